Source: an optimization exercise on an open RTL-to-GDS flow (aim: small area and few clock cycles). Production flows keep margins and buffers that such runs may drop.
Where RTL was checked, it was by simulation tests only, not by an equivalence proof against the original.
Runs are listed by start time; runs that overlapped did not see each other's results, and the first one shown may already differ from the original design.
The series may have gaps, and a smaller design here may also do less where the tests do not look.
Function not checked in runs 11 and 17: the RTL went through the layout flow alone.
No driver is modelled on the clock port, so clocking that relies on it looks cheaper here than on a real chip.
No activity file was given, so power comes from the tool's default toggle rates.

--- design/flow/config.mk ---
export PLATFORM = sky130hd
export DESIGN_NAME = spi_flash_seq
export DESIGN_NICKNAME = spi_flash_seq
export VERILOG_FILES = /design/flow/design.v
export SDC_FILE = /design/flow/constraint.sdc
export NUM_CORES = 4
export LEC_CHECK = 0
export CAP_MARGIN = 20
export CORE_MARGIN = 2
export CORE_UTILIZATION = 40
export SLEW_MARGIN = 20
--- design/flow/constraint.sdc ---
create_clock -name core_clock -period 10.0 [get_ports {clk}]
set_input_delay 2.0000 -clock core_clock [delete_from_list [all_inputs] [get_ports {clk}]]
set_output_delay 2.0000 -clock core_clock [all_outputs]
set_load 0.01 [all_outputs]
--- design/flow/design.v ---
module spi_flash_seq (
    input  wire        clk,
    input  wire        rst,
    input  wire        req_valid,
    output wire        req_ready,
    input  wire [2:0]  req_op,
    input  wire [23:0] req_addr,
    input  wire [15:0] req_len,
    input  wire [15:0] req_rd_len,
    input  wire [7:0]  req_dummy,
    input  wire [15:0] req_page_size,
    output wire [15:0] pl_addr,
    input  wire [7:0]  pl_data,
    output reg         out_valid,
    output reg  [7:0]  out_data,
    output reg         resp_valid,
    output reg  [3:0]  resp_code,
    output wire        tx_valid,
    output wire [7:0]  tx_data,
    output wire        tx_last,
    input  wire        tx_ready,
    input  wire        wr_done,
    input  wire        wr_err,
    input  wire [31:0] wr_count,
    output reg         rx_req,
    output reg  [15:0] rx_max,
    input  wire        rx_valid,
    input  wire [7:0]  rx_data,
    input  wire        rx_last,
    input  wire        rx_err
);
    localparam [3:0] E_OK        = 4'd0,
                     E_MALFORMED = 4'd1,
                     E_LENMISMATCH = 4'd2,
                     E_SHORTWRITE  = 4'd3,
                     E_STATUS      = 4'd4,
                     E_LENACCT     = 4'd5,
                     E_RBLEN       = 4'd6,
                     E_TRANSPORT   = 4'd7,
                     E_INVALID     = 4'd9;
    localparam [2:0] OP_RESET = 3'd0, OP_READ_ID = 3'd1, OP_READ_UID = 3'd2,
                     OP_READ_DATA = 3'd3, OP_ERASE = 3'd4, OP_PROGRAM_PAGE = 3'd5,
                     OP_PROGRAM = 3'd6, OP_TRANSACT = 3'd7;
    localparam [31:0] CMD_SET_REGISTER  = 32'h0002_0000,
                      CMD_READ_REGISTER = 32'h0002_0001,
                      CMD_READ_DATA     = 32'h0002_0002;
    localparam [31:0] DEF_TRANSFER_FORMAT = 32'h0002_0780;
    localparam [31:0] STATUS_SENTINEL     = 32'h0040_4000;
    localparam [3:0] MODE_WRITE_ONLY = 4'h1, MODE_READ_ONLY = 4'h2,
                     MODE_WRITE_THEN_READ = 4'h3, MODE_WRITE_DUMMY_READ = 4'h5,
                     MODE_NO_DATA = 4'h7;
    localparam [6:0] MAX_XFER = 7'h50;
    reg [2:0]  r_op;
    reg [23:0] r_addr;
    reg [15:0] r_len;
    reg [15:0] r_rd_len;
    reg [7:0]  r_dummy;
    reg [15:0] r_page_size;
    reg        d_reset;       
    reg [2:0]  d_pre_len;     
    reg [31:0] d_pre;         
    reg [15:0] d_pl_base;     
    reg [15:0] d_pl_len;      
    reg [15:0] d_rd_len;
    reg [7:0]  d_dummy;
    reg        d_emit;        
    wire [16:0] wr_len  = {14'd0, d_pre_len} + {1'b0, d_pl_len};
    wire [1:0]  padding = 2'd0 - wr_len[1:0];
    wire [16:0] wp_len  = wr_len + {15'd0, padding};
    reg  [3:0]  t_mode;
    reg  [8:0]  t_wrcnt;
    reg  [8:0]  t_rdcnt;
    reg  [1:0]  t_dmycnt;
    always @(*) begin
        t_mode   = 4'h0;
        t_wrcnt  = 9'd0;
        t_rdcnt  = 9'd0;
        t_dmycnt = 2'd0;
        if (d_reset) begin
            t_mode = MODE_NO_DATA;
        end else if (d_rd_len == 16'd0) begin
            t_mode  = MODE_WRITE_ONLY;
            t_wrcnt = wr_len[8:0] - 9'd1;
        end else if (wr_len == 17'd0) begin
            t_mode  = MODE_READ_ONLY;
            t_rdcnt = d_rd_len[8:0] - 9'd1;
        end else begin
            t_rdcnt = d_rd_len[8:0] - 9'd1;
            if (d_dummy == 8'd0 || d_dummy <= {6'd0, padding}) begin
                t_mode  = MODE_WRITE_THEN_READ;
                t_wrcnt = wr_len[8:0] - 9'd1 + {1'b0, d_dummy};
            end else begin
                t_mode   = MODE_WRITE_DUMMY_READ;
                t_dmycnt = d_dummy[1:0] - 2'd1 - padding;
                t_wrcnt  = wr_len[8:0] - 9'd1 + {7'd0, padding};
            end
        end
    end
    wire [31:0] tc_word   = {4'd0, t_mode, 3'd0, t_wrcnt, 1'b0, t_dmycnt, t_rdcnt};
    wire [31:0] ctl_word  = d_reset ? 32'h0000_0007 : 32'h0000_0000;
    wire [9:0]  rd_expect = {1'b0, t_rdcnt} + 10'd1;
    localparam [2:0] T_IDLE = 3'd0, T_TX = 3'd1, T_ACK = 3'd2, T_REQ = 3'd3,
                     T_RX = 3'd4, T_DONE = 3'd5;
    localparam [1:0] K_SETREG = 2'd0, K_RDDATA = 2'd1, K_RDREG = 2'd2;
    reg  [2:0]  tstate;
    reg  [1:0]  tkind;
    reg  [16:0] tx_idx;
    reg  [3:0]  t_code;
    reg         t_start;
    reg         t_done;
    reg  [15:0] rx_cnt;
    reg  [31:0] rx_declared;
    reg         rx_status_bad;
    reg         poll_wip;      
    wire [31:0] pkt_cmd = (tkind == K_SETREG) ? CMD_SET_REGISTER :
                          (tkind == K_RDDATA) ? CMD_READ_DATA : CMD_READ_REGISTER;
    wire [16:0] pkt_payload_len = (tkind == K_SETREG) ? (17'd40 + wp_len) : 17'd0;
    wire [16:0] pkt_len = pkt_payload_len + 17'd8;
    function [31:0] block_word;
        input [3:0] slot;
        begin
            case (slot)
                4'd0: block_word = ctl_word;
                4'd1: block_word = DEF_TRANSFER_FORMAT;
                4'd2: block_word = tc_word;
                4'd6: block_word = STATUS_SENTINEL;
                default: block_word = 32'h0000_0000;
            endcase
        end
    endfunction
    function [7:0] le_byte;
        input [31:0] w;
        input [1:0]  i;
        begin
            case (i)
                2'd0: le_byte = w[7:0];
                2'd1: le_byte = w[15:8];
                2'd2: le_byte = w[23:16];
                default: le_byte = w[31:24];
            endcase
        end
    endfunction
    wire [16:0] blk_off = tx_idx - 17'd8;
    wire [16:0] wr_off  = tx_idx - 17'd48;
    wire [16:0] pl_off  = wr_off - {14'd0, d_pre_len};
    wire [15:0] tx_pl_addr = d_pl_base + pl_off[15:0];
    reg [7:0] tx_byte;
    always @(*) begin
        if (tx_idx < 17'd4)
            tx_byte = le_byte(pkt_cmd, tx_idx[1:0]);
        else if (tx_idx < 17'd8)
            tx_byte = le_byte({15'd0, pkt_payload_len}, tx_idx[1:0]);
        else if (tx_idx < 17'd48)
            tx_byte = le_byte(block_word(blk_off[5:2]), blk_off[1:0]);
        else if (wr_off < {14'd0, d_pre_len})
            tx_byte = (wr_off[1:0] == 2'd0) ? d_pre[31:24] :
                      (wr_off[1:0] == 2'd1) ? d_pre[23:16] :
                      (wr_off[1:0] == 2'd2) ? d_pre[15:8]  : d_pre[7:0];
        else if (wr_off < wr_len)
            tx_byte = pl_data;
        else
            tx_byte = 8'hFF;
    end
    assign tx_valid = (tstate == T_TX);
    assign tx_data  = tx_byte;
    assign tx_last  = (tstate == T_TX) && (tx_idx == pkt_len - 17'd1);
    wire [15:0] rx_total   = rx_cnt + 16'd1;
    wire [15:0] rx_payload = rx_total - 16'd8;
    wire [15:0] rx_pidx    = rx_cnt - 16'd8;
    wire [31:0] rx_decl_now = (rx_cnt == 16'd7) ? {rx_data, rx_declared[23:0]} : rx_declared;
    always @(posedge clk) begin
        if (rst) begin
            tstate     <= T_IDLE;
            t_done     <= 1'b0;
            t_code     <= E_OK;
            rx_req     <= 1'b0;
            rx_max     <= 16'd0;
            out_valid  <= 1'b0;
            out_data   <= 8'd0;
            tkind      <= K_SETREG;
            tx_idx     <= 17'd0;
            rx_cnt     <= 16'd0;
            rx_declared <= 32'd0;
            rx_status_bad <= 1'b0;
            poll_wip   <= 1'b0;
        end else begin
            t_done    <= 1'b0;
            rx_req    <= 1'b0;
            out_valid <= 1'b0;
            case (tstate)
                T_IDLE: begin
                    if (t_start) begin
                        tkind  <= K_SETREG;
                        tx_idx <= 17'd0;
                        tstate <= T_TX;
                    end
                end
                T_TX: begin
                    if (tx_ready) begin
                        if (tx_last) begin
                            tstate <= T_ACK;
                        end else begin
                            tx_idx <= tx_idx + 17'd1;
                        end
                    end
                end
                T_ACK: begin
                    if (wr_done) begin
                        if (wr_err) begin
                            t_code <= E_TRANSPORT;
                            tstate <= T_DONE;
                        end else if (wr_count != {15'd0, pkt_len}) begin
                            t_code <= E_SHORTWRITE;
                            tstate <= T_DONE;
                        end else if (tkind == K_SETREG) begin
                            if (d_reset) begin
                                t_code <= E_OK;
                                tstate <= T_DONE;
                            end else begin
                                tkind  <= (d_rd_len != 16'd0) ? K_RDDATA : K_RDREG;
                                tx_idx <= 17'd0;
                                tstate <= T_TX;
                            end
                        end else begin
                            tstate <= T_REQ;
                        end
                    end
                end
                T_REQ: begin
                    rx_req <= 1'b1;
                    rx_max <= (tkind == K_RDDATA) ? ({6'd0, rd_expect} + 16'd8) : 16'd48;
                    rx_cnt <= 16'd0;
                    rx_declared   <= 32'd0;
                    rx_status_bad <= 1'b0;
                    tstate <= T_RX;
                end
                T_RX: begin
                    if (rx_valid) begin
                        if (rx_err) begin
                            t_code <= E_TRANSPORT;
                            tstate <= T_DONE;
                        end else begin
                            rx_cnt <= rx_cnt + 16'd1;
                            case (rx_cnt)
                                16'd4: rx_declared[7:0]   <= rx_data;
                                16'd5: rx_declared[15:8]  <= rx_data;
                                16'd6: rx_declared[23:16] <= rx_data;
                                16'd7: rx_declared[31:24] <= rx_data;
                                default: ;
                            endcase
                            if (rx_cnt >= 16'd8) begin
                                if (tkind == K_RDDATA) begin
                                    if (d_emit) begin
                                        out_valid <= 1'b1;
                                        out_data  <= rx_data;
                                    end
                                    if (rx_pidx == 16'd0)
                                        poll_wip <= rx_data[0];
                                end else begin
                                    if (rx_pidx >= 16'd24 && rx_pidx < 16'd28 &&
                                        rx_data != le_byte(STATUS_SENTINEL, rx_pidx[1:0]))
                                        rx_status_bad <= 1'b1;
                                end
                            end
                            if (rx_last) begin
                                if (rx_total < 16'd8) begin
                                    t_code <= E_MALFORMED;
                                    tstate <= T_DONE;
                                end else if (rx_decl_now != {16'd0, rx_payload}) begin
                                    t_code <= E_LENMISMATCH;
                                    tstate <= T_DONE;
                                end else if (tkind == K_RDDATA) begin
                                    if (rx_payload != {6'd0, rd_expect}) begin
                                        t_code <= E_LENACCT;
                                        tstate <= T_DONE;
                                    end else begin
                                        tkind  <= K_RDREG;
                                        tx_idx <= 17'd0;
                                        tstate <= T_TX;
                                    end
                                end else begin
                                    if (rx_payload != 16'd40)
                                        t_code <= E_RBLEN;
                                    else if (rx_status_bad)
                                        t_code <= E_STATUS;
                                    else
                                        t_code <= E_OK;
                                    tstate <= T_DONE;
                                end
                            end
                        end
                    end
                end
                T_DONE: begin
                    t_done <= 1'b1;
                    tstate <= T_IDLE;
                end
                default: tstate <= T_IDLE;
            endcase
        end
    end
    localparam [3:0] S_IDLE = 4'd0, S_DISPATCH = 4'd1, S_WAIT = 4'd2,
                     S_RDCHUNK = 4'd3, S_WREN = 4'd4, S_BODY = 4'd5,
                     S_POLL = 4'd6, S_WRDI = 4'd7, S_SCOPE_END = 4'd8,
                     S_PG_NEXT = 4'd9, S_SCAN = 4'd10, S_RESP = 4'd11;
    localparam [2:0] PH_FINAL = 3'd0, PH_RDCHUNK = 3'd1, PH_WREN = 3'd2,
                     PH_BODY = 3'd3, PH_POLL = 3'd4, PH_WRDI = 3'd5;
    reg [3:0]  state;
    reg [2:0]  phase;
    reg [3:0]  code;           
    reg [3:0]  pend;           
    reg [15:0] done_len;       
    reg [16:0] pg_off;         
    reg [15:0] pg_chunk;       
    reg [15:0] scan_idx;
    reg [23:0] page_addr;      
    assign req_ready = (state == S_IDLE);
    assign pl_addr   = (state == S_SCAN) ? scan_idx : tx_pl_addr;
    wire [24:0] range_end  = {1'b0, r_addr} + {9'd0, r_len};
    wire        range_bad  = range_end > 25'h100_0000;
    wire [15:0] rd_remain  = r_len - done_len;
    wire [15:0] rd_chunk   = (rd_remain > {9'd0, MAX_XFER}) ? {9'd0, MAX_XFER} : rd_remain;
    wire [23:0] rd_addr    = r_addr + {8'd0, done_len};
    wire [16:0] pg_remain  = {1'b0, r_len} - pg_off;
    wire [15:0] pg_len     = (pg_remain > {1'b0, r_page_size}) ? r_page_size : pg_remain[15:0];
    wire [15:0] scan_end   = pg_off[15:0] + pg_chunk - 16'd1;
    always @(posedge clk) begin
        if (rst) begin
            state      <= S_IDLE;
            phase      <= PH_FINAL;
            code       <= E_OK;
            pend       <= E_OK;
            resp_valid <= 1'b0;
            resp_code  <= E_OK;
            t_start    <= 1'b0;
            r_op       <= 3'd0;
            r_addr     <= 24'd0;
            r_len      <= 16'd0;
            r_rd_len   <= 16'd0;
            r_dummy    <= 8'd0;
            r_page_size <= 16'd0;
            d_reset    <= 1'b0;
            d_pre_len  <= 3'd0;
            d_pre      <= 32'd0;
            d_pl_base  <= 16'd0;
            d_pl_len   <= 16'd0;
            d_rd_len   <= 16'd0;
            d_dummy    <= 8'd0;
            d_emit     <= 1'b0;
            done_len   <= 16'd0;
            pg_off     <= 17'd0;
            pg_chunk   <= 16'd0;
            scan_idx   <= 16'd0;
            page_addr  <= 24'd0;
        end else begin
            resp_valid <= 1'b0;
            t_start    <= 1'b0;
            case (state)
                S_IDLE: begin
                    if (req_valid) begin
                        r_op        <= req_op;
                        r_addr      <= req_addr;
                        r_len       <= req_len;
                        r_rd_len    <= req_rd_len;
                        r_dummy     <= req_dummy;
                        r_page_size <= req_page_size;
                        state       <= S_DISPATCH;
                    end
                end
                S_DISPATCH: begin
                    d_reset   <= 1'b0;
                    d_pre_len <= 3'd1;
                    d_pre     <= 32'd0;
                    d_pl_base <= 16'd0;
                    d_pl_len  <= 16'd0;
                    d_rd_len  <= 16'd0;
                    d_dummy   <= 8'd0;
                    d_emit    <= 1'b0;
                    pend      <= E_OK;
                    case (r_op)
                        OP_RESET: begin
                            d_reset   <= 1'b1;
                            d_pre_len <= 3'd0;
                            t_start   <= 1'b1;
                            phase     <= PH_FINAL;
                            state     <= S_WAIT;
                        end
                        OP_READ_ID: begin
                            d_pre    <= {8'h9F, 24'd0};
                            d_rd_len <= 16'd3;
                            d_emit   <= 1'b1;
                            t_start  <= 1'b1;
                            phase    <= PH_FINAL;
                            state    <= S_WAIT;
                        end
                        OP_READ_UID: begin
                            d_pre    <= {8'h4B, 24'd0};
                            d_rd_len <= 16'd16;
                            d_dummy  <= 8'd4;
                            d_emit   <= 1'b1;
                            t_start  <= 1'b1;
                            phase    <= PH_FINAL;
                            state    <= S_WAIT;
                        end
                        OP_READ_DATA: begin
                            done_len <= 16'd0;
                            if (range_bad) begin
                                code  <= E_INVALID;
                                state <= S_RESP;
                            end else if (r_len == 16'd0) begin
                                code  <= E_OK;
                                state <= S_RESP;
                            end else begin
                                state <= S_RDCHUNK;
                            end
                        end
                        OP_ERASE, OP_PROGRAM_PAGE: begin
                            page_addr <= r_addr;
                            d_pl_base <= 16'd0;
                            pg_chunk  <= r_len;
                            state     <= S_WREN;
                        end
                        OP_PROGRAM: begin
                            pg_off <= 17'd0;
                            if (r_page_size == 16'd0 || range_bad) begin
                                code  <= E_INVALID;
                                state <= S_RESP;
                            end else begin
                                state <= S_PG_NEXT;
                            end
                        end
                        OP_TRANSACT: begin
                            if (r_len == 16'd0 && r_rd_len == 16'd0) begin
                                code  <= E_OK;
                                state <= S_RESP;
                            end else begin
                                d_pre_len <= 3'd0;
                                d_pl_len  <= r_len;
                                d_rd_len  <= r_rd_len;
                                d_dummy   <= r_dummy;
                                d_emit    <= 1'b1;
                                t_start   <= 1'b1;
                                phase     <= PH_FINAL;
                                state     <= S_WAIT;
                            end
                        end
                        default: state <= S_IDLE;
                    endcase
                end
                S_RDCHUNK: begin
                    d_pre_len <= 3'd4;
                    d_pre     <= {8'h0B, rd_addr};
                    d_pl_len  <= 16'd0;
                    d_rd_len  <= rd_chunk;
                    d_dummy   <= 8'd1;
                    d_emit    <= 1'b1;
                    t_start   <= 1'b1;
                    phase     <= PH_RDCHUNK;
                    state     <= S_WAIT;
                end
                S_WREN: begin
                    d_pre_len <= 3'd1;
                    d_pre     <= {8'h06, 24'd0};
                    d_pl_len  <= 16'd0;
                    d_rd_len  <= 16'd0;
                    d_dummy   <= 8'd0;
                    d_emit    <= 1'b0;
                    pend      <= E_OK;
                    t_start   <= 1'b1;
                    phase     <= PH_WREN;
                    state     <= S_WAIT;
                end
                S_BODY: begin
                    d_pre_len <= 3'd4;
                    d_rd_len  <= 16'd0;
                    d_dummy   <= 8'd0;
                    d_emit    <= 1'b0;
                    if (r_op == OP_ERASE) begin
                        d_pre    <= {8'hD8, page_addr};
                        d_pl_len <= 16'd0;
                    end else begin
                        d_pre    <= {8'h02, page_addr};
                        d_pl_len <= pg_chunk;
                    end
                    t_start   <= 1'b1;
                    phase     <= PH_BODY;
                    state     <= S_WAIT;
                end
                S_POLL: begin
                    d_pre_len <= 3'd1;
                    d_pre     <= {8'h05, 24'd0};
                    d_pl_len  <= 16'd0;
                    d_rd_len  <= 16'd1;
                    d_dummy   <= 8'd0;
                    d_emit    <= 1'b0;
                    t_start   <= 1'b1;
                    phase     <= PH_POLL;
                    state     <= S_WAIT;
                end
                S_WRDI: begin
                    d_pre_len <= 3'd1;
                    d_pre     <= {8'h04, 24'd0};
                    d_pl_len  <= 16'd0;
                    d_rd_len  <= 16'd0;
                    d_dummy   <= 8'd0;
                    d_emit    <= 1'b0;
                    t_start   <= 1'b1;
                    phase     <= PH_WRDI;
                    state     <= S_WAIT;
                end
                S_WAIT: begin
                    if (t_done) begin
                        case (phase)
                            PH_FINAL: begin
                                code  <= t_code;
                                state <= S_RESP;
                            end
                            PH_RDCHUNK: begin
                                if (t_code != E_OK) begin
                                    code  <= t_code;
                                    state <= S_RESP;
                                end else if (done_len + d_rd_len == r_len) begin
                                    code  <= E_OK;
                                    state <= S_RESP;
                                end else begin
                                    done_len <= done_len + d_rd_len;
                                    state    <= S_RDCHUNK;
                                end
                            end
                            PH_WREN: begin
                                if (t_code != E_OK) begin
                                    code  <= t_code;
                                    state <= S_RESP;
                                end else begin
                                    state <= S_BODY;
                                end
                            end
                            PH_BODY: begin
                                pend  <= t_code;
                                state <= S_POLL;
                            end
                            PH_POLL: begin
                                if (t_code != E_OK) begin
                                    if (pend == E_OK)
                                        pend <= t_code;
                                    state <= S_SCOPE_END;
                                end else if (poll_wip) begin
                                    state <= S_POLL;
                                end else begin
                                    state <= S_WRDI;
                                end
                            end
                            default: begin  
                                if (t_code != E_OK && pend == E_OK)
                                    pend <= t_code;
                                state <= S_SCOPE_END;
                            end
                        endcase
                    end
                end
                S_SCOPE_END: begin
                    if (pend != E_OK) begin
                        code  <= pend;
                        state <= S_RESP;
                    end else if (r_op == OP_PROGRAM) begin
                        pg_off <= pg_off + {1'b0, r_page_size};
                        state  <= S_PG_NEXT;
                    end else begin
                        code  <= E_OK;
                        state <= S_RESP;
                    end
                end
                S_PG_NEXT: begin
                    if (pg_off >= {1'b0, r_len}) begin
                        code  <= E_OK;
                        state <= S_RESP;
                    end else begin
                        pg_chunk <= pg_len;
                        scan_idx <= pg_off[15:0];
                        state    <= S_SCAN;
                    end
                end
                S_SCAN: begin
                    if (pl_data != 8'hFF) begin
                        page_addr <= r_addr + {7'd0, pg_off};
                        d_pl_base <= pg_off[15:0];
                        state     <= S_WREN;
                    end else if (scan_idx == scan_end) begin
                        pg_off <= pg_off + {1'b0, r_page_size};
                        state  <= S_PG_NEXT;
                    end else begin
                        scan_idx <= scan_idx + 16'd1;
                    end
                end
                S_RESP: begin
                    resp_valid <= 1'b1;
                    resp_code  <= code;
                    state      <= S_IDLE;
                end
                default: state <= S_IDLE;
            endcase
        end
    end
endmodule
--- design/flow/run.sh ---
#!/bin/bash
# synth_recipe.tcl (not shown) runs the flow's synth.tcl, then flattens the netlist and writes it again
# the make line also repeats each setting of config.mk as NAME=value (left out here)
make -C /OpenROAD-flow-scripts/flow DESIGN_CONFIG=/design/flow/config.mk WORK_HOME=/design/flow/orfs CLKGATE_MAP_FILE= SYNTH_SCRIPT=/design/flow/synth_recipe.tcl finish
==> results.py, run 1 <==
metrics = {
    "sta": {
        "worstMarginPinSlew_ns": 1.10,
        "tns_ns": 0,
        "whs_ns": 0.456,
        "fin_crit_ns": 8.25,
        "max_freq_mhz": 121,
        "clock_skew_ns": 0.0348,
        "rsz0062_at_grt": "no",
        "hold_viol": 0,
        "setup_violations": 0,
        "max_slew_margin": 0.264,
        "drv_slew": 0,
        "period_share": 0.825,
    },
    "synth": {
        "seq_area_frac_synth": 0.247,
        "synth_seq_cells": 379,
        "async_flop_share": 0,
        "yosys-top-cells-area": "dfxtp_1, ha_1, a21oi_1, nand2_1, xnor2_1",
        "synth_ff_type": "dfxtp_1",
        "syn_avg_cell_area_sq_um": 7.56,
        "synth_edf_count": 0,
        "syn_inst": 4065,
        "ys.warnings.count": 1,
        "synth_top_cell_by_area": "dfxtp_1",
        "synthesis.area_sq_mm": 0.0307,
        "synth_top_cell_area_share": 0.247,
        "ys_types": 119,
    },
    "layout": {
        "nNetsFinal": 4529,
        "layout-drive-gt1-share": 0.0511,
        "areaGrowthSynthToFinish_pct": 14.0,
    },
    "detailed_routing": {
        "first_iter_violations": 2668,
        "viasPerCell": 5.81,
        "drt_pass1_iterations": 7,
        "wl_microns": 113000,
        "drc": 0,
        "antenna_left": 0,
        "num_vias": 30214,
        "drt-wirelength-per-cell_microns": 21.7,
    },
    "setup_path": {
        "crit_start": "d_pre_len[2]",
        "cp_max_fo": 18,
        "rr_worst_depth": 21,
        "cp.required_ns": 8.00,
        "crit_type": "flip-flop to output pin",
        "timing.rr.end": "tx_idx[4]",
        "critPathArrivalTime_ns": 6.25,
        "ff2ff_setup_slack_ns": 2.75,
        "end_kind": "output pin",
        "reg2reg_from": "d_rd_len[0]",
        "start_kind": "flip-flop",
    },
    "die": {
        "rows": 101,
        "start_util": 0.405,
        "fp.dieW_microns": 281,
        "die_y_microns": 281,
        "die-area_sq_mm": 0.0790,
        "io_pins": 198,
        "core-area_sq_mm": 0.0759,
    },
    "power": {
        "seqPwrFrac": 0.238,
        "clkPwrFrac": 0.210,
        "p_int_w": 0.00453,
        "leakage_nw": 13.8,
        "p_switching_w": 0.00396,
        "swShare": 0.467,
        "powerDensity_mw_per_mm2": 242,
        "p_comb_frac": 0.553,
        "vdd_ir_drop_max_uv": 177,
    },
    "grt": {
        "grt.overflow.total": 0,
        "met3_usage": 0.0656,
        "track_usage": 0.279,
        "grt_pass1_vias": 28099,
        "gr-usage-met2": 0.426,
        "busiest_layer": "met2",
        "grt_pass1_wl_microns": 170000,
        "use_met1": 0.376,
        "grt_max_degree": 154,
        "grt_antenna_before_repair": 2,
    },
    "clock_network": {
        "cts_tree": "built",
        "worstSkewPairLatency_ns": 0.60,
        "clk_pin_slew_ns": 0.06,
        "post_cts_buffers": 0,
        "clk_path_buf_depth": 3,
        "cts_resized": 0,
        "clock_sinks": 379,
        "htreeDepth": 2,
        "cts_buffers": 45,
        "ctsHoldBuffers": 0,
        "cts_root_buf": "clkbuf_16",
    },
    "placed_design": {
        "io_buffers": 192,
        "hpwl_microns": 86500,
        "place.gp.congestion": 0.958,
    },
    "job": {
        "drv_cap": 0,
    },
    "hold_path": {
        "min_from": "d_pl_base[12]",
        "hold_end": "d_pl_base[12]",
        "holdPathStages": 2,
        "hold_class": "flip-flop to flip-flop",
    },
    "outcome": {
        "outcome": "complete, no violations",
    },
}
## cells in the final DEF (no fill, tap or decap), types with 72 or more instances in the layout
cell,count
nor3_1,98
nand3_1,104
dfxtp_1,379
nand4_1,72
a21oi_1,351
inv_1,269
o21ai_0,194
xor2_1,94
ha_1,243
nand2_1,446
xnor2_1,173
mux2i_1,92
nor2_1,394
clkdlybuf4s50_1,191
## cells in the mapped netlist (all sizes together), types with 94 or more instances
cell type	count
ha	243
dfxtp	379
o21ai	202
nand3	105
inv	273
nand2	449
a21oi	355
nor2	400
clkbuf	180
xnor2	174
nor3	102
xor2	94
## how the worst max path moves through the flow
stage | endpoint | slack (ns) | cells after the start
3_3_place_gp | tx_last | 2.48 | 15
5_1_grt | tx_last | 1.42 | 15
3_5_place_dp | tx_last | 2.48 | 15
4_1_cts | tx_last | 1.80 | 15
2_1_floorplan | tx_data[4] | 3.66 | 24
6_report | tx_last | 1.75 | 15
## routing by layer
metal  up-vias  wire (microns)
met1     14135           50200
met3       224            9510
li1      14732               -
met4         0            5070
met5         -               0
met2      1123           48000
## power groups by stage
stage / clock [W] / combinational [W] / sequential [W]
after global placement: 0 / 0.00460 / 0.00204
final: 0.00178 / 0.00469 / 0.00202
after detailed placement: 0 / 0.00461 / 0.00204
after global routing: 0.00187 / 0.00512 / 0.00203
after CTS: 0.00181 / 0.00463 / 0.00200
after floorplan: 0 / 0.00347 / 0.00182
## worst max-delay path, stage by stage, from the launching register on
cell             delay [ns]
dfxtp_1                0.36
ha_1                   0.52
a31oi_2                0.27
o221ai_2               0.65
inv_2                  0.31
a2111oi_0              0.61
xnor2_1                0.28
nand4_2                0.23
o41ai_2                0.42
xor2_1                 0.35
xnor2_1                0.10
and3_1                 0.18
a311o_1                0.36
o2111a_1               0.32
and2_1                 0.19
clkdlybuf4s50_1        0.49
## per-stage QoR
stage / power (W) / util / cell area, sq um / std cells / setup WS (ns)
floorplan: 0.00528 / - / 30800 / 4075 / 3.66
global placement: 0.00664 / 0.440 / 33400 / 5117 / 2.48
detailed placement: 0.00664 / 0.440 / 33400 / 5117 / 2.48
CTS: 0.00844 / 0.461 / 35000 / 5200 / 1.80
global route: 0.00902 / 0.461 / 35000 / 5201 / 1.42
finish: 0.00849 / 0.461 / 35000 / 5202 / 1.75
## flip-flops by register name, indices dropped and copies added, names as in the netlist, 8 cells and up
signal	count
scan_idx	16
r_page_size	16
pg_chunk	16
page_addr	24
pg_off	17
rx_declared	32
rx_max	11
tx_idx	17
r_addr	24
d_pl_len	16
done_len	16
d_rd_len	16
rx_cnt	16
d_pl_base	16
d_dummy	8
out_data	8
r_len	16
r_rd_len	16
r_dummy	8
d_pre	30
## area by class of cell
class	instances	area, sq um
Clock buffer	64	1340
Fill cell	7743	40900
Inverter	273	1020
Antenna cell	1	2.50
Timing Repair Buffer	232	2240
Multi-Input combinational cell	3204	21300
Clock inverter	19	254
Tap cell	1030	1290
Sequential cell	379	7590
## cell families after synthesis
kind of cell / share of synthesized area
compound gates: 0.230
xor+xnor: 0.0854
fa+ha+maj: 0.106
buf+inv: 0.0629
flops: 0.247
mux: 0.0330
other cells: 0.000244
simple gates: 0.235
Testbench counts, summed over its fixed seeds: cycles 1,115,836.
==> inputs of run 2 (changes only) <==
==> design/flow/design.v (replaced) <==
module spi_flash_seq (
    input  wire        clk,
    input  wire        rst,
    input  wire        req_valid,
    output wire        req_ready,
    input  wire [2:0]  req_op,
    input  wire [23:0] req_addr,
    input  wire [15:0] req_len,
    input  wire [15:0] req_rd_len,
    input  wire [7:0]  req_dummy,
    input  wire [15:0] req_page_size,
    output wire [15:0] pl_addr,
    input  wire [7:0]  pl_data,
    output wire        out_valid,
    output wire [7:0]  out_data,
    output wire        resp_valid,
    output wire [3:0]  resp_code,
    output wire        tx_valid,
    output wire [7:0]  tx_data,
    output wire        tx_last,
    input  wire        tx_ready,
    input  wire        wr_done,
    input  wire        wr_err,
    input  wire [31:0] wr_count,
    output wire        rx_req,
    output wire [15:0] rx_max,
    input  wire        rx_valid,
    input  wire [7:0]  rx_data,
    input  wire        rx_last,
    input  wire        rx_err
);
    localparam [3:0] S_IDLE = 4'd0, S_DISP = 4'd1, S_SCAN = 4'd2, S_ADV = 4'd3,
                     S_RESP = 4'd4, S_HDR = 4'd5, S_PRE = 4'd6, S_PL = 4'd7,
                     S_PAD = 4'd8, S_ACK = 4'd9, S_RXREQ = 4'd10, S_RX = 4'd11;
    localparam [1:0] K_SETREG = 2'd0, K_RDDATA = 2'd1, K_RDREG = 2'd2;
    localparam [1:0] T_MAIN = 2'd0, T_WREN = 2'd1, T_POLL = 2'd2, T_WRDI = 2'd3;
    reg [3:0]  st;
    reg [1:0]  pk;
    reg [1:0]  tk;
    reg [2:0]  op;
    reg [23:0] A;       
    reg [15:0] L;       
    reg [15:0] PS;      
    reg [15:0] S;       
    reg [15:0] P;       
    reg [5:0]  C;       
    reg [3:0]  code;
    reg        ovf, eq, sbad, wip;
    wire main    = (tk == T_MAIN);
    wire scope   = op[2] & ~(op[1] & op[0]);           
    wire is_rst  = main & (op == 3'd0);
    wire is_id   = main & (op == 3'd1);
    wire is_uid  = main & (op == 3'd2);
    wire is_rdc  = main & (op == 3'd3);
    wire is_tr   = main & (op == 3'd7);
    wire is_body = main & scope;
    wire is_poll = (tk == T_POLL);
    wire [16:0] ldiff = {1'b0, L} - {1'b0, PS};
    wire        last  = ldiff[16] | (ldiff[15:0] == 16'd0);    
    wire [15:0] M     = last ? L : PS;                          
    wire [15:0] PL    = (main & op[2]) ? M : 16'd0;             
    wire        pre4  = is_rdc | is_body;
    wire        pre0  = is_rst | is_tr;
    wire [1:0]  xlo   = PL[1:0] + {1'b0, ~pre0 & ~pre4};
    wire [1:0]  pad   = 2'd0 - xlo;
    wire [14:0] q4    = {1'b0, PL[15:2]} + {14'd0, |PL[1:0]};
    wire [14:0] nq    = q4 + (pre0 ? 15'd10 : 15'd11);          
    wire [16:0] N     = {nq, 2'b00};
    wire [7:0]  dm    = is_tr ? A[7:0] : is_uid ? 8'd4 : is_rdc ? 8'd1 : 8'd0;
    wire        tr_rd = (A[23:8] != 16'd0);
    wire        has_rd = is_id | is_uid | is_rdc | is_poll | (is_tr & tr_rd);
    wire [8:0]  R9    = is_tr ? A[16:8] : is_id ? 9'd3 : is_uid ? 9'd16 :
                        is_rdc ? M[8:0] : 9'd1;
    wire [9:0]  n     = {R9 == 9'd0, R9};
    wire [8:0]  rdc   = has_rd ? (R9 - 9'd1) : 9'd0;
    wire        x0    = pre0 & (PL == 16'd0);
    wire        dle   = (dm[7:2] == 6'd0) & (dm[1:0] <= pad);
    wire [3:0]  mode  = is_rst ? 4'h7 : ~has_rd ? 4'h1 : x0 ? 4'h2 : dle ? 4'h3 : 4'h5;
    wire        m5    = ~is_rst & has_rd & ~x0 & ~dle;
    wire        m3    = ~is_rst & has_rd & ~x0 & dle;
    wire [1:0]  add2  = m3 ? dm[1:0] : m5 ? pad : 2'd0;
    wire [8:0]  wrc   = (is_rst | (has_rd & x0)) ? 9'd0 :
                        (PL[8:0] + (pre4 ? 9'd3 : pre0 ? 9'h1FF : 9'd0) + {7'd0, add2});
    wire [1:0]  dmy   = m5 ? (dm[1:0] - 2'd1 - pad) : 2'd0;
    wire [7:0] opc = is_id  ? 8'h9F : is_uid ? 8'h4B : is_rdc ? 8'h0B :
                     is_body ? ((op == 3'd4) ? 8'hD8 : 8'h02) :
                     (tk == T_WREN) ? 8'h06 : is_poll ? 8'h05 : 8'h04;
    wire setreg = (pk == K_SETREG);
    reg [7:0] hdr;
    always @(*) begin
        case (C)
            6'd0:  hdr = {6'd0, pk[0], pk[1]};
            6'd2:  hdr = 8'h02;
            6'd4:  hdr = setreg ? N[7:0] : 8'h00;
            6'd5:  hdr = setreg ? N[15:8] : 8'h00;
            6'd6:  hdr = {7'd0, setreg & N[16]};
            6'd8:  hdr = {5'd0, is_rst, is_rst, is_rst};
            6'd12: hdr = 8'h80;
            6'd13: hdr = 8'h07;
            6'd14: hdr = 8'h02;
            6'd16: hdr = rdc[7:0];
            6'd17: hdr = {wrc[3:0], 1'b0, dmy, rdc[8]};
            6'd18: hdr = {3'd0, wrc[8:4]};
            6'd19: hdr = {4'd0, mode};
            6'd33: hdr = 8'h40;
            6'd34: hdr = 8'h40;
            default: hdr = 8'h00;
        endcase
    end
    reg [7:0] preb;
    always @(*) begin
        if (!pre4)
            preb = (C[1:0] == 2'd0) ? opc : 8'hFF;
        else case (C[1:0])
            2'd0: preb = opc;
            2'd1: preb = A[23:16];
            2'd2: preb = A[15:8];
            default: preb = A[7:0];
        endcase
    end
    wire [15:0] Pinc    = P + 16'd1;
    wire        pl_end  = (Pinc == PL);
    wire        pl_none = (PL == 16'd0);
    wire        hdr_end = setreg ? (C == 6'd47) : (C == 6'd7);
    wire        hdr_last = hdr_end & (~setreg | x0);
    wire        c3      = (C[1:0] == 2'd3);
    assign tx_valid = (st == S_HDR) | (st == S_PRE) | (st == S_PL) | (st == S_PAD);
    assign tx_data  = (st == S_HDR) ? hdr : (st == S_PRE) ? preb :
                      (st == S_PL) ? pl_data : 8'hFF;
    assign tx_last  = ((st == S_HDR) & hdr_last) | ((st == S_PRE) & c3 & pl_none) |
                      ((st == S_PL) & c3 & pl_end) | ((st == S_PAD) & c3);
    wire        cin   = (st == S_ADV);
    wire [15:0] Ssum  = S + P + {15'd0, cin};
    assign pl_addr = Ssum;
    wire [24:0] asum  = {1'b0, A} + {9'd0, (st == S_DISP) ? L : PS};
    wire        range_bad = asum[24] & (asum[23:0] != 24'd0);
    wire [9:0]  expct  = (pk == K_RDDATA) ? n : 10'd40;
    wire        wr_ok  = setreg ? (wr_count == {15'd0, N} + 32'd8) : (wr_count == 32'd8);
    wire        pay    = C[3];
    wire [3:0]  lencode = (pk == K_RDDATA) ? 4'd5 : 4'd6;
    reg  [3:0]  rxcode;
    always @(*) begin
        if (!C[3] && C[2:0] != 3'd7)
            rxcode = 4'd1;
        else if (!C[3])
            rxcode = (ovf | (rx_data != 8'd0) | (P != 16'hFFFF)) ? 4'd2 : lencode;
        else if (ovf | (P != 16'hFFFE))
            rxcode = 4'd2;
        else if (!eq)
            rxcode = lencode;
        else if ((pk == K_RDREG) & sbad)
            rxcode = 4'd4;
        else
            rxcode = 4'd0;
    end
    wire [7:0] sent = P[1] ? 8'h00 : 8'h40;
    wire       spos = (P[15:4] == 12'hFFE & P[3:0] == 4'hF) | (P[15:2] == 14'h3FFC & P[1:0] != 2'd3);
    assign rx_req    = (st == S_RXREQ);
    assign rx_max    = (pk == K_RDDATA) ? ({6'd0, n} + 16'd8) : 16'd48;
    wire   emit      = main & ((~op[2] & (op[1] | op[0])) | (op == 3'd7));
    assign out_valid = (st == S_RX) & rx_valid & ~rx_err & pay & (pk == K_RDDATA) & emit;
    assign out_data  = rx_data;
    assign resp_valid = (st == S_RESP);
    assign resp_code  = code;
    assign req_ready  = (st == S_IDLE);
    reg        tend;
    reg [3:0]  tcode;
    reg  [3:0] code_n;
    always @(posedge clk) begin
        if (rst) begin
            st <= S_IDLE;
        end else begin
            tend  = 1'b0;
            tcode = 4'd0;
            case (st)
                S_IDLE: begin
                    if (req_valid) begin
                        op   <= req_op;
                        A    <= (req_op == 3'd7) ? {req_rd_len, req_dummy} : req_addr;
                        L    <= (req_op == 3'd4) ? 16'd0 : req_len;
                        PS   <= (req_op == 3'd3) ? 16'd80 : (req_op == 3'd6) ? req_page_size : 16'hFFFF;
                        S    <= 16'd0;
                        P    <= 16'd0;
                        code <= 4'd0;
                        tk   <= (req_op == 3'd4 || req_op == 3'd5) ? T_WREN : T_MAIN;
                        st   <= S_DISP;
                    end
                end
                S_DISP: begin
                    pk <= K_SETREG;
                    C  <= 6'd0;
                    st <= S_HDR;
                    case (op)
                        3'd3: begin
                            if (range_bad) begin
                                code <= 4'd9;
                                st   <= S_RESP;
                            end else if (L == 16'd0)
                                st <= S_RESP;
                        end
                        3'd6: begin
                            if (PS == 16'd0 || range_bad) begin
                                code <= 4'd9;
                                st   <= S_RESP;
                            end else if (L == 16'd0)
                                st <= S_RESP;
                            else
                                st <= S_SCAN;
                        end
                        3'd7: begin
                            if (L == 16'd0 && !tr_rd)
                                st <= S_RESP;
                        end
                        default: ;
                    endcase
                end
                S_SCAN: begin
                    if (pl_data != 8'hFF) begin
                        tk <= T_WREN;
                        pk <= K_SETREG;
                        C  <= 6'd0;
                        st <= S_HDR;
                    end else if (pl_end) begin
                        st <= S_ADV;
                    end else begin
                        P <= Pinc;
                    end
                end
                S_ADV: begin
                    if (last) begin
                        st <= S_RESP;
                    end else begin
                        A  <= asum[23:0];
                        L  <= ldiff[15:0];
                        S  <= Ssum;
                        P  <= 16'd0;
                        tk <= T_MAIN;
                        pk <= K_SETREG;
                        C  <= 6'd0;
                        st <= (op == 3'd6) ? S_SCAN : S_HDR;
                    end
                end
                S_RESP: st <= S_IDLE;
                S_HDR: begin
                    if (setreg) P <= 16'd0;
                    if (tx_ready) begin
                        C <= C + 6'd1;
                        if (hdr_last)
                            st <= S_ACK;
                        else if (hdr_end)
                            st <= pre0 ? S_PL : S_PRE;
                    end
                end
                S_PRE: begin
                    if (tx_ready) begin
                        C <= C + 6'd1;
                        if (c3)
                            st <= pl_none ? S_ACK : S_PL;
                    end
                end
                S_PL: begin
                    if (tx_ready) begin
                        C <= C + 6'd1;
                        P <= Pinc;
                        if (pl_end)
                            st <= c3 ? S_ACK : S_PAD;
                    end
                end
                S_PAD: begin
                    if (tx_ready) begin
                        C <= C + 6'd1;
                        if (c3)
                            st <= S_ACK;
                    end
                end
                S_ACK: begin
                    if (setreg) begin
                        S <= Ssum;
                        P <= 16'd0;
                    end
                    if (wr_done) begin
                        C <= 6'd0;
                        if (wr_err) begin
                            tend  = 1'b1;
                            tcode = 4'd7;
                        end else if (!wr_ok) begin
                            tend  = 1'b1;
                            tcode = 4'd3;
                        end else if (setreg) begin
                            if (is_rst)
                                tend = 1'b1;
                            else begin
                                pk <= has_rd ? K_RDDATA : K_RDREG;
                                st <= S_HDR;
                            end
                        end else
                            st <= S_RXREQ;
                    end
                end
                S_RXREQ: begin
                    C    <= 6'd0;
                    sbad <= 1'b0;
                    st   <= S_RX;
                end
                S_RX: begin
                    if (rx_valid) begin
                        if (rx_err) begin
                            tend  = 1'b1;
                            tcode = 4'd7;
                        end else begin
                            if (!pay)
                                C <= C + 6'd1;
                            case (C[2:0])
                                3'd4: if (!pay) P[7:0] <= ~rx_data;
                                3'd5: if (!pay) begin
                                    P[15:8] <= ~rx_data;
                                    eq <= ({rx_data, ~P[7:0]} == {6'd0, expct});
                                end
                                3'd6: if (!pay) ovf <= (rx_data != 8'd0);
                                3'd7: if (!pay) ovf <= ovf | (rx_data != 8'd0);
                                default: ;
                            endcase
                            if (pay) begin
                                P <= Pinc;
                                if (pk == K_RDDATA) wip <= rx_data[0];
                                if (spos && rx_data != sent)
                                    sbad <= 1'b1;
                            end
                            if (rx_last) begin
                                if (rxcode != 4'd0 || pk == K_RDREG) begin
                                    tend  = 1'b1;
                                    tcode = rxcode;
                                end else begin
                                    pk <= K_RDREG;
                                    C  <= 6'd0;
                                    st <= S_HDR;
                                end
                            end
                        end
                    end
                end
                default: st <= S_IDLE;
            endcase
            code_n = (code == 4'd0) ? tcode : code;
            if (tend) begin
                code <= code_n;
                pk   <= K_SETREG;
                C    <= 6'd0;
                st   <= S_HDR;
                case (tk)
                    T_WREN: begin
                        if (tcode != 4'd0) st <= S_RESP;
                        else tk <= T_MAIN;
                    end
                    T_POLL: begin
                        if (tcode != 4'd0)
                            st <= (code_n != 4'd0 || op != 3'd6) ? S_RESP : S_ADV;
                        else if (!wip)
                            tk <= T_WRDI;
                    end
                    T_WRDI: begin
                        st <= (code_n != 4'd0 || op != 3'd6) ? S_RESP : S_ADV;
                    end
                    default: begin
                        if (scope)
                            tk <= T_POLL;
                        else if (op == 3'd3 && tcode == 4'd0)
                            st <= S_ADV;
                        else
                            st <= S_RESP;
                    end
                endcase
            end
        end
    end
endmodule
==> run 2 against run 1 <==
Still clean on timing, DRC and antenna. Fmax fell by 15%. Critical path depth grew 19. Power down 60%. Synthesized area is 55% lower. Die area is 55% lower. Synthesized cell count fell by 57%. Final area down 51%. Utilization increased by 4.6 points. Sequential share of layout area down 2.0 points. Non-clock buffer count is 25 higher. Clock-buffer cell count shrank 47. Clock skew fell by 0.025 ns. Largest cell class unchanged.
==> results.py, run 2 <==
metrics = {
    "synth": {
        "synth_top_cell_area_share": 0.239,
        "seq_area_frac_synth": 0.244,
        "ys_types": 103,
        "syn_avg_cell_area_sq_um": 7.80,
        "yosys-top-cells-area": "edfxtp_1, ha_1, o21ai_0, nor2_1, xnor2_1",
        "synth.most_common_cell": "nor2_1",
        "synth_top_cell_by_area": "edfxtp_1",
        "synthesis.area_sq_mm": 0.0137,
        "synth_ff_type": "edfxtp_1",
        "syn_inst": 1759,
        "async_flop_share": 0,
        "ys.warnings.count": 1,
        "synthTopCellsByCount": "nor2_1, nand2_1, o21ai_0",
        "synth_seq_cells": 113,
        "synth_edf_count": 109,
    },
    "placed_design": {
        "hpwl_microns": 41500,
        "place_inst": 2353,
        "place.gp.congestion": 0.936,
        "pre_cts_ws_ns": 0.0289,
        "io_buffers": 191,
        "post_dp_cell_area_sq_mm": 0.0162,
    },
    "sta": {
        "max_slew_margin": 0.312,
        "drv_slew": 0,
        "whs_ns": 0.565,
        "hold_viol": 0,
        "max_freq_mhz": 103,
        "worst_slack_ns": 0.316,
        "clock_skew_ns": 0.0100,
        "worstMarginPinSlew_ns": 1.03,
        "fin_crit_ns": 9.68,
        "period_share": 0.968,
        "setup_violations": 0,
    },
    "setup_path": {
        "ff2ff_setup_slack_ns": 1.77,
        "cp_max_fo": 7,
        "max_stage_delay_ns": 0.53,
        "path_buf_inv": 3,
        "critical_path.top_delay_family": "compound AO/OA/AOI/OAI gates",
        "rr_worst_depth": 27,
        "critPathArrivalTime_ns": 7.68,
        "start_kind": "flip-flop",
        "slowest_stage": "fa_2",
        "cp.required_ns": 8.00,
        "end_kind": "output pin",
        "worst-path-stages": 34,
        "crit_type": "flip-flop to output pin",
    },
    "detailed_routing": {
        "viasPerCell": 6.06,
        "drt_pass1_iterations": 6,
        "wl_microns": 52400,
        "drt-wirelength-per-cell_microns": 21.9,
        "antenna_left": 0,
        "num_vias": 14533,
        "first_iter_violations": 1298,
        "drc": 0,
    },
    "power": {
        "vdd_ir_drop_max_uv": 133,
        "finalPower_w": 0.00341,
        "powerDensity_mw_per_mm2": 200,
        "leakage_nw": 6.55,
    },
    "clock_network": {
        "clk_pin_slew_ns": 0.06,
        "cts_buffers": 17,
        "clock_sinks": 113,
        "clk_path_buf_depth": 2,
        "cts_tree": "built",
        "worstSkewPairLatency_ns": 0.46,
        "cts_root_buf": "clkbuf_16",
        "ctsHoldBuffers": 0,
        "htreeDepth": 4,
    },
    "layout": {
        "register_area_sq_mm": 0.00335,
        "areaGrowthSynthToFinish_pct": 24.4,
        "top_register": "A",
        "layout-drive-gt1-share": 0.100,
        "finalNonFillerCells": 2399,
        "fin_area_sq_mm": 0.0171,
        "final_common_cell": "clkdlybuf4s50_1",
        "antennaDiodeCount": 0,
        "nNetsFinal": 2162,
        "multi_input_area_sq_mm": 0.00971,
        "largest_reg_flops": 24,
        "fillCellCount": 3249,
        "mostFrequentLayoutCells": "clkdlybuf4s50_1, nor2_1, nand2_1",
    },
    "die": {
        "rows": 67,
        "fp.dieW_microns": 189,
        "start_util": 0.408,
        "io_pins": 198,
        "die-area_sq_mm": 0.0358,
        "die_y_microns": 189,
        "core-area_sq_mm": 0.0336,
    },
    "job": {
        "drv_cap": 0,
    },
    "hold_path": {
        "hold_class": "flip-flop to flip-flop",
        "holdPathStages": 2,
    },
    "grt": {
        "track_usage": 0.289,
        "grt_antenna_before_repair": 0,
        "grt_pass1_wl_microns": 79900,
        "grt_max_degree": 49,
        "grt.overflow.total": 0,
        "grt_pass1_vias": 13785,
    },
    "outcome": {
        "outcome": "complete, no violations",
    },
}
==> run 2: logic make-up (layout without fill, tap and decap cells) <==
family,count (synthesis),count (layout),share of synthesized area
AND/OR/NAND/NOR,670,670,0.241
XOR/XNOR,124,124,0.0824
adder cells (fa/ha/maj),84,84,0.0805
AO/OA/AOI/OAI,508,508,0.249
flip-flops,113,113,0.244
multiplexers,55,55,0.0417
buffers and inverters,204,391,0.0612
other,1,6,0.000273
==> run 2: path summary, 6_finish.rpt <==
| path | from | to |
|---|---|---|
| setup / recovery | L[4] | tx_data[4] |
| hold / removal | ovf | ovf |
| setup reg to reg | L[4] | C[5] |
| hold reg to reg | ovf | ovf |
==> run 2: per-layer routing <==
layer  track usage  up-vias  part of all wire
met3        0.0410      110             0.061
met2         0.476      609              0.47
met1         0.372     6967              0.43
met5             0        -                 0
met4         0.137        0             0.044
li1              -     6847                 -
==> run 2: final cells by class <==
type | instances | area share
Clock buffer | 17 | 0.0249
Clock inverter | 15 | 0.0127
Inverter | 102 | 0.0224
Sequential cell | 113 | 0.196
Tap cell | 448 | 0.0328
Timing Repair Buffer | 257 | 0.142
Multi-Input combinational cell | 1447 | 0.569
==> run 2: timing repair <==
| action | CTS | global route |
|---|---|---|
| resized for setup | 10 | 37 |
| endpoints found under the setup margin | 2 | 4 |
| setup buffers | 3 | 11 |
| pin swaps | 4 | 23 |
==> run 2: through the flow <==
step           setup TNS, ns   util
5_1_grt              -0.0193  0.508
6_report                   0  0.508
3_5_place_dp               0  0.481
4_1_cts                    0  0.502
2_1_floorplan              0      -
3_3_place_gp               0  0.481
==> run 2: worst register-to-register path, cell delays in order (launching register included) <==
cell and delay (ns):
edfxtp_1 0.49, ha_4 0.29, and2_1 0.15, a31o_2 0.22, or4_4 0.48, a222oi_1 0.30
o2111ai_2 0.20, nor4_4 0.35, buf_4 0.17, a31oi_2 0.16, buf_12 0.25, mux2i_2 0.19
nor2_1 0.33, xnor2_1 0.18, ha_1 0.22, nor2_1 0.08, ha_1 0.26, a2111oi_2 0.49
o21ai_1 0.17, xnor2_2 0.46, nand4_1 0.32, or4_1 0.48, o221ai_1 0.23, nor4bb_2 0.11
nand4_1 0.23, a2bb2oi_2 0.24, a31oi_1 0.06, nor3_1 0.75
==> run 2: report_power, final <==
part / internal [W] / switching, W
logic: 0.000807 / 0.00117
clock network: 0.000439 / 0.000249
registers: 0.000638 / 0.000110
Testbench counts for the RTL of run 2, summed over its fixed seeds: cycles 1,076,992.
==> inputs of run 3 (changes only) <==
--- a/design/flow/config.mk
+++ b/design/flow/config.mk
@@ -8,4 +8,7 @@
 export CAP_MARGIN = 20
 export CORE_MARGIN = 2
 export CORE_UTILIZATION = 40
+export CTS_BUF_LIST = sky130_fd_sc_hd__clkbuf_8
+export CTS_CLUSTER_DIAMETER = 100
+export CTS_CLUSTER_SIZE = 40
 export SLEW_MARGIN = 20
==> run 3 against run 2 <==
Non-clock buffer count decreased by 5. Combinational power about the same. Highest routed layer unchanged. Final area decreased by 1.4%. Global-route usage decreased by 0.15 points. Critical endpoint unchanged. First-iteration DRC count decreased by 3.1%. Clock-buffer cell count unchanged. Setup slack got worse by 0.036 ns.
==> results.py, run 3 <==
metrics = {
    "clock_network": {
        "clk_path_buf_depth": 2,
        "cts_buffers": 17,
        "htreeDepth": 4,
        "clk_pin_slew_ns": 0.08,
        "cts_root_buf": "clkbuf_8",
        "worstSkewPairLatency_ns": 0.51,
        "clock_sinks": 113,
        "cts_tree": "built",
    },
    "detailed_routing": {
        "antenna_left": 0,
        "viasPerCell": 6.01,
        "drt-wirelength-per-cell_microns": 21.7,
        "drc": 0,
        "num_vias": 14392,
        "wl_microns": 52000,
        "drt_pass1_iterations": 6,
        "first_iter_violations": 1258,
    },
    "job": {
        "drv_cap": 0,
    },
    "layout": {
        "mostFrequentLayoutCells": "clkdlybuf4s50_1, nor2_1, nand2_1",
        "multi_input_area_sq_mm": 0.00969,
        "nNetsFinal": 2157,
        "areaGrowthSynthToFinish_pct": 22.6,
        "final_common_cell": "clkdlybuf4s50_1",
        "register_area_sq_mm": 0.00335,
        "layout-drive-gt1-share": 0.0956,
        "fillCellCount": 3295,
        "top_register": "A",
        "largest_reg_flops": 24,
        "finalNonFillerCells": 2395,
    },
    "synth": {
        "ys.warnings.count": 1,
        "synth_edf_count": 109,
        "synth_top_cell_area_share": 0.239,
        "syn_inst": 1759,
        "synth_ff_type": "edfxtp_1",
        "syn_avg_cell_area_sq_um": 7.80,
        "yosys-top-cells-area": "edfxtp_1, ha_1, o21ai_0, nor2_1, xnor2_1",
        "synth_mux_area_frac": 0.0417,
        "synth_compound_gate_area_share": 0.249,
        "async_flop_share": 0,
        "synth_xor_area_frac": 0.0824,
        "synth_comb_area_leader": "compound AO/OA/AOI/OAI gates",
        "ys_types": 103,
        "synthAdderAreaFrac": 0.0805,
        "synth_seq_cells": 113,
        "seq_area_frac_synth": 0.244,
        "synth_top_cell_by_area": "edfxtp_1",
        "synthesis.area_sq_mm": 0.0137,
        "synthTopCellsByCount": "nor2_1, nand2_1, o21ai_0",
        "synth.most_common_cell": "nor2_1",
        "synthSimpleGateAreaFrac": 0.241,
    },
    "sta": {
        "max_freq_mhz": 103,
        "fin_crit_ns": 9.72,
        "period_share": 0.972,
        "whs_ns": 0.573,
        "hold_viol": 0,
        "setup_violations": 0,
        "max_slew_margin": 0.278,
        "clock_skew_ns": 0.0150,
        "rsz0062_at_grt": "yes",
        "worstMarginPinSlew_ns": 1.08,
        "drv_slew": 0,
    },
    "setup_path": {
        "end_kind": "output pin",
        "cp-endpoint": "tx_data[4]",
        "start_kind": "flip-flop",
        "critPathArrivalTime_ns": 7.72,
        "reg2reg_from": "L[1]",
        "cp.required_ns": 8.00,
        "timing.rr.end": "C[5]",
        "crit_start": "L[1]",
        "cp_common_cell": "ha_1",
        "cp_max_fo": 4,
        "rr_worst_depth": 27,
        "slowest_stage": "fa_2",
        "ff2ff_setup_slack_ns": 1.76,
        "max_stage_delay_ns": 0.54,
        "crit_type": "flip-flop to output pin",
    },
    "die": {
        "core-area_sq_mm": 0.0336,
        "rows": 67,
        "die_y_microns": 189,
        "io_pins": 198,
        "fp.dieW_microns": 189,
        "start_util": 0.408,
        "die-area_sq_mm": 0.0358,
    },
    "power": {
        "leakage_nw": 6.43,
        "powerDensity_mw_per_mm2": 192,
        "vdd_ir_drop_max_uv": 133,
    },
    "placed_design": {
        "hpwl_microns": 41500,
        "place.gp.congestion": 0.936,
        "io_buffers": 191,
        "place_inst": 2353,
    },
    "grt": {
        "grt.overflow.total": 0,
        "grt_pass1_vias": 13785,
        "grt_antenna_before_repair": 1,
        "grt_max_degree": 49,
        "grt_pass1_wl_microns": 79600,
        "track_usage": 0.287,
    },
    "hold_path": {
        "min_from": "ovf",
        "hold_class": "flip-flop to flip-flop",
    },
    "outcome": {
        "outcome": "complete, no violations",
    },
}
run 3: cell type report:
type,count,area share
flip-flops and latches,113,0.199
clock inverters,15,0.0129
repair buffers,252,0.141
inverters,102,0.0228
clock buffers,17,0.0139
diodes,1,0.000149
multi-input cells,1447,0.576
well taps,448,0.0333
run 3: layer usage:
| layer | share of wire | vias to the layer above | track usage | routed length, microns |
|---|---|---|---|---|
| met4 | 0.045 | 0 | 0.133 | 2320 |
| met1 | 0.43 | 6868 | 0.372 | 22600 |
| met3 | 0.056 | 105 | 0.0408 | 2900 |
| met2 | 0.47 | 587 | 0.473 | 24300 |
| met5 | 0 | - | 0 | 0 |
| li1 | - | 6832 | - | - |
run 3: where the power goes:
| part | switching [W] | total (W) | internal [W] | leakage [nW] |
|---|---|---|---|---|
| sequential | 0.000110 | 0.000747 | 0.000637 | 1.05 |
| combinational | 0.00116 | 0.00196 | 0.000802 | 5.16 |
| clock | 0.000230 | 0.000524 | 0.000294 | 0.225 |
run 3: worst min path at each step:
stage	end	slack [ns]	depth (start not counted)
after floorplan	ovf	0.52	2
after global placement	ovf	0.55	2
after detailed placement	ovf	0.55	2
after CTS	ovf	0.57	2
after global routing	ovf	0.60	2
final	ovf	0.57	2
run 3: what timing repair did:
action	in CTS	in global routing
gates resized for setup	11	28
setup buffers	3	6
setup endpoints to repair	2	6
pin swaps	4	15
hold buffers	0	0
run 3: worst max-delay path, delay by kind of cell, from the launching register on:
| kind | cells | cell delay [ns] |
|---|---|---|
| compound gates | 15 | 2.85 |
| xor+xnor | 3 | 0.49 |
| fa+ha+maj | 5 | 1.49 |
| buf+inv | 3 | 0.25 |
| flops | 1 | 0.41 |
| mux | 2 | 0.40 |
| simple gates | 6 | 1.32 |
run 3: kinds of logic (layout without fill, tap and decap cells):
family	Yosys count	after routing
flip-flops	113	113
adder cells (fa/ha/maj)	84	84
multiplexers	55	55
buffers and inverters	204	386
AO/OA/AOI/OAI	508	508
XOR/XNOR	124	124
AND/OR/NAND/NOR	670	670
other	1	7
run 3: per-stage QoR:
step                power [W]  setup slack [ns]  utilization  TNS (ns)  cell area (sq um)
detailed placement    0.00267            0.0289        0.481         0              16200
CTS                   0.00320            0.0656        0.496         0              16700
global route          0.00345            -0.110        0.500    -0.110              16800
global placement      0.00266             0.218        0.481         0              16200
floorplan             0.00198             0.872            -         0              13700
finish                0.00323             0.280        0.500         0              16800
==> inputs of run 4 (changes only) <==
==> design/flow/flow/run.sh (new file) <==
#!/bin/bash
# Standard ORFS layout; the only change is the cell used to buffer the ports.
export BUFFER_PORTS_ARGS="-buffer_cell sky130_fd_sc_hd__buf_1"
cp standard.sh standard_copy.sh.txt
bash standard.sh > standard.log 2>&1
==> design/flow/standard.sh (new file) <==
#!/bin/bash
# synth_recipe.tcl (not shown) runs the flow's synth.tcl, then flattens the netlist and writes it again
# the make line also repeats each setting of config.mk as NAME=value (left out here)
make -C /OpenROAD-flow-scripts/flow DESIGN_CONFIG=/design/flow/config.mk WORK_HOME=/design/flow/orfs CLKGATE_MAP_FILE= SYNTH_SCRIPT=/design/flow/synth_recipe.tcl "${@:-finish}"
--- a/design/flow/config.mk
+++ b/design/flow/config.mk
@@ -8,7 +8,4 @@
 export CAP_MARGIN = 20
 export CORE_MARGIN = 2
 export CORE_UTILIZATION = 40
-export CTS_BUF_LIST = sky130_fd_sc_hd__clkbuf_8
-export CTS_CLUSTER_DIAMETER = 100
-export CTS_CLUSTER_SIZE = 40
 export SLEW_MARGIN = 20
removed: design/flow/run.sh
==> run 4 against run 3 <==
Still clean. Clock-buffer cell count up 2. Sequential share of layout area rose by 1.2 points. Flip-flop and latch count did not move. Synthesized cell count unchanged. Critical path type unchanged. Largest power group unchanged. Highest routed layer unchanged.
==> results.py, run 4 <==
metrics = {
    "outcome": {
        "outcome": "complete, no violations",
    },
    "grt": {
        "grt.overflow.total": 0,
        "grt_pass1_vias": 13516,
        "track_usage": 0.283,
        "busiest_layer": "met2",
        "gr-usage-met2": 0.467,
        "use_met1": 0.373,
        "grt_max_degree": 49,
        "grt_pass1_wl_microns": 78600,
        "grt_antenna_before_repair": 0,
        "met3_usage": 0.0350,
    },
    "clock_network": {
        "clk_pin_slew_ns": 0.06,
        "cts_root_buf": "clkbuf_16",
        "cts_tree": "built",
        "cts_buffers": 17,
        "clk_path_buf_depth": 2,
        "clock_sinks": 113,
        "htreeDepth": 4,
        "worstSkewPairLatency_ns": 0.45,
        "ctsHoldBuffers": 0,
    },
    "setup_path": {
        "cp_max_fo": 8,
        "critPathArrivalTime_ns": 7.76,
        "start_kind": "flip-flop",
        "slowest_stage": "fa_2",
        "rr_worst_depth": 28,
        "cp.required_ns": 8.00,
        "end_kind": "output pin",
        "cp_common_cell": "a21o_1",
        "crit_type": "flip-flop to output pin",
        "max_stage_delay_ns": 0.57,
    },
    "layout": {
        "top_register": "A",
        "mostFrequentLayoutCells": "buf_1, nor2_1, nand2_1",
        "largest_reg_flops": 24,
        "fillCellCount": 3405,
        "antennaDiodeCount": 0,
        "layout-drive-gt1-share": 0.0982,
        "areaGrowthSynthToFinish_pct": 15.7,
        "nNetsFinal": 2158,
        "final_util": 0.472,
        "register_area_sq_mm": 0.00335,
        "final_common_cell": "buf_1",
        "multi_input_area_sq_mm": 0.00976,
        "finalNonFillerCells": 2393,
    },
    "sta": {
        "tns_ns": 0,
        "worstMarginPinSlew_ns": 1.08,
        "drv_slew": 0,
        "clock_skew_ns": 0.00734,
        "max_freq_mhz": 102,
        "max_slew_margin": 0.277,
        "period_share": 0.976,
        "hold_viol": 0,
        "worst_slack_ns": 0.242,
        "fin_crit_ns": 9.76,
        "setup_violations": 0,
    },
    "die": {
        "core-area_sq_mm": 0.0336,
        "rows": 67,
        "start_util": 0.408,
        "io_pins": 198,
        "die-area_sq_mm": 0.0358,
        "fp.dieW_microns": 189,
        "die_y_microns": 189,
    },
    "synth": {
        "ys.warnings.count": 1,
        "synth_seq_cells": 113,
        "yosys-top-cells-area": "edfxtp_1, ha_1, o21ai_0, nor2_1, xnor2_1",
        "syn_inst": 1759,
        "syn_avg_cell_area_sq_um": 7.80,
        "ys_types": 103,
        "seq_area_frac_synth": 0.244,
        "synth_edf_count": 109,
        "async_flop_share": 0,
        "synth_ff_type": "edfxtp_1",
        "synth.most_common_cell": "nor2_1",
        "synthesis.area_sq_mm": 0.0137,
        "synth_top_cell_by_area": "edfxtp_1",
        "synth_top_cell_area_share": 0.239,
        "synthTopCellsByCount": "nor2_1, nand2_1, o21ai_0",
    },
    "placed_design": {
        "io_buffers": 191,
        "place.gp.congestion": 0.997,
        "pre_cts_ws_ns": 0.0810,
        "hpwl_microns": 40700,
        "place_inst": 2342,
    },
    "hold_path": {
        "hold_class": "flip-flop to flip-flop",
        "holdPathStages": 2,
    },
    "power": {
        "vdd_ir_drop_max_uv": 134,
        "leakage_nw": 5.99,
        "powerDensity_mw_per_mm2": 206,
        "finalPower_w": 0.00328,
    },
    "job": {
        "drv_cap": 0,
    },
    "detailed_routing": {
        "viasPerCell": 6.03,
        "drt_pass1_iterations": 8,
        "first_iter_violations": 1352,
        "drt-wirelength-per-cell_microns": 21.6,
        "antenna_left": 0,
        "num_vias": 14431,
        "wl_microns": 51600,
        "drc": 0,
    },
}
-- run 4: path summary, 6_finish.rpt --
kind / from / endpoint / slack [ns]
hold reg to reg: ovf / ovf / 0.58
setup / recovery: PS[4] / tx_data[4] / 0.24
setup reg to reg: PS[4] / C[5] / 1.51
hold / removal: ovf / ovf / 0.58
-- run 4: per-stage QoR --
stage | hold WS, ns | instance area, sq um
2_1_floorplan | 0.521 | 13700
3_3_place_gp | 0.547 | 14900
3_5_place_dp | 0.557 | 14900
4_1_cts | 0.571 | 15600
5_1_grt | 0.614 | 15900
6_report | 0.576 | 15900
-- run 4: kinds of logic after synthesis --
kind of cell    Yosys count  share of synthesized area
compound gates          508                      0.249
xor+xnor                124                     0.0824
other cells               1                   0.000273
flops                   113                      0.244
fa+ha+maj                84                     0.0805
simple gates            670                      0.241
mux                      55                     0.0417
buf+inv                 204                     0.0612
-- run 4: cell type report --
type                       instances  area share
clock buffer                      19      0.0273
clock inverter                    11      0.0119
inverter                         102      0.0241
multi-input combinational       1447       0.615
sequential                       113       0.211
tap                              448      0.0353
timing repair buffer             253      0.0748
-- run 4: critical path: cells and delay by family, from the launching register on --
family	cells	cell delay [ns]
flops	1	0.41
compound gates	15	2.80
xor+xnor	3	0.45
mux	2	0.46
fa+ha+maj	5	1.46
buf+inv	4	0.36
simple gates	6	1.35
-- run 4: timing repair --
action,in CTS,in global routing
gates resized for setup,8,40
setup endpoints to repair,2,3
pin swaps,3,25
setup buffers,0,21
-- run 4: metal layers --
| layer | part of all wire | wire (microns) |
|---|---|---|
| met5 | 0 | 0 |
| met1 | 0.43 | 22300 |
| met2 | 0.47 | 24200 |
| met4 | 0.038 | 1970 |
| met3 | 0.061 | 3130 |
-- run 4: where the power goes --
group / internal (W) / total (W) / leakage, nW / switching [W]
logic: 0.000681 / 0.00184 / 4.65 / 0.00116
registers: 0.000638 / 0.000759 / 1.05 / 0.000121
clock network: 0.000437 / 0.000676 / 0.290 / 0.000239
==> inputs of run 5 (changes only) <==
==> design/flow/flow/run.sh (replaced) <==
#!/bin/bash
# Layout flow: the standard flow, with one extra step between synthesis
# and floorplan. The standard synthesis netlist is kept as is for every
# flip-flop (same instances, names and cell types); the combinational gates
# between them are re-mapped by ABC with an area-oriented script.
set -euo pipefail
R=orfs/results/sky130hd/spi_flash_seq/base
LOGS=orfs/logs/sky130hd/spi_flash_seq/base

# 1. standard synthesis
bash standard.sh synth > log_1_standard_synth.txt 2>&1

# 2. area re-mapping of the combinational logic
cp $R/1_2_yosys.v $R/1_2_yosys_standard.v
export REMAP_LIB=$FLOW_HOME/platforms/sky130hd/lib/sky130_fd_sc_hd__tt_025C_1v80.lib
export REMAP_IN=$R/1_2_yosys_standard.v
export REMAP_OUT=$R/1_2_yosys.v
export REMAP_SCRIPT=$PWD/flow/area.abc
export REMAP_STAT_IN=$PWD/remap_stat_in.txt
export REMAP_STAT_OUT=$PWD/remap_stat_out.txt
export REMAP_DONT_USE="$(grep -o -- '-dont_use [A-Za-z0-9_]*' $LOGS/1_2_yosys.log | awk '{print $2}' | sort -u | tr '\n' ' ')"
YOSYS=$(command -v yosys || echo $FLOW_HOME/../tools/install/yosys/bin/yosys)
$YOSYS -c flow/remap.tcl > log_2_remap.txt 2>&1
rm -f $R/1_synth.odb $R/1_synth.sdc

# 3. the rest of the standard flow on the re-mapped netlist
bash standard.sh finish > log_3_standard_finish.txt 2>&1
==> design/flow/flow/area.abc (new file) <==
strash
&get -n
&fraig -x
&put
scorr
dc2
strash
&get -n
&dch -f
&nf -a -R 1000
&put
strash
&get -n
&dch -f
&nf -a -R 1000
&put
==> design/flow/flow/remap.tcl (new file) <==
# Re-map the combinational logic of the standard synthesis netlist for area.
# Flip-flops and tie cells are kept as they are (same instances, names and
# cell types); only the gates between them are re-optimised with ABC.
yosys -import
set lib $::env(REMAP_LIB)
set in  $::env(REMAP_IN)
set out $::env(REMAP_OUT)
set script $::env(REMAP_SCRIPT)
read_liberty -ignore_miss_func $lib
read_verilog $in
hierarchy -top spi_flash_seq
foreach m [list sky130_fd_sc_hd__edfxtp_1 sky130_fd_sc_hd__dfxtp_1 sky130_fd_sc_hd__dfrtp_1 sky130_fd_sc_hd__conb_1] {
  catch { setattr -mod -set keep_hierarchy 1 $m }
}
tee -o $::env(REMAP_STAT_IN) stat -liberty $lib
flatten
yosys rename -hide {w:*.*}
opt_clean
set du {}
foreach c $::env(REMAP_DONT_USE) { lappend du -dont_use $c }
select spi_flash_seq
abc -liberty $lib {*}$du -script $script
opt_clean -purge
hilomap -singleton -hicell sky130_fd_sc_hd__conb_1 HI -locell sky130_fd_sc_hd__conb_1 LO
insbuf -buf sky130_fd_sc_hd__buf_4 A X
splitnets
opt_clean -purge
yosys rename -enumerate -pattern remap_%_ {w:$*} {c:$*}
select -clear
tee -o $::env(REMAP_STAT_OUT) stat -liberty $lib
select spi_flash_seq
write_verilog -noattr -nohex -nodec -selected $out
==> run 5 against run 4 <==
Synthesized cell count decreased by 19%. First-iteration DRC count increased by 3.6%. Flip-flop and latch count unchanged. Fmax increased by 2.3%. Cell count decreased by 17%. Register-to-register slack got worse by 0.43 ns. Power increased by 4.3%. Routed wire length decreased by 13%. Critical path type unchanged. Largest power group unchanged. Highest routed layer unchanged.
==> results.py, run 5 <==
metrics = {
    "clock_network": {
        "htreeDepth": 4,
        "cts_buffers": 17,
        "worstSkewPairLatency_ns": 0.43,
        "cts_tree": "built",
        "clock_sinks": 113,
        "clk_path_buf_depth": 2,
        "ctsHoldBuffers": 0,
        "cts_root_buf": "clkbuf_16",
        "clk_pin_slew_ns": 0.07,
    },
    "hold_path": {
        "hold_class": "flip-flop to flip-flop",
        "hold_end": "code[3]",
        "min_from": "code[3]",
        "holdPathStages": 2,
    },
    "detailed_routing": {
        "drt_pass1_iterations": 6,
        "wl_microns": 44800,
        "num_vias": 12358,
        "antenna_left": 0,
        "first_iter_violations": 1400,
        "viasPerCell": 6.19,
        "drc": 0,
        "drt-wirelength-per-cell_microns": 22.4,
    },
    "layout": {
        "layout-drive-gt1-share": 0.0386,
        "fin_area_sq_mm": 0.0141,
        "final_common_cell": "clkdlybuf4s50_1",
        "final_util": 0.524,
        "nNetsFinal": 1784,
        "fillCellCount": 2630,
        "areaGrowthSynthToFinish_pct": 28.8,
        "top_register": "A",
        "finalNonFillerCells": 1998,
        "largest_reg_flops": 24,
        "antennaDiodeCount": 0,
        "mostFrequentLayoutCells": "clkdlybuf4s50_1, nand2_1, nor2_1",
    },
    "setup_path": {
        "max_stage_delay_ns": 0.53,
        "cp.required_ns": 8.00,
        "reg2reg_from": "L[0]",
        "start_kind": "flip-flop",
        "cp_common_cell": "nand2_1",
        "rr_worst_depth": 40,
        "critPathArrivalTime_ns": 7.54,
        "timing.rr.end": "C[1]",
        "ff2ff_setup_slack_ns": 1.08,
        "crit_type": "flip-flop to output pin",
        "cp_max_fo": 7,
        "end_kind": "output pin",
        "slowest_stage": "clkdlybuf4s50_1",
    },
    "sta": {
        "fin_crit_ns": 9.54,
        "clock_skew_ns": 0.0140,
        "worst_slack_ns": 0.461,
        "drv_slew": 0,
        "max_slew_margin": 0.265,
        "setup_violations": 0,
        "hold_viol": 0,
        "period_share": 0.954,
        "worstMarginPinSlew_ns": 1.09,
        "max_freq_mhz": 105,
    },
    "power": {
        "p_comb_frac": 0.534,
        "leakage_nw": 4.65,
        "vdd_ir_drop_max_uv": 122,
        "seqPwrFrac": 0.254,
        "swShare": 0.446,
        "clkPwrFrac": 0.211,
        "powerDensity_mw_per_mm2": 242,
        "p_switching_w": 0.00153,
        "p_int_w": 0.00189,
    },
    "die": {
        "rows": 60,
        "fp.dieW_microns": 170,
        "die_y_microns": 170,
        "io_pins": 198,
        "core-area_sq_mm": 0.0270,
        "die-area_sq_mm": 0.0287,
        "start_util": 0.407,
    },
    "placed_design": {
        "hpwl_microns": 35100,
        "place_inst": 1963,
        "pre_cts_ws_ns": 0.584,
        "place.gp.congestion": 0.995,
        "io_buffers": 191,
        "post_dp_cell_area_sq_mm": 0.0134,
    },
    "grt": {
        "grt_pass1_wl_microns": 67200,
        "grt.overflow.total": 0,
        "grt_max_degree": 42,
        "grt_pass1_vias": 11506,
        "track_usage": 0.306,
        "grt_antenna_before_repair": 0,
    },
    "synth": {
        "ys.warnings.count": 1,
        "syn_inst": 1417,
        "syn_avg_cell_area_sq_um": 7.73,
        "synthesis.area_sq_mm": 0.0110,
    },
    "job": {
        "drv_cap": 0,
    },
    "outcome": {
        "outcome": "complete, no violations",
    },
}
[run 5: power by group through the flow]
stage               clock network (W)  registers [W]  logic (W)
CTS                          0.000724       0.000864    0.00180
detailed placement                  0       0.000873    0.00179
global route                 0.000743       0.000887    0.00198
global placement                    0       0.000871    0.00179
floorplan                           0       0.000816    0.00111
finish                       0.000722       0.000870    0.00183
[run 5: layer usage]
metal  share of wire  vias to the layer above  wire length (microns)  GRT usage
li1                -                     5776                      -          -
met2            0.46                      686                  20500      0.500
met1            0.42                     5778                  19000      0.407
met3           0.080                      118                   3560     0.0473
met5               0                        -                      0          0
met4           0.037                        0                   1660      0.120
[run 5: worst max-delay path by stage]
stage               startpoint    endpoint  cells after the start  slack [ns]
floorplan                 L[0]        C[0]                     35        1.08
global placement          L[0]  tx_data[7]                     30        0.77
detailed placement        L[0]  tx_data[7]                     30        0.58
CTS                       L[0]  tx_data[7]                     30        0.10
global route              L[0]  tx_data[7]                     31       -0.02
finish                    L[0]  tx_data[7]                     30        0.46
[run 5: final cells by class]
class / count / area, sq um / area share
sequential: 113 / 3350 / 0.238
timing repair buffer: 217 / 2110 / 0.149
clock buffer: 17 / 425 / 0.0301
multi-input combinational: 1264 / 7440 / 0.527
tap: 341 / 427 / 0.0302
inverter: 31 / 116 / 0.00825
clock inverter: 15 / 245 / 0.0174
[run 5: repair_timing]
action                                  in CTS  in global routing
endpoints found under the setup margin       0                  8
gates resized for setup                      0                  6
hold endpoints to repair                     0                  0
setup buffers                                0                  3
[run 5: critical path: cells and delay by family, from the launching register on]
kind	cells	cell delay, ns
AO/OA/AOI/OAI	10	2.21
XOR/XNOR	1	0.15
adder cells (fa/ha/maj)	1	0.41
buffers and inverters	1	0.53
flip-flops	1	0.49
multiplexers	1	0.37
AND/OR/NAND/NOR	16	2.96
[run 5: through the flow]
step	total power [W]	setup TNS, ns	hold slack, ns
after CTS	0.00339	0	0.624
after global placement	0.00266	0	0.594
after detailed placement	0.00267	0	0.608
final	0.00342	0	0.629
after global routing	0.00361	-0.0238	0.630
after floorplan	0.00193	0	0.511
==> inputs of run 6 (changes only) <==
==> design/flow/flow/run.sh (replaced) <==
#!/bin/bash
# Layout flow: the standard flow (standard.sh) with three changes.
#  1. Between synthesis and floorplan, the combinational gates of the
#     standard synthesis netlist are re-mapped by ABC with area-oriented
#     scripts (each flip-flop instance, its name and cell type are kept;
#     the smallest correct result is used).
#  2. Ports are buffered with sky130_fd_sc_hd__buf_1 instead of the default.
#  3. Clock tree synthesis without dummy loads, with clkbuf_8 buffers.
set -euo pipefail
R=orfs/results/sky130hd/spi_flash_seq/base
LOGS=orfs/logs/sky130hd/spi_flash_seq/base

export BUFFER_PORTS_ARGS="-buffer_cell sky130_fd_sc_hd__buf_1"
export CTS_ARGS="-sink_clustering_enable -repair_clock_nets -dont_use_dummy_load -buf_list sky130_fd_sc_hd__clkbuf_8 -sink_clustering_size 30 -sink_clustering_max_diameter 100"

# 1. standard synthesis
bash standard.sh synth > log_1_standard_synth.txt 2>&1

# 2. area re-mapping of the combinational logic
cp $R/1_2_yosys.v $R/1_2_yosys_standard.v
export REMAP_LIB=$FLOW_HOME/platforms/sky130hd/lib/sky130_fd_sc_hd__tt_025C_1v80.lib
export REMAP_IN=$R/1_2_yosys_standard.v
export REMAP_DONT_USE="$(grep -o -- '-dont_use [A-Za-z0-9_]*' $LOGS/1_2_yosys.log | awk '{print $2}' | sort -u | tr '\n' ' ')"
YOSYS=$(command -v yosys || echo $FLOW_HOME/../tools/install/yosys/bin/yosys)
best=""; best_area=""
for s in flow/abc_*.abc; do
  n=$(basename $s .abc)
  REMAP_SCRIPT=$PWD/$s REMAP_OUT=$PWD/remap_$n.v REMAP_STAT_IN=$PWD/remap_${n}_stat_in.txt \
    REMAP_STAT_OUT=$PWD/remap_${n}_stat_out.txt $YOSYS -c flow/remap.tcl > log_2_remap_$n.txt 2>&1 &
done
wait
for s in flow/abc_*.abc; do
  n=$(basename $s .abc)
  a=$(grep -m1 "Chip area for module '.spi_flash_seq'" remap_${n}_stat_out.txt 2>/dev/null | awk '{print $NF}') || true
  [[ -n "$a" && -s remap_$n.v ]] || continue
  if [[ -z "$best" ]] || awk -v a=$a -v b=$best_area 'BEGIN{exit !(a<b)}'; then best=$n; best_area=$a; fi
done
echo "remap: using $best ($best_area um2)" > log_2_remap_choice.txt
if [[ -n "$best" ]]; then cp remap_$best.v $R/1_2_yosys.v; fi
rm -f $R/1_synth.odb $R/1_synth.sdc

# 3. the rest of the standard flow on the re-mapped netlist
bash standard.sh finish > log_3_standard_finish.txt 2>&1
==> design/flow/flow/abc_deep.abc (new file) <==
strash
&get -n
&fraig -x
&put
scorr
dc2
dc2
dc2
strash
&get -n
&deepsyn -T 20
&put
strash
&get -n
&dch -f
&nf -a -R 1000
&put
strash
&get -n
&dch -f
&nf -a -R 1000
&put
==> design/flow/flow/abc_nf.abc (new file) <==
strash
&get -n
&fraig -x
&put
scorr
dc2
strash
&get -n
&dch -f
&nf -a -R 1000
&put
strash
&get -n
&dch -f
&nf -a -R 1000
&put
strash
&get -n
&dch -f
&nf -a -R 1000
&put
removed: design/flow/flow/area.abc
==> run 6 against run 5 <==
Synthesized cell count shrank 9.7%. Combinational power down 25%. Power shrank 26%. Utilization is 4.1 points lower. Flip-flop and latch count did not move. Final area decreased by 14%. Cell count decreased by 6.8%. Sequential power decreased by 7.8%. Setup slack gained 0.015 ns. Global-route usage is 1.6 points lower. Routed wire length fell by 12%. Critical endpoint is now tx_data[0]. Highest routed layer unchanged.
==> results.py, run 6 <==
metrics = {
    "hold_path": {
        "hold_class": "flip-flop to flip-flop",
    },
    "grt": {
        "grt_pass1_wl_microns": 59500,
        "track_usage": 0.290,
        "grt_max_degree": 37,
        "grt_antenna_before_repair": 0,
        "grt_pass1_vias": 10515,
        "grt.overflow.total": 0,
    },
    "clock_network": {
        "worstSkewPairLatency_ns": 0.45,
        "cts_tree": "built",
        "cts_root_buf": "clkbuf_8",
        "clock_sinks": 113,
        "ctsHoldBuffers": 0,
        "htreeDepth": 4,
        "cts_buffers": 17,
        "clk_path_buf_depth": 2,
        "clk_pin_slew_ns": 0.06,
    },
    "placed_design": {
        "post_dp_cell_area_sq_mm": 0.0117,
        "place.gp.congestion": 1.00,
        "hpwl_microns": 31000,
        "io_buffers": 191,
    },
    "sta": {
        "drv_slew": 0,
        "max_freq_mhz": 105,
        "clock_skew_ns": 0.0303,
        "setup_violations": 0,
        "max_slew_margin": 0.324,
        "period_share": 0.952,
        "hold_viol": 0,
        "worstMarginPinSlew_ns": 1.00,
        "fin_crit_ns": 9.52,
        "whs_ns": 0.623,
    },
    "outcome": {
        "outcome": "complete, no violations",
    },
    "power": {
        "leakage_nw": 3.94,
        "vdd_ir_drop_max_uv": 94.4,
        "powerDensity_mw_per_mm2": 207,
    },
    "setup_path": {
        "critPathArrivalTime_ns": 7.52,
        "cp.required_ns": 8.00,
        "path_buf_inv": 2,
        "max_stage_delay_ns": 0.44,
        "end_kind": "output pin",
        "cp_max_fo": 14,
        "cp_common_cell": "maj3_2",
        "crit_type": "flip-flop to output pin",
        "critical_path.top_delay_family": "adder cells",
        "start_kind": "flip-flop",
        "slowest_stage": "edfxtp_1",
    },
    "detailed_routing": {
        "viasPerCell": 6.04,
        "num_vias": 11245,
        "drt_pass1_iterations": 6,
        "wl_microns": 39600,
        "antenna_left": 0,
        "first_iter_violations": 1191,
        "drc": 0,
        "drt-wirelength-per-cell_microns": 21.2,
    },
    "job": {
        "drv_cap": 0,
    },
    "layout": {
        "fin_area_sq_mm": 0.0121,
        "mostFrequentLayoutCells": "buf_1, nor2_1, nand2_1",
        "largest_reg_flops": 24,
        "antennaDiodeCount": 0,
        "nNetsFinal": 1675,
        "areaGrowthSynthToFinish_pct": 18.6,
        "top_register": "A",
        "layout-drive-gt1-share": 0.0724,
        "final_common_cell": "buf_1",
    },
    "synth": {
        "syn_avg_cell_area_sq_um": 7.98,
        "syn_inst": 1279,
        "ys.warnings.count": 1,
        "synthesis.area_sq_mm": 0.0102,
    },
    "die": {
        "die_y_microns": 164,
        "rows": 58,
        "die-area_sq_mm": 0.0268,
        "core-area_sq_mm": 0.0251,
        "start_util": 0.407,
        "io_pins": 198,
        "fp.dieW_microns": 164,
    },
}
==> run 6: layout make-up <==
type	instances	area (sq um)
fill	2599	13000
multi-input combinational	1125	6840
sequential	113	3350
timing repair buffer	246	1150
tap	330	413
clock buffer	17	234
inverter	32	120
==> run 6: path summary, 6_finish.rpt <==
path,from,endpoint,slack (ns),cells past startpoint
worst min-delay path,ovf,ovf,0.62,2
worst max-delay path,PS[1],tx_data[0],0.48,35
worst min register to register,ovf,ovf,0.62,2
worst max register to register,PS[1],tk[0],0.64,47
==> run 6: layer usage <==
metal | part of all wire | track usage
met5 | 0 | 0
met4 | 0.046 | 0.145
met3 | 0.070 | 0.0336
met2 | 0.45 | 0.465
met1 | 0.43 | 0.388
==> run 6: worst min-delay path: cells and delay by family (launching register included) <==
family,cells,cell delay (ns)
simple gates,2,0.14
flops,1,0.37
==> run 6: report_power, final <==
group          switching (W)  leakage, nW  internal, W
sequential          0.000157         1.05     0.000644
combinational       0.000861         2.77     0.000517
clock               0.000183        0.122     0.000150
==> run 6: metrics by stage <==
step                utilization  cells  worst slack, ns  total power (W)  TNS [ns]
floorplan                     -   1284           0.0167          0.00165         0
global placement          0.465   1840          -0.0120          0.00213   -0.0151
detailed placement        0.465   1841           -0.233          0.00213    -0.686
CTS                       0.476   1858         -0.00635          0.00247  -0.00642
global route              0.482   1863          -0.0344          0.00266   -0.0577
finish                    0.482   1863            0.476          0.00251         0
==> run 6: repair_timing <==
| action | 4_1_cts | 5_1_grt |
|---|---|---|
| setup buffers | 0 | 5 |
| resized for setup | 14 | 31 |
| pin swaps | 0 | 14 |
| setup endpoints to repair | 11 | 31 |
==> inputs of run 7 (changes only) <==
--- a/design/flow/config.mk
+++ b/design/flow/config.mk
@@ -8,4 +8,5 @@
 export CAP_MARGIN = 20
 export CORE_MARGIN = 2
 export CORE_UTILIZATION = 40
+export GPL_TIMING_DRIVEN = 0
 export SLEW_MARGIN = 20
==> run 7 against run 6 <==
Still clean. Final area is 0.92% higher. Cell count is 0.43% higher. Die area is 0.24% lower. First-iteration DRC count is 0.17% higher. Synthesized area is 0.25% lower. Flip-flop and latch count stayed put. Utilization is 0.44 points higher. Global-route usage hardly changed. Critical path depth is 15 lower. Non-clock buffer count is 8 lower. Routed wire length is 0.71% higher. Combinational power is 5% lower. Highest routed layer unchanged.
==> results.py, run 7 <==
metrics = {
    "outcome": {
        "outcome": "complete, no violations",
    },
    "layout": {
        "register_area_sq_mm": 0.00336,
        "multi_input_area_sq_mm": 0.00699,
        "fin_area_sq_mm": 0.0122,
        "largest_reg_flops": 24,
        "mostFrequentLayoutCells": "buf_1, nand2_1, nor2_1",
        "fillCellCount": 2594,
        "antennaDiodeCount": 0,
        "layout-drive-gt1-share": 0.0831,
        "areaGrowthSynthToFinish_pct": 20.0,
        "top_register": "A",
        "nNetsFinal": 1683,
        "final_common_cell": "buf_1",
    },
    "detailed_routing": {
        "drc": 0,
        "wl_microns": 39900,
        "drt-wirelength-per-cell_microns": 21.3,
        "first_iter_violations": 1193,
        "num_vias": 11220,
        "antenna_left": 0,
        "viasPerCell": 6.00,
        "drt_pass1_iterations": 6,
    },
    "sta": {
        "max_slew_margin": 0.146,
        "worstMarginPinSlew_ns": 1.27,
        "worst_slack_ns": 0.376,
        "max_freq_mhz": 104,
        "setup_violations": 0,
        "drv_slew": 0,
        "clock_skew_ns": 0.0360,
        "hold_viol": 0,
        "fin_crit_ns": 9.62,
        "whs_ns": 0.610,
        "period_share": 0.962,
    },
    "die": {
        "fp.dieW_microns": 164,
        "start_util": 0.406,
        "core-area_sq_mm": 0.0251,
        "die_y_microns": 164,
        "rows": 58,
        "die-area_sq_mm": 0.0268,
        "io_pins": 198,
    },
    "setup_path": {
        "rr_worst_depth": 49,
        "cp-endpoint": "pl_addr[15]",
        "cp.required_ns": 8.00,
        "critPathArrivalTime_ns": 7.62,
        "end_kind": "output pin",
        "reg2reg_from": "PS[2]",
        "cp_max_fo": 12,
        "crit_start": "st[3]",
        "ff2ff_setup_slack_ns": 0.53,
        "start_kind": "flip-flop",
        "crit_type": "flip-flop to output pin",
        "timing.rr.end": "tk[0]",
    },
    "power": {
        "p_comb_frac": 0.530,
        "p_int_w": 0.00128,
        "p_switching_w": 0.00119,
        "seqPwrFrac": 0.334,
        "vdd_ir_drop_max_uv": 94.4,
        "swShare": 0.481,
        "powerDensity_mw_per_mm2": 202,
        "leakage_nw": 3.96,
        "clkPwrFrac": 0.135,
        "finalPower_w": 0.00247,
    },
    "clock_network": {
        "cts_tree": "built",
        "clock_sinks": 113,
        "clk_path_buf_depth": 2,
        "ctsHoldBuffers": 0,
        "cts_root_buf": "clkbuf_8",
        "cts_buffers": 17,
        "htreeDepth": 4,
        "worstSkewPairLatency_ns": 0.46,
        "clk_pin_slew_ns": 0.06,
    },
    "synth": {
        "ys.warnings.count": 1,
        "syn_avg_cell_area_sq_um": 7.88,
        "syn_inst": 1293,
        "synthesis.area_sq_mm": 0.0102,
    },
    "grt": {
        "grt_antenna_before_repair": 0,
        "grt_max_degree": 27,
        "grt.overflow.total": 0,
        "track_usage": 0.290,
        "grt_pass1_vias": 10444,
        "grt_pass1_wl_microns": 59200,
    },
    "placed_design": {
        "post_dp_cell_area_sq_mm": 0.0115,
        "hpwl_microns": 30500,
        "io_buffers": 191,
        "pre_cts_ws_ns": -1.75,
        "place.gp.congestion": 0.944,
    },
    "hold_path": {
        "hold_class": "flip-flop to flip-flop",
    },
    "job": {
        "drv_cap": 0,
    },
}
-- run 7: timing repair --
item | CTS | global route
gates cloned | 1 | 1
setup endpoints to repair | 39 | 36
resized for setup | 33 | 45
setup buffers | 8 | 17
pin swaps | 0 | 11
-- run 7: worst min path at each step --
| stage | startpoint | to | slack (ns) | depth (start not counted) |
|---|---|---|---|---|
| 2_1_floorplan | ovf | ovf | 0.54 | 2 |
| 3_3_place_gp | ovf | ovf | 0.58 | 2 |
| 3_5_place_dp | ovf | ovf | 0.59 | 2 |
| 4_1_cts | ovf | ovf | 0.61 | 2 |
| 5_1_grt | code[2] | code[2] | 0.63 | 1 |
| 6_report | code[2] | code[2] | 0.61 | 1 |
-- run 7: critical path, stage by stage, from the launching register on --
cell and delay [ns]:
dfxtp_2 0.48, nor2_1 0.27, nand3_4 0.32, o21ai_0 0.18
maj3_1 0.41, a21o_1 0.16, o21ai_0 0.10, o21ai_0 0.18
maj3_1 0.44, maj3_1 0.42, maj3_1 0.43, maj3_1 0.43
maj3_1 0.42, maj3_1 0.42, maj3_1 0.42, maj3_1 0.43
maj3_1 0.43, maj3_1 0.43, maj3_1 0.41, xnor2_1 0.23
buf_1 0.17
-- run 7: metrics by stage --
step / instances / setup TNS (ns) / util
6_report: 1871 / 0 / 0.487
5_1_grt: 1871 / -0.262 / 0.487
4_1_cts: 1853 / 0 / 0.473
3_5_place_dp: 1827 / -44.59 / 0.456
3_3_place_gp: 1819 / -43.53 / 0.451
2_1_floorplan: 1298 / 0 / -
-- run 7: final cells by class --
type                    instances  area share
multi-input cells            1140       0.572
flip-flops and latches        113       0.275
repair buffers                224      0.0816
well taps                     330      0.0338
clock buffers                  17      0.0191
inverters                      33      0.0101
plain buffers                  14     0.00860
-- run 7: routing by layer --
metal | wire length [microns] | vias up | track usage
li1 | - | 5333 | -
met1 | 16700 | 5243 | 0.382
met2 | 18400 | 544 | 0.470
met3 | 3000 | 100 | 0.0437
met4 | 1790 | 0 | 0.134
met5 | 0 | - | 0
-- run 7: power by group through the flow --
stage	Sequential (W)	Combinational [W]	Clock [W]
6_report	0.000825	0.00131	0.000333
3_3_place_gp	0.000825	0.00117	0
3_5_place_dp	0.000823	0.00121	0
4_1_cts	0.000813	0.00124	0.000336
2_1_floorplan	0.000760	0.000849	0
5_1_grt	0.000841	0.00142	0.000352
==> inputs of run 8 (changes only) <==
==> design/flow/flow/abc_amap.abc (new file) <==
strash
&get -n
&fraig -x
&put
scorr
dc2
dc2
dc2
strash
&get -n
&deepsyn -T 30
&put
strash
dch -f
amap
topo
==> design/flow/flow/abc_deep2.abc (new file) <==
strash
&get -n
&fraig -x
&put
scorr
dc2
dc2
dc2
strash
&get -n
&deepsyn -T 30
&put
strash
&get -n
&dch -f
&nf -a -R 1000
&put
strash
&get -n
&dch -f
&nf -a -R 1000
&put
strash
&get -n
&dch -f
&nf -a -R 1000
&put
--- a/design/flow/flow/remap.tcl
+++ b/design/flow/flow/remap.tcl
@@ -22,7 +22,7 @@
 abc -liberty $lib {*}$du -script $script
 opt_clean -purge
 hilomap -singleton -hicell sky130_fd_sc_hd__conb_1 HI -locell sky130_fd_sc_hd__conb_1 LO
-insbuf -buf sky130_fd_sc_hd__buf_4 A X
+insbuf -buf sky130_fd_sc_hd__buf_1 A X
 splitnets
 opt_clean -purge
 yosys rename -enumerate -pattern remap_%_ {w:$*} {c:$*}
--- a/design/flow/config.mk
+++ b/design/flow/config.mk
@@ -8,5 +8,4 @@
 export CAP_MARGIN = 20
 export CORE_MARGIN = 2
 export CORE_UTILIZATION = 40
-export GPL_TIMING_DRIVEN = 0
 export SLEW_MARGIN = 20
==> run 8 against run 7 <==
Critical path type unchanged. Sequential share of layout area grew 1.2 points. Clock power hardly changed. Worst hold slack improved by 0.024 ns. Critical endpoint is now tx_last. Cell count is 6.9% higher. Setup slack improved by 0.15 ns. Final area fell by 4.2%. Still clean on timing, DRC and antenna.
==> results.py, run 8 <==
metrics = {
    "setup_path": {
        "critPathArrivalTime_ns": 7.48,
        "critical_path.top_delay_family": "simple AND/OR/NAND/NOR gates",
        "reg2reg_from": "L[1]",
        "start_kind": "flip-flop",
        "crit_type": "flip-flop to output pin",
        "cp.required_ns": 8.00,
        "slowest_stage": "o22ai_1",
        "path_buf_inv": 6,
        "end_kind": "output pin",
        "cp_max_fo": 7,
        "max_stage_delay_ns": 0.53,
        "cp_common_cell": "nand2_1",
        "crit_start": "L[1]",
    },
    "detailed_routing": {
        "route.met3.wl_microns": 3240,
        "wl_met1_microns": 17600,
        "wl_microns": 41500,
        "antenna_left": 0,
        "drt_pass1_iterations": 7,
        "viasPerCell": 6.02,
        "first_iter_violations": 1215,
        "wl_met2_microns": 19200,
        "drc": 0,
        "num_vias": 12038,
        "drt-wirelength-per-cell_microns": 20.8,
        "highest_layer": "met4",
    },
    "clock_network": {
        "cts_root_buf": "clkbuf_8",
        "clock_sinks": 113,
        "clk_pin_slew_ns": 0.07,
        "cts_buffers": 17,
        "cts_tree": "built",
        "htreeDepth": 4,
        "clk_path_buf_depth": 2,
        "worstSkewPairLatency_ns": 0.47,
    },
    "die": {
        "rows": 57,
        "core-area_sq_mm": 0.0243,
        "die-area_sq_mm": 0.0261,
        "die_y_microns": 162,
        "io_pins": 198,
        "start_util": 0.408,
        "fp.dieW_microns": 162,
    },
    "outcome": {
        "outcome": "complete, no violations",
    },
    "layout": {
        "finalNonFillerCells": 2001,
        "top_register": "A",
        "fillCellCount": 2614,
        "final_common_cell": "nor2_1",
        "areaGrowthSynthToFinish_pct": 17.9,
        "layout-drive-gt1-share": 0.0555,
        "largest_reg_flops": 24,
        "mostFrequentLayoutCells": "nor2_1, clkinv_1, buf_1",
        "nNetsFinal": 1818,
    },
    "sta": {
        "fin_crit_ns": 9.48,
        "max_slew_margin": 0.315,
        "whs_ns": 0.634,
        "max_freq_mhz": 106,
        "worstMarginPinSlew_ns": 1.00,
        "hold_viol": 0,
        "drv_slew": 0,
        "worst_slack_ns": 0.523,
        "setup_violations": 0,
        "period_share": 0.948,
        "clock_skew_ns": 0.0368,
    },
    "grt": {
        "grt_antenna_before_repair": 0,
        "grt.overflow.total": 0,
        "track_usage": 0.312,
        "grt_pass1_wl_microns": 62700,
        "grt_pass1_vias": 10942,
        "grt_max_degree": 41,
    },
    "synth": {
        "syn_inst": 1441,
        "syn_avg_cell_area_sq_um": 6.89,
        "ys.warnings.count": 1,
        "synthesis.area_sq_mm": 0.00993,
    },
    "placed_design": {
        "io_buffers": 191,
        "hpwl_microns": 33300,
        "place_inst": 1972,
        "place.gp.congestion": 0.989,
        "pre_cts_ws_ns": 0.0348,
    },
    "job": {
        "drv_cap": 0,
    },
    "hold_path": {
        "hold_class": "flip-flop to flip-flop",
        "min_from": "st[3]",
    },
    "power": {
        "vdd_ir_drop_max_uv": 77.9,
        "leakage_nw": 3.65,
        "powerDensity_mw_per_mm2": 204,
    },
}
run 8: cell count changes in the layout (fill, tap and decap cells not counted), sizes merged, moves of 20 or more:
cell    change
clkinv    +191
nor2      +136
xnor2      -70
o21ai      +56
xor2       -38
nor2b      -34
nand2b     -28
nand3      -26
maj3       -22
and3       -20
run 8: stage by stage:
step	setup TNS, ns	power [W]	cell area (sq um)	util
global placement	0	0.00199	11200	0.462
floorplan	0	0.00153	9950	-
finish	0	0.00238	11700	0.482
detailed placement	0	0.00199	11200	0.462
global route	-0.0500	0.00253	11700	0.481
CTS	0	0.00233	11500	0.473
run 8: where the power goes:
group | leakage [nW] | switching [W] | total (W) | internal, W
Combinational | 2.48 | 0.000894 | 0.00129 | 0.000391
Sequential | 1.05 | 0.000121 | 0.000767 | 0.000645
Clock | 0.122 | 0.000184 | 0.000333 | 0.000149
run 8: repair_timing:
action,4_1_cts,5_1_grt
resized for setup,9,43
setup buffers,1,10
hold buffers,0,0
setup endpoints to repair,5,34
pin swaps,2,9
gates cloned,0,0
run 8: cell type report:
cell class              instances  area (sq um)  share of cell area
multi-input cells            1089          5860               0.500
flip-flops and latches        113          3350               0.286
repair buffers                227           987              0.0843
inverters                     230           868              0.0741
well taps                     324           405              0.0346
clock buffers                  17           234              0.0200
diodes                          1          2.50            0.000214
run 8: tightest hold or removal path: stages, from the launching register on:
cell       delay (ns)
dfxtp_1          0.37
clkinv_1         0.11
a2111oi_0        0.10
run 8: worst paths after layout:
| check | cells past startpoint | endpoint | slack, ns |
|---|---|---|---|
| hold / removal | 2 | st[3] | 0.63 |
| setup / recovery | 46 | tx_last | 0.52 |
| hold reg to reg | 2 | st[3] | 0.63 |
| setup reg to reg | 63 | tk[0] | 1.03 |
run 8: per-layer routing:
metal / GRT usage / vias to the layer above
met3: 0.0442 / 96
met5: 0 / -
li1: - / 5739
met4: 0.120 / 0
met2: 0.521 / 629
met1: 0.411 / 5574
==> inputs of run 9 (changes only) <==
--- a/design/flow/config.mk
+++ b/design/flow/config.mk
@@ -5,7 +5,7 @@
 export SDC_FILE = /design/flow/constraint.sdc
 export NUM_CORES = 4
 export LEC_CHECK = 0
-export CAP_MARGIN = 20
+export CAP_MARGIN = 0
 export CORE_MARGIN = 2
 export CORE_UTILIZATION = 40
-export SLEW_MARGIN = 20
+export SLEW_MARGIN = 0
==> run 9 against run 8 <==
Still clean. Cell count is the same. Routed wire length unchanged. Flip-flop and latch count unchanged. Largest cell class unchanged.
==> results.py, run 9 <==
metrics = {
    "die": {
        "fp.dieW_microns": 162,
        "start_util": 0.408,
        "core-area_sq_mm": 0.0243,
        "die_y_microns": 162,
        "rows": 57,
        "io_pins": 198,
        "die-area_sq_mm": 0.0261,
    },
    "setup_path": {
        "end_kind": "output pin",
        "path_buf_inv": 6,
        "crit_type": "flip-flop to output pin",
        "cp_common_cell": "nand2_1",
        "start_kind": "flip-flop",
        "cp.required_ns": 8.00,
        "critPathArrivalTime_ns": 7.48,
        "max_stage_delay_ns": 0.53,
        "slowest_stage": "o22ai_1",
        "critical_path.top_delay_family": "simple AND/OR/NAND/NOR gates",
        "cp_max_fo": 7,
    },
    "sta": {
        "worstMarginPinSlew_ns": 1.00,
        "max_freq_mhz": 106,
        "period_share": 0.948,
        "max_slew_margin": 0.315,
        "clock_skew_ns": 0.0368,
        "setup_violations": 0,
        "whs_ns": 0.634,
        "fin_crit_ns": 9.48,
        "drv_slew": 0,
        "hold_viol": 0,
    },
    "layout": {
        "largest_reg_flops": 24,
        "top_register": "A",
        "fillCellCount": 2614,
        "fin_area_sq_mm": 0.0117,
        "final_common_cell": "nor2_1",
        "nNetsFinal": 1818,
        "layout-drive-gt1-share": 0.0555,
        "mostFrequentLayoutCells": "nor2_1, clkinv_1, buf_1",
        "areaGrowthSynthToFinish_pct": 17.9,
        "final_util": 0.482,
    },
    "detailed_routing": {
        "drt_pass1_iterations": 7,
        "first_iter_violations": 1215,
        "drc": 0,
        "num_vias": 12038,
        "wl_microns": 41500,
        "antenna_left": 0,
        "viasPerCell": 6.02,
        "drt-wirelength-per-cell_microns": 20.8,
    },
    "grt": {
        "grt.overflow.total": 0,
        "grt_antenna_before_repair": 0,
        "track_usage": 0.312,
        "grt_max_degree": 41,
        "grt_pass1_wl_microns": 62700,
        "grt_pass1_vias": 10942,
    },
    "placed_design": {
        "place.gp.congestion": 0.989,
        "io_buffers": 191,
        "post_dp_cell_area_sq_mm": 0.0112,
        "hpwl_microns": 33300,
    },
    "clock_network": {
        "cts_root_buf": "clkbuf_8",
        "clk_path_buf_depth": 2,
        "cts_tree": "built",
        "cts_buffers": 17,
        "htreeDepth": 4,
        "worstSkewPairLatency_ns": 0.47,
        "clk_pin_slew_ns": 0.07,
        "ctsHoldBuffers": 0,
        "clock_sinks": 113,
    },
    "power": {
        "powerDensity_mw_per_mm2": 204,
        "leakage_nw": 3.65,
        "vdd_ir_drop_max_uv": 77.9,
    },
    "synth": {
        "syn_inst": 1441,
        "synthesis.area_sq_mm": 0.00993,
        "ys.warnings.count": 1,
        "syn_avg_cell_area_sq_um": 6.89,
    },
    "job": {
        "drv_cap": 0,
    },
    "hold_path": {
        "hold_class": "flip-flop to flip-flop",
    },
    "outcome": {
        "outcome": "complete, no violations",
    },
}
## run 9: cell counts in the layout (fill, tap and decap cells not counted)
Identical to the previous run, type by type.
## run 9: what timing repair did
item / 4_1_cts / 5_1_grt
cloned: 0 / 0
resized for setup: 9 / 43
pin swaps: 2 / 9
setup buffers: 1 / 10
setup endpoints to repair: 5 / 34
## run 9: power breakdown
group | internal (W) | switching (W)
Clock | 0.000149 | 0.000184
Combinational | 0.000391 | 0.000894
Sequential | 0.000645 | 0.000121
Total | 0.00119 | 0.00120
## run 9: layout make-up
| type | count | area (sq um) | share of cell area |
|---|---|---|---|
| Inverter | 230 | 868 | 0.0741 |
| Multi-Input combinational cell | 1089 | 5860 | 0.500 |
| Sequential cell | 113 | 3350 | 0.286 |
| Timing Repair Buffer | 227 | 987 | 0.0843 |
| Tap cell | 324 | 405 | 0.0346 |
| Clock buffer | 17 | 234 | 0.0200 |
| Antenna cell | 1 | 2.50 | 0.000214 |
## run 9: worst paths after layout
| kind | depth (start not counted) | slack [ns] | to | start |
|---|---|---|---|---|
| worst min-delay path | 2 | 0.63 | st[3] | st[3] |
| worst max-delay path | 46 | 0.52 | tx_last | L[1] |
| worst max register to register | 63 | 1.03 | tk[0] | L[1] |
| worst min register to register | 2 | 0.63 | st[3] | st[3] |
## run 9: metrics by stage
stage	std cells	setup TNS, ns	setup slack, ns	total power, W
floorplan	1446	0	1.19	0.00153
global placement	1972	0	0.395	0.00199
detailed placement	1972	0	0.0348	0.00199
CTS	1990	0	0.00526	0.00233
global route	2000	-0.0500	-0.0191	0.00253
finish	2001	0	0.523	0.00238
## run 9: worst min-delay path: cells and delay by family, from the launching register on
kind,cells,cell delay [ns]
compound gates,1,0.10
buf+inv,1,0.11
flops,1,0.37
## run 9: per-layer routing
layer | vias up | routed length, microns | track usage
met5 | - | 0 | 0
met4 | 0 | 1550 | 0.120
met3 | 96 | 3240 | 0.0442
met2 | 629 | 19200 | 0.521
met1 | 5574 | 17600 | 0.411
li1 | 5739 | - | -
==> inputs of run 10 (changes only) <==
==> design/flow/flow/abc_a0.abc (new file) <==
strash
&get -n
&fraig -x
&put
scorr
dc2
dc2
dc2
strash
&get -n
&deepsyn -T 20 -S 0
&put
strash
dch -f
amap
topo
==> design/flow/flow/abc_a1.abc (new file) <==
strash
&get -n
&fraig -x
&put
scorr
dc2
dc2
dc2
strash
&get -n
&deepsyn -T 20 -S 0
&put
strash
dch -f
amap -m -F 4 -A 10
topo
==> design/flow/flow/abc_a2.abc (new file) <==
strash
&get -n
&fraig -x
&put
scorr
dc2
dc2
dc2
strash
&get -n
&deepsyn -T 20 -S 3
&put
strash
dch -f
amap
topo
==> design/flow/flow/abc_a3.abc (new file) <==
strash
&get -n
&fraig -x
&put
scorr
dc2
dc2
dc2
strash
&get -n
&deepsyn -T 20 -S 7
&put
strash
dch -f
amap -m -F 4 -A 10
topo
--- a/design/flow/config.mk
+++ b/design/flow/config.mk
@@ -5,7 +5,7 @@
 export SDC_FILE = /design/flow/constraint.sdc
 export NUM_CORES = 4
 export LEC_CHECK = 0
-export CAP_MARGIN = 0
+export CAP_MARGIN = 20
 export CORE_MARGIN = 2
 export CORE_UTILIZATION = 40
-export SLEW_MARGIN = 0
+export SLEW_MARGIN = 20
removed: design/flow/flow/abc_amap.abc
removed: design/flow/flow/abc_deep.abc
removed: design/flow/flow/abc_deep2.abc
removed: design/flow/flow/abc_nf.abc
==> run 10 against run 9 <==
Still clean on timing, DRC and antenna. Via count increased by 1.3%. Critical path type unchanged. Flip-flop and latch count unchanged. Die area decreased by 0.24%. Highest routed layer unchanged. Synthesized area decreased by 0.24%. Clock skew decreased by 0.0070 ns.
==> results.py, run 10 <==
metrics = {
    "power": {
        "p_int_w": 0.00125,
        "p_switching_w": 0.00123,
        "seqPwrFrac": 0.307,
        "vdd_ir_drop_max_uv": 79.2,
        "finalPower_w": 0.00248,
        "powerDensity_mw_per_mm2": 208,
        "p_comb_frac": 0.559,
        "clkPwrFrac": 0.134,
        "swShare": 0.497,
        "leakage_nw": 3.74,
    },
    "setup_path": {
        "timing.rr.end": "tk[0]",
        "crit_type": "flip-flop to output pin",
        "slowest_stage": "edfxtp_1",
        "reg2reg_from": "L[1]",
        "ff2ff_setup_slack_ns": 0.76,
        "max_stage_delay_ns": 0.44,
        "end_kind": "output pin",
        "start_kind": "flip-flop",
        "cp.required_ns": 8.00,
        "critPathArrivalTime_ns": 7.55,
        "critical_path.top_delay_family": "compound AO/OA/AOI/OAI gates",
        "path_buf_inv": 6,
        "cp_max_fo": 14,
        "rr_worst_depth": 62,
    },
    "synth": {
        "synthesis.area_sq_mm": 0.00991,
        "syn_inst": 1402,
        "syn_avg_cell_area_sq_um": 7.07,
        "ys.warnings.count": 1,
    },
    "sta": {
        "max_freq_mhz": 105,
        "clock_skew_ns": 0.0297,
        "hold_viol": 0,
        "setup_violations": 0,
        "worstMarginPinSlew_ns": 1.11,
        "period_share": 0.955,
        "tns_ns": 0,
        "fin_crit_ns": 9.55,
        "max_slew_margin": 0.256,
        "worst_slack_ns": 0.445,
        "whs_ns": 0.609,
        "drv_slew": 0,
    },
    "layout": {
        "top_register": "A",
        "antennaDiodeCount": 0,
        "largest_reg_flops": 24,
        "mostFrequentLayoutCells": "nor2_1, clkinv_1, buf_1",
        "final_common_cell": "nor2_1",
        "layout-drive-gt1-share": 0.0845,
        "areaGrowthSynthToFinish_pct": 20.6,
        "nNetsFinal": 1799,
    },
    "detailed_routing": {
        "drt-wirelength-per-cell_microns": 21.1,
        "antenna_left": 0,
        "wl_microns": 41800,
        "viasPerCell": 6.16,
        "first_iter_violations": 1310,
        "drt_pass1_iterations": 6,
        "num_vias": 12194,
        "drc": 0,
    },
    "die": {
        "die_y_microns": 161,
        "core-area_sq_mm": 0.0243,
        "io_pins": 198,
        "fp.dieW_microns": 161,
        "rows": 57,
        "start_util": 0.407,
        "die-area_sq_mm": 0.0260,
    },
    "clock_network": {
        "ctsHoldBuffers": 0,
        "clk_pin_slew_ns": 0.07,
        "cts_root_buf": "clkbuf_8",
        "htreeDepth": 4,
        "clk_path_buf_depth": 2,
        "clock_sinks": 113,
        "cts_buffers": 17,
        "cts_tree": "built",
        "worstSkewPairLatency_ns": 0.46,
    },
    "grt": {
        "track_usage": 0.313,
        "grt_pass1_wl_microns": 62500,
        "grt_antenna_before_repair": 0,
        "grt_pass1_vias": 11097,
        "grt_max_degree": 41,
        "grt.overflow.total": 0,
    },
    "job": {
        "drv_cap": 0,
    },
    "hold_path": {
        "hold_class": "flip-flop to flip-flop",
        "min_from": "code[3]",
        "hold_end": "code[3]",
        "holdPathStages": 2,
    },
    "outcome": {
        "outcome": "complete, no violations",
    },
    "placed_design": {
        "pre_cts_ws_ns": 0.0529,
        "hpwl_microns": 32900,
        "place.gp.congestion": 1.01,
        "io_buffers": 191,
    },
}
## run 10: tightest hold or removal path: stages (launching register included)
cell and delay, ns:
edfxtp_1 0.38, nand2_1 0.06, nand2_1 0.06
## run 10: power by group through the flow
| stage | registers, W | logic, W | clock network (W) |
|---|---|---|---|
| final | 0.000762 | 0.00139 | 0.000333 |
| after global routing | 0.000775 | 0.00150 | 0.000352 |
| after CTS | 0.000757 | 0.00130 | 0.000338 |
| after detailed placement | 0.000766 | 0.00128 | 0 |
| after global placement | 0.000767 | 0.00128 | 0 |
| after floorplan | 0.000727 | 0.000844 | 0 |
## run 10: through the flow
step	util	instance area (sq um)	cells
5_1_grt	0.491	11900	1981
2_1_floorplan	-	9930	1407
3_3_place_gp	0.463	11300	1941
6_report	0.491	11900	1981
4_1_cts	0.475	11600	1961
3_5_place_dp	0.463	11300	1941
## run 10: worst max-delay path by stage
stage / start / to / slack [ns] / depth (start not counted)
floorplan: PS[0] / code[0] / 0.31 / 63
global placement: L[1] / tk[0] / 0.31 / 64
detailed placement: L[1] / tk[0] / 0.05 / 64
CTS: L[1] / tx_data[0] / 0.003 / 56
global route: L[1] / tk[0] / -0.16 / 65
finish: L[1] / tx_data[4] / 0.45 / 49
## run 10: layout make-up
type / count / area [sq um]
Clock buffer: 17 / 234
Fill cell: 2557 / 12400
Inverter: 212 / 800
Multi-Input combinational cell: 1068 / 5980
Sequential cell: 113 / 3350
Tap cell: 324 / 405
Timing Repair Buffer: 247 / 1170
## run 10: what timing repair did
| action | CTS | global route |
|---|---|---|
| setup buffers | 3 | 19 |
| setup endpoints to repair | 6 | 34 |
| cloned | 0 | 1 |
| pin swaps | 1 | 24 |
| endpoints found under the hold margin | 0 | 0 |
| resized for setup | 9 | 83 |
## run 10: per-layer routing
metal,wire length (microns),GRT usage
met1,17000,0.415
met2,18900,0.500
met3,3860,0.0490
met4,1920,0.149
met5,0,0
==> inputs of run 11 (changes only) <==
--- a/design/flow/design.v
+++ b/design/flow/design.v
@@ -45,7 +45,7 @@
     reg [15:0] P;       
     reg [5:0]  C;       
     reg [3:0]  code;
-    reg        ovf, eq, sbad, wip;
+    reg        eq, sbad;
     wire main    = (tk == T_MAIN);
     wire scope   = op[2] & ~(op[1] & op[0]);           
     wire is_rst  = main & (op == 3'd0);
@@ -89,7 +89,7 @@
     reg [7:0] hdr;
     always @(*) begin
         case (C)
-            6'd0:  hdr = {6'd0, pk[0], pk[1]};
+            6'd0:  hdr = {6'd0, ~pk[1] & pk[0], pk[1]};
             6'd2:  hdr = 8'h02;
             6'd4:  hdr = setreg ? N[7:0] : 8'h00;
             6'd5:  hdr = setreg ? N[15:8] : 8'h00;
@@ -134,6 +134,7 @@
     assign pl_addr = Ssum;
     wire [24:0] asum  = {1'b0, A} + {9'd0, (st == S_DISP) ? L : PS};
     wire        range_bad = asum[24] & (asum[23:0] != 24'd0);
+    wire        rdreg  = pk[1];
     wire [9:0]  expct  = (pk == K_RDDATA) ? n : 10'd40;
     wire        wr_ok  = setreg ? (wr_count == {15'd0, N} + 32'd8) : (wr_count == 32'd8);
     wire        pay    = C[3];
@@ -143,12 +144,12 @@
         if (!C[3] && C[2:0] != 3'd7)
             rxcode = 4'd1;
         else if (!C[3])
-            rxcode = (ovf | (rx_data != 8'd0) | (P != 16'hFFFF)) ? 4'd2 : lencode;
-        else if (ovf | (P != 16'hFFFE))
+            rxcode = ((rx_data != 8'd0) | (P != 16'hFFFF)) ? 4'd2 : lencode;
+        else if (P != 16'hFFFE)
             rxcode = 4'd2;
         else if (!eq)
             rxcode = lencode;
-        else if ((pk == K_RDREG) & sbad)
+        else if (rdreg & sbad)
             rxcode = 4'd4;
         else
             rxcode = 4'd0;
@@ -316,22 +317,20 @@
                                     P[15:8] <= ~rx_data;
                                     eq <= ({rx_data, ~P[7:0]} == {6'd0, expct});
                                 end
-                                3'd6: if (!pay) ovf <= (rx_data != 8'd0);
-                                3'd7: if (!pay) ovf <= ovf | (rx_data != 8'd0);
+                                3'd6, 3'd7: if (!pay && rx_data != 8'd0) P <= 16'd0;
                                 default: ;
                             endcase
                             if (pay) begin
                                 P <= Pinc;
-                                if (pk == K_RDDATA) wip <= rx_data[0];
                                 if (spos && rx_data != sent)
                                     sbad <= 1'b1;
                             end
                             if (rx_last) begin
-                                if (rxcode != 4'd0 || pk == K_RDREG) begin
+                                if (rxcode != 4'd0 || rdreg) begin
                                     tend  = 1'b1;
                                     tcode = rxcode;
                                 end else begin
-                                    pk <= K_RDREG;
+                                    pk <= {1'b1, rx_data[0]};
                                     C  <= 6'd0;
                                     st <= S_HDR;
                                 end
@@ -355,7 +354,7 @@
                     T_POLL: begin
                         if (tcode != 4'd0)
                             st <= (code_n != 4'd0 || op != 3'd6) ? S_RESP : S_ADV;
-                        else if (!wip)
+                        else if (!pk[0])
                             tk <= T_WRDI;
                     end
                     T_WRDI: begin
==> design/flow/flow/abc_amap.abc (new file) <==
strash
&get -n
&fraig -x
&put
scorr
dc2
dc2
dc2
strash
&get -n
&deepsyn -T 30
&put
strash
dch -f
amap
topo
==> design/flow/flow/abc_deep.abc (new file) <==
strash
&get -n
&fraig -x
&put
scorr
dc2
dc2
dc2
strash
&get -n
&deepsyn -T 20
&put
strash
&get -n
&dch -f
&nf -a -R 1000
&put
strash
&get -n
&dch -f
&nf -a -R 1000
&put
==> design/flow/flow/abc_deep2.abc (new file) <==
strash
&get -n
&fraig -x
&put
scorr
dc2
dc2
dc2
strash
&get -n
&deepsyn -T 30
&put
strash
&get -n
&dch -f
&nf -a -R 1000
&put
strash
&get -n
&dch -f
&nf -a -R 1000
&put
strash
&get -n
&dch -f
&nf -a -R 1000
&put
==> design/flow/flow/abc_nf.abc (new file) <==
strash
&get -n
&fraig -x
&put
scorr
dc2
strash
&get -n
&dch -f
&nf -a -R 1000
&put
strash
&get -n
&dch -f
&nf -a -R 1000
&put
strash
&get -n
&dch -f
&nf -a -R 1000
&put
removed: design/flow/flow/abc_a0.abc
removed: design/flow/flow/abc_a1.abc
removed: design/flow/flow/abc_a2.abc
removed: design/flow/flow/abc_a3.abc
==> run 11 against run 10 <==
Via count shrank 1.6%. Clock power decreased by about 30%. Synthesized area down 0.14%. Cell count is 0.81% higher. Sequential power shrank 7.5%.
==> results.py, run 11 <==
metrics = {
    "layout": {
        "largest_reg_flops": 24,
        "nNetsFinal": 1815,
        "top_register": "A",
        "fillCellCount": 2597,
        "final_common_cell": "nor2_1",
        "antennaDiodeCount": 0,
        "multi_input_area_sq_mm": 0.00597,
        "register_area_sq_mm": 0.00329,
        "mostFrequentLayoutCells": "nor2_1, clkinv_1, buf_1",
        "areaGrowthSynthToFinish_pct": 18.8,
        "layout-drive-gt1-share": 0.0741,
    },
    "hold_path": {
        "holdPathStages": 2,
        "min_from": "st[0]",
        "hold_class": "flip-flop to flip-flop",
        "hold_end": "st[0]",
    },
    "die": {
        "die-area_sq_mm": 0.0260,
        "die_y_microns": 161,
        "core-area_sq_mm": 0.0243,
        "fp.dieW_microns": 161,
        "start_util": 0.407,
        "rows": 57,
        "io_pins": 198,
    },
    "setup_path": {
        "timing.rr.end": "st[1]",
        "ff2ff_setup_slack_ns": 0.77,
        "slowest_stage": "edfxtp_1",
        "cp_max_fo": 7,
        "worst-path-stages": 55,
        "crit_type": "flip-flop to output pin",
        "path_buf_inv": 5,
        "max_stage_delay_ns": 0.44,
        "cp.required_ns": 8.00,
        "reg2reg_from": "L[1]",
        "rr_worst_depth": 68,
        "critical_path.top_delay_family": "compound AO/OA/AOI/OAI gates",
        "end_kind": "output pin",
        "critPathArrivalTime_ns": 7.46,
        "start_kind": "flip-flop",
        "crit_start": "L[1]",
        "cp_common_cell": "nand2_1",
    },
    "clock_network": {
        "clk_path_buf_depth": 2,
        "worstSkewPairLatency_ns": 0.40,
        "cts_tree": "built",
        "clk_pin_slew_ns": 0.09,
        "cts_root_buf": "clkbuf_8",
        "htreeDepth": 3,
        "clock_sinks": 111,
        "cts_buffers": 9,
    },
    "sta": {
        "worstMarginPinSlew_ns": 1.11,
        "fin_crit_ns": 9.46,
        "worst_slack_ns": 0.537,
        "max_slew_margin": 0.256,
        "clock_skew_ns": 0.0361,
        "drv_slew": 0,
        "period_share": 0.946,
        "hold_viol": 0,
        "setup_violations": 0,
        "max_freq_mhz": 106,
    },
    "power": {
        "vdd_ir_drop_max_uv": 74.1,
        "powerDensity_mw_per_mm2": 177,
        "finalPower_w": 0.00208,
        "leakage_nw": 3.72,
    },
    "synth": {
        "syn_inst": 1432,
        "ys.warnings.count": 1,
        "synthesis.area_sq_mm": 0.00989,
        "syn_avg_cell_area_sq_um": 6.91,
    },
    "placed_design": {
        "pre_cts_ws_ns": -0.0895,
        "place.gp.congestion": 0.981,
        "hpwl_microns": 32500,
        "io_buffers": 191,
    },
    "detailed_routing": {
        "wl_microns": 40700,
        "antenna_left": 0,
        "viasPerCell": 6.01,
        "drt_pass1_iterations": 7,
        "drt-wirelength-per-cell_microns": 20.4,
        "num_vias": 11994,
        "drc": 0,
        "first_iter_violations": 1178,
    },
    "grt": {
        "grt_pass1_vias": 10938,
        "grt.overflow.total": 0,
        "track_usage": 0.304,
        "grt_antenna_before_repair": 0,
        "grt_max_degree": 42,
        "grt_pass1_wl_microns": 61100,
    },
    "outcome": {
        "outcome": "complete, no violations",
    },
    "job": {
        "drv_cap": 0,
    },
}
## run 11: timing repair
action	4_1_cts	5_1_grt
hold buffers	0	0
gates resized for setup	22	69
pin swaps	3	21
gates cloned	1	0
setup buffers	5	17
endpoints found under the setup margin	19	34
## run 11: layer usage
layer,track usage,up-vias,routed length (microns)
met5,0,-,0
met4,0.119,0,1520
met3,0.0388,96,2950
met2,0.512,592,19100
met1,0.399,5562,17100
li1,-,5744,-
## run 11: worst max path at each step
stage | endpoint | slack [ns]
after floorplan | st[2] | 0.04
after global placement | tx_data[0] | 0.22
after detailed placement | st[2] | -0.09
after CTS | tx_data[3] | 0.003
after global routing | tx_data[0] | -0.1
final | tx_data[3] | 0.54
## run 11: per-stage QoR
step	util	cells	hold WS (ns)	area (sq um)	TNS [ns]
3_3_place_gp	0.460	1964	0.618	11200	0
5_1_grt	0.483	1997	0.710	11800	-0.247
3_5_place_dp	0.461	1965	0.609	11200	-0.251
6_report	0.483	1997	0.639	11800	0
2_1_floorplan	-	1437	0.532	9910	0
4_1_cts	0.471	1980	0.622	11400	0
## run 11: area by class of cell
class,count,area share
inverters,223,0.0719
flip-flops and latches,111,0.280
well taps,324,0.0345
multi-input cells,1089,0.508
clock buffers,9,0.0105
repair buffers,241,0.0947
## run 11: power by group
group          total [W]  internal [W]  switching [W]
sequential      0.000705      0.000609      0.0000961
clock           0.000234     0.0000817       0.000152
combinational    0.00114      0.000362       0.000782
## run 11: worst register-to-register path, delay by kind of cell, from the launching register on
kind / cells / cell delay (ns)
AOI/OAI and AO/OA: 29 / 3.73
and+or+nand+nor: 34 / 4.33
buffers and inverters: 5 / 0.65
DFF: 1 / 0.44
==> inputs of run 12 (changes only) <==
--- a/design/flow/design.v
+++ b/design/flow/design.v
@@ -46,6 +46,7 @@
     reg [5:0]  C;       
     reg [3:0]  code;
     reg        eq, sbad;
+    reg        last;    
     wire main    = (tk == T_MAIN);
     wire scope   = op[2] & ~(op[1] & op[0]);           
     wire is_rst  = main & (op == 3'd0);
@@ -56,7 +57,7 @@
     wire is_body = main & scope;
     wire is_poll = (tk == T_POLL);
     wire [16:0] ldiff = {1'b0, L} - {1'b0, PS};
-    wire        last  = ldiff[16] | (ldiff[15:0] == 16'd0);    
+    wire        last_n = ldiff[16] | (ldiff[15:0] == 16'd0);
     wire [15:0] M     = last ? L : PS;                          
     wire [15:0] PL    = (main & op[2]) ? M : 16'd0;             
     wire        pre4  = is_rdc | is_body;
@@ -167,6 +168,8 @@
     reg        tend;
     reg [3:0]  tcode;
     reg  [3:0] code_n;
+    always @(posedge clk)
+        last <= last_n;
     always @(posedge clk) begin
         if (rst) begin
             st <= S_IDLE;
@@ -236,9 +239,7 @@
                         S  <= Ssum;
                         P  <= 16'd0;
                         tk <= T_MAIN;
-                        pk <= K_SETREG;
-                        C  <= 6'd0;
-                        st <= (op == 3'd6) ? S_SCAN : S_HDR;
+                        st <= S_DISP;
                     end
                 end
                 S_RESP: st <= S_IDLE;
--- a/design/flow/flow/run.sh
+++ b/design/flow/flow/run.sh
@@ -3,15 +3,21 @@
 #  1. Between synthesis and floorplan, the combinational gates of the
 #     standard synthesis netlist are re-mapped by ABC with area-oriented
 #     scripts (each flip-flop instance, its name and cell type are kept;
-#     the smallest correct result is used).
+#     the smallest result is used).
 #  2. Ports are buffered with sky130_fd_sc_hd__buf_1 instead of the default.
-#  3. Clock tree synthesis without dummy loads, with clkbuf_8 buffers.
+#  3. Clock tree synthesis without dummy loads, with clkbuf_8 buffers; if
+#     the flip-flop clock-pin slew after CTS comes out over 115 ps, CTS is
+#     run again with clkbuf_16 buffers.
+# Each tool's output goes to a log_*.txt file in this folder.
 set -euo pipefail
 R=orfs/results/sky130hd/spi_flash_seq/base
 LOGS=orfs/logs/sky130hd/spi_flash_seq/base
+YOSYS=$(command -v yosys || echo $FLOW_HOME/../tools/install/yosys/bin/yosys)
+OPENROAD=$(command -v openroad || echo $FLOW_HOME/../tools/install/OpenROAD/bin/openroad)
 
 export BUFFER_PORTS_ARGS="-buffer_cell sky130_fd_sc_hd__buf_1"
-export CTS_ARGS="-sink_clustering_enable -repair_clock_nets -dont_use_dummy_load -buf_list sky130_fd_sc_hd__clkbuf_8 -sink_clustering_size 30 -sink_clustering_max_diameter 100"
+CTS_BASE="-sink_clustering_enable -repair_clock_nets -dont_use_dummy_load"
+export CTS_ARGS="$CTS_BASE -buf_list sky130_fd_sc_hd__clkbuf_8"
 
 # 1. standard synthesis
 bash standard.sh synth > log_1_standard_synth.txt 2>&1
@@ -21,7 +27,6 @@
 export REMAP_LIB=$FLOW_HOME/platforms/sky130hd/lib/sky130_fd_sc_hd__tt_025C_1v80.lib
 export REMAP_IN=$R/1_2_yosys_standard.v
 export REMAP_DONT_USE="$(grep -o -- '-dont_use [A-Za-z0-9_]*' $LOGS/1_2_yosys.log | awk '{print $2}' | sort -u | tr '\n' ' ')"
-YOSYS=$(command -v yosys || echo $FLOW_HOME/../tools/install/yosys/bin/yosys)
 best=""; best_area=""
 for s in flow/abc_*.abc; do
   n=$(basename $s .abc)
@@ -39,5 +44,16 @@
 if [[ -n "$best" ]]; then cp remap_$best.v $R/1_2_yosys.v; fi
 rm -f $R/1_synth.odb $R/1_synth.sdc
 
-# 3. the rest of the standard flow on the re-mapped netlist
-bash standard.sh finish > log_3_standard_finish.txt 2>&1
+# 3. floorplan, placement and CTS
+bash standard.sh cts > log_3_standard_cts.txt 2>&1
+slew=$(CLKCHECK_ODB=$R/4_cts.odb CLKCHECK_SDC=$R/4_cts.sdc $OPENROAD -no_init -exit flow/clkcheck.tcl 2>&1 | tee log_3_clkcheck.txt | awk '/^CLKSLEW/ {print $2}')
+echo "clock slew after CTS with clkbuf_8: $slew" > log_3_clkcheck_choice.txt
+if [[ -z "$slew" ]] || awk -v s=$slew 'BEGIN{exit !(s>0.115)}'; then
+  echo "redo CTS with clkbuf_16" >> log_3_clkcheck_choice.txt
+  bash standard.sh clean_cts > log_3_clean_cts.txt 2>&1
+  export CTS_ARGS="$CTS_BASE -buf_list sky130_fd_sc_hd__clkbuf_16"
+  bash standard.sh cts > log_3_standard_cts2.txt 2>&1
+fi
+
+# 4. the rest of the standard flow
+bash standard.sh finish > log_4_standard_finish.txt 2>&1
==> design/flow/flow/clkcheck.tcl (new file) <==
# Largest clock-pin slew of the flip-flops after CTS (placement parasitics).
set pf $::env(FLOW_HOME)/platforms/sky130hd
read_liberty $pf/lib/sky130_fd_sc_hd__tt_025C_1v80.lib
read_db $::env(CLKCHECK_ODB)
read_sdc $::env(CLKCHECK_SDC)
source $pf/setRC.tcl
set_propagated_clock [all_clocks]
estimate_parasitics -placement
set ms 0
foreach p [get_pins -of_objects [all_registers] -filter "name==CLK"] {
  set s [get_property $p slew_max]
  if {$s > $ms} { set ms $s }
}
puts "CLKSLEW $ms"
==> run 12 against run 11 <==
Critical endpoint is now tx_data[0]. Clock-buffer cell count stayed put. Clock power is about 40% higher. Highest routed layer unchanged. Non-clock buffer count is 32 lower. Global-route usage is 0.41 points higher.
==> results.py, run 12 <==
metrics = {
    "power": {
        "p_comb_frac": 0.558,
        "p_switching_w": 0.00138,
        "vdd_ir_drop_max_uv": 89.1,
        "clkPwrFrac": 0.123,
        "seqPwrFrac": 0.319,
        "leakage_nw": 3.55,
        "swShare": 0.518,
        "powerDensity_mw_per_mm2": 232,
        "finalPower_w": 0.00266,
        "p_int_w": 0.00128,
    },
    "setup_path": {
        "max_stage_delay_ns": 0.50,
        "end_kind": "output pin",
        "cp_common_cell": "nor2_1",
        "slowest_stage": "or4b_1",
        "cp_max_fo": 8,
        "start_kind": "flip-flop",
        "cp.required_ns": 8.00,
        "crit_type": "flip-flop to output pin",
        "critPathArrivalTime_ns": 7.22,
    },
    "die": {
        "io_pins": 198,
        "die-area_sq_mm": 0.0263,
        "start_util": 0.410,
        "rows": 57,
        "core-area_sq_mm": 0.0244,
        "die_y_microns": 162,
        "fp.dieW_microns": 162,
    },
    "clock_network": {
        "post_cts_buffers": 0,
        "cts_buffers": 9,
        "cts_root_buf": "clkbuf_16",
        "cts_tree": "built",
        "clk_path_buf_depth": 2,
        "worstSkewPairLatency_ns": 0.37,
        "ctsHoldBuffers": 0,
        "clock_sinks": 112,
        "htreeDepth": 3,
        "clk_pin_slew_ns": 0.07,
    },
    "layout": {
        "finalNonFillerCells": 1980,
        "largest_reg_flops": 24,
        "areaGrowthSynthToFinish_pct": 14.8,
        "layout-drive-gt1-share": 0.0193,
        "final_common_cell": "nor2_1",
        "nNetsFinal": 1798,
        "antennaDiodeCount": 0,
        "mostFrequentLayoutCells": "nor2_1, clkinv_1, buf_1",
        "fillCellCount": 2664,
        "top_register": "A",
    },
    "hold_path": {
        "hold_class": "flip-flop to flip-flop",
    },
    "detailed_routing": {
        "viasPerCell": 5.95,
        "first_iter_violations": 1235,
        "drc": 0,
        "antenna_left": 0,
        "wl_microns": 41200,
        "drt_pass1_iterations": 6,
        "drt-wirelength-per-cell_microns": 20.8,
        "num_vias": 11786,
    },
    "synth": {
        "syn_avg_cell_area_sq_um": 6.90,
        "synthesis.area_sq_mm": 0.00999,
        "syn_inst": 1447,
        "ys.warnings.count": 1,
    },
    "outcome": {
        "outcome": "complete, no violations",
    },
    "sta": {
        "period_share": 0.922,
        "clock_skew_ns": 0.0273,
        "drv_slew": 0,
        "fin_crit_ns": 9.22,
        "max_freq_mhz": 108,
        "worst_slack_ns": 0.781,
        "setup_violations": 0,
        "tns_ns": 0,
        "rsz0062_at_grt": "no",
        "whs_ns": 0.511,
        "worstMarginPinSlew_ns": 1.09,
        "max_slew_margin": 0.257,
        "hold_viol": 0,
    },
    "grt": {
        "grt_pass1_vias": 10529,
        "grt.overflow.total": 0,
        "track_usage": 0.308,
        "grt_pass1_wl_microns": 61900,
        "grt_max_degree": 41,
        "grt_antenna_before_repair": 0,
    },
    "job": {
        "drv_cap": 0,
    },
    "placed_design": {
        "hpwl_microns": 34100,
        "pre_cts_ws_ns": 1.10,
        "place.gp.congestion": 0.992,
        "io_buffers": 191,
        "place_inst": 1971,
    },
}
## run 12: through the flow
step | area (sq um) | util
5_1_grt | 11500 | 0.470
3_3_place_gp | 11200 | 0.460
3_5_place_dp | 11200 | 0.460
2_1_floorplan | 10000 | -
4_1_cts | 11500 | 0.470
6_report | 11500 | 0.470
## run 12: timing repair
action	in CTS	in global routing
endpoints found under the setup margin	0	5
endpoints found under the hold margin	0	0
resized for setup	0	2
## run 12: power groups by stage
| stage | clock network, W | logic, W | registers, W |
|---|---|---|---|
| 6_report | 0.000328 | 0.00148 | 0.000849 |
| 5_1_grt | 0.000346 | 0.00164 | 0.000867 |
| 4_1_cts | 0.000334 | 0.00146 | 0.000846 |
| 3_5_place_dp | 0 | 0.00145 | 0.000856 |
| 3_3_place_gp | 0 | 0.00145 | 0.000855 |
| 2_1_floorplan | 0 | 0.000989 | 0.000795 |
## run 12: critical path, delay by kind of cell, from the launching register on
kind | cells | cell delay, ns
flops | 1 | 0.46
simple gates | 21 | 4.27
compound gates | 5 | 1.07
buf+inv | 8 | 1.05
## run 12: final timing paths
path         start          to  slack (ns)  cells past startpoint
max          tk[0]  tx_data[0]        0.78                     34
min          L[15]        last        0.51                      1
max reg2reg  st[0]     code[2]        1.16                     48
min reg2reg  L[15]        last        0.51                      1
## run 12: cell type report
type	count	area (sq um)	share of cell area
flip-flops and latches	112	3310	0.289
multi-input cells	1105	5840	0.509
repair buffers	209	852	0.0743
inverters	221	833	0.0727
well taps	324	405	0.0354
clock buffers	9	225	0.0196
## run 12: per-layer routing
metal  global-route usage  part of all wire  vias to the layer above
met1                0.422              0.44                     5478
met4               0.0981             0.031                        0
met5                    0                 0                        -
li1                     -                 -                     5760
met3               0.0283             0.059                       56
met2                0.516              0.47                      492
Testbench counts for the RTL of run 12, summed over its fixed seeds: cycles 1,078,149.
==> inputs of run 13 (changes only) <==
--- a/design/flow/config.mk
+++ b/design/flow/config.mk
@@ -7,5 +7,5 @@
 export LEC_CHECK = 0
 export CAP_MARGIN = 20
 export CORE_MARGIN = 2
-export CORE_UTILIZATION = 40
+export CORE_UTILIZATION = 55
 export SLEW_MARGIN = 20
==> run 13 against run 12 <==
Still clean on timing, DRC and antenna. Die area decreased by 27%. Synthesized area unchanged. Synthesized cell count unchanged. Combinational power about the same. Flip-flop and latch count unchanged. Highest routed layer unchanged.
==> results.py, run 13 <==
metrics = {
    "placed_design": {
        "hpwl_microns": 30100,
        "io_buffers": 191,
        "place.gp.congestion": 1.03,
    },
    "layout": {
        "largest_reg_flops": 24,
        "nNetsFinal": 1796,
        "areaGrowthSynthToFinish_pct": 12.4,
        "mostFrequentLayoutCells": "nor2_1, clkinv_1, buf_1",
        "final_util": 0.627,
        "final_common_cell": "nor2_1",
        "antennaDiodeCount": 0,
        "layout-drive-gt1-share": 0.0187,
        "top_register": "A",
    },
    "synth": {
        "ys.warnings.count": 1,
        "syn_inst": 1447,
        "syn_avg_cell_area_sq_um": 6.90,
        "synthesis.area_sq_mm": 0.00999,
    },
    "grt": {
        "grt_pass1_vias": 10735,
        "grt_max_degree": 41,
        "grt.overflow.total": 0,
        "grt_antenna_before_repair": 1,
        "track_usage": 0.373,
        "grt_pass1_wl_microns": 57100,
    },
    "setup_path": {
        "timing.rr.end": "code[0]",
        "critPathArrivalTime_ns": 7.31,
        "cp.required_ns": 8.00,
        "start_kind": "flip-flop",
        "crit_type": "flip-flop to output pin",
        "max_stage_delay_ns": 0.51,
        "reg2reg_from": "st[0]",
        "cp-endpoint": "tx_data[0]",
        "crit_start": "tk[1]",
        "cp_common_cell": "nor2_1",
        "slowest_stage": "nor3_1",
        "cp_max_fo": 8,
        "ff2ff_setup_slack_ns": 1.01,
        "end_kind": "output pin",
        "rr_worst_depth": 48,
    },
    "die": {
        "core-area_sq_mm": 0.0179,
        "fp.dieW_microns": 139,
        "die_y_microns": 139,
        "die-area_sq_mm": 0.0193,
        "io_pins": 198,
        "start_util": 0.558,
        "rows": 49,
    },
    "hold_path": {
        "hold_class": "flip-flop to flip-flop",
        "min_from": "L[15]",
    },
    "job": {
        "drv_cap": 0,
    },
    "sta": {
        "fin_crit_ns": 9.31,
        "tns_ns": 0,
        "rsz0062_at_grt": "no",
        "hold_viol": 0,
        "period_share": 0.931,
        "setup_violations": 0,
        "clock_skew_ns": 0.0330,
        "max_freq_mhz": 107,
        "drv_slew": 0,
        "max_slew_margin": 0.308,
        "worstMarginPinSlew_ns": 1.03,
    },
    "detailed_routing": {
        "num_vias": 11964,
        "drt-wirelength-per-cell_microns": 19.7,
        "first_iter_violations": 1310,
        "antenna_left": 0,
        "wl_microns": 37100,
        "viasPerCell": 6.35,
        "drc": 0,
        "drt_pass1_iterations": 6,
    },
    "power": {
        "powerDensity_mw_per_mm2": 226,
        "leakage_nw": 3.50,
        "vdd_ir_drop_max_uv": 141,
    },
    "clock_network": {
        "worstSkewPairLatency_ns": 0.40,
        "clock_sinks": 112,
        "ctsHoldBuffers": 0,
        "post_cts_buffers": 0,
        "clk_path_buf_depth": 2,
        "cts_root_buf": "clkbuf_8",
        "clk_pin_slew_ns": 0.10,
        "cts_buffers": 9,
        "cts_tree": "built",
        "htreeDepth": 3,
    },
    "outcome": {
        "outcome": "complete, no violations",
    },
}
-- run 13: where the power goes --
part	leakage [nW]	internal (W)	switching [W]
Combinational	2.39	0.000433	0.00103
Sequential	1.04	0.000686	0.000159
Clock	0.0647	0.0000815	0.000148
-- run 13: what timing repair did --
action                                  CTS  global route
endpoints found under the setup margin    0             5
hold endpoints to repair                  0             0
resized for setup                         0             2
-- run 13: worst min-delay path by stage --
stage / to / slack, ns / depth (start not counted)
2_1_floorplan: last / 0.45 / 1
3_3_place_gp: last / 0.55 / 1
3_5_place_dp: last / 0.56 / 1
4_1_cts: last / 0.57 / 1
5_1_grt: last / 0.64 / 1
6_report: last / 0.60 / 1
-- run 13: critical path: cells and delay by family, from the launching register on --
family / cells / cell delay, ns
compound gates: 5 / 1.05
buf+inv: 8 / 1.10
flops: 1 / 0.46
simple gates: 21 / 4.31
-- run 13: final cells by class --
| type | instances | area [sq um] |
|---|---|---|
| clock buffers | 9 | 124 |
| fillers | 1710 | 6670 |
| inverters | 221 | 833 |
| multi-input cells | 1105 | 5830 |
| flip-flops and latches | 112 | 3310 |
| well taps | 229 | 287 |
| repair buffers | 207 | 837 |
-- run 13: metrics by stage --
step	setup slack, ns	power [W]	cell area, sq um	instances	hold WS (ns)
2_1_floorplan	1.49	0.00178	10000	1452	0.449
3_3_place_gp	1.44	0.00224	11100	1874	0.554
3_5_place_dp	1.08	0.00226	11100	1874	0.556
4_1_cts	0.776	0.00249	11200	1883	0.572
5_1_grt	0.0707	0.00271	11200	1883	0.637
6_report	0.688	0.00254	11200	1883	0.602
-- run 13: per-layer routing --
metal | track usage | part of all wire | up-vias | wire length (microns)
met4 | 0.188 | 0.053 | 0 | 1950
met1 | 0.490 | 0.39 | 5369 | 14500
met2 | 0.607 | 0.45 | 751 | 16900
met5 | 0 | 0 | - | 0
li1 | - | - | 5724 | -
met3 | 0.0504 | 0.10 | 120 | 3720
==> inputs of run 14 (changes only) <==
==> design/flow/flow/abc_amap2.abc (new file) <==
strash
&get -n
&fraig -x
&put
scorr
dc2
dc2
dc2
strash
&get -n
&deepsyn -T 20 -S 0
&put
strash
dch -f
amap -F 3 -A 8
topo
strash
dch -f
amap -F 3 -A 8
topo
==> design/flow/flow/abc_amapm2.abc (new file) <==
strash
&get -n
&fraig -x
&put
scorr
dc2
dc2
dc2
strash
&get -n
&deepsyn -T 20 -S 0
&put
strash
dch -f
amap -m -F 3 -A 8
topo
strash
dch -f
amap -m -F 3 -A 8
topo
==> design/flow/flow/abc_deep40.abc (new file) <==
strash
&get -n
&fraig -x
&put
scorr
dc2
dc2
dc2
strash
&get -n
&deepsyn -T 40 -S 0
&put
strash
dch -f
amap -F 3 -A 8
topo
strash
dch -f
amap -F 3 -A 8
topo
removed: design/flow/flow/abc_deep.abc
removed: design/flow/flow/abc_deep2.abc
removed: design/flow/flow/abc_nf.abc
==> run 14 against run 13 <==
Still clean. Synthesized cell count is 4.0% lower. Final area is 0.93% lower. First-iteration DRC count is 26% higher. Setup slack better by 0.12 ns. Via count is 0.99% higher. Flip-flop and latch count stayed put. Power is 4.6% higher. Global-route usage is 2.1 points higher. Worst hold slack worse by 0.0050 ns. Fmax is 1.3% higher. Clock-buffer cell count stayed put. Critical endpoint is now tx_data[7]. Largest cell class unchanged. Largest power group unchanged.
==> results.py, run 14 <==
metrics = {
    "clock_network": {
        "post_cts_buffers": 0,
        "cts_resized": 0,
        "ctsHoldBuffers": 0,
        "clk_pin_slew_ns": 0.08,
        "cts_buffers": 9,
        "worstSkewPairLatency_ns": 0.37,
        "cts_root_buf": "clkbuf_16",
        "cts_tree": "built",
        "clk_path_buf_depth": 2,
        "clock_sinks": 112,
        "htreeDepth": 3,
    },
    "sta": {
        "worstMarginPinSlew_ns": 1.23,
        "fin_crit_ns": 9.20,
        "max_freq_mhz": 109,
        "clock_skew_ns": 0.0267,
        "tns_ns": 0,
        "worst_slack_ns": 0.804,
        "rsz0062_at_grt": "no",
        "hold_viol": 0,
        "setup_violations": 0,
        "period_share": 0.920,
        "max_slew_margin": 0.174,
        "drv_slew": 0,
    },
    "outcome": {
        "outcome": "complete, no violations",
    },
    "setup_path": {
        "start_kind": "flip-flop",
        "end_kind": "output pin",
        "max_stage_delay_ns": 0.59,
        "slowest_stage": "nor2_1",
        "crit_type": "flip-flop to output pin",
        "cp.required_ns": 8.00,
        "cp_common_cell": "nor2_1",
        "path_buf_inv": 8,
        "critPathArrivalTime_ns": 7.20,
        "critical_path.top_delay_family": "simple AND/OR/NAND/NOR gates",
        "cp_max_fo": 10,
    },
    "placed_design": {
        "hpwl_microns": 30400,
        "pre_cts_ws_ns": 1.24,
        "place.gp.congestion": 1.07,
        "io_buffers": 191,
    },
    "layout": {
        "fillCellCount": 1590,
        "layout-drive-gt1-share": 0.0169,
        "areaGrowthSynthToFinish_pct": 13.5,
        "mostFrequentLayoutCells": "nor2_1, buf_1, clkinv_1",
        "top_register": "A",
        "largest_reg_flops": 24,
        "final_common_cell": "nor2_1",
        "nNetsFinal": 1735,
        "antennaDiodeCount": 0,
    },
    "die": {
        "start_util": 0.565,
        "core-area_sq_mm": 0.0174,
        "rows": 48,
        "io_pins": 198,
        "die-area_sq_mm": 0.0189,
        "fp.dieW_microns": 137,
        "die_y_microns": 137,
    },
    "grt": {
        "grt_pass1_vias": 10639,
        "grt_antenna_before_repair": 0,
        "track_usage": 0.394,
        "grt_pass1_wl_microns": 56600,
        "grt_max_degree": 41,
        "grt.overflow.total": 0,
    },
    "detailed_routing": {
        "num_vias": 12083,
        "drt-wirelength-per-cell_microns": 20.9,
        "wl_microns": 37900,
        "drc": 0,
        "first_iter_violations": 1655,
        "viasPerCell": 6.65,
        "antenna_left": 0,
        "drt_pass1_iterations": 8,
    },
    "job": {
        "drv_cap": 0,
    },
    "hold_path": {
        "hold_class": "flip-flop to flip-flop",
    },
    "power": {
        "leakage_nw": 3.41,
        "powerDensity_mw_per_mm2": 238,
        "vdd_ir_drop_max_uv": 153,
    },
    "synth": {
        "syn_inst": 1389,
        "ys.warnings.count": 1,
        "synthesis.area_sq_mm": 0.00980,
        "syn_avg_cell_area_sq_um": 7.06,
    },
}
run 14: per-layer routing:
layer | routed length (microns) | part of all wire | global-route usage
met5 | 0 | 0 | 0
met4 | 1890 | 0.050 | 0.199
met3 | 4050 | 0.11 | 0.0614
met2 | 17600 | 0.46 | 0.657
met1 | 14400 | 0.38 | 0.497
run 14: path summary, 6_finish.rpt:
kind	from	to	slack (ns)	depth (start not counted)
setup reg to reg	tk[0]	st[0]	1.35	41
hold reg to reg	L[15]	last	0.60	1
setup / recovery	tk[0]	tx_data[7]	0.80	31
hold / removal	L[15]	last	0.60	1
run 14: worst register-to-register path: cells and delay by family, from the launching register on:
family / cells / cell delay (ns)
AO/OA/AOI/OAI: 11 / 2.27
flip-flops: 1 / 0.45
AND/OR/NAND/NOR: 21 / 4.13
buffers and inverters: 9 / 1.72
run 14: layout make-up:
class | count | area [sq um] | area share
well taps | 225 | 282 | 0.0253
repair buffers | 204 | 827 | 0.0743
multi-input cells | 1086 | 5790 | 0.521
inverters | 182 | 683 | 0.0614
clock buffers | 9 | 225 | 0.0202
flip-flops and latches | 112 | 3310 | 0.298
run 14: stage by stage:
stage | instances | utilization | hold slack [ns] | power [W] | area [sq um]
floorplan | 1394 | - | 0.529 | 0.00179 | 9820
global placement | 1808 | 0.626 | 0.562 | 0.00224 | 10900
detailed placement | 1808 | 0.627 | 0.577 | 0.00228 | 10900
CTS | 1817 | 0.639 | 0.597 | 0.00259 | 11100
global route | 1818 | 0.641 | 0.640 | 0.00282 | 11100
finish | 1818 | 0.641 | 0.597 | 0.00265 | 11100
run 14: power breakdown:
group          leakage [nW]  internal [W]  total, W  switching (W)
Combinational          2.26      0.000444   0.00147        0.00103
Sequential             1.04      0.000687  0.000865       0.000177
Clock                 0.111      0.000160  0.000317       0.000157
Total                  3.41       0.00129   0.00265        0.00136
==> inputs of run 15 (changes only) <==
--- a/design/flow/config.mk
+++ b/design/flow/config.mk
@@ -7,5 +7,6 @@
 export LEC_CHECK = 0
 export CAP_MARGIN = 20
 export CORE_MARGIN = 2
-export CORE_UTILIZATION = 55
+export CORE_UTILIZATION = 68
+export PLACE_DENSITY = 0.78
 export SLEW_MARGIN = 20
==> run 15 against run 14 <==
Critical path type unchanged. Still clean. Worst hold slack got worse by 0.0018 ns. Cell count fell by 2.4%. Final area fell by 1.5%. Global-route usage rose by 8.9 points. Sequential power barely moved. Clock-buffer cell count did not move. Non-clock buffer count rose by 1. Clock power fell by 26%. Synthesized area did not move. Utilization rose by 14 points. Critical endpoint is now tx_data[0].
==> results.py, run 15 <==
metrics = {
    "sta": {
        "rsz0062_at_grt": "no",
        "worst_slack_ns": 0.576,
        "max_freq_mhz": 106,
        "worstMarginPinSlew_ns": 1.11,
        "max_slew_margin": 0.259,
        "fin_crit_ns": 9.42,
        "hold_viol": 0,
        "setup_violations": 0,
        "period_share": 0.942,
        "tns_ns": 0,
        "drv_slew": 0,
        "clock_skew_ns": 0.0369,
    },
    "die": {
        "die_y_microns": 124,
        "fp.dieW_microns": 124,
        "core-area_sq_mm": 0.0140,
        "die-area_sq_mm": 0.0154,
        "rows": 43,
        "io_pins": 198,
        "start_util": 0.701,
    },
    "grt": {
        "track_usage": 0.484,
        "grt_pass1_wl_microns": 56900,
        "met3_usage": 0.126,
        "grt_max_degree": 41,
        "busiest_layer": "met2",
        "grt.overflow.total": 0,
        "grt_pass1_vias": 11382,
        "grt_antenna_before_repair": 0,
        "gr-usage-met2": 0.774,
        "use_met1": 0.577,
    },
    "layout": {
        "top_register": "A",
        "antennaDiodeCount": 0,
        "finalNonFillerCells": 1774,
        "mostFrequentLayoutCells": "nor2_1, buf_1, clkinv_1",
        "fillCellCount": 1060,
        "fin_area_sq_mm": 0.0110,
        "nNetsFinal": 1736,
        "largest_reg_flops": 24,
        "areaGrowthSynthToFinish_pct": 11.8,
        "final_common_cell": "nor2_1",
        "layout-drive-gt1-share": 0.0157,
    },
    "clock_network": {
        "ctsHoldBuffers": 0,
        "cts_buffers": 9,
        "clk_path_buf_depth": 2,
        "clk_pin_slew_ns": 0.12,
        "cts_root_buf": "clkbuf_8",
        "htreeDepth": 3,
        "worstSkewPairLatency_ns": 0.40,
        "cts_tree": "built",
        "cts_resized": 0,
        "clock_sinks": 112,
        "post_cts_buffers": 0,
    },
    "outcome": {
        "outcome": "complete, no violations",
    },
    "power": {
        "powerDensity_mw_per_mm2": 237,
        "vdd_ir_drop_max_uv": 180,
        "finalPower_w": 0.00260,
        "leakage_nw": 3.37,
    },
    "synth": {
        "ys.warnings.count": 1,
        "syn_avg_cell_area_sq_um": 7.06,
        "syn_inst": 1389,
        "synthesis.area_sq_mm": 0.00980,
    },
    "setup_path": {
        "ff2ff_setup_slack_ns": 0.85,
        "cp-endpoint": "tx_data[0]",
        "rr_worst_depth": 45,
        "cp.required_ns": 8.00,
        "end_kind": "output pin",
        "cp_max_fo": 18,
        "path_cells": "nor2_1, clkinv_1, nor2_1, clkinv_1, nor3_1, nor2_1, nor3_1, nor2_1, o21ai_0, a21o_1, o21ai_0, nor3_1, nand2_1, nor2_1, and3_1, nand2b_1, nor3_1, nor2_1, nor2_1, a41oi_1, o211ai_1, buf_1",
        "crit_type": "flip-flop to output pin",
        "reg2reg_from": "st[0]",
        "crit_start": "tk[0]",
        "timing.rr.end": "code[1]",
        "max_stage_delay_ns": 0.74,
        "start_kind": "flip-flop",
        "critPathArrivalTime_ns": 7.42,
        "slowest_stage": "nor3_1",
        "cp_common_cell": "nor2_1",
    },
    "detailed_routing": {
        "drc": 0,
        "drt_pass1_iterations": 11,
        "num_vias": 12687,
        "drt-wirelength-per-cell_microns": 21.3,
        "antenna_left": 0,
        "first_iter_violations": 2687,
        "wl_microns": 37700,
        "viasPerCell": 7.15,
    },
    "placed_design": {
        "place_inst": 1764,
        "place.gp.congestion": 1.17,
        "io_buffers": 191,
        "hpwl_microns": 29100,
        "pre_cts_ws_ns": 1.41,
        "post_dp_cell_area_sq_mm": 0.0108,
    },
    "job": {
        "drv_cap": 0,
    },
    "hold_path": {
        "hold_class": "flip-flop to flip-flop",
    },
}
run 15: power breakdown:
part	internal, W	switching, W	total, W
registers	0.000686	0.000181	0.000867
logic	0.000443	0.00105	0.00150
clock network	0.0000816	0.000151	0.000233
run 15: worst min path at each step:
stage,startpoint,to,slack (ns),depth (start not counted)
global route,code[3],code[3],0.61,2
global placement,L[15],last,0.56,1
CTS,L[15],last,0.59,1
floorplan,L[15],last,0.53,1
finish,L[15],last,0.60,1
detailed placement,L[15],last,0.57,1
run 15: area by class of cell:
cell class | count | area, sq um | area share
clock buffer | 9 | 124 | 0.0113
inverter | 182 | 683 | 0.0623
multi-input combinational | 1086 | 5780 | 0.527
sequential | 112 | 3310 | 0.302
tap | 180 | 225 | 0.0205
timing repair buffer | 205 | 835 | 0.0761
run 15: per-stage QoR:
step | hold WS [ns] | util
2_1_floorplan | 0.529 | -
3_3_place_gp | 0.562 | 0.773
3_5_place_dp | 0.575 | 0.773
5_1_grt | 0.614 | 0.784
4_1_cts | 0.588 | 0.782
6_report | 0.595 | 0.784
run 15: worst max-delay path, delay by kind of cell, from the launching register on:
kind                   cells  cell delay, ns
AOI/OAI and AO/OA          5            1.33
buffers and inverters      3            1.00
DFF                        1            0.46
and+or+nand+nor           14            4.22
run 15: layer usage:
layer  share of wire  up-vias
met3            0.15      321
li1                -     5605
met4           0.083        0
met5               0        -
met2            0.44     1301
met1            0.33     5460
==> inputs of run 16 (changes only) <==
--- a/design/flow/design.v
+++ b/design/flow/design.v
@@ -105,6 +105,10 @@
             6'd19: hdr = {4'd0, mode};
             6'd33: hdr = 8'h40;
             6'd34: hdr = 8'h40;
+            6'd48: hdr = opc;
+            6'd49: hdr = pre4 ? A[23:16] : 8'hFF;
+            6'd50: hdr = pre4 ? A[15:8] : 8'hFF;
+            6'd51: hdr = pre4 ? A[7:0] : 8'hFF;
             default: hdr = 8'h00;
         endcase
     end
@@ -126,8 +130,7 @@
     wire        hdr_last = hdr_end & (~setreg | x0);
     wire        c3      = (C[1:0] == 2'd3);
     assign tx_valid = (st == S_HDR) | (st == S_PRE) | (st == S_PL) | (st == S_PAD);
-    assign tx_data  = (st == S_HDR) ? hdr : (st == S_PRE) ? preb :
-                      (st == S_PL) ? pl_data : 8'hFF;
+    assign tx_data  = (st == S_PL) ? pl_data : (st == S_PAD) ? 8'hFF : hdr;
     assign tx_last  = ((st == S_HDR) & hdr_last) | ((st == S_PRE) & c3 & pl_none) |
                       ((st == S_PL) & c3 & pl_end) | ((st == S_PAD) & c3);
     wire        cin   = (st == S_ADV);
--- a/design/flow/config.mk
+++ b/design/flow/config.mk
@@ -7,6 +7,5 @@
 export LEC_CHECK = 0
 export CAP_MARGIN = 20
 export CORE_MARGIN = 2
-export CORE_UTILIZATION = 68
-export PLACE_DENSITY = 0.78
+export CORE_UTILIZATION = 55
 export SLEW_MARGIN = 20
==> run 16 against run 15 <==
Non-clock buffer count shrank 1. Flip-flop and latch count stayed put. Routed wire length fell by 1.0%. Largest power group unchanged. Highest routed layer unchanged.
==> results.py, run 16 <==
metrics = {
    "clock_network": {
        "cts_tree": "built",
        "post_cts_buffers": 0,
        "cts_buffers": 9,
        "cts_root_buf": "clkbuf_8",
        "cts_resized": 0,
        "htreeDepth": 3,
        "clk_path_buf_depth": 2,
        "clk_pin_slew_ns": 0.10,
        "ctsHoldBuffers": 0,
        "clock_sinks": 112,
        "worstSkewPairLatency_ns": 0.40,
    },
    "grt": {
        "grt.overflow.total": 0,
        "grt_pass1_vias": 10740,
        "grt_pass1_wl_microns": 57200,
        "grt_antenna_before_repair": 0,
        "track_usage": 0.398,
        "grt_max_degree": 31,
    },
    "sta": {
        "worst_slack_ns": 1.30,
        "rsz0062_at_grt": "no",
        "hold_viol": 0,
        "clock_skew_ns": 0.0311,
        "setup_violations": 0,
        "worstMarginPinSlew_ns": 0.955,
        "tns_ns": 0,
        "fin_crit_ns": 8.70,
        "period_share": 0.870,
        "max_slew_margin": 0.357,
        "max_freq_mhz": 115,
        "drv_slew": 0,
    },
    "layout": {
        "finalNonFillerCells": 1802,
        "final_common_cell": "nor2_1",
        "areaGrowthSynthToFinish_pct": 12.6,
        "top_register": "A",
        "antennaDiodeCount": 0,
        "fillCellCount": 1605,
        "largest_reg_flops": 24,
        "nNetsFinal": 1719,
        "layout-drive-gt1-share": 0.0171,
        "mostFrequentLayoutCells": "nor2_1, clkinv_1, buf_1",
    },
    "die": {
        "start_util": 0.562,
        "die-area_sq_mm": 0.0187,
        "die_y_microns": 137,
        "rows": 48,
        "core-area_sq_mm": 0.0173,
        "io_pins": 198,
        "fp.dieW_microns": 137,
    },
    "placed_design": {
        "io_buffers": 191,
        "place_inst": 1793,
        "place.gp.congestion": 1.02,
        "hpwl_microns": 30400,
        "pre_cts_ws_ns": 1.55,
    },
    "detailed_routing": {
        "first_iter_violations": 1401,
        "wl_met2_microns": 17000,
        "antenna_left": 0,
        "wl_met1_microns": 14200,
        "route.met3.wl_microns": 4290,
        "highest_layer": "met4",
        "wl_microns": 37400,
        "drt_pass1_iterations": 7,
        "drt-wirelength-per-cell_microns": 20.7,
        "drc": 0,
        "num_vias": 11843,
        "viasPerCell": 6.57,
    },
    "outcome": {
        "outcome": "complete, no violations",
    },
    "setup_path": {
        "cp_max_fo": 18,
        "start_kind": "flip-flop",
        "critPathArrivalTime_ns": 8.96,
        "slowest_stage": "dfxtp_1",
        "cp.required_ns": 10.26,
        "crit_type": "flip-flop to flip-flop",
        "end_kind": "flip-flop",
        "max_stage_delay_ns": 0.76,
        "cp_common_cell": "nor2_1",
    },
    "power": {
        "leakage_nw": 3.30,
        "vdd_ir_drop_max_uv": 110,
        "powerDensity_mw_per_mm2": 198,
    },
    "job": {
        "drv_cap": 0,
    },
    "synth": {
        "syn_inst": 1373,
        "ys.warnings.count": 1,
        "synthesis.area_sq_mm": 0.00971,
        "syn_avg_cell_area_sq_um": 7.08,
    },
    "hold_path": {
        "hold_class": "flip-flop to flip-flop",
    },
}
-- run 16: layout make-up --
| type | count | area [sq um] | area share |
|---|---|---|---|
| multi-input combinational | 1037 | 5590 | 0.511 |
| sequential | 112 | 3310 | 0.303 |
| timing repair buffer | 204 | 827 | 0.0756 |
| inverter | 215 | 807 | 0.0738 |
| tap | 225 | 282 | 0.0257 |
| clock buffer | 9 | 124 | 0.0113 |
-- run 16: per-layer routing --
metal	vias up	track usage
met2	845	0.639
met4	0	0.205
met3	117	0.0659
li1	5523	-
met5	-	0
met1	5358	0.519
-- run 16: metrics by stage --
stage                     hold slack (ns)  cell area, sq um  total power [W]   util
after floorplan                     0.523              9730          0.00150      -
after global placement              0.566             10800          0.00188  0.624
after detailed placement            0.593             10800          0.00190  0.625
after CTS                           0.603             10900          0.00212  0.632
after global routing                0.636             10900          0.00230  0.632
final                               0.599             10900          0.00217  0.632
-- run 16: worst paths after layout --
path,to,slack (ns),depth (start not counted),from
worst max-delay path,st[0],1.30,42,last
worst min-delay path,last,0.60,1,L[15]
worst max register to register,st[0],1.30,42,last
worst min register to register,last,0.60,1,L[15]
-- run 16: where the power goes --
part	total [W]	switching (W)	leakage [nW]	internal, W
clock	0.000226	0.000145	0.0647	0.0000814
sequential	0.000750	0.000116	1.03	0.000634
combinational	0.00119	0.000827	2.20	0.000363
-- run 16: worst max-delay path, delay by kind of cell, from the launching register on --
family	cells	cell delay (ns)
buffers and inverters	9	1.75
AO/OA/AOI/OAI	12	2.75
AND/OR/NAND/NOR	21	3.32
flip-flops	1	0.76
Testbench counts for the RTL of run 16, summed over its fixed seeds: cycles 1,078,149.
==> inputs of run 17 (changes only) <==
--- a/design/flow/design.v
+++ b/design/flow/design.v
@@ -126,12 +126,14 @@
     wire [15:0] Pinc    = P + 16'd1;
     wire        pl_end  = (Pinc == PL);
     wire        pl_none = (PL == 16'd0);
-    wire        hdr_end = setreg ? (C == 6'd47) : (C == 6'd7);
-    wire        hdr_last = hdr_end & (~setreg | x0);
+    wire        c47     = (C == 6'd47);
+    wire        c51     = (C == 6'd51);
+    wire        hdr_last = setreg ? ((c47 & x0) | (c51 & pl_none)) : (C == 6'd7);
+    wire        hdr_pl   = setreg & ((c47 & pre0 & ~x0) | (c51 & ~pl_none));
     wire        c3      = (C[1:0] == 2'd3);
-    assign tx_valid = (st == S_HDR) | (st == S_PRE) | (st == S_PL) | (st == S_PAD);
+    assign tx_valid = (st == S_HDR) | (st == S_PL) | (st == S_PAD);
     assign tx_data  = (st == S_PL) ? pl_data : (st == S_PAD) ? 8'hFF : hdr;
-    assign tx_last  = ((st == S_HDR) & hdr_last) | ((st == S_PRE) & c3 & pl_none) |
+    assign tx_last  = ((st == S_HDR) & hdr_last) |
                       ((st == S_PL) & c3 & pl_end) | ((st == S_PAD) & c3);
     wire        cin   = (st == S_ADV);
     wire [15:0] Ssum  = S + P + {15'd0, cin};
@@ -252,15 +254,8 @@
                         C <= C + 6'd1;
                         if (hdr_last)
                             st <= S_ACK;
-                        else if (hdr_end)
-                            st <= pre0 ? S_PL : S_PRE;
-                    end
-                end
-                S_PRE: begin
-                    if (tx_ready) begin
-                        C <= C + 6'd1;
-                        if (c3)
-                            st <= pl_none ? S_ACK : S_PL;
+                        else if (hdr_pl)
+                            st <= S_PL;
                     end
                 end
                 S_PL: begin
==> run 17 against run 16 <==
Critical path type unchanged. Critical path depth rose by 5. Largest cell class unchanged. Cell count barely moved. Clock power rose by 39%. Highest routed layer unchanged. Still clean on timing, DRC and antenna. Setup slack improved by 0.19 ns.
==> results.py, run 17 <==
metrics = {
    "synth": {
        "syn_inst": 1376,
        "ys.warnings.count": 1,
        "synthesis.area_sq_mm": 0.00968,
        "syn_avg_cell_area_sq_um": 7.04,
    },
    "placed_design": {
        "hpwl_microns": 30300,
        "post_dp_cell_area_sq_mm": 0.0107,
        "place.gp.congestion": 1.04,
        "io_buffers": 191,
    },
    "clock_network": {
        "worstSkewPairLatency_ns": 0.36,
        "cts_buffers": 9,
        "cts_tree": "built",
        "clk_path_buf_depth": 2,
        "ctsHoldBuffers": 0,
        "clock_sinks": 112,
        "htreeDepth": 3,
        "cts_resized": 0,
        "clk_pin_slew_ns": 0.07,
        "cts_root_buf": "clkbuf_16",
        "post_cts_buffers": 0,
    },
    "sta": {
        "drv_slew": 0,
        "rsz0062_at_grt": "no",
        "period_share": 0.851,
        "setup_violations": 0,
        "max_freq_mhz": 117,
        "clock_skew_ns": 0.0235,
        "hold_viol": 0,
        "max_slew_margin": 0.339,
        "worstMarginPinSlew_ns": 0.983,
        "whs_ns": 0.550,
        "tns_ns": 0,
        "fin_crit_ns": 8.51,
    },
    "layout": {
        "largest_reg_flops": 24,
        "areaGrowthSynthToFinish_pct": 13.5,
        "antennaDiodeCount": 0,
        "layout-drive-gt1-share": 0.0152,
        "final_util": 0.637,
        "mostFrequentLayoutCells": "nor2_1, clkinv_1, buf_1",
        "top_register": "A",
        "final_common_cell": "nor2_1",
        "nNetsFinal": 1720,
        "fin_area_sq_mm": 0.0110,
        "fillCellCount": 1554,
    },
    "setup_path": {
        "max_stage_delay_ns": 0.68,
        "cp_common_cell": "nor2_1",
        "ff2ff_setup_slack_ns": 1.49,
        "cp.required_ns": 10.00,
        "critPathArrivalTime_ns": 8.51,
        "start_kind": "flip-flop",
        "cp_max_fo": 20,
        "end_kind": "flip-flop",
        "slowest_stage": "o32ai_1",
        "crit_type": "flip-flop to flip-flop",
    },
    "grt": {
        "grt_max_degree": 41,
        "grt_antenna_before_repair": 0,
        "grt.overflow.total": 0,
        "grt_pass1_wl_microns": 56600,
        "grt_pass1_vias": 10730,
        "track_usage": 0.394,
    },
    "power": {
        "powerDensity_mw_per_mm2": 181,
        "vdd_ir_drop_max_uv": 115,
        "leakage_nw": 3.44,
        "finalPower_w": 0.00199,
    },
    "hold_path": {
        "hold_class": "flip-flop to flip-flop",
    },
    "die": {
        "rows": 48,
        "start_util": 0.562,
        "io_pins": 198,
        "core-area_sq_mm": 0.0172,
        "fp.dieW_microns": 137,
        "die_y_microns": 137,
        "die-area_sq_mm": 0.0187,
    },
    "detailed_routing": {
        "antenna_left": 0,
        "num_vias": 11940,
        "drt_pass1_iterations": 8,
        "drt-wirelength-per-cell_microns": 20.9,
        "drc": 0,
        "viasPerCell": 6.62,
        "wl_microns": 37700,
        "first_iter_violations": 1573,
    },
    "outcome": {
        "outcome": "complete, no violations",
    },
    "job": {
        "drv_cap": 0,
    },
}
## run 17: power by group
part / switching, W / leakage (nW) / total (W) / internal [W]
combinational: 0.000677 / 2.29 / 0.000973 / 0.000296
clock: 0.000154 / 0.111 / 0.000314 / 0.000160
sequential: 0.0000924 / 1.03 / 0.000702 / 0.000609
## run 17: critical path: cells and delay by family (launching register included)
family / cells / cell delay [ns]
buf+inv: 6 / 1.41
compound gates: 13 / 2.96
simple gates: 28 / 3.41
flops: 1 / 0.35
## run 17: final timing paths
| kind | from | end | depth (start not counted) |
|---|---|---|---|
| worst max-delay path | st[2] | code[0] | 47 |
| worst min-delay path | st[3] | st[3] | 2 |
| worst max register to register | st[2] | code[0] | 47 |
| worst min register to register | st[3] | st[3] | 2 |
## run 17: metrics by stage
stage               setup WS [ns]  cells
CTS                          1.75   1802
global route                0.615   1803
detailed placement           1.83   1793
finish                       1.49   1803
global placement             2.23   1793
floorplan                    2.58   1381
## run 17: metal layers
metal,GRT usage,vias up,part of all wire
met5,0,-,0
met4,0.186,0,0.051
li1,-,5507,-
met1,0.506,5402,0.39
met3,0.0541,139,0.10
met2,0.657,892,0.46
## run 17: area by class of cell
type | count | area [sq um] | area share
repair buffers | 202 | 812 | 0.0739
flip-flops and latches | 112 | 3310 | 0.302
well taps | 225 | 282 | 0.0256
multi-input cells | 1036 | 5530 | 0.504
inverters | 219 | 822 | 0.0748
clock buffers | 9 | 225 | 0.0205
==> inputs of run 18 (changes only) <==
--- a/design/flow/design.v
+++ b/design/flow/design.v
@@ -30,7 +30,7 @@
     input  wire        rx_err
 );
     localparam [3:0] S_IDLE = 4'd0, S_DISP = 4'd1, S_SCAN = 4'd2, S_ADV = 4'd3,
-                     S_RESP = 4'd4, S_HDR = 4'd5, S_PRE = 4'd6, S_PL = 4'd7,
+                     S_RESP = 4'd4, S_HDR = 4'd5, S_PL = 4'd7,
                      S_PAD = 4'd8, S_ACK = 4'd9, S_RXREQ = 4'd10, S_RX = 4'd11;
     localparam [1:0] K_SETREG = 2'd0, K_RDDATA = 2'd1, K_RDREG = 2'd2;
     localparam [1:0] T_MAIN = 2'd0, T_WREN = 2'd1, T_POLL = 2'd2, T_WRDI = 2'd3;
@@ -112,17 +112,6 @@
             default: hdr = 8'h00;
         endcase
     end
-    reg [7:0] preb;
-    always @(*) begin
-        if (!pre4)
-            preb = (C[1:0] == 2'd0) ? opc : 8'hFF;
-        else case (C[1:0])
-            2'd0: preb = opc;
-            2'd1: preb = A[23:16];
-            2'd2: preb = A[15:8];
-            default: preb = A[7:0];
-        endcase
-    end
     wire [15:0] Pinc    = P + 16'd1;
     wire        pl_end  = (Pinc == PL);
     wire        pl_none = (PL == 16'd0);
--- a/design/flow/flow/run.sh
+++ b/design/flow/flow/run.sh
@@ -5,9 +5,11 @@
 #     scripts (each flip-flop instance, its name and cell type are kept;
 #     the smallest result is used).
 #  2. Ports are buffered with sky130_fd_sc_hd__buf_1 instead of the default.
-#  3. Clock tree synthesis without dummy loads, with clkbuf_8 buffers; if
-#     the flip-flop clock-pin slew after CTS comes out over 115 ps, CTS is
-#     run again with clkbuf_16 buffers.
+#  3. Clock tree synthesis without dummy loads, with clkbuf_8 buffers; a
+#     clock buffer whose loads see a slew over 100 ps after CTS is upsized to
+#     clkbuf_16 (flow/leafsize.tcl, run as ORFS's POST_CTS_TCL hook). If the
+#     flip-flop clock-pin slew still comes out over 115 ps, CTS is run again
+#     with clkbuf_16 buffers only.
 # Each tool's output goes to a log_*.txt file in this folder.
 set -euo pipefail
 R=orfs/results/sky130hd/spi_flash_seq/base
@@ -45,7 +47,9 @@
 rm -f $R/1_synth.odb $R/1_synth.sdc
 
 # 3. floorplan, placement and CTS
+export POST_CTS_TCL=$PWD/flow/leafsize.tcl
 bash standard.sh cts > log_3_standard_cts.txt 2>&1
+unset POST_CTS_TCL
 slew=$(CLKCHECK_ODB=$R/4_cts.odb CLKCHECK_SDC=$R/4_cts.sdc $OPENROAD -no_init -exit flow/clkcheck.tcl 2>&1 | tee log_3_clkcheck.txt | awk '/^CLKSLEW/ {print $2}')
 echo "clock slew after CTS with clkbuf_8: $slew" > log_3_clkcheck_choice.txt
 if [[ -z "$slew" ]] || awk -v s=$slew 'BEGIN{exit !(s>0.115)}'; then
==> design/flow/flow/leafsize.tcl (new file) <==
# Upsize clock buffers whose flip-flop clock pins see a slew over the limit
# below (placement parasitics), then legalise the placement again.
set leaf_limit 0.100
set_propagated_clock [all_clocks]
estimate_parasitics -placement
set changed 0
foreach inst [get_cells clkbuf_*] {
  set worst 0
  foreach out [get_pins -of_objects $inst -filter "direction==output"] {
    foreach p [get_pins -of_objects [get_nets -of_objects $out] -filter "direction==input"] {
      set s [get_property $p slew_max]
      if {$s > $worst} { set worst $s }
    }
  }
  if {$worst > $leaf_limit && [get_property $inst ref_name] eq "sky130_fd_sc_hd__clkbuf_8"} {
    puts "leafsize: [get_property $inst name] worst slew $worst -> clkbuf_16"
    replace_cell $inst [lindex [get_lib_cells */sky130_fd_sc_hd__clkbuf_16] 0]
    incr changed
  }
}
puts "leafsize: $changed clock buffers upsized"
if {$changed > 0} {
  estimate_parasitics -placement
  detailed_placement
  check_placement
}
==> run 18 against run 17 <==
Sequential share of layout area is 0.31 points higher. Synthesized area fell by 0.36%. Cell count is 1.0% lower. Routed wire length down 3.5%. Clock-buffer cell count is the same. Power rose by 6.3%. Synthesized cell count decreased by 1.1%.
==> results.py, run 18 <==
metrics = {
    "outcome": {
        "outcome": "complete, no violations",
    },
    "layout": {
        "finalNonFillerCells": 1785,
        "nNetsFinal": 1702,
        "top_register": "A",
        "mostFrequentLayoutCells": "nor2_1, clkinv_1, buf_1",
        "largest_reg_flops": 24,
        "final_util": 0.631,
        "layout-drive-gt1-share": 0.0135,
        "antennaDiodeCount": 0,
        "final_common_cell": "nor2_1",
        "areaGrowthSynthToFinish_pct": 12.7,
    },
    "setup_path": {
        "end_kind": "output pin",
        "crit_type": "flip-flop to output pin",
        "cp.required_ns": 8.00,
        "start_kind": "flip-flop",
        "rr_worst_depth": 37,
        "critPathArrivalTime_ns": 6.41,
        "cp_max_fo": 18,
    },
    "sta": {
        "max_freq_mhz": 119,
        "worst_slack_ns": 1.59,
        "rsz0062_at_grt": "no",
        "drv_slew": 0,
        "setup_violations": 0,
        "max_slew_margin": 0.262,
        "fin_crit_ns": 8.41,
        "tns_ns": 0,
        "worstMarginPinSlew_ns": 1.10,
        "period_share": 0.841,
        "clock_skew_ns": 0.0197,
        "hold_viol": 0,
    },
    "die": {
        "fp.dieW_microns": 136,
        "io_pins": 198,
        "rows": 48,
        "core-area_sq_mm": 0.0172,
        "die_y_microns": 136,
        "start_util": 0.560,
        "die-area_sq_mm": 0.0186,
    },
    "grt": {
        "grt.overflow.total": 0,
        "grt_pass1_wl_microns": 55300,
        "grt_pass1_vias": 10237,
        "grt_antenna_before_repair": 0,
        "grt_max_degree": 41,
        "track_usage": 0.390,
    },
    "detailed_routing": {
        "drt_pass1_iterations": 9,
        "viasPerCell": 6.55,
        "drc": 0,
        "first_iter_violations": 1356,
        "antenna_left": 0,
        "wl_microns": 36400,
        "num_vias": 11684,
        "drt-wirelength-per-cell_microns": 20.4,
    },
    "placed_design": {
        "place_inst": 1775,
        "io_buffers": 191,
        "pre_cts_ws_ns": 2.01,
        "place.gp.congestion": 1.03,
        "hpwl_microns": 29400,
    },
    "clock_network": {
        "worstSkewPairLatency_ns": 0.35,
        "clk_pin_slew_ns": 0.09,
        "cts_tree": "built",
        "clock_sinks": 112,
    },
    "synth": {
        "syn_inst": 1361,
        "syn_avg_cell_area_sq_um": 7.09,
        "synthesis.area_sq_mm": 0.00965,
        "ys.warnings.count": 1,
    },
    "power": {
        "vdd_ir_drop_max_uv": 105,
        "finalPower_w": 0.00211,
        "leakage_nw": 3.25,
        "powerDensity_mw_per_mm2": 194,
    },
    "hold_path": {
        "holdPathStages": 2,
        "hold_class": "flip-flop to flip-flop",
    },
    "job": {
        "drv_cap": 0,
    },
}
## run 18: cell types whose count changed in the layout (fill, tap and decap cells not counted), moves of 6 or more
cell      before  now
a21o_1        23    2
a21oi_1       94  101
a221oi_1      10    3
a222oi_1      12   19
nand2_1       94  115
nand3_1       22   16
nand4_1       18   12
nor2_1       270  245
nor2b_1       10   22
o21a_1        27   37
o21ai_0      134  115
o32ai_1        5   12
or3_1         15    5
## run 18: final timing paths
check / from / end / slack [ns]
max: last / tx_data[0] / 1.59
min: st[3] / st[3] / 0.58
max reg2reg: last / st[2] / 1.63
min reg2reg: st[3] / st[3] / 0.58
## run 18: cell type report
class,count,area (sq um)
fillers,1598,6360
multi-input cells,1020,5490
flip-flops and latches,112,3310
inverters,220,826
repair buffers,199,790
well taps,225,282
clock buffers,9,169
## run 18: per-layer routing
layer / GRT usage / part of all wire / vias to the layer above
met5: 0 / 0 / -
met4: 0.178 / 0.049 / 0
met3: 0.0563 / 0.11 / 131
met2: 0.636 / 0.45 / 820
met1: 0.513 / 0.39 / 5266
li1: - / - / 5467
## run 18: power by group
part	total [W]	switching (W)	leakage [nW]	internal, W
logic	0.00111	0.000775	2.13	0.000335
registers	0.000735	0.000110	1.04	0.000625
clock network	0.000268	0.000151	0.0852	0.000117
## run 18: per-stage QoR
step | area (sq um) | hold WS [ns]
3_5_place_dp | 10700 | 0.565
3_3_place_gp | 10700 | 0.584
5_1_grt | 10900 | 0.635
2_1_floorplan | 9670 | 0.516
6_report | 10900 | 0.577
## run 18: worst max-delay path, cell delays in order, from the launching register on
cell and delay [ns]:
dfxtp_1 0.81, clkinv_1 0.71, o22ai_1 0.57, clkinv_1 0.23, nor2_1 0.21, nor2_1 0.10
nor3_1 0.25, nor2_1 0.09, clkinv_1 0.06, nor2_1 0.06, nor2_1 0.26, nor2_1 0.11
nor2_1 0.18, nand2_1 0.13, or3_1 0.40, nor2_1 0.22, nand2_1 0.11, nor2_1 0.15
clkinv_1 0.12, nor2_1 0.20, clkinv_1 0.12, nor3_1 0.34, nand2_1 0.09, o32ai_1 0.13
o32a_1 0.25, buf_1 0.17
Testbench counts for the RTL of run 18, summed over its fixed seeds: cycles 1,078,149.

## what the ideal ports hide
In the flow no input, the clock included, has a driving cell. The finished layouts below were timed again as built, in two steps.
Step 1: set_driving_cell puts a clkbuf_16 on clk and a buf_2 on each other input, an assumption about the parent block.
Step 2 moves the port delays by t, midway between the first and last clock arrival at a register: inputs arrive t later, outputs are due t later. That takes back most of the time a late clock gives input paths.
Three values: ideal ports, drivers, drivers and shift; two values: the first two.
run	t, ns	slack for setup (ns)	worst setup path after step 2	latest minus earliest clock arrival (ns)	worst register clock-pin slew, ns
run 1	0.645	1.755 / 1.689 / 2.334	register to output	0.038 / 0.038	0.07 / 0.07
run 2	0.506	0.316 / 0.263 / 0.769	register to output	0.010 / 0.010	0.06 / 0.06
run 3	0.554	0.280 / 0.229 / 0.783	register to output	0.016 / 0.015	0.08 / 0.08
run 4	0.497	0.242 / 0.191 / 0.688	register to output	0.007 / 0.007	0.06 / 0.06
run 5	0.482	0.461 / 0.406 / 0.888	register to output	0.014 / 0.014	0.07 / 0.07
run 6	0.478	0.476 / 0.432 / 0.635	register to register	0.030 / 0.030	0.08 / 0.08
run 7	0.488	0.376 / 0.328 / 0.526	register to register	0.036 / 0.036	0.09 / 0.09
run 8	0.497	0.523 / 0.477 / 0.975	register to output	0.037 / 0.037	0.09 / 0.09
run 9	0.497	0.523 / 0.477 / 0.975	register to output	0.037 / 0.037	0.09 / 0.09
run 10	0.486	0.445 / 0.400 / 0.762	register to register	0.029 / 0.030	0.09 / 0.09
run 11	0.433	0.537 / 0.489 / 0.767	register to register	0.036 / 0.036	0.12 / 0.12
run 12	0.406	0.781 / 0.729 / 1.135	register to output	0.028 / 0.028	0.09 / 0.09
run 13	0.421	0.688 / 0.648 / 1.008	register to register	0.034 / 0.033	0.11 / 0.11
run 14	0.402	0.804 / 0.756 / 1.158	register to output	0.027 / 0.026	0.08 / 0.08
run 15	0.423	0.576 / 0.538 / 0.849	register to register	0.038 / 0.037	0.12 / 0.12
run 16	0.426	1.297 / 1.297 / 1.297	register to register	0.031 / 0.031	0.11 / 0.11
run 17	0.391	1.485 / 1.485 / 1.485	register to register	0.024 / 0.024	0.08 / 0.08
run 18	0.386	1.590 / 1.544 / 1.626	register to register	0.019 / 0.020	0.10 / 0.10
After both steps setup and hold are still met in every run listed.
